Source: an optimization exercise on an open RTL-to-GDS flow (aim: a short achievable clock period and few clock cycles). Production flows keep margins and buffers that such runs may drop. Where RTL was checked, it was by simulation tests only, not by an equivalence proof against the original. Runs are listed by start time; runs that overlapped did not see each other's results, and the first one shown may already differ from the original design. Not every run is shown, and edits may drop behaviour that the tests do not exercise. The RTL of runs 1 and 2 was laid out without a check of its function. No activity file was given, so power comes from the tool's default toggle rates.

==> design/flow/config.mk <==
export PLATFORM = sky130hd
export DESIGN_NAME = um_core
export DESIGN_NICKNAME = um_core
export VERILOG_FILES = /design/flow/design.v
export SDC_FILE = /design/flow/constraint.sdc
export NUM_CORES = 4
export LEC_CHECK = 0
export CAP_MARGIN = 20
export CORE_MARGIN = 2
export CORE_UTILIZATION = 30
export PLACE_DENSITY = 0.4
export SLEW_MARGIN = 20
==> design/flow/constraint.sdc <==
create_clock -name core_clock -period 12.0 [get_ports {clk}]
set_input_delay 2.4000 -clock core_clock [delete_from_list [all_inputs] [get_ports {clk}]]
set_output_delay 2.4000 -clock core_clock [all_outputs]
set_load 0.01 [all_outputs]
==> design/flow/design.v <==
module um_core (
    input  wire        clk,
    input  wire        rst,           
    input  wire [19:0] img_len,       
    output reg         mem_en,
    output reg         mem_we,
    output reg  [23:0] mem_addr,
    output reg  [31:0] mem_wdata,
    input  wire [31:0] mem_rdata,
    output reg         out_valid,
    output reg  [7:0]  out_byte,
    output wire        in_req,
    input  wire        in_valid,
    input  wire [7:0]  in_byte,
    input  wire        in_eof,
    output wire [1:0]  status,        
    output reg  [2:0]  fault_kind,
    output wire [31:0] finger
);
    localparam [19:0] MAX_ARRAY = 20'hFFFFF;
    localparam [2:0] F_OPCODE = 3'd1;
    localparam [2:0] F_HANDLE = 3'd2;
    localparam [2:0] F_INDEX  = 3'd3;
    localparam [2:0] F_DIVZ   = 3'd4;
    localparam [2:0] F_RANGE  = 3'd5;
    localparam [2:0] F_ALLOC  = 3'd6;
    localparam [3:0] S_FETCH  = 4'd0;
    localparam [3:0] S_DECODE = 4'd1;
    localparam [3:0] S_EXEC   = 4'd2;
    localparam [3:0] S_LOAD   = 4'd3;
    localparam [3:0] S_DIV    = 4'd4;
    localparam [3:0] S_ZERO   = 4'd5;
    localparam [3:0] S_CPRD   = 4'd6;
    localparam [3:0] S_CPWR   = 4'd7;
    localparam [3:0] S_IN     = 4'd8;
    localparam [3:0] S_HALT   = 4'd9;
    localparam [3:0] S_FAULT  = 4'd10;
    reg [3:0]  state;
    reg [31:0] pc;
    reg [31:0] ir;
    reg [31:0] regs [0:7];
    reg        slot_live [0:15];
    reg [23:0] slot_base [0:15];
    reg [19:0] slot_len  [0:15];
    reg [4:0]  n_slots;               
    reg [3:0]  free_stack [0:15];
    reg [4:0]  free_sp;               
    reg [23:0] heap_top;              
    reg [23:0] dst_addr;              
    reg [23:0] src_addr;              
    reg [19:0] cnt;                   
    reg [19:0] xfer_len;              
    reg [31:0] jump_target;           
    reg [31:0] div_quot;
    reg [32:0] div_rem;
    reg [31:0] div_den;
    reg [5:0]  div_cnt;
    integer i;
    wire [3:0]  op   = ir[31:28];
    wire [2:0]  ra_i = ir[8:6];
    wire [2:0]  rb_i = ir[5:3];
    wire [2:0]  rc_i = ir[2:0];
    wire [31:0] ra   = regs[ra_i];
    wire [31:0] rb   = regs[rb_i];
    wire [31:0] rc   = regs[rc_i];
    function live;
        input [31:0] h;
        begin
            live = (h[31:4] == 28'd0) && ({1'b0, h[3:0]} < n_slots) && slot_live[h[3:0]];
        end
    endfunction
    wire [31:0] hnd    = (op == 4'd2) ? ra : (op == 4'd9) ? rc : rb;
    wire [31:0] index  = (op == 4'd2) ? rb : rc;
    wire        live_h = live(hnd);
    wire [19:0] len_h  = slot_len[hnd[3:0]];
    wire [23:0] base_h = slot_base[hnd[3:0]];
    wire        in_bounds = index < {12'd0, len_h};
    wire        fetch_ok = pc < {12'd0, slot_len[0]};
    wire        can_mint = (n_slots != 5'd16);
    wire [3:0]  new_handle = (free_sp != 5'd0) ? free_stack[free_sp - 5'd1] : n_slots[3:0];
    wire [32:0] div_shift = {div_rem[31:0], div_quot[31]};
    wire        div_ge    = div_shift >= {1'b0, div_den};
    assign status = (state == S_HALT)  ? 2'd1 :
                    (state == S_FAULT) ? 2'd2 : 2'd0;
    assign finger = pc;
    assign in_req = (state == S_IN);
    always @(*) begin
        mem_en    = 1'b0;
        mem_we    = 1'b0;
        mem_addr  = 24'd0;
        mem_wdata = 32'd0;
        case (state)
            S_FETCH: begin
                mem_en   = fetch_ok;
                mem_addr = slot_base[0] + pc[23:0];
            end
            S_EXEC: begin
                if (op == 4'd1) begin
                    mem_en   = live_h && in_bounds;
                    mem_addr = base_h + index[23:0];
                end else if (op == 4'd2) begin
                    mem_en    = live_h && in_bounds;
                    mem_we    = 1'b1;
                    mem_addr  = base_h + index[23:0];
                    mem_wdata = rc;
                end
            end
            S_ZERO: begin
                mem_en    = 1'b1;
                mem_we    = 1'b1;
                mem_addr  = dst_addr + {4'd0, cnt};
                mem_wdata = 32'd0;
            end
            S_CPRD: begin
                mem_en   = 1'b1;
                mem_addr = src_addr + {4'd0, cnt};
            end
            S_CPWR: begin
                mem_en    = 1'b1;
                mem_we    = 1'b1;
                mem_addr  = dst_addr + {4'd0, cnt};
                mem_wdata = mem_rdata;
            end
            default: ;
        endcase
    end
    always @(posedge clk) begin
        if (rst) begin
            state      <= S_FETCH;
            pc         <= 32'd0;
            ir         <= 32'd0;
            fault_kind <= 3'd0;
            out_valid  <= 1'b0;
            out_byte   <= 8'd0;
            for (i = 0; i < 8; i = i + 1)
                regs[i] <= 32'd0;
            for (i = 0; i < 16; i = i + 1)
                slot_live[i] <= 1'b0;
            slot_live[0] <= 1'b1;
            slot_base[0] <= 24'd0;
            slot_len[0]  <= img_len;
            n_slots      <= 5'd1;
            free_sp      <= 5'd0;
            heap_top     <= {4'd0, img_len};
        end else begin
            out_valid <= 1'b0;
            case (state)
                S_FETCH: begin
                    if (fetch_ok) begin
                        pc    <= pc + 32'd1;
                        state <= S_DECODE;
                    end else begin
                        fault_kind <= F_INDEX;
                        state      <= S_FAULT;
                    end
                end
                S_DECODE: begin
                    ir    <= mem_rdata;
                    state <= S_EXEC;
                end
                S_EXEC: begin
                    state <= S_FETCH;
                    case (op)
                        4'd0: begin  
                            if (rc != 32'd0)
                                regs[ra_i] <= rb;
                        end
                        4'd1: begin  
                            if (!live_h) begin
                                fault_kind <= F_HANDLE;
                                state      <= S_FAULT;
                            end else if (!in_bounds) begin
                                fault_kind <= F_INDEX;
                                state      <= S_FAULT;
                            end else begin
                                state <= S_LOAD;
                            end
                        end
                        4'd2: begin  
                            if (!live_h) begin
                                fault_kind <= F_HANDLE;
                                state      <= S_FAULT;
                            end else if (!in_bounds) begin
                                fault_kind <= F_INDEX;
                                state      <= S_FAULT;
                            end
                        end
                        4'd3: regs[ra_i] <= rb + rc;
                        4'd4: regs[ra_i] <= rb * rc;
                        4'd5: begin  
                            if (rc == 32'd0) begin
                                fault_kind <= F_DIVZ;
                                state      <= S_FAULT;
                            end else begin
                                div_quot <= rb;
                                div_rem  <= 33'd0;
                                div_den  <= rc;
                                div_cnt  <= 6'd0;
                                state    <= S_DIV;
                            end
                        end
                        4'd6: regs[ra_i] <= ~(rb & rc);
                        4'd7: state <= S_HALT;
                        4'd8: begin  
                            if (rc > {12'd0, MAX_ARRAY} || (free_sp == 5'd0 && !can_mint)) begin
                                fault_kind <= F_ALLOC;
                                state      <= S_FAULT;
                            end else begin
                                slot_live[new_handle] <= 1'b1;
                                slot_base[new_handle] <= heap_top;
                                slot_len[new_handle]  <= rc[19:0];
                                regs[rb_i]            <= {28'd0, new_handle};
                                if (free_sp != 5'd0)
                                    free_sp <= free_sp - 5'd1;
                                else
                                    n_slots <= n_slots + 5'd1;
                                heap_top <= heap_top + {4'd0, rc[19:0]};
                                dst_addr <= heap_top;
                                xfer_len <= rc[19:0];
                                cnt      <= 20'd0;
                                if (rc != 32'd0)
                                    state <= S_ZERO;
                            end
                        end
                        4'd9: begin  
                            if (rc == 32'd0 || !live_h) begin
                                fault_kind <= F_HANDLE;
                                state      <= S_FAULT;
                            end else begin
                                slot_live[rc[3:0]]  <= 1'b0;
                                free_stack[free_sp[3:0]] <= rc[3:0];
                                free_sp             <= free_sp + 5'd1;
                            end
                        end
                        4'd10: begin  
                            if (rc > 32'd255) begin
                                fault_kind <= F_RANGE;
                                state      <= S_FAULT;
                            end else begin
                                out_valid <= 1'b1;
                                out_byte  <= rc[7:0];
                            end
                        end
                        4'd11: state <= S_IN;
                        4'd12: begin  
                            if (rb == 32'd0) begin
                                pc <= rc;
                            end else if (!live_h) begin
                                fault_kind <= F_HANDLE;
                                state      <= S_FAULT;
                            end else if (len_h == 20'd0) begin
                                slot_base[0] <= heap_top;
                                slot_len[0]  <= 20'd0;
                                pc           <= rc;
                            end else begin
                                src_addr    <= base_h;
                                dst_addr    <= heap_top;
                                xfer_len    <= len_h;
                                heap_top    <= heap_top + {4'd0, len_h};
                                jump_target <= rc;
                                cnt         <= 20'd0;
                                state       <= S_CPRD;
                            end
                        end
                        4'd13: regs[ir[27:25]] <= {7'd0, ir[24:0]};
                        default: begin
                            fault_kind <= F_OPCODE;
                            state      <= S_FAULT;
                        end
                    endcase
                end
                S_LOAD: begin
                    regs[ra_i] <= mem_rdata;
                    state      <= S_FETCH;
                end
                S_DIV: begin
                    div_rem  <= div_ge ? (div_shift - {1'b0, div_den}) : div_shift;
                    div_quot <= {div_quot[30:0], div_ge};
                    div_cnt  <= div_cnt + 6'd1;
                    if (div_cnt == 6'd31) begin
                        regs[ra_i] <= {div_quot[30:0], div_ge};
                        state      <= S_FETCH;
                    end
                end
                S_ZERO: begin
                    cnt <= cnt + 20'd1;
                    if (cnt + 20'd1 == xfer_len)
                        state <= S_FETCH;
                end
                S_CPRD: state <= S_CPWR;
                S_CPWR: begin
                    cnt <= cnt + 20'd1;
                    if (cnt + 20'd1 == xfer_len) begin
                        slot_base[0] <= dst_addr;
                        slot_len[0]  <= xfer_len;
                        pc           <= jump_target;
                        state        <= S_FETCH;
                    end else begin
                        state <= S_CPRD;
                    end
                end
                S_IN: begin
                    if (in_valid) begin
                        regs[rc_i] <= in_eof ? 32'hFFFFFFFF : {24'd0, in_byte};
                        state      <= S_FETCH;
                    end
                end
                default: ;  
            endcase
        end
    end
endmodule
==> design/flow/run.sh <==
#!/bin/bash
# synth_recipe.tcl (not shown) runs the flow's synth.tcl, then flattens the netlist and writes it again
# the make line also repeats each setting of config.mk as NAME=value (left out here)
make -C /OpenROAD-flow-scripts/flow DESIGN_CONFIG=/design/flow/config.mk WORK_HOME=/design/flow/orfs CLKGATE_MAP_FILE= SYNTH_SCRIPT=/design/flow/synth_recipe.tcl finish
==> results.py, run 1 <==
metrics = {
    "floorplanning": {
        "start_util_pct": 30.2,
        "dieArea_mm2": 0.297,
        "rows": 198,
        "io_pins": 169,
        "die_x_um": 545,
        "coreArea_mm2": 0.291,
        "dieHeight_um": 545,
    },
    "clock_network": {
        "postCtsSetupRepairBufs": 0,
        "hold_buffers": 0,
        "clockBufferDepth": 4,
        "tritoncts": "done",
        "cts_root_buf": "clkbuf_16",
        "numCtsBuffers": 172,
        "insertion_delay_ns": 0.90,
        "path_clk_slew_ns": 0.05,
        "cts.sinks": 1385,
        "ctsResizeCount": 0,
        "htreeDepth": 4,
    },
    "logic_synthesis": {
        "synth_cell_type_count": 100,
        "synthArstFlopShare_pct": 0,
        "synth-main-ff-cell": "edfxtp_1",
        "netlist_top_cells_area": "edfxtp_1 (44%), fa_1 (9.4%), nand2_1 (4.9%), ha_1 (4.6%), nor2_1 (3.9%)",
        "yosys.area.top_type": "edfxtp_1",
        "postSynthNetCount": 9094,
        "yosysWarnings": 1,
        "seq_area_frac_synth_pct": 46.1,
        "synth-seq-cells": 1385,
        "avgSynthCellArea_um2": 10.6,
        "synth_top_area_share_pct": 43.8,
        "syn_inst": 8293,
        "syn_area_mm2": 0.0879,
        "synth_enable_flop_cells": 1281,
    },
    "global_route": {
        "gr-total-overflow": 0,
        "grt_use_total_pct": 27.2,
        "grt_max_degree": 128,
        "antenna_found_initial": 31,
        "grt_pass1_wl_um": 571000,
        "grt_pass1_vias": 68400,
    },
    "sta": {
        "maxSlewHeadroom_pct": 21.0,
        "worstMarginPinSlew_ns": 1.16,
        "worst_hold_slack_ns": 0.452,
        "hold_viol": 0,
        "finalClockSkew_ns": 0.117,
        "rsz0062_at_grt": "false",
        "period_needed_ns": 11.19,
        "post-route-period-util_pct": 93.2,
        "clock.fmax_mhz": 89.4,
        "setup_tns_ns": 0,
        "finalSetupViolations": 0,
        "slew_viol_final": 0,
    },
    "finish": {
        "layout_common_cells": "edfxtp_1 (1281), nand2_1 (1135), nor2_1 (901)",
        "syn_to_final_growth_pct": 15.0,
        "final_common_cell": "edfxtp_1",
        "nFillCells": 29300,
        "drive_gt1_share_pct": 10.8,
        "layout.nets": 9240,
    },
    "drt": {
        "drc": 0,
        "first_pass_iters": 6,
        "postRouteAntennaNets": 0,
        "vias": 70300,
        "routedWlPerCell_um": 33.3,
        "postRouteWirelength_um": 416000,
        "dr.first_iter.drc_count": 7982,
        "avgViaCountPerCell": 5.63,
    },
    "worst_setup_path": {
        "arrival_ns": 8.79,
        "ff2ff_setup_slack_ns": 1.05,
        "criticalPathCategory": "flip-flop to output pin",
        "cp.required_ns": 9.60,
        "r2r_cells": 25,
        "cp_slowest_stage_delay_ns": 0.88,
        "crit_path_end_kind": "output pin",
        "critPathLaunchType": "flip-flop",
        "crit_path_max_fanout": 40,
        "path_cells": "mux4_2 > mux2i_4 > o22ai_4 > nor2_4 > buf_4 > nand2_1 > and3_1 > a311oi_1 > a311oi_1 > a21oi_1 > ha_1 > o21ai_0 > a21boi_0 > o21ai_0 > a211oi_1 > a2111oi_0 > buf_1 > o31ai_1 > and2_1 > o41a_1 > a311oi_1 > xnor2_1 > a221o_1 > clkdlybuf4s50_1",
        "reg2reg_to": "regs[2][31]",
        "worst_path_max_delay_cell": "dfxtp_4",
        "cp_common_cell": "a311oi_1",
    },
    "worst_hold_path": {
        "hold_path.class": "flip-flop to flip-flop",
        "hold_path_depth": 1,
        "min_from": "slot_live[0]",
        "min_to": "slot_live[0]",
    },
    "placed_design": {
        "io_buffers": 168,
        "place_congestion": 0.985,
        "dp_hpwl_um": 299000,
    },
    "run": {
        "drv_cap": 0,
    },
    "outcome": {
        "outcome": "complete, no violations",
    },
}
==> area by class of cell <==
type | count | area (um2) | area share (%)
Antenna cell | 12 | 30.0 | 0.0297
Clock buffer | 218 | 4610 | 4.56
Clock inverter | 92 | 1020 | 1.01
Inverter | 568 | 2140 | 2.11
Multi-Input combinational cell | 5841 | 43900 | 43.4
Sequential cell | 1385 | 40600 | 40.1
Tap cell | 3900 | 4880 | 4.83
Timing Repair Buffer | 471 | 4000 | 3.96
==> logic make-up after synthesis <==
group | count (synthesis) | synth area share [%]
xor+xnor | 251 | 2.55
buf+inv | 1067 | 4.77
fa+ha+maj | 737 | 14.0
simple gates | 3023 | 15.3
compound gates | 1512 | 11.6
mux | 318 | 5.66
flops | 1385 | 46.1
==> metal layers <==
metal	global-route usage, %	wire [um]
met1	37.4	179000
met2	42.0	185000
met3	5.10	32800
met4	11.1	19400
met5	0	83
==> state kept, by name, summed over array words and instances, names as in the netlist, 32 cells and up, named ones only <==
| register | flops |
|---|---|
| div_den | 32 |
| regs | 256 |
| slot_len | 320 |
| pc | 32 |
| free_stack | 64 |
| ir | 32 |
| jump_target | 32 |
| slot_base | 384 |
| div_rem | 32 |
| div_quot | 32 |
==> Yosys cell counts (all sizes together), types with 15 or more instances <==
library cell  count
a21o             57
a21oi           401
nor2b            71
o211ai           36
xnor2           144
nand2b           40
a22oi            73
a221oi           19
a22o             37
nand4            39
dfxtp           104
mux2i           139
and3            149
inv             558
buf             131
a211o            41
o221ai           19
ha              323
mux4            136
nor3            164
a31o             17
nor4             68
a31oi            75
o22ai            19
a221o            19
and4             17
nor4b            15
o31ai            28
o21ai           286
or3              41
nand3           256
nor2            921
o21a             33
a311oi          102
mux2             43
and2             32
fa              414
edfxtp         1281
clkbuf          368
xor2            104
a211oi          108
nand2          1148
==> worst max path at each step <==
| stage | start | end | depth (start not counted) | slack (ns) |
|---|---|---|---|---|
| floorplan | flip-flop | regs[0][29] | 34 | 2.65 |
| global placement | flip-flop | mem_addr[22] | 21 | 1.19 |
| detailed placement | flip-flop | regs[2][31] | 25 | 1.28 |
| CTS | flip-flop | mem_addr[23] | 26 | 0.81 |
| global route | flip-flop | mem_addr[22] | 24 | 0.44 |
| finish | flip-flop | mem_addr[22] | 24 | 0.81 |
==> through the flow <==
stage	cells	worst slack, ns	util [%]	instance area [um2]
6_report	12500	0.813	34.7	101000
5_1_grt	12500	0.438	34.7	101000
4_1_cts	12500	0.806	34.7	101000
3_5_place_dp	12200	1.28	32.8	95400
3_3_place_gp	12200	1.19	32.7	95400
2_1_floorplan	8293	2.65	-	87900
==> critical path: cells and delay by family, from the launching register on <==
kind                     cells  cell delay, ns
multiplexers                 2            0.90
XOR/XNOR                     1            0.10
AND/OR/NAND/NOR              4            1.14
buffers and inverters        3            1.06
adder cells (fa/ha/maj)      1            0.32
flip-flops                   1            0.88
AO/OA/AOI/OAI               13            3.47
Power of run 1 is not shown: default switching activity piles up to over one toggle a cycle in this logic, so the estimate is an artifact.
==> run 2, diff against run 1 <==
==> design/flow/design.v (replaced) <==
module um_core (
    input  wire        clk,
    input  wire        rst,           
    input  wire [19:0] img_len,       
    output reg         mem_en,
    output reg         mem_we,
    output reg  [23:0] mem_addr,
    output reg  [31:0] mem_wdata,
    input  wire [31:0] mem_rdata,
    output reg         out_valid,
    output reg  [7:0]  out_byte,
    output wire        in_req,
    input  wire        in_valid,
    input  wire [7:0]  in_byte,
    input  wire        in_eof,
    output wire [1:0]  status,        
    output reg  [2:0]  fault_kind,
    output wire [31:0] finger
);
    localparam [2:0] F_OPCODE = 3'd1;
    localparam [2:0] F_HANDLE = 3'd2;
    localparam [2:0] F_INDEX  = 3'd3;
    localparam [2:0] F_DIVZ   = 3'd4;
    localparam [2:0] F_RANGE  = 3'd5;
    localparam [2:0] F_ALLOC  = 3'd6;
    localparam [3:0] X_RUN  = 4'd0;
    localparam [3:0] X_MUL1 = 4'd1;
    localparam [3:0] X_MUL2 = 4'd2;
    localparam [3:0] X_DV0  = 4'd3;
    localparam [3:0] X_DV1  = 4'd4;
    localparam [3:0] X_DIV  = 4'd5;
    localparam [3:0] X_ZERO = 4'd6;
    localparam [3:0] X_CP   = 4'd7;
    localparam [3:0] X_CPE  = 4'd8;
    localparam [3:0] X_IN1  = 4'd9;
    localparam [3:0] X_IN2  = 4'd10;
    reg [3:0]  xs;
    reg        run;
    reg [1:0]  st;
    reg [31:0] fing;
    reg [31:0] regs [0:7];
    reg        slot_live [0:15];
    reg [23:0] slot_base [0:15];
    reg [19:0] slot_len  [0:15];
    reg [4:0]  n_slots;
    reg [3:0]  free_stack [0:15];
    reg [4:0]  free_sp;
    reg [23:0] heap_top;
    reg [31:0] f_pc;                  
    reg [23:0] f_addr;                
    reg        r_fetch;               
    reg        s_fetch;               
    reg [31:0] fq [0:3];              
    reg [2:0]  fq_n;
    reg        ir_v;
    reg [31:0] ir;
    reg [31:0] x_pc;                  
    reg        l1_v, l2_v;
    reg [2:0]  l1_r, l2_r;
    reg [31:0] mul_a, mul_b;
    reg [31:0] mul_ll;
    reg [15:0] mul_x;
    reg [31:0] div_n, div_d;
    reg [5:0]  div_ca, div_cb;
    reg [31:0] div_quot;
    reg [31:0] div_rem;
    reg [5:0]  div_cnt;
    reg [23:0] z_addr;                
    reg [23:0] c_src;                 
    reg [19:0] z_left;                
    reg [19:0] c_rd, c_wr, c_len;     
    reg [1:0]  c_ph;
    reg [31:0] c_tgt;
    reg        in_req_r;
    reg [31:0] in_val;
    integer i;
    wire [3:0]  op   = ir[31:28];
    wire [2:0]  ra_i = ir[8:6];
    wire [2:0]  rb_i = ir[5:3];
    wire [2:0]  rc_i = ir[2:0];
    wire [31:0] ra   = regs[ra_i];
    wire [31:0] rb   = regs[rb_i];
    wire [31:0] rc   = regs[rc_i];
    wire [31:0] hnd    = (op == 4'd2) ? ra : (op == 4'd9) ? rc : rb;
    wire [31:0] index  = (op == 4'd2) ? rb : rc;
    wire        live_h = (hnd[31:4] == 28'd0) && ({1'b0, hnd[3:0]} < n_slots) && slot_live[hnd[3:0]];
    wire [19:0] len_h  = slot_len[hnd[3:0]];
    wire [23:0] base_h = slot_base[hnd[3:0]];
    wire        in_bounds = (index[31:20] == 12'd0) && (index[19:0] < len_h);
    wire [23:0] acc_addr  = base_h + index[23:0];
    wire [23:0] base0 = slot_base[0];
    wire [19:0] len0  = slot_len[0];
    wire        can_mint   = (n_slots != 5'd16);
    wire [3:0]  new_handle = (free_sp != 5'd0) ? free_stack[free_sp - 5'd1] : n_slots[3:0];
    function hz;
        input [2:0] r;
        begin
            hz = (l1_v && l1_r == r) || (l2_v && l2_r == r);
        end
    endfunction
    wire x_hazard = (op != 4'd13) && (hz(ra_i) || hz(rb_i) || hz(rc_i));
    function [5:0] clz;
        input [31:0] v;
        integer k;
        begin
            clz = 6'd32;
            for (k = 0; k < 32; k = k + 1)
                if (v[k]) clz = 6'd31 - k[5:0];
        end
    endfunction
    wire [6:0]  div_t     = {1'b0, div_ca} + 7'd31 - {1'b0, div_cb};
    wire [32:0] div_shift = {div_rem, div_quot[31]};
    wire        div_ge    = div_shift >= {1'b0, div_d};
    wire [32:0] div_sub   = div_shift - {1'b0, div_d};
    wire        fetch_ok = (f_pc[31:20] == 12'd0) && (f_pc[19:0] < len0);
    wire [2:0]  credit   = fq_n + {2'd0, r_fetch} + {2'd0, s_fetch};
    reg        adv;           
    reg        x_we;          
    reg [2:0]  x_wr;
    reg [31:0] x_wd;
    reg        d_req;         
    reg        d_we;
    reg [23:0] d_addr;
    reg [31:0] d_wdata;
    reg        redir;         
    reg [31:0] redir_pc;
    reg [23:0] redir_base;
    reg [19:0] redir_len;
    reg        stop;
    reg        stop_halt;
    reg [2:0]  stop_kind;
    reg [31:0] stop_finger;
    reg        hold_fetch;    
    always @(*) begin
        adv = 1'b0;
        x_we = 1'b0; x_wr = ra_i; x_wd = 32'd0;
        d_req = 1'b0; d_we = 1'b0; d_addr = acc_addr; d_wdata = rc;
        redir = 1'b0; redir_pc = rc; redir_base = base0; redir_len = len0;
        stop = 1'b0; stop_halt = 1'b0; stop_kind = F_INDEX; stop_finger = x_pc + 32'd1;
        hold_fetch = 1'b0;
        if (run) begin
            case (xs)
                X_RUN: begin
                    if (ir_v && !x_hazard) begin
                        case (op)
                            4'd0: begin
                                adv = 1'b1;
                                x_we = (rc != 32'd0); x_wd = rb;
                            end
                            4'd1: begin
                                if (!live_h) begin
                                    stop = 1'b1; stop_kind = F_HANDLE;
                                end else if (!in_bounds) begin
                                    stop = 1'b1; stop_kind = F_INDEX;
                                end else begin
                                    adv = 1'b1; d_req = 1'b1;
                                end
                            end
                            4'd2: begin
                                if (!live_h) begin
                                    stop = 1'b1; stop_kind = F_HANDLE;
                                end else if (!in_bounds) begin
                                    stop = 1'b1; stop_kind = F_INDEX;
                                end else begin
                                    adv = 1'b1; d_req = 1'b1; d_we = 1'b1;
                                    if (ra == 32'd0) begin
                                        redir = 1'b1; redir_pc = x_pc + 32'd1;
                                    end
                                end
                            end
                            4'd3: begin adv = 1'b1; x_we = 1'b1; x_wd = rb + rc; end
                            4'd4: ;   
                            4'd5: begin
                                if (rc == 32'd0) begin
                                    stop = 1'b1; stop_kind = F_DIVZ;
                                end
                            end
                            4'd6: begin adv = 1'b1; x_we = 1'b1; x_wd = ~(rb & rc); end
                            4'd7: begin stop = 1'b1; stop_halt = 1'b1; end
                            4'd8: begin
                                if (rc[31:20] != 12'd0 || (free_sp == 5'd0 && !can_mint)) begin
                                    stop = 1'b1; stop_kind = F_ALLOC;
                                end else begin
                                    x_we = 1'b1; x_wr = rb_i; x_wd = {28'd0, new_handle};
                                    if (rc[19:0] == 20'd0) begin
                                        adv = 1'b1;
                                    end else begin
                                        d_req = 1'b1; d_we = 1'b1; d_addr = heap_top; d_wdata = 32'd0;
                                        adv = (rc[19:0] == 20'd1);
                                    end
                                end
                            end
                            4'd9: begin
                                if (rc == 32'd0 || !live_h) begin
                                    stop = 1'b1; stop_kind = F_HANDLE;
                                end else begin
                                    adv = 1'b1;
                                end
                            end
                            4'd10: begin
                                if (rc[31:8] != 24'd0) begin
                                    stop = 1'b1; stop_kind = F_RANGE;
                                end else begin
                                    adv = 1'b1;
                                end
                            end
                            4'd11: ;   
                            4'd12: begin
                                if (rb == 32'd0) begin
                                    adv = 1'b1; redir = 1'b1;
                                end else if (!live_h) begin
                                    stop = 1'b1; stop_kind = F_HANDLE;
                                end else if (len_h == 20'd0) begin
                                    adv = 1'b1; redir = 1'b1;
                                    redir_base = heap_top; redir_len = 20'd0;
                                end else begin
                                    hold_fetch = 1'b1;   
                                end
                            end
                            4'd13: begin
                                adv = 1'b1; x_we = 1'b1; x_wr = ir[27:25]; x_wd = {7'd0, ir[24:0]};
                            end
                            default: begin stop = 1'b1; stop_kind = F_OPCODE; end
                        endcase
                    end else if (!ir_v && fq_n == 3'd0 && !r_fetch && !s_fetch && !fetch_ok) begin
                        stop = 1'b1; stop_kind = F_INDEX; stop_finger = f_pc;
                    end
                end
                X_MUL2: begin
                    adv = 1'b1; x_we = 1'b1;
                    x_wd = mul_ll + {mul_x, 16'd0};
                end
                X_DV1: begin
                    if (div_t[6:5] != 2'b00) begin
                        adv = 1'b1; x_we = 1'b1; x_wd = 32'd0;
                    end
                end
                X_DIV: begin
                    if (div_cnt == 6'd1) begin
                        adv = 1'b1; x_we = 1'b1; x_wd = {div_quot[30:0], div_ge};
                    end
                end
                X_ZERO: begin
                    d_req = 1'b1; d_we = 1'b1; d_addr = z_addr; d_wdata = 32'd0;
                    adv = (z_left == 20'd1);
                end
                X_CP: begin
                    hold_fetch = 1'b1;
                    d_wdata = mem_rdata;
                    case (c_ph)
                        2'd0: begin d_req = 1'b1; d_addr = c_src + {4'd0, c_rd}; end
                        2'd1: begin
                            d_req = (c_rd != c_len); d_addr = c_src + {4'd0, c_rd};
                        end
                        default: begin
                            d_req = (c_wr != c_rd); d_we = 1'b1; d_addr = z_addr + {4'd0, c_wr};
                        end
                    endcase
                end
                X_CPE: begin
                    adv = 1'b1; redir = 1'b1; redir_pc = c_tgt;
                    redir_base = z_addr; redir_len = c_len;
                end
                X_IN2: begin
                    adv = 1'b1; x_we = 1'b1; x_wr = rc_i; x_wd = in_val;
                end
                default: ;
            endcase
        end
    end
    wire        redir_ok    = (redir_pc[31:20] == 12'd0) && (redir_pc[19:0] < redir_len);
    wire [23:0] redir_addr  = redir_base + redir_pc[23:0];
    wire [23:0] redir_addr1 = redir_base + redir_pc[23:0] + 24'd1;
    wire [31:0] redir_pc1   = redir_pc + 32'd1;
    wire take = !ir_v || adv;
    assign status = st;
    assign finger = fing;
    assign in_req = in_req_r;
    always @(posedge clk) begin
        if (rst) begin
            xs        <= X_RUN;
            run       <= 1'b1;
            st        <= 2'd0;
            fing      <= 32'd0;
            fault_kind <= 3'd0;
            out_valid <= 1'b0;
            out_byte  <= 8'd0;
            in_req_r  <= 1'b0;
            for (i = 0; i < 8; i = i + 1)
                regs[i] <= 32'd0;
            for (i = 0; i < 16; i = i + 1)
                slot_live[i] <= 1'b0;
            slot_live[0] <= 1'b1;
            slot_base[0] <= 24'd0;
            slot_len[0]  <= img_len;
            n_slots      <= 5'd1;
            free_sp      <= 5'd0;
            heap_top     <= {4'd0, img_len};
            ir_v    <= 1'b0;
            fq_n    <= 3'd0;
            x_pc    <= 32'd0;
            l1_v    <= 1'b0;
            l2_v    <= 1'b0;
            mem_en    <= (img_len != 20'd0);
            mem_we    <= 1'b0;
            mem_addr  <= 24'd0;
            mem_wdata <= 32'd0;
            r_fetch   <= (img_len != 20'd0);
            s_fetch   <= 1'b0;
            f_pc      <= (img_len != 20'd0) ? 32'd1 : 32'd0;
            f_addr    <= (img_len != 20'd0) ? 24'd1 : 24'd0;
        end else begin
            out_valid <= 1'b0;
            l2_v <= l1_v && !(x_we && x_wr == l1_r);
            l2_r <= l1_r;
            l1_v <= 1'b0;
            if (l2_v && !(x_we && x_wr == l2_r))
                regs[l2_r] <= mem_rdata;
            if (x_we)
                regs[x_wr] <= x_wd;
            if (stop) begin
                run <= 1'b0;
                st  <= stop_halt ? 2'd1 : 2'd2;
                fault_kind <= stop_halt ? 3'd0 : stop_kind;
                fing <= stop_finger;
            end
            if (run && xs == X_RUN && ir_v && !x_hazard) begin
                case (op)
                    4'd1: if (d_req) begin l1_v <= 1'b1; l1_r <= ra_i; end
                    4'd4: begin
                        mul_a <= rb; mul_b <= rc; xs <= X_MUL1;
                    end
                    4'd5: if (rc != 32'd0) begin
                        div_n <= rb; div_d <= rc; xs <= X_DV0;
                    end
                    4'd8: if (!stop) begin
                        slot_live[new_handle] <= 1'b1;
                        slot_base[new_handle] <= heap_top;
                        slot_len[new_handle]  <= rc[19:0];
                        if (free_sp != 5'd0)
                            free_sp <= free_sp - 5'd1;
                        else
                            n_slots <= n_slots + 5'd1;
                        heap_top <= heap_top + {4'd0, rc[19:0]};
                        z_addr   <= heap_top + 24'd1;
                        z_left   <= rc[19:0] - 20'd1;
                        if (rc[19:0] > 20'd1)
                            xs <= X_ZERO;
                    end
                    4'd9: if (!stop) begin
                        slot_live[rc[3:0]] <= 1'b0;
                        free_stack[free_sp[3:0]] <= rc[3:0];
                        free_sp <= free_sp + 5'd1;
                    end
                    4'd10: if (!stop) begin
                        out_valid <= 1'b1;
                        out_byte  <= rc[7:0];
                    end
                    4'd11: begin
                        xs <= X_IN1;
                        in_req_r <= 1'b1;
                    end
                    4'd12: if (rb != 32'd0 && live_h && len_h != 20'd0) begin
                        c_src  <= base_h;
                        z_addr <= heap_top;
                        c_len  <= len_h;
                        heap_top <= heap_top + {4'd0, len_h};
                        c_tgt  <= rc;
                        c_rd   <= 20'd0;
                        c_wr   <= 20'd0;
                        c_ph   <= 2'd0;
                        xs     <= X_CP;
                    end else if (rb != 32'd0 && live_h) begin
                        slot_base[0] <= heap_top;
                        slot_len[0]  <= 20'd0;
                    end
                    default: ;
                endcase
            end
            case (xs)
                X_MUL1: begin
                    mul_ll <= mul_a[15:0] * mul_b[15:0];
                    mul_x  <= mul_a[15:0] * mul_b[31:16] + mul_a[31:16] * mul_b[15:0];
                    xs <= X_MUL2;
                end
                X_MUL2: xs <= X_RUN;
                X_DV0: begin
                    div_ca <= clz(div_n);
                    div_cb <= clz(div_d);
                    xs <= X_DV1;
                end
                X_DV1: begin
                    if (div_t[6:5] != 2'b00) begin
                        xs <= X_RUN;
                    end else begin
                        div_rem  <= (div_t[4:0] == 5'd0) ? 32'd0 : (div_n >> (6'd32 - {1'b0, div_t[4:0]}));
                        div_quot <= div_n << div_t[4:0];
                        div_cnt  <= 6'd32 - {1'b0, div_t[4:0]};
                        xs <= X_DIV;
                    end
                end
                X_DIV: begin
                    div_rem  <= div_ge ? div_sub[31:0] : div_shift[31:0];
                    div_quot <= {div_quot[30:0], div_ge};
                    div_cnt  <= div_cnt - 6'd1;
                    if (div_cnt == 6'd1)
                        xs <= X_RUN;
                end
                X_ZERO: begin
                    z_addr <= z_addr + 24'd1;
                    z_left <= z_left - 20'd1;
                    if (z_left == 20'd1)
                        xs <= X_RUN;
                end
                X_CP: begin
                    c_ph <= c_ph + 2'd1;
                    if (c_ph[1] == 1'b0) begin
                        if (d_req) c_rd <= c_rd + 20'd1;
                    end else begin
                        if (d_req) c_wr <= c_wr + 20'd1;
                        if (c_ph == 2'd3 && c_rd == c_len)
                            xs <= X_CPE;
                    end
                end
                X_CPE: begin
                    slot_base[0] <= z_addr;
                    slot_len[0]  <= c_len;
                    xs <= X_RUN;
                end
                X_IN1: begin
                    if (in_valid) begin
                        in_req_r <= 1'b0;
                        in_val   <= in_eof ? 32'hFFFFFFFF : {24'd0, in_byte};
                        xs <= X_IN2;
                    end
                end
                X_IN2: xs <= X_RUN;
                default: ;
            endcase
            if (stop)
                in_req_r <= 1'b0;
            if (adv)
                x_pc <= redir ? redir_pc : x_pc + 32'd1;
            if (redir) begin
                ir_v <= 1'b0;
                fq_n <= 3'd0;
            end else if (take) begin
                if (fq_n != 3'd0) begin
                    ir   <= fq[0];
                    ir_v <= 1'b1;
                    fq[0] <= fq[1];
                    fq[1] <= fq[2];
                    fq[2] <= fq[3];
                    if (s_fetch)
                        fq[fq_n - 3'd1] <= mem_rdata;
                    else
                        fq_n <= fq_n - 3'd1;
                end else begin
                    ir   <= mem_rdata;
                    ir_v <= s_fetch;
                end
            end else if (s_fetch) begin
                fq[fq_n[1:0]] <= mem_rdata;
                fq_n <= fq_n + 3'd1;
            end
            s_fetch <= r_fetch && !redir;
            if (!run || stop) begin
                mem_en  <= 1'b0;
                mem_we  <= 1'b0;
                r_fetch <= 1'b0;
            end else if (d_req) begin
                mem_en    <= 1'b1;
                mem_we    <= d_we;
                mem_addr  <= d_addr;
                mem_wdata <= d_wdata;
                r_fetch   <= 1'b0;
                if (redir) begin
                    f_pc   <= redir_pc;
                    f_addr <= redir_addr;
                end
            end else if (redir) begin
                mem_en    <= redir_ok;
                mem_we    <= 1'b0;
                mem_addr  <= redir_addr;
                r_fetch   <= redir_ok;
                f_pc      <= redir_ok ? redir_pc1 : redir_pc;
                f_addr    <= redir_ok ? redir_addr1 : redir_addr;
            end else if (fetch_ok && credit <= 3'd3 && !hold_fetch) begin
                mem_en    <= 1'b1;
                mem_we    <= 1'b0;
                mem_addr  <= f_addr;
                r_fetch   <= 1'b1;
                f_pc      <= f_pc + 32'd1;
                f_addr    <= f_addr + 24'd1;
            end else begin
                mem_en    <= 1'b0;
                mem_we    <= 1'b0;
                r_fetch   <= 1'b0;
            end
        end
    end
endmodule
==> run 2 against run 1 <==
  * Setup slack lost 0.15 ns
  * Clock skew down 0.019 ns
  * Critical path type is now flip-flop to flip-flop
  * Count of clock-buffer cells in the layout rose by 79
  * Final area increased by 37%
  * First-iteration DRC count increased by 35%
  * Critical endpoint is now mem_addr[17]
  * Largest cell class unchanged
  * Register-to-register slack got worse by 0.38 ns
  * Synthesized cell count rose by 42%
  * Still clean on timing, DRC and antenna
==> results.py, run 2 <==
metrics = {
    "sta": {
        "period_needed_ns": 11.33,
        "post-route-period-util_pct": 94.4,
        "slew_viol_final": 0,
        "maxSlewHeadroom_pct": 14.1,
        "finalClockSkew_ns": 0.0972,
        "finalSetupViolations": 0,
        "setup_tns_ns": 0,
        "worstMarginPinSlew_ns": 1.28,
        "rsz0062_at_grt": "false",
        "clock.fmax_mhz": 88.2,
        "setup_slack_ns": 0.667,
        "hold_viol": 0,
    },
    "drt": {
        "dr.first_iter.drc_count": 10800,
        "postRouteAntennaNets": 0,
        "avgViaCountPerCell": 5.69,
        "postRouteWirelength_um": 570000,
        "routedWlPerCell_um": 32.7,
        "drc": 0,
        "vias": 99000,
        "first_pass_iters": 8,
    },
    "finish": {
        "reg_top3": "slot_base: 384 flops, slot_len: 320 flops, regs: 256 flops",
        "nFillCells": 40500,
        "final_common_cell": "nand2_1",
        "layout.nets": 12800,
        "syn_to_final_growth_pct": 14.3,
        "layout_common_cells": "nand2_1 (1738), edfxtp_1 (1710), nor2_1 (752)",
        "drive_gt1_share_pct": 10.1,
        "largest_register_ffs": 384,
        "stdcell_area_mm2": 0.138,
        "largest_register": "slot_base",
    },
    "pwr": {
        "cellLeakagePower_uw": 0.0522,
        "vdd_drop_max_mv": 0.269,
        "p_per_area_mw_per_mm2": 290,
    },
    "worst_setup_path": {
        "arrival_ns": 12.20,
        "criticalPathCategory": "flip-flop to flip-flop",
        "cp.required_ns": 12.86,
        "critPathTopFamily": "compound AO/OA/AOI/OAI gates",
        "cp_slowest_stage_delay_ns": 0.73,
        "cp_num_buf_inv": 5,
        "crit_path_end_kind": "flip-flop",
        "crit_path_max_fanout": 107,
        "critPathLaunchType": "flip-flop",
        "worst_path_max_delay_cell": "o21ai_0",
        "cp_common_cell": "a21oi_1",
    },
    "global_route": {
        "grt_pass1_wl_um": 788000,
        "grt_use_total_pct": 27.3,
        "gr-total-overflow": 0,
        "antenna_found_initial": 60,
        "grt_pass1_vias": 96700,
        "grt_max_degree": 122,
    },
    "logic_synthesis": {
        "postSynthNetCount": 12700,
        "synth-main-ff-cell": "edfxtp_1",
        "synthArstFlopShare_pct": 0,
        "syn_inst": 11800,
        "synth_cell_type_count": 113,
        "seq_area_frac_synth_pct": 45.3,
        "synth_common_cells": "nand2_1 (1742), edfxtp_1 (1710), nor2_1 (789)",
        "yosys.area.top_type": "edfxtp_1",
        "synth-seq-cells": 1884,
        "synth_top_area_share_pct": 42.4,
        "netlist_top_cells_area": "edfxtp_1 (42%), fa_1 (6.4%), nand2_1 (5.4%), ha_1 (5.0%), dfxtp_1 (2.9%)",
        "synth_enable_flop_cells": 1710,
        "yosysWarnings": 1,
        "avgSynthCellArea_um2": 10.3,
        "syn_area_mm2": 0.121,
        "synth_most_common_cell": "nand2_1",
    },
    "floorplanning": {
        "dieArea_mm2": 0.409,
        "start_util_pct": 30.1,
        "rows": 233,
        "dieHeight_um": 639,
        "die_x_um": 639,
        "coreArea_mm2": 0.402,
        "io_pins": 169,
    },
    "clock_network": {
        "numCtsBuffers": 235,
        "insertion_delay_ns": 0.97,
        "postCtsSetupRepairBufs": 0,
        "htreeDepth": 4,
        "path_clk_slew_ns": 0.06,
        "tritoncts": "done",
        "clockBufferDepth": 4,
        "hold_buffers": 0,
        "cts.sinks": 1884,
        "cts_root_buf": "clkbuf_16",
    },
    "outcome": {
        "outcome": "complete, no violations",
    },
    "placed_design": {
        "dp_hpwl_um": 420000,
        "io_buffers": 168,
        "place_congestion": 0.959,
        "place_area_mm2": 0.130,
        "dp_slack_ns": 0.188,
    },
    "run": {
        "drv_cap": 0,
    },
    "worst_hold_path": {
        "hold_path.class": "flip-flop to flip-flop",
    },
}
-- run 2: cell count changes after synthesis, moves of 162 or more --
cell      before   now
a22o_1        37   250
clkbuf_1     368   561
inv_1        551   744
a21oi_1      399   561
nand2_1     1148  1742
xnor2_1      144   326
and2_1        31   245
edfxtp_1    1281  1710
-- run 2: area by class of cell --
class	count	area, um2	share of cell area, %
multi-input combinational	8377	61000	44.1
sequential	1884	54800	39.6
tap	5287	6620	4.78
clock buffer	297	6290	4.54
timing repair buffer	612	5050	3.65
inverter	756	2850	2.06
clock inverter	140	1580	1.14
antenna	57	143	0.103
-- run 2: routing by layer --
metal	vias to the layer above	share of wire [%]	track usage, %
met4	6	5.4	13.0
met1	50900	42	36.3
li1	42900	-	-
met5	-	0.0072	0
met2	4257	45	43.2
met3	919	6.8	4.31
-- run 2: repair_timing --
item,in CTS,in global routing
resized for setup,0,5
hold endpoints to repair,0,0
setup endpoints to repair,0,44
-- run 2: cell families (layout without fill, tap and decap cells) --
family                     Yosys count  after routing  synth area share, %
muxes                              472            472                 5.58
AOI/OAI and AO/OA                 2425           2425                 13.6
DFF                               1884           1884                 45.3
buffers and inverters             1499           1805                 4.90
and+or+nand+nor                   4101           4101                 15.5
adders and majority gates          871            871                 11.4
other                                0             57                    0
xor gates and xnor gates           508            508                 3.68
-- run 2: worst paths after layout --
path                                endpoint     start  slack, ns  depth (start not counted)
worst min register to register      fing[28]  fing[28]       0.46                          2
worst min-delay path                fing[28]  fing[28]       0.46                          2
worst max register to register  mem_addr[17]    ir[30]       0.67                         37
worst max-delay path            mem_addr[17]    ir[30]       0.67                         37
-- run 2: worst register-to-register path: cells and delay by family (launching register included) --
kind                     cells  cell delay [ns]
XOR/XNOR                     1             0.27
AO/OA/AOI/OAI               20             5.85
adder cells (fa/ha/maj)      2             0.56
multiplexers                 1             0.16
buffers and inverters        5             1.28
flip-flops                   1             0.43
AND/OR/NAND/NOR              8             2.69
-- run 2: stage by stage --
stage                     util, %  total power (uW)  cells  hold slack [ns]
after floorplan                 -             21600  11800            0.444
after global placement       32.4             32500  16900            0.448
after detailed placement     32.4             32400  16900            0.447
after CTS                    34.3             40000  17400            0.463
final                        34.4             40100  17400            0.459
after global routing         34.4             41900  17400            0.480
-- run 2: power breakdown --
| group | leakage, uW | total, uW | internal [uW] | switching, uW |
|---|---|---|---|---|
| clock | 0.00381 | 7410 | 4290 | 3120 |
| sequential | 0.0178 | 8850 | 8250 | 599 |
| combinational | 0.0306 | 23900 | 7420 | 16400 |
==> run 3, diff against run 2 <==
==> design/flow/design.v (replaced) <==
module um_core (
    input  wire        clk,
    input  wire        rst,           
    input  wire [19:0] img_len,       
    output reg         mem_en,
    output reg         mem_we,
    output reg  [23:0] mem_addr,
    output reg  [31:0] mem_wdata,
    input  wire [31:0] mem_rdata,
    output reg         out_valid,
    output reg  [7:0]  out_byte,
    output wire        in_req,
    input  wire        in_valid,
    input  wire [7:0]  in_byte,
    input  wire        in_eof,
    output wire [1:0]  status,        
    output reg  [2:0]  fault_kind,
    output wire [31:0] finger
);
    localparam [2:0] F_OPCODE = 3'd1;
    localparam [2:0] F_HANDLE = 3'd2;
    localparam [2:0] F_INDEX  = 3'd3;
    localparam [2:0] F_DIVZ   = 3'd4;
    localparam [2:0] F_RANGE  = 3'd5;
    localparam [2:0] F_ALLOC  = 3'd6;
    localparam [3:0] X_RUN  = 4'd0;
    localparam [3:0] X_MUL1 = 4'd1;
    localparam [3:0] X_MUL2 = 4'd2;
    localparam [3:0] X_DV1  = 4'd3;
    localparam [3:0] X_DIV  = 4'd4;
    localparam [3:0] X_CP   = 4'd5;
    localparam [3:0] X_CPE  = 4'd6;
    localparam [3:0] X_IN1  = 4'd7;
    localparam [3:0] X_IN2  = 4'd8;
    localparam [3:0] X_MEM  = 4'd9;    
    reg [3:0]  xs;
    reg        run;
    reg [1:0]  st;
    reg [31:0] fing;
    reg [31:0] regs [0:7];
    reg        slot_live [0:15];
    reg [23:0] slot_base [0:15];
    reg [19:0] slot_len  [0:15];
    reg [19:0] slot_wm   [0:15];      
    reg [4:0]  n_slots;
    reg [3:0]  free_stack [0:15];
    reg [4:0]  free_sp;
    reg [23:0] heap_top;
    reg        shared;                
    reg [3:0]  shared_h;
    reg [31:0] f_pc;                  
    reg        r_fetch;               
    reg        s_fetch;               
    reg        r_zero, s_zero;        
    reg [31:0] fq [0:3];              
    reg [2:0]  fq_n;
    reg        ir_v;
    reg [31:0] ir;
    reg [15:0] ir_op;                 
    reg [2:0]  ir_h;                  
    reg [2:0]  ir_x;                  
    reg [2:0]  ir_d;                  
    reg [31:0] x_pc;                  
    reg        l1_v, l2_v;
    reg        l1_z, l2_z;            
    reg [2:0]  l1_r, l2_r;
    reg        m_live;                
    reg        m_ismall;              
    reg        m_unsh;                
    reg        m_am0;                 
    reg [3:0]  m_h;
    reg [19:0] m_idx, m_wm, m_len;
    reg [23:0] m_base;
    reg [31:0] m_data;
    reg [31:0] mul_a, mul_b;
    reg [31:0] mul_p0, mul_p1, mul_p2, mul_p3;
    reg [31:0] div_n, div_d;
    reg [33:0] div_d3;
    reg [5:0]  div_ca, div_cb;
    reg [31:0] div_quot;
    reg [31:0] div_rem;
    reg [5:0]  div_cnt;
    reg [23:0] c_dst;                 
    reg [23:0] c_src;                 
    reg [19:0] c_rd, c_wr, c_len;     
    reg [1:0]  c_ph;
    reg        in_req_r;
    reg [31:0] in_val;
    integer i;
    function [15:0] dec_op;
        input [31:0] w;
        begin
            dec_op = 16'd1 << w[31:28];
        end
    endfunction
    function [2:0] dec_h;
        input [31:0] w;
        begin
            dec_h = (w[31:28] == 4'd2) ? w[8:6] : (w[31:28] == 4'd9) ? w[2:0] : w[5:3];
        end
    endfunction
    function [2:0] dec_x;
        input [31:0] w;
        begin
            dec_x = (w[31:28] == 4'd2) ? w[5:3] : w[2:0];
        end
    endfunction
    function [2:0] dec_d;
        input [31:0] w;
        begin
            dec_d = (w[31:28] == 4'd13) ? w[27:25] : (w[31:28] == 4'd8) ? w[5:3] :
                    (w[31:28] == 4'd11) ? w[2:0] : w[8:6];
        end
    endfunction
    wire is_cmov = ir_op[0];
    wire is_aidx = ir_op[1];
    wire is_amnd = ir_op[2];
    wire is_add  = ir_op[3];
    wire is_mul  = ir_op[4];
    wire is_div  = ir_op[5];
    wire is_nand = ir_op[6];
    wire is_halt = ir_op[7];
    wire is_allc = ir_op[8];
    wire is_abnd = ir_op[9];
    wire is_out  = ir_op[10];
    wire is_in   = ir_op[11];
    wire is_lp   = ir_op[12];
    wire is_orth = ir_op[13];
    wire is_bad  = ir_op[14] | ir_op[15];
    wire [2:0]  ra_i = ir[8:6];
    wire [2:0]  rb_i = ir[5:3];
    wire [2:0]  rc_i = ir[2:0];
    wire [31:0] ra   = regs[ra_i];
    wire [31:0] rb   = regs[rb_i];
    wire [31:0] rc   = regs[rc_i];
    wire [31:0] hv   = regs[ir_h];
    wire [31:0] iv   = regs[ir_x];
    wire        hv_small = (hv[31:4] == 28'd0);
    wire [3:0]  hn     = hv[3:0];
    wire        live_h = hv_small && ({1'b0, hn} < n_slots) && slot_live[hn];
    wire [19:0] len_h  = slot_len[hn];
    wire [23:0] base_h = slot_base[hn];
    wire [19:0] wm_h   = slot_wm[hn];
    wire        in_bounds = (iv[31:20] == 12'd0) && (iv[19:0] < len_h);
    wire        sh_hit    = shared && (hn == 4'd0 || hn == shared_h);
    wire        m_ok      = m_live && m_ismall && (m_idx < m_len);
    wire        m_below   = m_idx < m_wm;
    wire        m_fill    = m_idx > m_wm;   
    wire [23:0] m_addr    = m_base + {4'd0, m_fill ? m_wm : m_idx};
    wire [23:0] base0 = slot_base[0];
    wire [19:0] len0  = slot_len[0];
    wire [19:0] wm0   = slot_wm[0];
    wire        can_mint   = (n_slots != 5'd16);
    wire [3:0]  new_handle = (free_sp != 5'd0) ? free_stack[free_sp - 5'd1] : n_slots[3:0];
    wire        alloc_ok   = (rc[31:20] == 12'd0) && (free_sp != 5'd0 || can_mint);
    wire        cmov_t     = rc != 32'd0;
    function hz;
        input [2:0] r;
        begin
            hz = (l1_v && l1_r == r) || (l2_v && l2_r == r);
        end
    endfunction
    wire x_hazard = !is_orth && (hz(ra_i) || hz(rb_i) || hz(rc_i));
    function [5:0] clz;
        input [31:0] v;
        integer k;
        begin
            clz = 6'd32;
            for (k = 0; k < 32; k = k + 1)
                if (v[k]) clz = 6'd31 - k[5:0];
        end
    endfunction
    wire [6:0]  div_t     = {1'b0, div_ca} + 7'd31 - {1'b0, div_cb};
    wire [4:0]  div_te    = {div_t[4:1], 1'b0};
    wire [33:0] div_r4    = {div_rem, div_quot[31:30]};
    wire [34:0] div_s1    = {1'b0, div_r4} - {3'd0, div_d};
    wire [34:0] div_s2    = {1'b0, div_r4} - {2'd0, div_d, 1'b0};
    wire [34:0] div_s3    = {1'b0, div_r4} - {1'b0, div_d3};
    wire [1:0]  div_dig   = !div_s3[34] ? 2'd3 : !div_s2[34] ? 2'd2 : !div_s1[34] ? 2'd1 : 2'd0;
    wire [31:0] div_nrem  = !div_s3[34] ? div_s3[31:0] : !div_s2[34] ? div_s2[31:0] :
                            !div_s1[34] ? div_s1[31:0] : div_r4[31:0];
    wire        fetch_ok   = (f_pc[31:20] == 12'd0) && (f_pc[19:0] < len0);
    wire        fetch_zero = f_pc[19:0] >= wm0;
    wire [23:0] fetch_addr = base0 + f_pc[23:0];
    wire [2:0]  credit     = fq_n + {2'd0, r_fetch} + {2'd0, s_fetch};
    wire [31:0] fdata      = s_zero ? 32'd0 : mem_rdata;
    wire go = run && xs == X_RUN && ir_v && !x_hazard;    
    reg        adv;           
    reg        x_we;          
    reg [31:0] x_wd;
    reg        stop;
    reg        stop_halt;
    reg [2:0]  stop_kind;
    reg [31:0] stop_finger;
    always @(*) begin
        adv = 1'b0;
        x_we = 1'b0;
        x_wd = 32'd0;
        stop = 1'b0; stop_halt = 1'b0; stop_kind = F_INDEX; stop_finger = x_pc + 32'd1;
        if (run) begin
            case (xs)
                X_RUN: begin
                    if (ir_v && !x_hazard) begin
                        adv  = !(is_mul || is_div || is_in || is_aidx || is_amnd);
                        x_we = is_cmov || is_add || is_nand || is_orth || is_allc;
                        x_wd = is_add  ? rb + rc :
                               is_nand ? ~(rb & rc) :
                               is_orth ? {7'd0, ir[24:0]} :
                               is_allc ? {28'd0, new_handle} :
                               cmov_t  ? rb : ra;
                        if (is_div && rc == 32'd0) begin
                            stop = 1'b1; stop_kind = F_DIVZ;
                        end
                        if (is_allc && !alloc_ok) begin
                            stop = 1'b1; stop_kind = F_ALLOC;
                        end
                        if (is_abnd && (rc == 32'd0 || !live_h)) begin
                            stop = 1'b1; stop_kind = F_HANDLE;
                        end
                        if (is_out && rc[31:8] != 24'd0) begin
                            stop = 1'b1; stop_kind = F_RANGE;
                        end
                        if (is_lp && rb != 32'd0 && !live_h) begin
                            stop = 1'b1; stop_kind = F_HANDLE;
                        end
                        if (is_bad) begin
                            stop = 1'b1; stop_kind = F_OPCODE;
                        end
                        if (is_halt) begin
                            stop = 1'b1; stop_halt = 1'b1;
                        end
                    end else if (!ir_v && fq_n == 3'd0 && !r_fetch && !s_fetch && !fetch_ok) begin
                        stop = 1'b1; stop_kind = F_INDEX; stop_finger = f_pc;
                    end
                end
                X_MUL2: begin
                    adv = 1'b1; x_we = 1'b1;
                    x_wd = mul_p0 + mul_p1 + mul_p2 + mul_p3;
                end
                X_MEM: begin
                    if (!m_ok) begin
                        stop = 1'b1; stop_kind = m_live ? F_INDEX : F_HANDLE;
                    end
                    adv = is_aidx || (!m_unsh && !m_fill);
                end
                X_DV1: begin
                    if (div_t[6:5] != 2'b00) begin
                        adv = 1'b1; x_we = 1'b1; x_wd = 32'd0;
                    end
                end
                X_DIV: begin
                    if (div_cnt == 6'd1) begin
                        adv = 1'b1; x_we = 1'b1; x_wd = {div_quot[29:0], div_dig};
                    end
                end
                X_IN2: begin
                    adv = 1'b1; x_we = 1'b1; x_wd = in_val;
                end
                default: ;
            endcase
        end
    end
    wire cp_rd = (c_ph == 2'd0) || (c_ph == 2'd1 && c_rd != c_len);
    wire cp_wr = c_ph[1] && (c_wr != c_rd);
    wire d_sel = run && ((xs == X_MEM && m_ok && !(is_amnd && m_unsh)) || xs == X_CP);
    wire d_en  = (xs == X_CP) ? (cp_rd || cp_wr) : 1'b1;
    wire d_we  = (xs == X_CP) ? c_ph[1] : is_amnd;
    wire [23:0] d_addr  = (xs == X_CP) ? (c_ph[1] ? c_dst + {4'd0, c_wr} : c_src + {4'd0, c_rd}) :
                          m_addr;
    wire [31:0] d_wdata = (xs == X_CP) ? mem_rdata : m_fill ? 32'd0 : m_data;
    wire lp_go    = go && is_lp;
    wire lp_swap  = rb != 32'd0;
    wire        r_ok   = !lp_swap && (rc[31:20] == 12'd0) && (rc[19:0] < len0);
    wire        r_zero_w = rc[19:0] >= wm0;
    wire [23:0] r_addr = base0 + rc[23:0];
    wire am0_go   = run && xs == X_MEM && m_ok && is_amnd && !m_unsh && !m_fill && m_am0;
    wire flush    = lp_go || am0_go;
    wire take = !ir_v || adv;
    assign status = st;
    assign finger = fing;
    assign in_req = in_req_r;
    always @(posedge clk) begin
        if (rst) begin
            xs        <= X_RUN;
            run       <= 1'b1;
            st        <= 2'd0;
            fing      <= 32'd0;
            fault_kind <= 3'd0;
            out_valid <= 1'b0;
            out_byte  <= 8'd0;
            in_req_r  <= 1'b0;
            for (i = 0; i < 8; i = i + 1)
                regs[i] <= 32'd0;
            for (i = 0; i < 16; i = i + 1)
                slot_live[i] <= 1'b0;
            slot_live[0] <= 1'b1;
            slot_base[0] <= 24'd0;
            slot_len[0]  <= img_len;
            slot_wm[0]   <= img_len;
            shared       <= 1'b0;
            n_slots      <= 5'd1;
            free_sp      <= 5'd0;
            heap_top     <= {4'd0, img_len};
            ir_v    <= 1'b0;
            fq_n    <= 3'd0;
            x_pc    <= 32'd0;
            l1_v    <= 1'b0;
            l2_v    <= 1'b0;
            mem_en    <= (img_len != 20'd0);
            mem_we    <= 1'b0;
            mem_addr  <= 24'd0;
            mem_wdata <= 32'd0;
            r_fetch   <= (img_len != 20'd0);
            s_fetch   <= 1'b0;
            r_zero    <= 1'b0;
            s_zero    <= 1'b0;
            f_pc      <= (img_len != 20'd0) ? 32'd1 : 32'd0;
        end else begin
            out_valid <= 1'b0;
            l2_v <= l1_v && !(x_we && ir_d == l1_r);
            l2_r <= l1_r;
            l2_z <= l1_z;
            l1_v <= 1'b0;
            if (l2_v && !(x_we && ir_d == l2_r))
                regs[l2_r] <= l2_z ? 32'd0 : mem_rdata;
            if (x_we)
                regs[ir_d] <= x_wd;
            if (stop) begin
                run <= 1'b0;
                st  <= stop_halt ? 2'd1 : 2'd2;
                fault_kind <= stop_halt ? 3'd0 : stop_kind;
                fing <= stop_finger;
                in_req_r <= 1'b0;
            end
            if (go) begin
                if (is_aidx || is_amnd) begin
                    m_live  <= live_h;
                    m_ismall <= (iv[31:20] == 12'd0);
                    m_unsh  <= sh_hit;
                    m_am0   <= (hn == 4'd0);
                    m_h     <= hn;
                    m_idx   <= iv[19:0];
                    m_wm    <= wm_h;
                    m_len   <= len_h;
                    m_base  <= base_h;
                    m_data  <= rc;
                    xs      <= X_MEM;
                end
                if (is_mul) begin
                    mul_a <= rb; mul_b <= rc; xs <= X_MUL1;
                end
                if (is_div) begin
                    div_n  <= rb; div_d <= rc;
                    div_ca <= clz(rb); div_cb <= clz(rc);
                    xs <= X_DV1;
                end
                if (is_allc) begin
                    slot_live[new_handle] <= 1'b1;
                    slot_base[new_handle] <= heap_top;
                    slot_len[new_handle]  <= rc[19:0];
                    slot_wm[new_handle]   <= 20'd0;
                    if (free_sp != 5'd0)
                        free_sp <= free_sp - 5'd1;
                    else
                        n_slots <= n_slots + 5'd1;
                    heap_top <= heap_top + {4'd0, rc[19:0]};
                end
                if (is_abnd) begin
                    slot_live[rc[3:0]] <= 1'b0;
                    free_stack[free_sp[3:0]] <= rc[3:0];
                    free_sp <= free_sp + 5'd1;
                    if (shared && rc[3:0] == shared_h)
                        shared <= 1'b0;
                end
                if (is_out && rc[31:8] == 24'd0) begin
                    out_valid <= 1'b1;
                    out_byte  <= rc[7:0];
                end
                if (is_in) begin
                    xs <= X_IN1;
                    in_req_r <= 1'b1;
                end
                if (is_lp && lp_swap) begin
                    slot_base[0] <= base_h;
                    slot_len[0]  <= len_h;
                    slot_wm[0]   <= wm_h;
                    shared       <= 1'b1;
                    shared_h     <= hn;
                end
            end
            case (xs)
                X_MEM: begin
                    if (is_aidx) begin
                        l1_v <= m_ok;
                        l1_r <= ra_i;
                        l1_z <= !m_below;
                        xs   <= X_RUN;
                    end else if (m_unsh) begin
                        c_src  <= base0;
                        c_dst  <= heap_top;
                        c_len  <= wm0;
                        heap_top <= heap_top + {4'd0, len0};
                        c_rd   <= 20'd0;
                        c_wr   <= 20'd0;
                        c_ph   <= 2'd0;
                        xs     <= (wm0 == 20'd0) ? X_CPE : X_CP;
                    end else if (m_fill) begin
                        slot_wm[m_h] <= m_wm + 20'd1;
                        m_wm    <= m_wm + 20'd1;
                    end else begin
                        if (!m_below)
                            slot_wm[m_h] <= m_idx + 20'd1;
                        xs <= X_RUN;
                    end
                end
                X_MUL1: begin
                    mul_p0 <= mul_a * {24'd0, mul_b[7:0]};
                    mul_p1 <= {mul_a[23:0] * mul_b[15:8], 8'd0};
                    mul_p2 <= {mul_a[15:0] * mul_b[23:16], 16'd0};
                    mul_p3 <= {mul_a[7:0] * mul_b[31:24], 24'd0};
                    xs <= X_MUL2;
                end
                X_MUL2: xs <= X_RUN;
                X_DV1: begin
                    if (div_t[6:5] != 2'b00) begin
                        xs <= X_RUN;
                    end else begin
                        div_rem  <= (div_te == 5'd0) ? 32'd0 : (div_n >> (6'd32 - {1'b0, div_te}));
                        div_quot <= div_n << div_te;
                        div_cnt  <= {1'b0, 5'd16 - {1'b0, div_te[4:1]}};
                        div_d3   <= {2'd0, div_d} + {1'b0, div_d, 1'b0};
                        xs <= X_DIV;
                    end
                end
                X_DIV: begin
                    div_rem  <= div_nrem;
                    div_quot <= {div_quot[29:0], div_dig};
                    div_cnt  <= div_cnt - 6'd1;
                    if (div_cnt == 6'd1)
                        xs <= X_RUN;
                end
                X_CP: begin
                    c_ph <= c_ph + 2'd1;
                    if (c_ph[1] == 1'b0) begin
                        if (cp_rd) c_rd <= c_rd + 20'd1;
                    end else begin
                        if (cp_wr) c_wr <= c_wr + 20'd1;
                        if (c_ph == 2'd3 && c_rd == c_len)
                            xs <= X_CPE;
                    end
                end
                X_CPE: begin
                    slot_base[0] <= c_dst;
                    shared <= 1'b0;
                    xs <= X_RUN;
                end
                X_IN1: begin
                    if (in_valid) begin
                        in_req_r <= 1'b0;
                        in_val   <= in_eof ? 32'hFFFFFFFF : {24'd0, in_byte};
                        xs <= X_IN2;
                    end
                end
                X_IN2: xs <= X_RUN;
                default: ;
            endcase
            if (adv)
                x_pc <= lp_go ? rc : x_pc + 32'd1;
            if (flush) begin
                ir_v <= 1'b0;
                fq_n <= 3'd0;
            end else if (take) begin
                if (fq_n != 3'd0) begin
                    ir    <= fq[0];
                    ir_op <= dec_op(fq[0]);
                    ir_h  <= dec_h(fq[0]);
                    ir_x  <= dec_x(fq[0]);
                    ir_d  <= dec_d(fq[0]);
                    ir_v  <= 1'b1;
                    fq[0] <= fq[1];
                    fq[1] <= fq[2];
                    fq[2] <= fq[3];
                    if (s_fetch)
                        fq[fq_n - 3'd1] <= fdata;
                    else
                        fq_n <= fq_n - 3'd1;
                end else begin
                    ir    <= fdata;
                    ir_op <= dec_op(fdata);
                    ir_h  <= dec_h(fdata);
                    ir_x  <= dec_x(fdata);
                    ir_d  <= dec_d(fdata);
                    ir_v  <= s_fetch;
                end
            end else if (s_fetch) begin
                fq[fq_n[1:0]] <= fdata;
                fq_n <= fq_n + 3'd1;
            end
            s_fetch <= r_fetch && !flush;
            s_zero  <= r_zero;
            if (!run) begin
                mem_en  <= 1'b0;
                mem_we  <= 1'b0;
                r_fetch <= 1'b0;
            end else if (d_sel) begin
                mem_en    <= d_en;
                mem_we    <= d_we;
                mem_addr  <= d_addr;
                mem_wdata <= d_wdata;
                r_fetch   <= 1'b0;
                if (am0_go)
                    f_pc <= x_pc + 32'd1;
            end else if (lp_go) begin
                mem_en    <= r_ok;
                mem_we    <= 1'b0;
                mem_addr  <= r_addr;
                r_fetch   <= r_ok;
                r_zero    <= r_zero_w;
                f_pc      <= r_ok ? rc + 32'd1 : rc;
            end else if (fetch_ok && credit <= 3'd3 && !(xs == X_CP || xs == X_CPE || (xs == X_MEM && is_amnd && m_unsh))) begin
                mem_en    <= 1'b1;
                mem_we    <= 1'b0;
                mem_addr  <= fetch_addr;
                r_fetch   <= 1'b1;
                r_zero    <= fetch_zero;
                f_pc      <= f_pc + 32'd1;
            end else begin
                mem_en    <= 1'b0;
                mem_we    <= 1'b0;
                r_fetch   <= 1'b0;
            end
        end
    end
endmodule
--- a/design/flow/config.mk
+++ b/design/flow/config.mk
@@ -11,2 +11,4 @@
 export PLACE_DENSITY = 0.4
+export SETUP_SLACK_MARGIN = 5
 export SLEW_MARGIN = 20
+export TNS_END_PERCENT = 100
==> run 3 against run 2 <==
  * Clock power increased by 22%
  * Combinational power increased by 15%
  * Sequential share of layout area increased by 0.31 points
  * Count of clock-buffer cells in the layout increased by 107
  * Non-clock buffer count decreased by 104
  * Sequential power increased by about 40%
  * Area after synthesis increased by 19%
  * Routed wire length increased by 13%
  * Core utilization decreased by 0.27 points
  * Worst hold slack got worse by 0.018 ns
==> results.py, run 3 <==
metrics = {
    "outcome": {
        "outcome": "complete, no violations",
    },
    "global_route": {
        "grt_pass1_vias": 111000,
        "grt_pass1_wl_um": 898000,
        "gr-total-overflow": 0,
        "grt_use_total_pct": 25.6,
        "antenna_found_initial": 48,
        "grt_max_degree": 144,
    },
    "pwr": {
        "p_per_area_mw_per_mm2": 299,
        "vdd_drop_max_mv": 0.338,
        "cellLeakagePower_uw": 0.0591,
    },
    "logic_synthesis": {
        "avgSynthCellArea_um2": 10.1,
        "synth_most_common_cell": "nand2_1",
        "synth_top_area_share_pct": 37.7,
        "syn_inst": 14200,
        "synth_enable_flop_cells": 1813,
        "synthArstFlopShare_pct": 0,
        "postSynthNetCount": 15300,
        "synth-main-ff-cell": "edfxtp_1",
        "seq_area_frac_synth_pct": 45.2,
        "yosysWarnings": 1,
        "synth_common_cells": "nand2_1 (2437), edfxtp_1 (1813), nor2_1 (847)",
        "yosys.area.top_type": "edfxtp_1",
        "syn_area_mm2": 0.144,
        "synth-seq-cells": 2351,
        "synth_cell_type_count": 112,
        "netlist_top_cells_area": "edfxtp_1 (38%), dfxtp_1 (7.5%), nand2_1 (6.3%), ha_1 (5.2%), fa_1 (5.2%)",
    },
    "floorplanning": {
        "die_x_um": 697,
        "rows": 254,
        "start_util_pct": 30.1,
        "dieHeight_um": 697,
        "io_pins": 169,
        "coreArea_mm2": 0.479,
        "dieArea_mm2": 0.486,
    },
    "finish": {
        "largest_register": "slot_base",
        "multi_input_area_mm2": 0.0737,
        "final_common_cell": "nand2_1",
        "stdcell_area_mm2": 0.163,
        "layout.nets": 15200,
        "final_util_pct": 34.1,
        "syn_to_final_growth_pct": 13.3,
        "drive_gt1_share_pct": 9.71,
        "layout_common_cells": "nand2_1 (2431), edfxtp_1 (1813), nor2_1 (809)",
        "seq_area_mm2": 0.0652,
        "reg_top3": "slot_base: 384 flops, slot_len: 320 flops, slot_wm: 320 flops",
        "nFillCells": 48900,
        "largest_register_ffs": 384,
    },
    "sta": {
        "slew_viol_final": 0,
        "finalSetupViolations": 0,
        "post-route-period-util_pct": 57.6,
        "finalClockSkew_ns": 0.0733,
        "clock.fmax_mhz": 145,
        "setup_tns_ns": 0,
        "worstMarginPinSlew_ns": 1.21,
        "setup_slack_ns": 5.09,
        "hold_viol": 0,
        "maxSlewHeadroom_pct": 18.4,
        "worst_hold_slack_ns": 0.441,
        "rsz0062_at_grt": "false",
        "period_needed_ns": 6.91,
    },
    "worst_setup_path": {
        "critPathLaunchType": "flip-flop",
        "crit_path_max_fanout": 34,
        "ff2ff_setup_slack_ns": 5.09,
        "criticalPathCategory": "flip-flop to flip-flop",
        "crit_path_end_kind": "flip-flop",
        "cp.required_ns": 12.70,
        "arrival_ns": 7.61,
        "r2r_cells": 17,
        "reg2reg_to": "f_pc[9]",
    },
    "clock_network": {
        "numCtsBuffers": 292,
        "clockBufferDepth": 4,
        "tritoncts": "done",
        "path_clk_slew_ns": 0.06,
        "cts.sinks": 2351,
        "insertion_delay_ns": 1.00,
        "htreeDepth": 5,
        "cts_root_buf": "clkbuf_16",
    },
    "placed_design": {
        "place_congestion": 0.977,
        "dp_hpwl_um": 451000,
        "dp_slack_ns": 4.40,
        "io_buffers": 168,
        "place_area_mm2": 0.154,
    },
    "worst_hold_path": {
        "hold_path_depth": 1,
        "min_from": "ir_h[0]",
        "hold_path.class": "flip-flop to flip-flop",
    },
    "drt": {
        "postRouteAntennaNets": 0,
        "postRouteWirelength_um": 645000,
        "routedWlPerCell_um": 31.0,
        "dr.first_iter.drc_count": 13600,
        "drc": 0,
        "avgViaCountPerCell": 5.59,
        "first_pass_iters": 6,
        "vias": 116000,
    },
    "run": {
        "drv_cap": 0,
    },
}
[run 3: repair_timing]
item | 4_1_cts | 5_1_grt
pin swaps | 1 | 1
cloned | 0 | 0
gates resized for setup | 6 | 12
endpoints found under the setup margin | 38 | 44
setup buffers | 3 | 5
hold buffers | 0 | 0
[run 3: cells by family after synthesis]
kind of cell    Yosys count  synth area share, %
buf+inv                1572                 4.30
flops                  2351                 45.2
simple gates           5231                 16.3
mux                     577                 6.61
compound gates         2949                 13.5
fa+ha+maj               971                 10.4
xor+xnor                595                 3.61
[run 3: layout make-up]
class / instances / area share [%]
Multi-Input combinational cell: 10300 / 45.1
Sequential cell: 2351 / 39.9
Clock buffer: 404 / 4.99
Tap cell: 6400 / 4.90
Timing Repair Buffer: 508 / 2.70
Inverter: 663 / 1.54
Clock inverter: 123 / 0.804
Antenna cell: 23 / 0.0352
[run 3: through the flow]
step / power [uW] / instances
2_1_floorplan: 28500 / 14200
3_3_place_gp: 39600 / 20200
3_5_place_dp: 39400 / 20200
4_1_cts: 48700 / 20800
5_1_grt: 51500 / 20800
6_report: 48900 / 20800
[run 3: power by group]
part | internal [uW] | total, uW | switching [uW]
clock network | 5180 | 9040 | 3860
registers | 10900 | 12400 | 1530
logic | 9000 | 27400 | 18400
[run 3: critical path, stage by stage, from the launching register on]
cell and delay (ns):
dfxtp_2 0.47, inv_2 0.30, buf_4 0.68, mux2i_4 0.62
inv_2 0.44, ha_1 0.43, a21o_1 0.16, a21o_1 0.16
a21oi_1 0.24, nor2_1 0.06, a211oi_1 0.81, o2111ai_1 0.47
nor4_4 0.53, and4_1 0.50, nand4_1 0.16, xnor2_1 0.17
a211oi_1 0.27, a211oi_1 0.08
[run 3: worst max path at each step]
stage / start / end / cells past startpoint
finish: flip-flop / f_pc[9] / 17
global route: flip-flop / regs[1][30] / 18
CTS: flip-flop / regs[1][30] / 17
detailed placement: flip-flop / f_pc[9] / 18
global placement: flip-flop / f_pc[9] / 18
floorplan: rst / heap_top[18] / 6
[run 3: metal layers]
metal	GRT usage [%]	vias up	share of wire, %
met5	0	-	0.038
met4	9.54	14	4.3
met3	5.38	917	8.1
met2	36.8	4662	41
met1	37.6	59100	46
li1	-	51600	-
Testbench counts for the RTL of run 3, summed over its fixed seeds: cycles 66,458.
==> run 4, diff against run 3 <==
--- a/design/flow/design.v
+++ b/design/flow/design.v
@@ -35,2 +35,3 @@
     localparam [3:0] X_MEM  = 4'd9;    
+    localparam [3:0] X_FILL = 4'd10;   
     reg [3:0]  xs;
@@ -54,4 +55,15 @@
     reg        r_zero, s_zero;        
+    reg        r_pred, s_pred;        
+    reg        fq_p [0:3];
+    reg        dr_p, ir_p;
+    reg        bt_v;
+    reg [19:0] bt_pc;
+    reg [31:0] bt_tgt;
     reg [31:0] fq [0:3];              
     reg [2:0]  fq_n;
+    reg        dr_v;
+    reg [31:0] dr;
+    reg [15:0] dr_op;
+    reg [2:0]  dr_h, dr_x, dr_d;
+    reg [31:0] xa, xb, xc, xh, xi;
     reg        ir_v;
@@ -67,5 +79,6 @@
     reg        m_live;                
-    reg        m_ismall;              
+    reg [11:0] m_ihi;                 
     reg        m_unsh;                
     reg        m_am0;                 
+    reg [23:0] m_faddr;               
     reg [3:0]  m_h;
@@ -74,4 +87,5 @@
     reg [31:0] m_data;
-    reg [31:0] mul_a, mul_b;
-    reg [31:0] mul_p0, mul_p1, mul_p2, mul_p3;
+    reg [31:0] mul_b, mul_c;          
+    reg [31:0] mul_p [0:7];           
+    reg [31:0] mul_s0, mul_s1;        
     reg [31:0] div_n, div_d;
@@ -79,2 +93,3 @@
     reg [5:0]  div_ca, div_cb;
+    reg        div_qz;                
     reg [31:0] div_quot;
@@ -132,7 +147,7 @@
     wire [2:0]  rc_i = ir[2:0];
-    wire [31:0] ra   = regs[ra_i];
-    wire [31:0] rb   = regs[rb_i];
-    wire [31:0] rc   = regs[rc_i];
-    wire [31:0] hv   = regs[ir_h];
-    wire [31:0] iv   = regs[ir_x];
+    wire [31:0] ra   = xa;
+    wire [31:0] rb   = xb;
+    wire [31:0] rc   = xc;
+    wire [31:0] hv   = xh;
+    wire [31:0] iv   = xi;
     wire        hv_small = (hv[31:4] == 28'd0);
@@ -145,6 +160,6 @@
     wire        sh_hit    = shared && (hn == 4'd0 || hn == shared_h);
-    wire        m_ok      = m_live && m_ismall && (m_idx < m_len);
+    wire        m_ok      = m_live && m_ihi == 12'd0 && (m_idx < m_len);
     wire        m_below   = m_idx < m_wm;
-    wire        m_fill    = m_idx > m_wm;   
-    wire [23:0] m_addr    = m_base + {4'd0, m_fill ? m_wm : m_idx};
+    wire        m_fill    = is_amnd && m_idx > m_wm;    
+    wire [23:0] m_addr    = m_base + {4'd0, m_idx};
     wire [23:0] base0 = slot_base[0];
@@ -159,6 +174,6 @@
         begin
-            hz = (l1_v && l1_r == r) || (l2_v && l2_r == r);
+            hz = (l1_v && l1_r == r) || (xs == X_MEM && is_aidx && ra_i == r);
         end
     endfunction
-    wire x_hazard = !is_orth && (hz(ra_i) || hz(rb_i) || hz(rc_i));
+    wire d_hazard = !dr_op[13] && (hz(dr[8:6]) || hz(dr[5:3]) || hz(dr[2:0]));
     function [5:0] clz;
@@ -186,3 +201,3 @@
     wire [31:0] fdata      = s_zero ? 32'd0 : mem_rdata;
-    wire go = run && xs == X_RUN && ir_v && !x_hazard;    
+    wire go = run && xs == X_RUN && ir_v;    
     reg        adv;           
@@ -202,3 +217,3 @@
                 X_RUN: begin
-                    if (ir_v && !x_hazard) begin
+                    if (ir_v) begin
                         adv  = !(is_mul || is_div || is_in || is_aidx || is_amnd);
@@ -231,3 +246,3 @@
                         end
-                    end else if (!ir_v && fq_n == 3'd0 && !r_fetch && !s_fetch && !fetch_ok) begin
+                    end else if (!dr_v && fq_n == 3'd0 && !r_fetch && !s_fetch && !fetch_ok) begin
                         stop = 1'b1; stop_kind = F_INDEX; stop_finger = f_pc;
@@ -237,3 +252,3 @@
                     adv = 1'b1; x_we = 1'b1;
-                    x_wd = mul_p0 + mul_p1 + mul_p2 + mul_p3;
+                    x_wd = mul_s0 + mul_s1;
                 end
@@ -245,4 +260,7 @@
                 end
+                X_FILL: begin
+                    adv = 1'b0;
+                end
                 X_DV1: begin
-                    if (div_t[6:5] != 2'b00) begin
+                    if (div_qz) begin
                         adv = 1'b1; x_we = 1'b1; x_wd = 32'd0;
@@ -264,3 +282,4 @@
     wire cp_wr = c_ph[1] && (c_wr != c_rd);
-    wire d_sel = run && ((xs == X_MEM && m_ok && !(is_amnd && m_unsh)) || xs == X_CP);
+    wire d_sel = run && ((xs == X_MEM && m_ok && !(is_amnd && m_unsh) && !m_fill) ||
+                         xs == X_FILL || xs == X_CP);
     wire d_en  = (xs == X_CP) ? (cp_rd || cp_wr) : 1'b1;
@@ -268,4 +287,4 @@
     wire [23:0] d_addr  = (xs == X_CP) ? (c_ph[1] ? c_dst + {4'd0, c_wr} : c_src + {4'd0, c_rd}) :
-                          m_addr;
-    wire [31:0] d_wdata = (xs == X_CP) ? mem_rdata : m_fill ? 32'd0 : m_data;
+                          (xs == X_FILL) ? m_faddr : m_addr;
+    wire [31:0] d_wdata = (xs == X_CP) ? mem_rdata : (xs == X_FILL) ? 32'd0 : m_data;
     wire lp_go    = go && is_lp;
@@ -276,4 +295,25 @@
     wire am0_go   = run && xs == X_MEM && m_ok && is_amnd && !m_unsh && !m_fill && m_am0;
-    wire flush    = lp_go || am0_go;
-    wire take = !ir_v || adv;
+    wire lp_hit   = ir_p && !lp_swap && rc == bt_tgt;    
+    wire flush    = (lp_go && !lp_hit) || am0_go;
+    wire bt_here  = bt_v && f_pc[31:20] == 12'd0 && f_pc[19:0] == bt_pc;
+    wire take = !ir_v || adv;                  
+    wire d_mv = dr_v && take && !d_hazard && !flush;
+    wire d_take = !dr_v || d_mv;               
+    wire [31:0] d_hreg = regs[dr_h];
+    wire [3:0]  d_hn   = d_hreg[3:0];
+    wire        d_slotmod = (go && (is_allc || is_abnd || is_lp)) || (xs == X_MEM && is_amnd) ||
+                            xs == X_FILL || xs == X_CP || xs == X_CPE;
+    wire        d_fast = (dr_op[1] || dr_op[2]) && !(x_we && ir_d == dr_h) &&
+                         !(l2_v && l2_r == dr_h) && !d_slotmod;
+    function [31:0] rd;
+        input [2:0] r;
+        begin
+            if (x_we && ir_d == r)
+                rd = x_wd;
+            else if (l2_v && l2_r == r)
+                rd = l2_z ? 32'd0 : mem_rdata;
+            else
+                rd = regs[r];
+        end
+    endfunction
     assign status = st;
@@ -304,2 +344,3 @@
             ir_v    <= 1'b0;
+            dr_v    <= 1'b0;
             fq_n    <= 3'd0;
@@ -316,2 +357,5 @@
             s_zero    <= 1'b0;
+            r_pred    <= 1'b0;
+            s_pred    <= 1'b0;
+            bt_v      <= 1'b0;
             f_pc      <= (img_len != 20'd0) ? 32'd1 : 32'd0;
@@ -337,3 +381,3 @@
                     m_live  <= live_h;
-                    m_ismall <= (iv[31:20] == 12'd0);
+                    m_ihi   <= iv[31:20];   
                     m_unsh  <= sh_hit;
@@ -349,3 +393,5 @@
                 if (is_mul) begin
-                    mul_a <= rb; mul_b <= rc; xs <= X_MUL1;
+                    for (i = 0; i < 8; i = i + 1)
+                        mul_p[i] <= (mul_b * {28'd0, mul_c[4*i +: 4]}) << (4 * i);
+                    xs <= X_MUL1;
                 end
@@ -354,2 +400,3 @@
                     div_ca <= clz(rb); div_cb <= clz(rc);
+                    div_qz <= clz(rb) > clz(rc);
                     xs <= X_DV1;
@@ -407,4 +454,4 @@
                     end else if (m_fill) begin
-                        slot_wm[m_h] <= m_wm + 20'd1;
-                        m_wm    <= m_wm + 20'd1;
+                        m_faddr <= m_base + {4'd0, m_wm};
+                        xs <= X_FILL;
                     end else begin
@@ -415,7 +462,12 @@
                 end
+                X_FILL: begin
+                    slot_wm[m_h] <= m_wm + 20'd1;
+                    m_wm    <= m_wm + 20'd1;
+                    m_faddr <= m_faddr + 24'd1;
+                    if (m_wm + 20'd1 == m_idx)
+                        xs <= X_MEM;
+                end
                 X_MUL1: begin
-                    mul_p0 <= mul_a * {24'd0, mul_b[7:0]};
-                    mul_p1 <= {mul_a[23:0] * mul_b[15:8], 8'd0};
-                    mul_p2 <= {mul_a[15:0] * mul_b[23:16], 16'd0};
-                    mul_p3 <= {mul_a[7:0] * mul_b[31:24], 24'd0};
+                    mul_s0 <= mul_p[0] + mul_p[1] + mul_p[2] + mul_p[3];
+                    mul_s1 <= mul_p[4] + mul_p[5] + mul_p[6] + mul_p[7];
                     xs <= X_MUL2;
@@ -424,3 +476,3 @@
                 X_DV1: begin
-                    if (div_t[6:5] != 2'b00) begin
+                    if (div_qz) begin
                         xs <= X_RUN;
@@ -466,2 +518,14 @@
             endcase
+            if (d_mv && d_fast) begin
+                m_live  <= d_hreg[31:4] == 28'd0 && {1'b0, d_hn} < n_slots && slot_live[d_hn];
+                m_unsh  <= shared && (d_hn == 4'd0 || d_hn == shared_h);
+                m_am0   <= d_hn == 4'd0;
+                m_h     <= d_hn;
+                m_wm    <= slot_wm[d_hn];
+                m_len   <= slot_len[d_hn];
+                m_base  <= slot_base[d_hn];
+                {m_ihi, m_idx} <= rd(dr_x);
+                m_data  <= rd(dr[2:0]);
+                xs      <= X_MEM;
+            end
             if (adv)
@@ -470,11 +534,32 @@
                 ir_v <= 1'b0;
-                fq_n <= 3'd0;
             end else if (take) begin
+                ir_v  <= d_mv;
+                ir_p  <= dr_p;
+                ir    <= dr;
+                ir_op <= dr_op;
+                ir_h  <= dr_h;
+                ir_x  <= dr_x;
+                ir_d  <= dr_d;
+                xa    <= rd(dr[8:6]);
+                xb    <= rd(dr[5:3]);
+                xc    <= rd(dr[2:0]);
+                if (dr_op[4]) begin
+                    mul_b <= rd(dr[5:3]);
+                    mul_c <= rd(dr[2:0]);
+                end
+                xh    <= rd(dr_h);
+                xi    <= rd(dr_x);
+            end
+            if (flush) begin
+                dr_v <= 1'b0;
+                fq_n <= 3'd0;
+            end else if (d_take) begin
                 if (fq_n != 3'd0) begin
-                    ir    <= fq[0];
-                    ir_op <= dec_op(fq[0]);
-                    ir_h  <= dec_h(fq[0]);
-                    ir_x  <= dec_x(fq[0]);
-                    ir_d  <= dec_d(fq[0]);
-                    ir_v  <= 1'b1;
+                    dr    <= fq[0];
+                    dr_p  <= fq_p[0];
+                    dr_op <= dec_op(fq[0]);
+                    dr_h  <= dec_h(fq[0]);
+                    dr_x  <= dec_x(fq[0]);
+                    dr_d  <= dec_d(fq[0]);
+                    dr_v  <= 1'b1;
                     fq[0] <= fq[1];
@@ -482,4 +567,9 @@
                     fq[2] <= fq[3];
-                    if (s_fetch)
-                        fq[fq_n - 3'd1] <= fdata;
+                    fq_p[0] <= fq_p[1];
+                    fq_p[1] <= fq_p[2];
+                    fq_p[2] <= fq_p[3];
+                    if (s_fetch) begin
+                        fq[fq_n - 3'd1]   <= fdata;
+                        fq_p[fq_n - 3'd1] <= s_pred;
+                    end
                     else
@@ -487,8 +577,9 @@
                 end else begin
-                    ir    <= fdata;
-                    ir_op <= dec_op(fdata);
-                    ir_h  <= dec_h(fdata);
-                    ir_x  <= dec_x(fdata);
-                    ir_d  <= dec_d(fdata);
-                    ir_v  <= s_fetch;
+                    dr    <= fdata;
+                    dr_p  <= s_pred;
+                    dr_op <= dec_op(fdata);
+                    dr_h  <= dec_h(fdata);
+                    dr_x  <= dec_x(fdata);
+                    dr_d  <= dec_d(fdata);
+                    dr_v  <= s_fetch;
                 end
@@ -496,2 +587,3 @@
                 fq[fq_n[1:0]] <= fdata;
+                fq_p[fq_n[1:0]] <= s_pred;
                 fq_n <= fq_n + 3'd1;
@@ -500,2 +592,10 @@
             s_zero  <= r_zero;
+            s_pred  <= r_pred;
+            if (lp_go && lp_swap || am0_go)
+                bt_v <= 1'b0;
+            else if (lp_go && !lp_hit) begin
+                bt_v   <= 1'b1;
+                bt_pc  <= x_pc[19:0];
+                bt_tgt <= rc;
+            end
             if (!run) begin
@@ -512,3 +612,3 @@
                     f_pc <= x_pc + 32'd1;
-            end else if (lp_go) begin
+            end else if (lp_go && !lp_hit) begin
                 mem_en    <= r_ok;
@@ -518,2 +618,3 @@
                 r_zero    <= r_zero_w;
+                r_pred    <= 1'b0;
                 f_pc      <= r_ok ? rc + 32'd1 : rc;
@@ -525,3 +626,4 @@
                 r_zero    <= fetch_zero;
-                f_pc      <= f_pc + 32'd1;
+                r_pred    <= bt_here;
+                f_pc      <= bt_here ? bt_tgt : f_pc + 32'd1;
             end else begin
==> design/flow/flow/run.sh (new file) <==
#!/bin/bash
# Standard layout (standard.sh, standard synthesis), with the timing
# repair after placement, CTS and global routing aiming at a setup margin
# below the clock period. make's full output goes to flow_make.log here; each
# ORFS step also keeps its own log under orfs/logs/.
set -euo pipefail
bash standard.sh SETUP_SLACK_MARGIN=8 TNS_END_PERCENT=100 finish > flow_make.log 2>&1
==> design/flow/standard.sh (new file) <==
#!/bin/bash
# synth_recipe.tcl (not shown) runs the flow's synth.tcl, then flattens the netlist and writes it again
# the make line also repeats each setting of config.mk as NAME=value (left out here)
make -C /OpenROAD-flow-scripts/flow DESIGN_CONFIG=/design/flow/config.mk WORK_HOME=/design/flow/orfs CLKGATE_MAP_FILE= SYNTH_SCRIPT=/design/flow/synth_recipe.tcl "${@:-finish}"
--- a/design/flow/config.mk
+++ b/design/flow/config.mk
@@ -11,4 +11,2 @@
 export PLACE_DENSITY = 0.4
-export SETUP_SLACK_MARGIN = 5
 export SLEW_MARGIN = 20
-export TNS_END_PERCENT = 100
removed: design/flow/run.sh
==> run 4 against run 3 <==
  * Still clean
  * Non-clock buffer count rose by 1191
  * First-iteration DRC count rose by 41%
  * Count of clock-buffer cells in the layout increased by 78
  * Combinational power grew 38%
  * Final cell count up 23%
  * Core utilization rose by 4.4 points
  * Via count is 28% higher
  * Highest routed layer unchanged
==> results.py, run 4 <==
metrics = {
    "outcome": {
        "outcome": "complete, no violations",
    },
    "pwr": {
        "cellLeakagePower_uw": 0.0822,
        "power_uw": 64200,
        "vdd_drop_max_mv": 0.229,
        "p_per_area_mw_per_mm2": 287,
    },
    "worst_hold_path": {
        "min_from": "dr_op[15]",
        "hold_path.class": "flip-flop to flip-flop",
        "min_to": "ir_op[15]",
        "hold_path_depth": 0,
    },
    "sta": {
        "clock.fmax_mhz": 201,
        "rsz0062_at_grt": "true",
        "worstMarginPinSlew_ns": 1.33,
        "setup_tns_ns": 0,
        "slew_viol_final": 0,
        "finalSetupViolations": 0,
        "period_needed_ns": 4.98,
        "hold_viol": 0,
        "post-route-period-util_pct": 41.5,
        "setup_slack_ns": 7.02,
        "finalClockSkew_ns": 0.0893,
        "maxSlewHeadroom_pct": 10.6,
    },
    "floorplanning": {
        "dieHeight_um": 767,
        "die_x_um": 767,
        "start_util_pct": 30.1,
        "rows": 280,
        "io_pins": 169,
        "coreArea_mm2": 0.581,
        "dieArea_mm2": 0.589,
    },
    "worst_setup_path": {
        "worst_path_max_delay_cell": "or4_1",
        "cp.required_ns": 12.88,
        "r2r_start": "xb[20]",
        "critPathLaunchType": "flip-flop",
        "crit_path_end_kind": "flip-flop",
        "cp_common_cell": "o21ai_2",
        "path_cells": "or4_1 > nor2_4 > nand3_4 > o21ai_4 > buf_12 > o21ai_2 > ha_2 > fa_2 > a211oi_4 > o21ai_2 > a31oi_2 > o21ai_2 > o41a_1 > a41o_1 > o41ai_4 > o21ai_1 > xor2_1 > nor2_1 > a2111oi_1",
        "arrival_ns": 5.86,
        "startpoint": "xb[20]",
        "r2r_cells": 19,
        "ff2ff_setup_slack_ns": 7.02,
        "cp_slowest_stage_delay_ns": 0.68,
        "crit_path_max_fanout": 7,
        "criticalPathCategory": "flip-flop to flip-flop",
        "cp_num_buf_inv": 1,
        "critPathTopFamily": "compound AO/OA/AOI/OAI gates",
        "reg2reg_to": "mem_addr[22]",
    },
    "logic_synthesis": {
        "synthArstFlopShare_pct": 0,
        "synth-seq-cells": 2767,
        "avgSynthCellArea_um2": 10.5,
        "synth_enable_flop_cells": 2221,
        "yosys.area.top_type": "edfxtp_1",
        "synth_top_area_share_pct": 38.2,
        "synth-main-ff-cell": "edfxtp_1",
        "seq_area_frac_synth_pct": 44.4,
        "postSynthNetCount": 17600,
        "netlist_top_cells_area": "edfxtp_1 (38%), mux4_2 (8.7%), dfxtp_1 (6.3%), nand2_1 (5.6%), ha_1 (4.9%)",
        "synth_most_common_cell": "nand2_1",
        "yosysWarnings": 2,
        "syn_area_mm2": 0.175,
        "syn_inst": 16600,
        "synth_cell_type_count": 100,
        "synth_common_cells": "nand2_1 (2608), edfxtp_1 (2221), nor2_1 (1108)",
    },
    "drt": {
        "drc": 0,
        "postRouteAntennaNets": 0,
        "vias": 149000,
        "postRouteWirelength_um": 869000,
        "dr.first_iter.drc_count": 19200,
        "first_pass_iters": 8,
        "avgViaCountPerCell": 5.83,
        "routedWlPerCell_um": 34.0,
    },
    "clock_network": {
        "tritoncts": "done",
        "cts_root_buf": "clkbuf_16",
        "path_clk_slew_ns": 0.06,
        "htreeDepth": 5,
        "cts.sinks": 2767,
        "hold_buffers": 0,
        "clockBufferDepth": 4,
        "numCtsBuffers": 352,
        "insertion_delay_ns": 1.07,
    },
    "finish": {
        "final_common_cell": "nand2_1",
        "largest_register_ffs": 384,
        "layout_common_cells": "nand2_1 (2513), edfxtp_1 (2221), nor2_1 (1011)",
        "multi_input_area_mm2": 0.101,
        "syn_to_final_growth_pct": 27.9,
        "largest_register": "slot_base",
        "stdcell_area_mm2": 0.224,
        "seq_area_mm2": 0.0779,
        "reg_top3": "slot_base: 384 flops, slot_len: 320 flops, slot_wm: 320 flops",
        "layout.nets": 18500,
        "nFillCells": 56700,
        "drive_gt1_share_pct": 25.5,
    },
    "global_route": {
        "grt_use_total_pct": 28.0,
        "grt_pass1_wl_um": 1170000,
        "gr-total-overflow": 0,
        "antenna_found_initial": 71,
        "top_usage_layer": "met2",
        "grt_max_degree": 146,
        "grt_pass1_vias": 139000,
        "grtUsageMet2_pct": 41.2,
        "grtUsageMet1_pct": 40.4,
        "grtUsageMet3_pct": 5.21,
    },
    "placed_design": {
        "place_congestion": 0.925,
        "place_area_mm2": 0.187,
        "dp_slack_ns": 5.06,
        "dp_hpwl_um": 551000,
        "io_buffers": 168,
    },
    "run": {
        "drv_cap": 0,
    },
}
[run 4: cell count changes after synthesis, sizes merged, moves of 173 or more]
| cell | change |
|---|---|
| a21oi | +173 |
| clkbuf | +214 |
| edfxtp | +408 |
| mux2i | +173 |
| mux4 | +393 |
| nand3 | -261 |
| nor2 | +258 |
[run 4: worst max-delay path by stage]
stage,endpoint,slack [ns],depth (start not counted)
floorplan,mul_b[0],4.96,6
global route,mem_addr[22],6.89,19
detailed placement,mem_addr[22],5.06,19
CTS,mem_addr[22],7.04,19
global placement,mem_addr[22],5.09,19
finish,mem_addr[22],7.02,19
[run 4: layer usage]
layer / wire, um / vias up / part of all wire, %
met4: 44200 / 36 / 5.1
met1: 380000 / 76400 / 44
li1: - / 63500 / -
met3: 78200 / 1464 / 9.0
met5: 325 / - / 0.037
met2: 367000 / 7624 / 42
[run 4: stage by stage]
| step | utilization [%] | hold slack [ns] | cells |
|---|---|---|---|
| 6_report | 38.5 | 0.417 | 25600 |
| 4_1_cts | 37.2 | 0.419 | 25200 |
| 3_5_place_dp | 32.1 | 0.405 | 23800 |
| 5_1_grt | 38.5 | 0.422 | 25500 |
| 2_1_floorplan | - | 0.400 | 16600 |
| 3_3_place_gp | 32.1 | 0.401 | 23800 |
[run 4: layout make-up]
class | count | area share, %
antenna | 44 | 0.0493
clock buffer | 482 | 4.37
clock inverter | 166 | 0.849
inverter | 562 | 0.999
multi-input combinational | 12100 | 45.1
sequential | 2767 | 34.8
tap | 7755 | 4.34
timing repair buffer | 1699 | 9.43
timing repair inverter | 2 | 0.0146
[run 4: what timing repair did]
item,in CTS,in global routing
endpoints found under the setup margin,3445,2688
setup buffers,668,261
pin swaps,392,485
gates cloned,133,45
resized for setup,2443,942
[run 4: cell families (layout without fill, tap and decap cells)]
logic type      count (synthesis)  in the layout  share of synthesized area [%]
buf+inv                      1739           2911                           3.84
flops                        2767           2767                           44.4
fa+ha+maj                     981            981                           8.31
other cells                     0             44                              0
xor+xnor                      819            819                           4.10
compound gates               3605           3617                           13.5
mux                          1231           1232                           12.0
simple gates                 5432           5452                           13.8
[run 4: power breakdown]
part	switching [uW]	internal (uW)
clock network	4640	6460
logic	22800	15000
registers	2100	13200
total	29500	34700
[run 4: worst reg2reg max path, cell delays in order (launching register included)]
cell and delay [ns]:
edfxtp_1 0.53, or4_1 0.68, nor2_4 0.20, nand3_4 0.15
o21ai_4 0.26, buf_12 0.16, o21ai_2 0.06, ha_2 0.19
fa_2 0.42, a211oi_4 0.29, o21ai_2 0.10, a31oi_2 0.18
o21ai_2 0.09, o41a_1 0.35, a41o_1 0.24, o41ai_4 0.31
o21ai_1 0.11, xor2_1 0.14, nor2_1 0.06, a2111oi_1 0.30
Testbench counts for the RTL of run 4, summed over its fixed seeds: cycles 61,567.
==> run 5, diff against run 4 <==
--- a/design/flow/design.v
+++ b/design/flow/design.v
@@ -38,2 +38,3 @@
     reg        run;
+    reg        x_mis;                 
     reg [1:0]  st;
@@ -88,8 +89,8 @@
     reg [31:0] mul_b, mul_c;          
-    reg [31:0] mul_p [0:7];           
+    reg [31:0] mul_p [0:15];          
     reg [31:0] mul_s0, mul_s1;        
     reg [31:0] div_n, div_d;
-    reg [33:0] div_d3;
     reg [5:0]  div_ca, div_cb;
     reg        div_qz;                
+    reg [33:0] div_d3;
     reg [31:0] div_quot;
@@ -170,3 +171,3 @@
     wire        alloc_ok   = (rc[31:20] == 12'd0) && (free_sp != 5'd0 || can_mint);
-    wire        cmov_t     = rc != 32'd0;
+    reg         cmov_t;               
     function hz;
@@ -177,3 +178,33 @@
     endfunction
-    wire d_hazard = !dr_op[13] && (hz(dr[8:6]) || hz(dr[5:3]) || hz(dr[2:0]));
+    wire d_hazard = (!dr_op[13] && (hz(dr[8:6]) || hz(dr[5:3]) || hz(dr[2:0]))) ||
+                    (dr_op[0] && x_we && ir_d == dr[2:0]);
+    wire d_cmt = (l2_v && l2_r == dr[2:0]) ? (!l2_z && mem_rdata != 32'd0) : (regs[dr[2:0]] != 32'd0);
+    wire [31:0] csa0_s0 = mul_p[0] ^ mul_p[1] ^ mul_p[2];
+    wire [31:0] csa0_c0 = {(mul_p[0][30:0] & mul_p[1][30:0]) | (mul_p[0][30:0] & mul_p[2][30:0]) | (mul_p[1][30:0] & mul_p[2][30:0]), 1'b0};
+    wire [31:0] csa0_s1 = mul_p[3] ^ mul_p[4] ^ mul_p[5];
+    wire [31:0] csa0_c1 = {(mul_p[3][30:0] & mul_p[4][30:0]) | (mul_p[3][30:0] & mul_p[5][30:0]) | (mul_p[4][30:0] & mul_p[5][30:0]), 1'b0};
+    wire [31:0] csa0_s2 = mul_p[6] ^ mul_p[7] ^ mul_p[8];
+    wire [31:0] csa0_c2 = {(mul_p[6][30:0] & mul_p[7][30:0]) | (mul_p[6][30:0] & mul_p[8][30:0]) | (mul_p[7][30:0] & mul_p[8][30:0]), 1'b0};
+    wire [31:0] csa0_s3 = mul_p[9] ^ mul_p[10] ^ mul_p[11];
+    wire [31:0] csa0_c3 = {(mul_p[9][30:0] & mul_p[10][30:0]) | (mul_p[9][30:0] & mul_p[11][30:0]) | (mul_p[10][30:0] & mul_p[11][30:0]), 1'b0};
+    wire [31:0] csa0_s4 = mul_p[12] ^ mul_p[13] ^ mul_p[14];
+    wire [31:0] csa0_c4 = {(mul_p[12][30:0] & mul_p[13][30:0]) | (mul_p[12][30:0] & mul_p[14][30:0]) | (mul_p[13][30:0] & mul_p[14][30:0]), 1'b0};
+    wire [31:0] csa1_s5 = csa0_s0 ^ csa0_c0 ^ csa0_s1;
+    wire [31:0] csa1_c5 = {(csa0_s0[30:0] & csa0_c0[30:0]) | (csa0_s0[30:0] & csa0_s1[30:0]) | (csa0_c0[30:0] & csa0_s1[30:0]), 1'b0};
+    wire [31:0] csa1_s6 = csa0_c1 ^ csa0_s2 ^ csa0_c2;
+    wire [31:0] csa1_c6 = {(csa0_c1[30:0] & csa0_s2[30:0]) | (csa0_c1[30:0] & csa0_c2[30:0]) | (csa0_s2[30:0] & csa0_c2[30:0]), 1'b0};
+    wire [31:0] csa1_s7 = csa0_s3 ^ csa0_c3 ^ csa0_s4;
+    wire [31:0] csa1_c7 = {(csa0_s3[30:0] & csa0_c3[30:0]) | (csa0_s3[30:0] & csa0_s4[30:0]) | (csa0_c3[30:0] & csa0_s4[30:0]), 1'b0};
+    wire [31:0] csa2_s8 = csa1_s5 ^ csa1_c5 ^ csa1_s6;
+    wire [31:0] csa2_c8 = {(csa1_s5[30:0] & csa1_c5[30:0]) | (csa1_s5[30:0] & csa1_s6[30:0]) | (csa1_c5[30:0] & csa1_s6[30:0]), 1'b0};
+    wire [31:0] csa2_s9 = csa1_c6 ^ csa1_s7 ^ csa1_c7;
+    wire [31:0] csa2_c9 = {(csa1_c6[30:0] & csa1_s7[30:0]) | (csa1_c6[30:0] & csa1_c7[30:0]) | (csa1_s7[30:0] & csa1_c7[30:0]), 1'b0};
+    wire [31:0] csa3_s10 = csa2_s8 ^ csa2_c8 ^ csa2_s9;
+    wire [31:0] csa3_c10 = {(csa2_s8[30:0] & csa2_c8[30:0]) | (csa2_s8[30:0] & csa2_s9[30:0]) | (csa2_c8[30:0] & csa2_s9[30:0]), 1'b0};
+    wire [31:0] csa3_s11 = csa2_c9 ^ csa0_c4 ^ mul_p[15];
+    wire [31:0] csa3_c11 = {(csa2_c9[30:0] & csa0_c4[30:0]) | (csa2_c9[30:0] & mul_p[15][30:0]) | (csa0_c4[30:0] & mul_p[15][30:0]), 1'b0};
+    wire [31:0] csa4_s12 = csa3_s10 ^ csa3_c10 ^ csa3_s11;
+    wire [31:0] csa4_c12 = {(csa3_s10[30:0] & csa3_c10[30:0]) | (csa3_s10[30:0] & csa3_s11[30:0]) | (csa3_c10[30:0] & csa3_s11[30:0]), 1'b0};
+    wire [31:0] csa5_s13 = csa4_s12 ^ csa4_c12 ^ csa3_c11;
+    wire [31:0] csa5_c13 = {(csa4_s12[30:0] & csa4_c12[30:0]) | (csa4_s12[30:0] & csa3_c11[30:0]) | (csa4_c12[30:0] & csa3_c11[30:0]), 1'b0};
     function [5:0] clz;
@@ -201,3 +232,4 @@
     wire [31:0] fdata      = s_zero ? 32'd0 : mem_rdata;
-    wire go = run && xs == X_RUN && ir_v;    
+    wire run_x = run && !x_mis;
+    wire go = run_x && xs == X_RUN && ir_v;    
     reg        adv;           
@@ -214,3 +246,3 @@
         stop = 1'b0; stop_halt = 1'b0; stop_kind = F_INDEX; stop_finger = x_pc + 32'd1;
-        if (run) begin
+        if (run_x) begin
             case (xs)
@@ -264,5 +296,3 @@
                 X_DV1: begin
-                    if (div_qz) begin
-                        adv = 1'b1; x_we = 1'b1; x_wd = 32'd0;
-                    end
+                    adv = div_qz; x_we = div_qz; x_wd = 32'd0;
                 end
@@ -282,5 +312,5 @@
     wire cp_wr = c_ph[1] && (c_wr != c_rd);
-    wire d_sel = run && ((xs == X_MEM && m_ok && !(is_amnd && m_unsh) && !m_fill) ||
+    wire d_sel = run_x && ((xs == X_MEM && !(is_amnd && m_unsh)) ||
                          xs == X_FILL || xs == X_CP);
-    wire d_en  = (xs == X_CP) ? (cp_rd || cp_wr) : 1'b1;
+    wire d_en  = (xs == X_CP) ? (cp_rd || cp_wr) : (xs == X_FILL) || (m_ok && !m_fill);
     wire d_we  = (xs == X_CP) ? c_ph[1] : is_amnd;
@@ -294,6 +324,8 @@
     wire [23:0] r_addr = base0 + rc[23:0];
-    wire am0_go   = run && xs == X_MEM && m_ok && is_amnd && !m_unsh && !m_fill && m_am0;
+    wire am0_go   = run_x && xs == X_MEM && m_ok && is_amnd && !m_unsh && !m_fill && m_am0;
     wire lp_hit   = ir_p && !lp_swap && rc == bt_tgt;    
-    wire flush    = (lp_go && !lp_hit) || am0_go;
+    wire flush    = (lp_go && !ir_p) || x_mis;
+    wire        xr_ok   = (x_pc[31:20] == 12'd0) && (x_pc[19:0] < len0);
     wire bt_here  = bt_v && f_pc[31:20] == 12'd0 && f_pc[19:0] == bt_pc;
+    wire fetch_go = fetch_ok && credit <= 3'd3 && !(xs == X_CP || xs == X_CPE || (xs == X_MEM && is_amnd && m_unsh));
     wire take = !ir_v || adv;                  
@@ -325,2 +357,3 @@
             run       <= 1'b1;
+            x_mis     <= 1'b0;
             st        <= 2'd0;
@@ -393,4 +426,5 @@
                 if (is_mul) begin
-                    for (i = 0; i < 8; i = i + 1)
-                        mul_p[i] <= (mul_b * {28'd0, mul_c[4*i +: 4]}) << (4 * i);
+                    for (i = 0; i < 16; i = i + 1)
+                        mul_p[i] <= ((mul_c[2*i] ? mul_b : 32'd0) +
+                                     (mul_c[2*i+1] ? {mul_b[30:0], 1'b0} : 32'd0)) << (2 * i);
                     xs <= X_MUL1;
@@ -437,3 +471,6 @@
             end
-            case (xs)
+            x_mis <= (lp_go && ir_p && !lp_hit) || am0_go;
+            if (x_mis)
+                xs <= X_RUN;
+            else case (xs)
                 X_MEM: begin
@@ -470,4 +507,4 @@
                 X_MUL1: begin
-                    mul_s0 <= mul_p[0] + mul_p[1] + mul_p[2] + mul_p[3];
-                    mul_s1 <= mul_p[4] + mul_p[5] + mul_p[6] + mul_p[7];
+                    mul_s0 <= csa5_s13;
+                    mul_s1 <= csa5_c13;
                     xs <= X_MUL2;
@@ -545,2 +582,3 @@
                 xc    <= rd(dr[2:0]);
+                cmov_t <= d_cmt;
                 if (dr_op[4]) begin
@@ -595,3 +633,3 @@
                 bt_v <= 1'b0;
-            else if (lp_go && !lp_hit) begin
+            else if (lp_go && !ir_p) begin
                 bt_v   <= 1'b1;
@@ -604,2 +642,10 @@
                 r_fetch <= 1'b0;
+            end else if (x_mis) begin
+                mem_en    <= xr_ok;
+                mem_we    <= 1'b0;
+                mem_addr  <= base0 + x_pc[23:0];
+                r_fetch   <= xr_ok;
+                r_zero    <= x_pc[19:0] >= wm0;
+                r_pred    <= 1'b0;
+                f_pc      <= xr_ok ? x_pc + 32'd1 : x_pc;
             end else if (d_sel) begin
@@ -610,5 +656,3 @@
                 r_fetch   <= 1'b0;
-                if (am0_go)
-                    f_pc <= x_pc + 32'd1;
-            end else if (lp_go && !lp_hit) begin
+            end else if (lp_go && !ir_p) begin
                 mem_en    <= r_ok;
@@ -620,3 +664,3 @@
                 f_pc      <= r_ok ? rc + 32'd1 : rc;
-            end else if (fetch_ok && credit <= 3'd3 && !(xs == X_CP || xs == X_CPE || (xs == X_MEM && is_amnd && m_unsh))) begin
+            end else if (fetch_go) begin
                 mem_en    <= 1'b1;
==> run 5 against run 4 <==
  * Sequential power increased by 3%
  * Fmax increased by 9.1%
  * Non-clock buffer count shrank 346
  * Highest routed layer unchanged
  * Routed wire length increased by 5.3%
  * Largest cell class unchanged
  * Critical path type unchanged
  * Die area rose by 5.9%
  * Critical path depth up 3
  * Core utilization decreased by 1.8 points
  * Area after synthesis increased by 5.9%
  * Count of clock-buffer cells in the layout down 17
  * Largest power group unchanged
  * Register-to-register slack better by 0.42 ns
==> results.py, run 5 <==
metrics = {
    "pwr": {
        "p_switching_uw": 28400,
        "p_int_uw": 32500,
        "swShare_pct": 46.6,
        "cellLeakagePower_uw": 0.0845,
        "seqPwrFrac_pct": 25.8,
        "comb_power_share_pct": 54.9,
        "p_clk_share_pct": 19.3,
        "vdd_drop_max_mv": 0.221,
        "p_per_area_mw_per_mm2": 270,
    },
    "sta": {
        "setup_slack_ns": 7.44,
        "setup_tns_ns": 0,
        "slew_viol_final": 0,
        "finalClockSkew_ns": 0.0965,
        "maxSlewHeadroom_pct": 18.1,
        "clock.fmax_mhz": 219,
        "rsz0062_at_grt": "true",
        "period_needed_ns": 4.56,
        "hold_viol": 0,
        "post-route-period-util_pct": 38.0,
        "worstMarginPinSlew_ns": 1.23,
        "finalSetupViolations": 0,
    },
    "logic_synthesis": {
        "yosysWarnings": 2,
        "syn_inst": 17700,
        "netlist_top_cells_area": "edfxtp_1 (38%), mux4_2 (8.1%), dfxtp_1 (5.9%), ha_1 (5.8%), nand2_1 (5.4%)",
        "synth_top_area_share_pct": 38.2,
        "avgSynthCellArea_um2": 10.5,
        "synth_cell_type_count": 96,
        "synthArstFlopShare_pct": 0,
        "yosys.area.top_type": "edfxtp_1",
        "synth-main-ff-cell": "edfxtp_1",
        "synth_common_cells": "nand2_1 (2676), edfxtp_1 (2358), a21oi_1 (1085)",
        "syn_area_mm2": 0.185,
        "postSynthNetCount": 18800,
        "seq_area_frac_synth_pct": 44.2,
        "synth-seq-cells": 2905,
        "synth_enable_flop_cells": 2358,
        "synth_most_common_cell": "nand2_1",
    },
    "worst_setup_path": {
        "worst_path_max_delay_cell": "a2111o_1",
        "criticalPathCategory": "flip-flop to flip-flop",
        "path_cells": "nor4_4 > buf_6 > nand2_8 > nor2_4 > buf_12 > nand2_8 > nor2_4 > buf_12 > o21ai_4 > ha_4 > fa_2 > a21oi_2 > o211ai_1 > a2111o_1 > a31oi_4 > o21bai_1 > a21o_1 > a21oi_2 > xnor2_1 > nor3_2 > a2111oi_2 > a22o_1",
        "crit_path_max_fanout": 12,
        "crit_path_end_kind": "flip-flop",
        "arrival_ns": 5.53,
        "cp_slowest_stage_delay_ns": 0.51,
        "critPathTopFamily": "compound AO/OA/AOI/OAI gates",
        "critPathLaunchType": "flip-flop",
        "cp_num_buf_inv": 3,
        "ff2ff_setup_slack_ns": 7.44,
        "cp.required_ns": 12.97,
    },
    "drt": {
        "postRouteWirelength_um": 915000,
        "met3_length_um": 86800,
        "routedWlPerCell_um": 34.2,
        "postRouteAntennaNets": 0,
        "vias": 156000,
        "wl_met2_um": 388000,
        "wl_met1_um": 398000,
        "first_pass_iters": 8,
        "avgViaCountPerCell": 5.84,
        "dr.first_iter.drc_count": 19800,
        "top_layer_used": "met5",
        "drc": 0,
    },
    "floorplanning": {
        "die_x_um": 790,
        "start_util_pct": 30.1,
        "coreArea_mm2": 0.615,
        "rows": 288,
        "dieArea_mm2": 0.623,
        "io_pins": 169,
        "dieHeight_um": 790,
    },
    "clock_network": {
        "hold_buffers": 0,
        "htreeDepth": 5,
        "cts.sinks": 2905,
        "clockBufferDepth": 4,
        "insertion_delay_ns": 1.06,
        "cts_root_buf": "clkbuf_16",
        "numCtsBuffers": 369,
        "tritoncts": "done",
        "path_clk_slew_ns": 0.06,
    },
    "placed_design": {
        "dp_slack_ns": 5.18,
        "io_buffers": 168,
        "place_area_mm2": 0.198,
        "dp_hpwl_um": 604000,
        "place_congestion": 0.908,
    },
    "finish": {
        "syn_to_final_growth_pct": 21.9,
        "stdcell_area_mm2": 0.226,
        "reg_top3": "slot_base: 384 flops, slot_len: 320 flops, slot_wm: 320 flops",
        "layout_common_cells": "nand2_1 (2587), edfxtp_1 (2358), a21oi_1 (966)",
        "drive_gt1_share_pct": 20.4,
        "largest_register_ffs": 384,
        "largest_register": "slot_base",
        "final_common_cell": "nand2_1",
        "layout.nets": 19400,
        "nFillCells": 60700,
    },
    "global_route": {
        "grt_max_degree": 138,
        "grt_pass1_vias": 146000,
        "antenna_found_initial": 129,
        "grt_use_total_pct": 27.8,
        "gr-total-overflow": 0,
        "grt_pass1_wl_um": 1230000,
    },
    "worst_hold_path": {
        "hold_path.class": "flip-flop to flip-flop",
    },
    "outcome": {
        "outcome": "complete, no violations",
    },
    "run": {
        "drv_cap": 0,
    },
}
run 5: final timing paths:
kind,from,endpoint,cells after the start
max,xs[1],mem_addr[20],22
min,dr[24],ir[24],0
max reg2reg,xs[1],mem_addr[20],22
min reg2reg,dr[24],ir[24],0
run 5: power groups by stage:
stage | registers (uW) | clock network, uW | logic (uW)
floorplan | 14800 | 0 | 17100
global placement | 16100 | 0 | 28400
detailed placement | 16100 | 0 | 28300
CTS | 15700 | 11900 | 31200
global route | 15800 | 12300 | 35100
finish | 15700 | 11700 | 33500
run 5: layout make-up:
class                           instances  area, um2  area share, %
Inverter                              678       2630           1.17
Timing Repair inverter                  1       8.76        0.00388
Clock buffer                          465       9920           4.40
Timing Repair Buffer                 1353      15400           6.82
Sequential cell                      2905      82000           36.3
Clock inverter                        219       2470           1.10
Multi-Input combinational cell      13000     103000           45.6
Tap cell                             8120      10200           4.50
Antenna cell                           43        108         0.0477
run 5: cell families (layout without fill, tap and decap cells):
logic type / count (synthesis) / in the layout / share of synthesized area (%)
AO/OA/AOI/OAI: 3828 / 3844 / 13.4
other: 0 / 43 / 0
buffers and inverters: 1869 / 2716 / 3.87
AND/OR/NAND/NOR: 5828 / 5851 / 14.5
multiplexers: 1283 / 1285 / 11.6
flip-flops: 2905 / 2905 / 44.2
XOR/XNOR: 901 / 901 / 4.26
adder cells (fa/ha/maj): 1082 / 1082 / 8.20
run 5: through the flow:
stage | power [uW] | instances | util, % | hold WS [ns]
after global placement | 44400 | 25300 | 32.1 | 0.405
after global routing | 63200 | 26700 | 36.7 | 0.427
after floorplan | 31800 | 17700 | - | 0.400
final | 61000 | 26700 | 36.7 | 0.417
after CTS | 58800 | 26400 | 35.7 | 0.408
after detailed placement | 44400 | 25300 | 32.1 | 0.408
run 5: timing repair:
| item | 4_1_cts | 5_1_grt |
|---|---|---|
| setup buffers | 387 | 204 |
| setup endpoints to repair | 3489 | 1878 |
| resized for setup | 1604 | 792 |
| pin swaps | 242 | 293 |
| gates cloned | 76 | 47 |
run 5: metal layers:
layer	global-route usage, %	vias up
met2	40.9	7841
li1	-	67000
met4	10.6	46
met3	5.68	1541
met1	40.0	79900
met5	0.0229	-
Testbench counts for the RTL of run 5, summed over its fixed seeds: cycles 62,036.
==> run 6, diff against run 5 <==
--- a/design/flow/design.v
+++ b/design/flow/design.v
@@ -57,2 +57,9 @@
     reg        r_pred, s_pred;        
+    reg        r_hit, s_hit;          
+    reg [4:0]  r_idx, s_idx;          
+    reg [14:0] r_tag, s_tag;          
+    reg [31:0] r_cw, s_cw;            
+    reg [31:0] ic_data [0:31];
+    reg [14:0] ic_tag  [0:31];
+    reg        ic_v    [0:31];
     reg        fq_p [0:3];
@@ -231,3 +238,4 @@
     wire [2:0]  credit     = fq_n + {2'd0, r_fetch} + {2'd0, s_fetch};
-    wire [31:0] fdata      = s_zero ? 32'd0 : mem_rdata;
+    wire        ic_hit     = ic_v[f_pc[4:0]] && ic_tag[f_pc[4:0]] == f_pc[19:5];
+    wire [31:0] fdata      = s_zero ? 32'd0 : s_hit ? s_cw : mem_rdata;
     wire run_x = run && !x_mis;
@@ -236,4 +244,14 @@
     reg        x_we;          
-    reg [31:0] x_wd;
     reg        stop;
+    wire        x_ru = xs == X_RUN;
+    wire [31:0] alu_add = rb + rc;
+    wire [31:0] mul_sum = mul_s0 + mul_s1;
+    wire [31:0] x_wd = ({32{x_ru && is_add}}  & alu_add) |
+                       ({32{x_ru && is_nand}} & ~(rb & rc)) |
+                       ({32{x_ru && is_orth}} & {7'd0, ir[24:0]}) |
+                       ({32{x_ru && is_allc}} & {28'd0, new_handle}) |
+                       ({32{x_ru && is_cmov}} & (cmov_t ? rb : ra)) |
+                       ({32{xs == X_MUL2}}    & mul_sum) |
+                       ({32{xs == X_DIV}}     & {div_quot[29:0], div_dig}) |
+                       ({32{xs == X_IN2}}     & in_val);
     reg        stop_halt;
@@ -244,3 +262,2 @@
         x_we = 1'b0;
-        x_wd = 32'd0;
         stop = 1'b0; stop_halt = 1'b0; stop_kind = F_INDEX; stop_finger = x_pc + 32'd1;
@@ -252,7 +269,2 @@
                         x_we = is_cmov || is_add || is_nand || is_orth || is_allc;
-                        x_wd = is_add  ? rb + rc :
-                               is_nand ? ~(rb & rc) :
-                               is_orth ? {7'd0, ir[24:0]} :
-                               is_allc ? {28'd0, new_handle} :
-                               cmov_t  ? rb : ra;
                         if (is_div && rc == 32'd0) begin
@@ -284,3 +296,2 @@
                     adv = 1'b1; x_we = 1'b1;
-                    x_wd = mul_s0 + mul_s1;
                 end
@@ -296,3 +307,3 @@
                 X_DV1: begin
-                    adv = div_qz; x_we = div_qz; x_wd = 32'd0;
+                    adv = div_qz; x_we = div_qz;
                 end
@@ -300,3 +311,3 @@
                     if (div_cnt == 6'd1) begin
-                        adv = 1'b1; x_we = 1'b1; x_wd = {div_quot[29:0], div_dig};
+                        adv = 1'b1; x_we = 1'b1;
                     end
@@ -304,3 +315,3 @@
                 X_IN2: begin
-                    adv = 1'b1; x_we = 1'b1; x_wd = in_val;
+                    adv = 1'b1; x_we = 1'b1;
                 end
@@ -316,4 +327,2 @@
     wire d_we  = (xs == X_CP) ? c_ph[1] : is_amnd;
-    wire [23:0] d_addr  = (xs == X_CP) ? (c_ph[1] ? c_dst + {4'd0, c_wr} : c_src + {4'd0, c_rd}) :
-                          (xs == X_FILL) ? m_faddr : m_addr;
     wire [31:0] d_wdata = (xs == X_CP) ? mem_rdata : (xs == X_FILL) ? 32'd0 : m_data;
@@ -324,2 +333,5 @@
     wire [23:0] r_addr = base0 + rc[23:0];
+    wire [23:0] x_addr = base0 + x_pc[23:0];
+    wire [23:0] cw_addr = c_dst + {4'd0, c_wr};
+    wire [23:0] cr_addr = c_src + {4'd0, c_rd};
     wire am0_go   = run_x && xs == X_MEM && m_ok && is_amnd && !m_unsh && !m_fill && m_am0;
@@ -330,2 +342,13 @@
     wire fetch_go = fetch_ok && credit <= 3'd3 && !(xs == X_CP || xs == X_CPE || (xs == X_MEM && is_amnd && m_unsh));
+    wire q_x  = x_mis;
+    wire q_d  = !x_mis && d_sel;
+    wire q_lp = !x_mis && !d_sel && lp_go && !ir_p;
+    wire q_f  = !x_mis && !d_sel && !(lp_go && !ir_p);
+    wire [23:0] req_addr = ({24{q_x}} & x_addr) |
+                           ({24{q_d && xs == X_MEM}} & m_addr) |
+                           ({24{q_d && xs == X_FILL}} & m_faddr) |
+                           ({24{q_d && xs == X_CP && c_ph[1]}} & cw_addr) |
+                           ({24{q_d && xs == X_CP && !c_ph[1]}} & cr_addr) |
+                           ({24{q_lp}} & r_addr) |
+                           ({24{q_f}} & fetch_addr);
     wire take = !ir_v || adv;                  
@@ -392,2 +415,8 @@
             s_pred    <= 1'b0;
+            r_hit     <= 1'b0;
+            s_hit     <= 1'b0;
+            r_idx     <= 5'd0;
+            r_tag     <= 15'd0;
+            for (i = 0; i < 32; i = i + 1)
+                ic_v[i] <= 1'b0;
             bt_v      <= 1'b0;
@@ -631,2 +660,17 @@
             s_pred  <= r_pred;
+            s_hit   <= r_hit;
+            s_idx   <= r_idx;
+            s_tag   <= r_tag;
+            r_idx   <= f_pc[4:0];
+            r_tag   <= f_pc[19:5];
+            r_cw    <= ic_data[f_pc[4:0]];
+            s_cw    <= r_cw;
+            if (s_fetch && !s_hit && !s_zero && !flush) begin
+                ic_data[s_idx] <= mem_rdata;
+                ic_tag[s_idx]  <= s_tag;
+                ic_v[s_idx]    <= 1'b1;
+            end
+            if (lp_go && lp_swap || am0_go)
+                for (i = 0; i < 32; i = i + 1)
+                    ic_v[i] <= 1'b0;
             if (lp_go && lp_swap || am0_go)
@@ -645,4 +689,7 @@
                 mem_we    <= 1'b0;
-                mem_addr  <= base0 + x_pc[23:0];
+                mem_addr  <= req_addr;
                 r_fetch   <= xr_ok;
+                r_hit     <= 1'b0;
+                r_idx     <= x_pc[4:0];
+                r_tag     <= x_pc[19:5];
                 r_zero    <= x_pc[19:0] >= wm0;
@@ -653,5 +700,10 @@
                 mem_we    <= d_we;
-                mem_addr  <= d_addr;
+                mem_addr  <= req_addr;
                 mem_wdata <= d_wdata;
-                r_fetch   <= 1'b0;
+                r_fetch   <= fetch_go && ic_hit;
+                r_hit     <= 1'b1;
+                r_zero    <= 1'b0;
+                r_pred    <= bt_here;
+                if (fetch_go && ic_hit)
+                    f_pc <= bt_here ? bt_tgt : f_pc + 32'd1;
             end else if (lp_go && !ir_p) begin
@@ -659,4 +711,7 @@
                 mem_we    <= 1'b0;
-                mem_addr  <= r_addr;
+                mem_addr  <= req_addr;
                 r_fetch   <= r_ok;
+                r_hit     <= 1'b0;
+                r_idx     <= rc[4:0];
+                r_tag     <= rc[19:5];
                 r_zero    <= r_zero_w;
@@ -665,5 +720,6 @@
             end else if (fetch_go) begin
-                mem_en    <= 1'b1;
+                mem_en    <= !ic_hit;
+                r_hit     <= ic_hit;
                 mem_we    <= 1'b0;
-                mem_addr  <= fetch_addr;
+                mem_addr  <= req_addr;
                 r_fetch   <= 1'b1;
==> run 6 against run 5 <==
  * Worst hold slack worse by 0.018 ns
  * Final area is 33% higher
  * Flip-flop and latch count is 1642 higher
  * Clock power is 49% higher
  * Largest cell class is now flip-flops and latches
  * Critical endpoint is now f_pc[4]
==> results.py, run 6 <==
metrics = {
    "outcome": {
        "outcome": "complete, no violations",
    },
    "clock_network": {
        "cts_root_buf": "clkbuf_16",
        "tritoncts": "done",
        "numCtsBuffers": 567,
        "hold_buffers": 0,
        "clockBufferDepth": 4,
        "htreeDepth": 6,
        "cts.sinks": 4547,
        "insertion_delay_ns": 1.13,
        "path_clk_slew_ns": 0.06,
    },
    "sta": {
        "finalClockSkew_ns": 0.0913,
        "slew_viol_final": 0,
        "rsz0062_at_grt": "true",
        "maxSlewHeadroom_pct": 14.1,
        "hold_viol": 0,
        "period_needed_ns": 4.36,
        "post-route-period-util_pct": 36.3,
        "worstMarginPinSlew_ns": 1.28,
        "clock.fmax_mhz": 229,
        "setup_slack_ns": 7.64,
        "setup_tns_ns": 0,
        "finalSetupViolations": 0,
    },
    "finish": {
        "layout_common_cells": "edfxtp_1 (3946), nand2_1 (2193), mux4_2 (1150)",
        "seq_area_mm2": 0.131,
        "largest_register": "ic_data",
        "reg_top3": "ic_data: 1024 flops, ic_tag: 480 flops, slot_base: 384 flops",
        "syn_to_final_growth_pct": 21.2,
        "final_common_cell": "edfxtp_1",
        "layout.nets": 22000,
        "multi_input_area_mm2": 0.116,
        "largest_register_ffs": 1024,
        "nFillCells": 80000,
        "final_util_pct": 36.4,
        "drive_gt1_share_pct": 22.2,
    },
    "logic_synthesis": {
        "synthArstFlopShare_pct": 0,
        "synth_cell_type_count": 100,
        "postSynthNetCount": 21200,
        "synth_common_cells": "edfxtp_1 (3946), nand2_1 (2252), nor2_1 (1234)",
        "synth-main-ff-cell": "edfxtp_1",
        "syn_inst": 20000,
        "avgSynthCellArea_um2": 12.4,
        "synth_enable_flop_cells": 3946,
        "seq_area_frac_synth_pct": 52.6,
        "synth-seq-cells": 4547,
        "yosysWarnings": 2,
        "synth_top_area_share_pct": 47.8,
        "yosys.area.top_type": "edfxtp_1",
        "syn_area_mm2": 0.248,
        "synth_most_common_cell": "edfxtp_1",
        "netlist_top_cells_area": "edfxtp_1 (48%), mux4_2 (10%), dfxtp_1 (4.8%), ha_1 (4.5%), nand2_1 (3.4%)",
    },
    "worst_hold_path": {
        "hold_path.class": "flip-flop to flip-flop",
        "hold_path_depth": 0,
        "min_to": "s_tag[3]",
        "min_from": "r_tag[3]",
    },
    "worst_setup_path": {
        "r2r_cells": 16,
        "crit_path_end_kind": "flip-flop",
        "crit_path_max_fanout": 7,
        "cp_num_buf_inv": 6,
        "r2r_start": "f_pc[0]",
        "arrival_ns": 5.18,
        "cp_slowest_stage_delay_ns": 0.57,
        "critPathLaunchType": "flip-flop",
        "path_cells": "buf_12 > buf_16 > buf_16 > mux4_2 > mux4_2 > mux2i_2 > xor2_1 > nand4_1 > nor4_2 > nand4_1 > buf_6 > nand2_2 > nand2_2 > a21oi_4 > buf_12 > clkbuf_16",
        "criticalPathCategory": "flip-flop to flip-flop",
        "ff2ff_setup_slack_ns": 7.64,
        "reg2reg_to": "f_pc[4]",
        "cp.required_ns": 12.82,
        "critPathTopFamily": "multiplexers",
        "worst_path_max_delay_cell": "mux4_2",
    },
    "drt": {
        "postRouteWirelength_um": 1150000,
        "dr.first_iter.drc_count": 22800,
        "first_pass_iters": 9,
        "drc": 0,
        "postRouteAntennaNets": 0,
        "routedWlPerCell_um": 35.6,
        "vias": 185000,
        "avgViaCountPerCell": 5.72,
    },
    "placed_design": {
        "dp_slack_ns": 4.87,
        "dp_hpwl_um": 725000,
        "io_buffers": 168,
        "place_congestion": 0.917,
    },
    "pwr": {
        "p_per_area_mw_per_mm2": 266,
        "power_uw": 80000,
        "vdd_drop_max_mv": 0.198,
        "cellLeakagePower_uw": 0.110,
    },
    "global_route": {
        "antenna_found_initial": 129,
        "grt_max_degree": 100,
        "grt_pass1_wl_um": 1530000,
        "grt_use_total_pct": 26.1,
        "grt_pass1_vias": 175000,
        "gr-total-overflow": 0,
    },
    "floorplanning": {
        "rows": 334,
        "coreArea_mm2": 0.826,
        "dieHeight_um": 913,
        "dieArea_mm2": 0.834,
        "start_util_pct": 30.0,
        "io_pins": 169,
        "die_x_um": 913,
    },
    "run": {
        "drv_cap": 0,
    },
}
-- run 6: changes by cell type in the layout (fill, tap and decap cells not counted), sizes merged, moves of 177 or more --
cell / change
nor2: +319
clkbuf: +289
mux4: +481
a21oi: -275
mux2i: +330
nand2: -424
edfxtp: +1588
buf: +177
-- run 6: routing by layer --
| layer | share of wire [%] | vias to the layer above | track usage, % | wire length [um] |
|---|---|---|---|---|
| li1 | - | 78000 | - | - |
| met5 | 0.018 | - | 0 | 207 |
| met2 | 44 | 8744 | 39.8 | 506000 |
| met1 | 42 | 96200 | 36.3 | 486000 |
| met3 | 8.0 | 1951 | 4.32 | 91700 |
| met4 | 5.8 | 30 | 11.9 | 67300 |
-- run 6: logic make-up (layout without fill, tap and decap cells) --
group | count (synthesis) | after routing | synth area share [%]
buffers and inverters | 1973 | 3233 | 3.04
other | 0 | 63 | 0
adder cells (fa/ha/maj) | 1106 | 1106 | 6.24
flip-flops | 4547 | 4547 | 52.6
AND/OR/NAND/NOR | 5724 | 5744 | 10.6
XOR/XNOR | 918 | 919 | 3.24
multiplexers | 2117 | 2118 | 14.6
AO/OA/AOI/OAI | 3639 | 3644 | 9.68
-- run 6: repair_timing --
item | 4_1_cts | 5_1_grt
setup buffers | 347 | 214
gates cloned | 95 | 77
resized for setup | 1782 | 675
pin swaps | 190 | 251
setup endpoints to repair | 4964 | 3209
-- run 6: how the worst max path moves through the flow --
stage,start,end,cells past startpoint
3_3_place_gp,rst,ic_data[9][20],9
2_1_floorplan,rst,mul_b[0],5
3_5_place_dp,rst,ic_data[11][16],9
6_report,f_pc[0],f_pc[4],16
5_1_grt,f_pc[0],f_pc[14],16
4_1_cts,f_pc[0],f_pc[8],16
-- run 6: metrics by stage --
step | cells | cell area, um2 | hold WS [ns]
2_1_floorplan | 20000 | 248000 | 0.386
3_3_place_gp | 30500 | 265000 | 0.387
3_5_place_dp | 30500 | 265000 | 0.391
4_1_cts | 31900 | 294000 | 0.398
5_1_grt | 32300 | 301000 | 0.401
6_report | 32300 | 301000 | 0.399
-- run 6: where the power goes --
group | total, uW | switching [uW] | internal, uW
registers | 22500 | 2170 | 20300
logic | 40100 | 25300 | 14800
clock network | 17400 | 7380 | 10000
-- run 6: final cells by class --
cell class              instances  share of cell area [%]
diodes                         63                  0.0524
repair buffers               1542                    6.27
clock buffers                 735                    5.13
inverters                     660                   0.851
multi-input cells           13500                    38.6
flip-flops and latches       4547                    43.5
clock inverters               294                    1.01
well taps                   10900                    4.54
repair inverters                2                 0.00582
Testbench counts for the RTL of run 6, summed over its fixed seeds: cycles 60,882.
==> run 7, diff against run 6 <==
--- a/design/flow/design.v
+++ b/design/flow/design.v
@@ -96,3 +96,3 @@
     reg [31:0] mul_b, mul_c;          
-    reg [31:0] mul_p [0:15];          
+    reg [31:0] mul_v [0:6];           
     reg [31:0] mul_s0, mul_s1;        
@@ -188,30 +188,94 @@
     wire d_cmt = (l2_v && l2_r == dr[2:0]) ? (!l2_z && mem_rdata != 32'd0) : (regs[dr[2:0]] != 32'd0);
-    wire [31:0] csa0_s0 = mul_p[0] ^ mul_p[1] ^ mul_p[2];
-    wire [31:0] csa0_c0 = {(mul_p[0][30:0] & mul_p[1][30:0]) | (mul_p[0][30:0] & mul_p[2][30:0]) | (mul_p[1][30:0] & mul_p[2][30:0]), 1'b0};
-    wire [31:0] csa0_s1 = mul_p[3] ^ mul_p[4] ^ mul_p[5];
-    wire [31:0] csa0_c1 = {(mul_p[3][30:0] & mul_p[4][30:0]) | (mul_p[3][30:0] & mul_p[5][30:0]) | (mul_p[4][30:0] & mul_p[5][30:0]), 1'b0};
-    wire [31:0] csa0_s2 = mul_p[6] ^ mul_p[7] ^ mul_p[8];
-    wire [31:0] csa0_c2 = {(mul_p[6][30:0] & mul_p[7][30:0]) | (mul_p[6][30:0] & mul_p[8][30:0]) | (mul_p[7][30:0] & mul_p[8][30:0]), 1'b0};
-    wire [31:0] csa0_s3 = mul_p[9] ^ mul_p[10] ^ mul_p[11];
-    wire [31:0] csa0_c3 = {(mul_p[9][30:0] & mul_p[10][30:0]) | (mul_p[9][30:0] & mul_p[11][30:0]) | (mul_p[10][30:0] & mul_p[11][30:0]), 1'b0};
-    wire [31:0] csa0_s4 = mul_p[12] ^ mul_p[13] ^ mul_p[14];
-    wire [31:0] csa0_c4 = {(mul_p[12][30:0] & mul_p[13][30:0]) | (mul_p[12][30:0] & mul_p[14][30:0]) | (mul_p[13][30:0] & mul_p[14][30:0]), 1'b0};
-    wire [31:0] csa1_s5 = csa0_s0 ^ csa0_c0 ^ csa0_s1;
-    wire [31:0] csa1_c5 = {(csa0_s0[30:0] & csa0_c0[30:0]) | (csa0_s0[30:0] & csa0_s1[30:0]) | (csa0_c0[30:0] & csa0_s1[30:0]), 1'b0};
-    wire [31:0] csa1_s6 = csa0_c1 ^ csa0_s2 ^ csa0_c2;
-    wire [31:0] csa1_c6 = {(csa0_c1[30:0] & csa0_s2[30:0]) | (csa0_c1[30:0] & csa0_c2[30:0]) | (csa0_s2[30:0] & csa0_c2[30:0]), 1'b0};
-    wire [31:0] csa1_s7 = csa0_s3 ^ csa0_c3 ^ csa0_s4;
-    wire [31:0] csa1_c7 = {(csa0_s3[30:0] & csa0_c3[30:0]) | (csa0_s3[30:0] & csa0_s4[30:0]) | (csa0_c3[30:0] & csa0_s4[30:0]), 1'b0};
-    wire [31:0] csa2_s8 = csa1_s5 ^ csa1_c5 ^ csa1_s6;
-    wire [31:0] csa2_c8 = {(csa1_s5[30:0] & csa1_c5[30:0]) | (csa1_s5[30:0] & csa1_s6[30:0]) | (csa1_c5[30:0] & csa1_s6[30:0]), 1'b0};
-    wire [31:0] csa2_s9 = csa1_c6 ^ csa1_s7 ^ csa1_c7;
-    wire [31:0] csa2_c9 = {(csa1_c6[30:0] & csa1_s7[30:0]) | (csa1_c6[30:0] & csa1_c7[30:0]) | (csa1_s7[30:0] & csa1_c7[30:0]), 1'b0};
-    wire [31:0] csa3_s10 = csa2_s8 ^ csa2_c8 ^ csa2_s9;
-    wire [31:0] csa3_c10 = {(csa2_s8[30:0] & csa2_c8[30:0]) | (csa2_s8[30:0] & csa2_s9[30:0]) | (csa2_c8[30:0] & csa2_s9[30:0]), 1'b0};
-    wire [31:0] csa3_s11 = csa2_c9 ^ csa0_c4 ^ mul_p[15];
-    wire [31:0] csa3_c11 = {(csa2_c9[30:0] & csa0_c4[30:0]) | (csa2_c9[30:0] & mul_p[15][30:0]) | (csa0_c4[30:0] & mul_p[15][30:0]), 1'b0};
-    wire [31:0] csa4_s12 = csa3_s10 ^ csa3_c10 ^ csa3_s11;
-    wire [31:0] csa4_c12 = {(csa3_s10[30:0] & csa3_c10[30:0]) | (csa3_s10[30:0] & csa3_s11[30:0]) | (csa3_c10[30:0] & csa3_s11[30:0]), 1'b0};
-    wire [31:0] csa5_s13 = csa4_s12 ^ csa4_c12 ^ csa3_c11;
-    wire [31:0] csa5_c13 = {(csa4_s12[30:0] & csa4_c12[30:0]) | (csa4_s12[30:0] & csa3_c11[30:0]) | (csa4_c12[30:0] & csa3_c11[30:0]), 1'b0};
+wire [31:0] mr0 = {32{mul_c[0]}} & (mul_b << 0);
+    wire [31:0] mr1 = {32{mul_c[1]}} & (mul_b << 1);
+    wire [31:0] mr2 = {32{mul_c[2]}} & (mul_b << 2);
+    wire [31:0] mr3 = {32{mul_c[3]}} & (mul_b << 3);
+    wire [31:0] mr4 = {32{mul_c[4]}} & (mul_b << 4);
+    wire [31:0] mr5 = {32{mul_c[5]}} & (mul_b << 5);
+    wire [31:0] mr6 = {32{mul_c[6]}} & (mul_b << 6);
+    wire [31:0] mr7 = {32{mul_c[7]}} & (mul_b << 7);
+    wire [31:0] mr8 = {32{mul_c[8]}} & (mul_b << 8);
+    wire [31:0] mr9 = {32{mul_c[9]}} & (mul_b << 9);
+    wire [31:0] mr10 = {32{mul_c[10]}} & (mul_b << 10);
+    wire [31:0] mr11 = {32{mul_c[11]}} & (mul_b << 11);
+    wire [31:0] mr12 = {32{mul_c[12]}} & (mul_b << 12);
+    wire [31:0] mr13 = {32{mul_c[13]}} & (mul_b << 13);
+    wire [31:0] mr14 = {32{mul_c[14]}} & (mul_b << 14);
+    wire [31:0] mr15 = {32{mul_c[15]}} & (mul_b << 15);
+    wire [31:0] mr16 = {32{mul_c[16]}} & (mul_b << 16);
+    wire [31:0] mr17 = {32{mul_c[17]}} & (mul_b << 17);
+    wire [31:0] mr18 = {32{mul_c[18]}} & (mul_b << 18);
+    wire [31:0] mr19 = {32{mul_c[19]}} & (mul_b << 19);
+    wire [31:0] mr20 = {32{mul_c[20]}} & (mul_b << 20);
+    wire [31:0] mr21 = {32{mul_c[21]}} & (mul_b << 21);
+    wire [31:0] mr22 = {32{mul_c[22]}} & (mul_b << 22);
+    wire [31:0] mr23 = {32{mul_c[23]}} & (mul_b << 23);
+    wire [31:0] mr24 = {32{mul_c[24]}} & (mul_b << 24);
+    wire [31:0] mr25 = {32{mul_c[25]}} & (mul_b << 25);
+    wire [31:0] mr26 = {32{mul_c[26]}} & (mul_b << 26);
+    wire [31:0] mr27 = {32{mul_c[27]}} & (mul_b << 27);
+    wire [31:0] mr28 = {32{mul_c[28]}} & (mul_b << 28);
+    wire [31:0] mr29 = {32{mul_c[29]}} & (mul_b << 29);
+    wire [31:0] mr30 = {32{mul_c[30]}} & (mul_b << 30);
+    wire [31:0] mr31 = {32{mul_c[31]}} & (mul_b << 31);
+    wire [31:0] csa1_0_s0 = mr0 ^ mr1 ^ mr2;
+    wire [31:0] csa1_0_c0 = {(mr0[30:0] & mr1[30:0]) | (mr0[30:0] & mr2[30:0]) | (mr1[30:0] & mr2[30:0]), 1'b0};
+    wire [31:0] csa1_0_s1 = mr3 ^ mr4 ^ mr5;
+    wire [31:0] csa1_0_c1 = {(mr3[30:0] & mr4[30:0]) | (mr3[30:0] & mr5[30:0]) | (mr4[30:0] & mr5[30:0]), 1'b0};
+    wire [31:0] csa1_0_s2 = mr6 ^ mr7 ^ mr8;
+    wire [31:0] csa1_0_c2 = {(mr6[30:0] & mr7[30:0]) | (mr6[30:0] & mr8[30:0]) | (mr7[30:0] & mr8[30:0]), 1'b0};
+    wire [31:0] csa1_0_s3 = mr9 ^ mr10 ^ mr11;
+    wire [31:0] csa1_0_c3 = {(mr9[30:0] & mr10[30:0]) | (mr9[30:0] & mr11[30:0]) | (mr10[30:0] & mr11[30:0]), 1'b0};
+    wire [31:0] csa1_0_s4 = mr12 ^ mr13 ^ mr14;
+    wire [31:0] csa1_0_c4 = {(mr12[30:0] & mr13[30:0]) | (mr12[30:0] & mr14[30:0]) | (mr13[30:0] & mr14[30:0]), 1'b0};
+    wire [31:0] csa1_0_s5 = mr15 ^ mr16 ^ mr17;
+    wire [31:0] csa1_0_c5 = {(mr15[30:0] & mr16[30:0]) | (mr15[30:0] & mr17[30:0]) | (mr16[30:0] & mr17[30:0]), 1'b0};
+    wire [31:0] csa1_0_s6 = mr18 ^ mr19 ^ mr20;
+    wire [31:0] csa1_0_c6 = {(mr18[30:0] & mr19[30:0]) | (mr18[30:0] & mr20[30:0]) | (mr19[30:0] & mr20[30:0]), 1'b0};
+    wire [31:0] csa1_0_s7 = mr21 ^ mr22 ^ mr23;
+    wire [31:0] csa1_0_c7 = {(mr21[30:0] & mr22[30:0]) | (mr21[30:0] & mr23[30:0]) | (mr22[30:0] & mr23[30:0]), 1'b0};
+    wire [31:0] csa1_0_s8 = mr24 ^ mr25 ^ mr26;
+    wire [31:0] csa1_0_c8 = {(mr24[30:0] & mr25[30:0]) | (mr24[30:0] & mr26[30:0]) | (mr25[30:0] & mr26[30:0]), 1'b0};
+    wire [31:0] csa1_0_s9 = mr27 ^ mr28 ^ mr29;
+    wire [31:0] csa1_0_c9 = {(mr27[30:0] & mr28[30:0]) | (mr27[30:0] & mr29[30:0]) | (mr28[30:0] & mr29[30:0]), 1'b0};
+    wire [31:0] csa1_1_s10 = csa1_0_s0 ^ csa1_0_c0 ^ csa1_0_s1;
+    wire [31:0] csa1_1_c10 = {(csa1_0_s0[30:0] & csa1_0_c0[30:0]) | (csa1_0_s0[30:0] & csa1_0_s1[30:0]) | (csa1_0_c0[30:0] & csa1_0_s1[30:0]), 1'b0};
+    wire [31:0] csa1_1_s11 = csa1_0_c1 ^ csa1_0_s2 ^ csa1_0_c2;
+    wire [31:0] csa1_1_c11 = {(csa1_0_c1[30:0] & csa1_0_s2[30:0]) | (csa1_0_c1[30:0] & csa1_0_c2[30:0]) | (csa1_0_s2[30:0] & csa1_0_c2[30:0]), 1'b0};
+    wire [31:0] csa1_1_s12 = csa1_0_s3 ^ csa1_0_c3 ^ csa1_0_s4;
+    wire [31:0] csa1_1_c12 = {(csa1_0_s3[30:0] & csa1_0_c3[30:0]) | (csa1_0_s3[30:0] & csa1_0_s4[30:0]) | (csa1_0_c3[30:0] & csa1_0_s4[30:0]), 1'b0};
+    wire [31:0] csa1_1_s13 = csa1_0_c4 ^ csa1_0_s5 ^ csa1_0_c5;
+    wire [31:0] csa1_1_c13 = {(csa1_0_c4[30:0] & csa1_0_s5[30:0]) | (csa1_0_c4[30:0] & csa1_0_c5[30:0]) | (csa1_0_s5[30:0] & csa1_0_c5[30:0]), 1'b0};
+    wire [31:0] csa1_1_s14 = csa1_0_s6 ^ csa1_0_c6 ^ csa1_0_s7;
+    wire [31:0] csa1_1_c14 = {(csa1_0_s6[30:0] & csa1_0_c6[30:0]) | (csa1_0_s6[30:0] & csa1_0_s7[30:0]) | (csa1_0_c6[30:0] & csa1_0_s7[30:0]), 1'b0};
+    wire [31:0] csa1_1_s15 = csa1_0_c7 ^ csa1_0_s8 ^ csa1_0_c8;
+    wire [31:0] csa1_1_c15 = {(csa1_0_c7[30:0] & csa1_0_s8[30:0]) | (csa1_0_c7[30:0] & csa1_0_c8[30:0]) | (csa1_0_s8[30:0] & csa1_0_c8[30:0]), 1'b0};
+    wire [31:0] csa1_1_s16 = csa1_0_s9 ^ csa1_0_c9 ^ mr30;
+    wire [31:0] csa1_1_c16 = {(csa1_0_s9[30:0] & csa1_0_c9[30:0]) | (csa1_0_s9[30:0] & mr30[30:0]) | (csa1_0_c9[30:0] & mr30[30:0]), 1'b0};
+    wire [31:0] csa1_2_s17 = csa1_1_s10 ^ csa1_1_c10 ^ csa1_1_s11;
+    wire [31:0] csa1_2_c17 = {(csa1_1_s10[30:0] & csa1_1_c10[30:0]) | (csa1_1_s10[30:0] & csa1_1_s11[30:0]) | (csa1_1_c10[30:0] & csa1_1_s11[30:0]), 1'b0};
+    wire [31:0] csa1_2_s18 = csa1_1_c11 ^ csa1_1_s12 ^ csa1_1_c12;
+    wire [31:0] csa1_2_c18 = {(csa1_1_c11[30:0] & csa1_1_s12[30:0]) | (csa1_1_c11[30:0] & csa1_1_c12[30:0]) | (csa1_1_s12[30:0] & csa1_1_c12[30:0]), 1'b0};
+    wire [31:0] csa1_2_s19 = csa1_1_s13 ^ csa1_1_c13 ^ csa1_1_s14;
+    wire [31:0] csa1_2_c19 = {(csa1_1_s13[30:0] & csa1_1_c13[30:0]) | (csa1_1_s13[30:0] & csa1_1_s14[30:0]) | (csa1_1_c13[30:0] & csa1_1_s14[30:0]), 1'b0};
+    wire [31:0] csa1_2_s20 = csa1_1_c14 ^ csa1_1_s15 ^ csa1_1_c15;
+    wire [31:0] csa1_2_c20 = {(csa1_1_c14[30:0] & csa1_1_s15[30:0]) | (csa1_1_c14[30:0] & csa1_1_c15[30:0]) | (csa1_1_s15[30:0] & csa1_1_c15[30:0]), 1'b0};
+    wire [31:0] csa1_2_s21 = csa1_1_s16 ^ csa1_1_c16 ^ mr31;
+    wire [31:0] csa1_2_c21 = {(csa1_1_s16[30:0] & csa1_1_c16[30:0]) | (csa1_1_s16[30:0] & mr31[30:0]) | (csa1_1_c16[30:0] & mr31[30:0]), 1'b0};
+    wire [31:0] csa1_3_s22 = csa1_2_s17 ^ csa1_2_c17 ^ csa1_2_s18;
+    wire [31:0] csa1_3_c22 = {(csa1_2_s17[30:0] & csa1_2_c17[30:0]) | (csa1_2_s17[30:0] & csa1_2_s18[30:0]) | (csa1_2_c17[30:0] & csa1_2_s18[30:0]), 1'b0};
+    wire [31:0] csa1_3_s23 = csa1_2_c18 ^ csa1_2_s19 ^ csa1_2_c19;
+    wire [31:0] csa1_3_c23 = {(csa1_2_c18[30:0] & csa1_2_s19[30:0]) | (csa1_2_c18[30:0] & csa1_2_c19[30:0]) | (csa1_2_s19[30:0] & csa1_2_c19[30:0]), 1'b0};
+    wire [31:0] csa1_3_s24 = csa1_2_s20 ^ csa1_2_c20 ^ csa1_2_s21;
+    wire [31:0] csa1_3_c24 = {(csa1_2_s20[30:0] & csa1_2_c20[30:0]) | (csa1_2_s20[30:0] & csa1_2_s21[30:0]) | (csa1_2_c20[30:0] & csa1_2_s21[30:0]), 1'b0};
+    wire [31:0] csa2_0_s0 = mul_v[0] ^ mul_v[1] ^ mul_v[2];
+    wire [31:0] csa2_0_c0 = {(mul_v[0][30:0] & mul_v[1][30:0]) | (mul_v[0][30:0] & mul_v[2][30:0]) | (mul_v[1][30:0] & mul_v[2][30:0]), 1'b0};
+    wire [31:0] csa2_0_s1 = mul_v[3] ^ mul_v[4] ^ mul_v[5];
+    wire [31:0] csa2_0_c1 = {(mul_v[3][30:0] & mul_v[4][30:0]) | (mul_v[3][30:0] & mul_v[5][30:0]) | (mul_v[4][30:0] & mul_v[5][30:0]), 1'b0};
+    wire [31:0] csa2_1_s2 = csa2_0_s0 ^ csa2_0_c0 ^ csa2_0_s1;
+    wire [31:0] csa2_1_c2 = {(csa2_0_s0[30:0] & csa2_0_c0[30:0]) | (csa2_0_s0[30:0] & csa2_0_s1[30:0]) | (csa2_0_c0[30:0] & csa2_0_s1[30:0]), 1'b0};
+    wire [31:0] csa2_2_s3 = csa2_1_s2 ^ csa2_1_c2 ^ csa2_0_c1;
+    wire [31:0] csa2_2_c3 = {(csa2_1_s2[30:0] & csa2_1_c2[30:0]) | (csa2_1_s2[30:0] & csa2_0_c1[30:0]) | (csa2_1_c2[30:0] & csa2_0_c1[30:0]), 1'b0};
+    wire [31:0] csa2_3_s4 = csa2_2_s3 ^ csa2_2_c3 ^ mul_v[6];
+    wire [31:0] csa2_3_c4 = {(csa2_2_s3[30:0] & csa2_2_c3[30:0]) | (csa2_2_s3[30:0] & mul_v[6][30:0]) | (csa2_2_c3[30:0] & mul_v[6][30:0]), 1'b0};
     function [5:0] clz;
@@ -455,5 +519,9 @@
                 if (is_mul) begin
-                    for (i = 0; i < 16; i = i + 1)
-                        mul_p[i] <= ((mul_c[2*i] ? mul_b : 32'd0) +
-                                     (mul_c[2*i+1] ? {mul_b[30:0], 1'b0} : 32'd0)) << (2 * i);
+                    mul_v[0] <= csa1_3_s22;
+                    mul_v[1] <= csa1_3_c22;
+                    mul_v[2] <= csa1_3_s23;
+                    mul_v[3] <= csa1_3_c23;
+                    mul_v[4] <= csa1_3_s24;
+                    mul_v[5] <= csa1_3_c24;
+                    mul_v[6] <= csa1_2_c21;
                     xs <= X_MUL1;
@@ -536,4 +604,4 @@
                 X_MUL1: begin
-                    mul_s0 <= csa5_s13;
-                    mul_s1 <= csa5_c13;
+                    mul_s0 <= csa2_3_s4;
+                    mul_s1 <= csa2_3_c4;
                     xs <= X_MUL2;
==> run 7 against run 6 <==
  * Global-route usage fell by 0.52 points
  * Final cell count fell by 4.0%
  * Highest routed layer unchanged
  * Combinational power fell by 3%
  * Area after synthesis fell by 3.8%
  * Routed wire length fell by 5.6%
  * Still clean on timing, DRC and antenna
  * Setup slack improved by 0.15 ns
  * Register-to-register slack improved by 0.15 ns
  * Largest power group unchanged
==> results.py, run 7 <==
metrics = {
    "worst_setup_path": {
        "arrival_ns": 5.14,
        "cp_slowest_stage_delay_ns": 0.42,
        "path_cells": "buf_12 > ha_4 > nand4_1 > nor3_4 > nor2_1 > a21oi_2 > o31ai_4 > buf_12 > buf_6 > a2111oi_4 > buf_4 > o21ai_4 > buf_12 > buf_12 > buf_12 > buf_16 > nor3_4 > buf_12 > clkbuf_16 > mux2i_1 > nor2_1",
        "worst_path_max_delay_cell": "edfxtp_1",
        "criticalPathCategory": "flip-flop to flip-flop",
        "cp.required_ns": 12.93,
        "crit_path_max_fanout": 8,
        "crit_path_end_kind": "flip-flop",
        "critPathLaunchType": "flip-flop",
        "cp_common_cell": "buf_12",
    },
    "sta": {
        "slew_viol_final": 0,
        "hold_viol": 0,
        "worst_hold_slack_ns": 0.366,
        "setup_slack_ns": 7.79,
        "rsz0062_at_grt": "true",
        "finalClockSkew_ns": 0.111,
        "maxSlewHeadroom_pct": 10.0,
        "setup_tns_ns": 0,
        "post-route-period-util_pct": 35.1,
        "period_needed_ns": 4.21,
        "clock.fmax_mhz": 238,
        "worstMarginPinSlew_ns": 1.35,
        "finalSetupViolations": 0,
    },
    "global_route": {
        "grtUsageMet2_pct": 38.8,
        "grt_pass1_wl_um": 1440000,
        "grt_max_degree": 142,
        "top_usage_layer": "met2",
        "grtUsageMet3_pct": 4.13,
        "antenna_found_initial": 112,
        "grtUsageMet1_pct": 36.2,
        "gr-total-overflow": 0,
        "grt_use_total_pct": 25.5,
        "grt_pass1_vias": 168000,
    },
    "placed_design": {
        "dp_slack_ns": 5.03,
        "io_buffers": 168,
        "dp_hpwl_um": 688000,
        "place_area_mm2": 0.255,
        "place_congestion": 0.906,
    },
    "finish": {
        "reg_top3": "ic_data: 1024 flops, ic_tag: 480 flops, slot_base: 384 flops",
        "drive_gt1_share_pct": 22.9,
        "nFillCells": 76700,
        "largest_register_ffs": 1024,
        "largest_register": "ic_data",
        "stdcell_area_mm2": 0.289,
        "layout.nets": 21200,
        "syn_to_final_growth_pct": 21.2,
        "final_util_pct": 36.5,
        "layout_common_cells": "edfxtp_1 (3790), nand2_1 (2480), mux4_2 (1148)",
        "multi_input_area_mm2": 0.111,
        "seq_area_mm2": 0.126,
        "final_common_cell": "edfxtp_1",
    },
    "logic_synthesis": {
        "synth_top_area_share_pct": 47.7,
        "netlist_top_cells_area": "edfxtp_1 (48%), mux4_2 (11%), dfxtp_1 (5.0%), nand2_1 (4.1%), fa_1 (3.6%)",
        "syn_area_mm2": 0.239,
        "avgSynthCellArea_um2": 12.4,
        "yosysWarnings": 2,
        "synth_common_cells": "edfxtp_1 (3790), nand2_1 (2590), mux4_2 (1148)",
        "postSynthNetCount": 20400,
        "synth-main-ff-cell": "edfxtp_1",
        "yosys.area.top_type": "edfxtp_1",
        "synth_enable_flop_cells": 3790,
        "syn_inst": 19200,
        "synth-seq-cells": 4391,
        "synth_cell_type_count": 111,
        "synth_most_common_cell": "edfxtp_1",
        "synthArstFlopShare_pct": 0,
        "seq_area_frac_synth_pct": 52.7,
    },
    "clock_network": {
        "htreeDepth": 6,
        "hold_buffers": 0,
        "numCtsBuffers": 544,
        "clockBufferDepth": 4,
        "tritoncts": "done",
        "cts.sinks": 4391,
        "path_clk_slew_ns": 0.06,
        "insertion_delay_ns": 1.17,
        "cts_root_buf": "clkbuf_16",
    },
    "pwr": {
        "vdd_drop_max_mv": 0.231,
        "p_per_area_mw_per_mm2": 267,
        "cellLeakagePower_uw": 0.103,
    },
    "drt": {
        "routedWlPerCell_um": 35.0,
        "postRouteAntennaNets": 0,
        "dr.first_iter.drc_count": 21500,
        "avgViaCountPerCell": 5.70,
        "drc": 0,
        "vias": 177000,
        "first_pass_iters": 6,
        "postRouteWirelength_um": 1090000,
    },
    "floorplanning": {
        "dieHeight_um": 896,
        "dieArea_mm2": 0.803,
        "start_util_pct": 30.1,
        "coreArea_mm2": 0.793,
        "die_x_um": 896,
        "io_pins": 169,
        "rows": 327,
    },
    "outcome": {
        "outcome": "complete, no violations",
    },
    "run": {
        "drv_cap": 0,
    },
    "worst_hold_path": {
        "hold_path.class": "flip-flop to flip-flop",
    },
}
==> run 7: timing repair <==
action / in CTS / in global routing
hold endpoints to repair: 0 / 0
setup buffers: 353 / 256
pin swaps: 165 / 292
gates resized for setup: 1601 / 816
gates cloned: 76 / 87
endpoints found under the setup margin: 4745 / 2716
==> run 7: final cells by class <==
class | instances | area share (%)
timing repair buffer | 1549 | 6.44
sequential | 4391 | 43.6
tap | 10500 | 4.55
inverter | 735 | 0.970
multi-input combinational | 12800 | 38.3
clock buffer | 702 | 5.07
clock inverter | 277 | 1.03
antenna | 38 | 0.0329
timing repair inverter | 3 | 0.00908
==> run 7: path summary, 6_finish.rpt <==
path / start / to / slack [ns] / depth (start not counted)
hold reg to reg: r_cw[13] / s_cw[13] / 0.37 / 0
setup reg to reg: m_idx[19] / slot_wm[7][0] / 7.79 / 21
hold / removal: r_cw[13] / s_cw[13] / 0.37 / 0
setup / recovery: m_idx[19] / slot_wm[7][0] / 7.79 / 21
==> run 7: kinds of logic (layout without fill, tap and decap cells) <==
group	Yosys count	in the layout	synth area share [%]
adder cells (fa/ha/maj)	1099	1099	7.11
AND/OR/NAND/NOR	5585	5605	10.6
other	0	38	0
flip-flops	4391	4391	52.7
AO/OA/AOI/OAI	3397	3399	9.25
multiplexers	1925	1926	14.2
buffers and inverters	2064	3266	3.37
XOR/XNOR	756	756	2.78
==> run 7: worst max-delay path: cells and delay by family (launching register included) <==
kind | cells | cell delay, ns
AND/OR/NAND/NOR | 5 | 0.76
AO/OA/AOI/OAI | 4 | 0.70
buffers and inverters | 10 | 1.63
multiplexers | 1 | 0.20
adder cells (fa/ha/maj) | 1 | 0.27
flip-flops | 1 | 0.42
==> run 7: report_power, final <==
group / switching, uW / internal, uW
clock: 7180 / 9420
sequential: 2210 / 19900
combinational: 24500 / 14200
==> run 7: per-stage QoR <==
| stage | cells | total power (uW) |
|---|---|---|
| 3_3_place_gp | 29200 | 56600 |
| 2_1_floorplan | 19200 | 41700 |
| 3_5_place_dp | 29200 | 56700 |
| 6_report | 31000 | 77400 |
| 5_1_grt | 31000 | 80700 |
| 4_1_cts | 30600 | 75900 |
==> run 7: routing by layer <==
layer | vias up | wire [um] | part of all wire, %
met5 | - | 214 | 0.020
met4 | 30 | 57500 | 5.3
met3 | 1735 | 87900 | 8.1
met2 | 8396 | 474000 | 44
met1 | 92600 | 467000 | 43
li1 | 74100 | - | -
Testbench counts for the RTL of run 7, summed over its fixed seeds: cycles 60,882.

[what the ideal ports hide]
In the flow no input, the clock included, has a driving cell. The finished layouts below were timed again as built, in two steps.
Step 1: set_driving_cell puts a clkbuf_16 on clk and a buf_2 on each other input, an assumption about the parent block.
Step 2 moves the port delays by t, midway between the first and last clock arrival at a register: inputs arrive t later, outputs are due t later. That takes back most of the time a late clock gives input paths.
Three values: ideal, step 1, step 2; two values: the first two.
run	t, ns	setup slack, ns	worst hold slack (ns)	worst setup path after step 2	pins driven straight from the clock port
run 1	0.938	0.813 / 0.716 / 1.049	0.452 / 0.452 / 0.452	register to register	1
run 2	1.027	0.667 / 0.667 / 0.667	0.459 / 0.459 / 0.459	register to register	1
run 3	1.075	5.090 / 5.090 / 5.090	0.441 / 0.441 / 0.441	register to register	1
run 4	1.171	7.022 / 7.022 / 6.716	0.417 / 0.417 / 0.417	input to register	1
run 5	1.141	7.439 / 7.439 / 6.742	0.417 / 0.417 / 0.417	input to register	1
run 6	1.248	7.639 / 7.639 / 6.769	0.399 / 0.399 / 0.399	input to register	1
run 7	1.276	7.793 / 7.663 / 6.799	0.365 / 0.365 / 0.365	input to register	1
After both steps every run listed still meets setup and hold. For run 7, which loses most, drivers alone change the setup slack by -0.130 ns; drivers and shift together by -0.994 ns.
